This is an optimization exercise on Yosys and OpenROAD, whose aim is small area, a short achievable clock period and few clock cycles, not a production implementation.
At most, simulation tests tie the RTL to the original design; equivalence was not proved.
The runs stand in the order in which they began. Some may have run side by side, so a run need not build on the results above it, and the first need not be the original design.
Some runs may be left out. An edit can pass the tests and still lose a function that they never use.
Only the layout flow was run in run 2; the RTL was not checked for function there.

==> design.v <==
module drumseq_engine (
    input  wire        clk,
    input  wire        rst,           
    input  wire        cmd_valid,
    output wire        cmd_ready,
    input  wire [31:0] cmd,
    output reg         rsp_valid,
    output reg         rsp_fault,
    output reg  [31:0] rsp_data,
    input  wire [15:0] now,
    input  wire        pbuf_we,
    input  wire [5:0]  pbuf_addr,
    input  wire [7:0]  pbuf_wdata,
    output wire [7:0]  pbuf_rdata,
    output reg         sdata,
    output reg         sclk,
    output reg         latch,
    output reg         oe
);
    localparam NV        = 8;
    localparam SPACE     = 64;
    localparam RS0       = 0;
    localparam RE0       = 16;
    localparam OBITS     = 32;
    localparam CHIPS     = 4;
    localparam SPB       = 4;
    localparam BPM0      = 120;
    localparam TICK_BITS = 16;
    localparam BUF_LEN   = 64;
    localparam BS_BYTES  = 47;       
    localparam DWELL     = 8;        
    localparam [7:0] C_INDEX   = 8'd1;
    localparam [7:0] C_BUFFER  = 8'd2;
    localparam [7:0] C_VOICE   = 8'd3;
    localparam [7:0] C_ILLEGAL = 8'd4;
    localparam [7:0] C_PROTO   = 8'd5;
    localparam [7:0] C_REGIDX  = 8'd6;
    function [16:0] voice_n(input [2:0] v);
        case (v)
            3'd0: voice_n = 17'd64;
            3'd1: voice_n = 17'd64;
            3'd2: voice_n = 17'd64;
            3'd3: voice_n = 17'd64;
            3'd4: voice_n = 17'd48;
            3'd5: voice_n = 17'd32;
            3'd6: voice_n = 17'd24;
            default: voice_n = 17'd13;
        endcase
    endfunction
    function [3:0] voice_l(input [2:0] v);
        case (v)
            3'd0: voice_l = 4'd8;
            3'd1: voice_l = 4'd8;
            3'd2: voice_l = 4'd8;
            3'd3: voice_l = 4'd8;
            3'd4: voice_l = 4'd6;
            3'd5: voice_l = 4'd4;
            3'd6: voice_l = 4'd3;
            default: voice_l = 4'd2;
        endcase
    endfunction
    function [5:0] voice_base(input [2:0] v);
        case (v)
            3'd0: voice_base = 6'd0;
            3'd1: voice_base = 6'd8;
            3'd2: voice_base = 6'd16;
            3'd3: voice_base = 6'd24;
            3'd4: voice_base = 6'd32;
            3'd5: voice_base = 6'd38;
            3'd6: voice_base = 6'd42;
            default: voice_base = 6'd45;
        endcase
    endfunction
    reg  [7:0]  bs   [0:BS_BYTES-1];    
    reg  [7:0]  pbuf [0:BUF_LEN-1];     
    reg  [OBITS-1:0] ob;                
    reg  signed [7:0] current;          
    reg  [5:0]  range_start;
    reg  [5:0]  range_end;
    reg         direction;              
    reg  [8:0]  bpm;
    reg  [12:0] step_dur;
    reg  [15:0] last;
    reg         cfg_mode;
    reg  [7:0]  err_cause;
    reg  [31:0] err_cmd;
    localparam S_IDLE  = 3'd0;
    localparam S_EXEC  = 3'd1;
    localparam S_COPY  = 3'd2;
    localparam S_SHIFT = 3'd3;
    localparam S_LATCH = 3'd4;
    localparam S_HS    = 3'd5;
    reg  [2:0]  state;
    reg  [31:0] cmd_r;
    reg  [3:0]  copy_k;         
    reg  [5:0]  sh_bit;         
    reg  [1:0]  sh_phase;       
    reg         sh_cfg;         
    reg  [3:0]  dwell_cnt;
    reg  [2:0]  hs_step;        
    reg  [1:0]  hs_phase;       
    assign cmd_ready  = (state == S_IDLE);
    assign pbuf_rdata = pbuf[pbuf_addr];
    wire [7:0]  op   = cmd_r[31:24];
    wire [7:0]  va   = cmd_r[23:16];
    wire [15:0] imm  = cmd_r[15:0];
    wire        bflag = cmd_r[24];
    wire is_rdsr  = (cmd_r[31:16] == 16'h0100);
    wire is_bget  = (op == 8'h10);
    wire is_btgl  = (op == 8'h11);
    wire is_bset  = (op[7:1] == 7'b0001001);
    wire is_bsave = (op == 8'h14);
    wire is_bload = (op == 8'h15);
    wire is_adv   = (cmd_r == 32'h2000_0000);
    wire is_rev   = (cmd_r == 32'h2100_0000);
    wire is_prst  = (cmd_r == 32'h2200_0000);
    wire is_rsadj = (op == 8'h23) && (va == 8'd0);
    wire is_rladj = (op == 8'h24) && (va == 8'd0);
    wire is_oget  = (op == 8'h30) && (va == 8'd0);
    wire is_oset  = (op[7:1] == 7'b0011001) && (va == 8'd0);
    wire is_flush = (cmd_r == 32'h3400_0000);
    wire is_cfgm  = (op[7:1] == 7'b0011011) && (cmd_r[23:0] == 24'd0);
    wire is_wrcfg = (op == 8'h38) && (cmd_r[23:8] == 16'd0);
    wire is_tset  = (op == 8'h40) && (va == 8'd0);
    wire is_tadj  = (op == 8'h41) && (va == 8'd0);
    wire is_tick  = (cmd_r == 32'h4200_0000);
    wire is_tsync = (cmd_r == 32'h4300_0000);
    wire is_voice_op = is_bget | is_btgl | is_bset | is_bsave | is_bload;
    wire legal = is_rdsr | is_voice_op | is_adv | is_rev | is_prst |
                 is_rsadj | is_rladj | is_oget | is_oset | is_flush |
                 is_cfgm | is_wrcfg | is_tset | is_tadj | is_tick | is_tsync;
    wire [2:0]  v       = va[2:0];
    wire        voice_ok = (va < NV);
    wire [16:0] n_v     = voice_n(v);
    wire [3:0]  l_v     = voice_l(v);
    wire [5:0]  base_v  = voice_base(v);
    wire        bit_ok  = ({1'b0, imm} < n_v);
    wire        buf_ok  = ({1'b0, imm} + {13'd0, l_v} <= BUF_LEN);
    wire [5:0]  bit_byte = base_v + imm[8:3];
    wire [7:0]  bit_mask = 8'd1 << imm[2:0];
    wire        bit_val  = bs[bit_byte][imm[2:0]];
    reg         reg_ok;
    reg  [31:0] reg_val;
    always @(*) begin
        reg_ok  = 1'b1;
        reg_val = 32'd0;
        case (imm)
            16'h0000: reg_val = {{24{current[7]}}, current};
            16'h0001: reg_val = {26'd0, range_start};
            16'h0002: reg_val = {26'd0, range_end};
            16'h0003: reg_val = {31'd0, direction};
            16'h0004: reg_val = {23'd0, bpm};
            16'h0005: reg_val = {19'd0, step_dur};
            16'h0006: reg_val = {16'd0, last};
            16'h0007: reg_val = {24'd0, err_cause};
            16'h0008: reg_val = err_cmd;
            16'h0009: reg_val = {27'd0, cfg_mode, oe, latch, sclk, sdata};
            16'h0010: reg_val = NV;
            16'h0011: reg_val = SPACE;
            16'h0012: reg_val = CHIPS;
            16'h0013: reg_val = SPB;
            16'h0014: reg_val = BUF_LEN;
            16'h0015: reg_val = TICK_BITS;
            16'h0100, 16'h0101, 16'h0102, 16'h0103,
            16'h0104, 16'h0105, 16'h0106, 16'h0107:
                      reg_val = {15'd0, voice_n(imm[2:0])};
            default:  reg_ok = 1'b0;
        endcase
    end
    reg [7:0] fault;
    always @(*) begin
        if (!legal)
            fault = C_ILLEGAL;
        else if (is_voice_op && !voice_ok)
            fault = C_VOICE;
        else if ((is_bget | is_btgl | is_bset) && !bit_ok)
            fault = C_INDEX;
        else if ((is_bsave | is_bload) && !buf_ok)
            fault = C_BUFFER;
        else if ((is_flush && cfg_mode) || (is_wrcfg && !cfg_mode))
            fault = C_PROTO;
        else if (is_rdsr && !reg_ok)
            fault = C_REGIDX;
        else
            fault = 8'd0;
    end
    wire signed [15:0] delta  = imm;
    wire signed [8:0]  lo     = {3'd0, range_start};
    wire signed [8:0]  hi     = {3'd0, range_end} - 9'sd1;
    wire signed [8:0]  cur9   = {current[7], current};
    wire signed [8:0]  c_fwd  = cur9 + 9'sd1;
    wire signed [8:0]  c_bwd  = cur9 - 9'sd1;
    wire signed [8:0]  adv_next =
        (direction == 1'b0) ? (((c_fwd > hi) || (c_fwd < lo)) ? lo : c_fwd)
                            : (((c_bwd < lo) || (c_bwd > hi)) ? hi : c_bwd);
    wire signed [17:0] rs_min = -$signed({12'd0, range_start});
    wire signed [17:0] rs_max = $signed(18'd63) - $signed({12'd0, range_end});
    wire signed [17:0] d18    = {{2{delta[15]}}, delta};
    wire signed [17:0] rs_d   = (d18 < rs_min) ? rs_min :
                                (d18 > rs_max) ? rs_max : d18;
    wire signed [17:0] re_sum = $signed({12'd0, range_end}) + d18;
    wire signed [17:0] re_lo  = $signed({12'd0, range_start});
    wire signed [17:0] re_new = (re_sum < re_lo) ? re_lo :
                                (re_sum > 18'sd63) ? 18'sd63 : re_sum;
    wire signed [17:0] bpm_sum = $signed({9'd0, bpm}) + d18;
    wire [8:0] bpm_tset = (imm < 16'd10) ? 9'd10 :
                          (imm > 16'd400) ? 9'd400 : imm[8:0];
    wire [8:0] bpm_tadj = (bpm_sum < 18'sd10) ? 9'd10 :
                          (bpm_sum > 18'sd400) ? 9'd400 : bpm_sum[8:0];
    wire [8:0]  bpm_new  = is_tset ? bpm_tset : bpm_tadj;
    wire [15:0] ms_per_beat = 16'd60000 / {7'd0, bpm_new};
    wire [15:0] dur_full = ms_per_beat / SPB;
    wire [12:0] dur_new  = dur_full[12:0];
    wire [15:0] elapsed  = now - last;
    wire        step_el  = (elapsed >= {3'd0, step_dur});
    wire [15:0] over     = elapsed - {3'd0, step_dur};
    wire [15:0] last_new = now - {1'b0, over[15:1]};
    wire hs_b  = cmd_r[24];
    wire hs_oe = (hs_step == 3'd1);
    wire hs_le = hs_b && (hs_step == 3'd3);
    wire sh_data = sh_cfg ? cmd_r[{2'd0, sh_bit[2:0]}] : ob[sh_bit[4:0]];
    integer j;
    always @(posedge clk) begin
        rsp_valid <= 1'b0;
        if (rst) begin
            for (j = 0; j < BS_BYTES; j = j + 1) bs[j] <= 8'd0;
            for (j = 0; j < BUF_LEN; j = j + 1) pbuf[j] <= 8'd0;
            ob          <= {OBITS{1'b0}};
            current     <= RS0;
            range_start <= RS0;
            range_end   <= RE0;
            direction   <= 1'b0;
            bpm         <= BPM0;
            step_dur    <= 13'd125;     
            last        <= 16'd0;
            cfg_mode    <= 1'b0;
            err_cause   <= 8'd0;
            err_cmd     <= 32'd0;
            sdata       <= 1'b0;
            sclk        <= 1'b0;
            latch       <= 1'b0;
            oe          <= 1'b1;
            state       <= S_IDLE;
            cmd_r       <= 32'd0;
            copy_k      <= 4'd0;
            sh_bit      <= 6'd0;
            sh_phase    <= 2'd0;
            sh_cfg      <= 1'b0;
            dwell_cnt   <= 4'd0;
            hs_step     <= 3'd0;
            hs_phase    <= 2'd0;
            rsp_fault   <= 1'b0;
            rsp_data    <= 32'd0;
        end else begin
            if (pbuf_we)
                pbuf[pbuf_addr] <= pbuf_wdata;
            case (state)
            S_IDLE: begin
                if (cmd_valid) begin
                    cmd_r <= cmd;
                    state <= S_EXEC;
                end
            end
            S_EXEC: begin
                rsp_fault <= 1'b0;
                rsp_data  <= 32'd0;
                if (fault != 8'd0) begin
                    err_cause <= fault;
                    err_cmd   <= cmd_r;
                    rsp_fault <= 1'b1;
                    rsp_data  <= {24'd0, fault};
                    rsp_valid <= 1'b1;
                    state     <= S_IDLE;
                end else if (is_bsave || is_bload) begin
                    copy_k <= 4'd0;
                    state  <= S_COPY;
                end else if (is_flush || is_wrcfg) begin
                    sh_cfg   <= is_wrcfg;
                    sh_bit   <= 6'd0;
                    sh_phase <= 2'd0;
                    state    <= S_SHIFT;
                end else if (is_cfgm) begin
                    hs_step  <= 3'd0;
                    hs_phase <= 2'd0;
                    state    <= S_HS;
                end else begin
                    rsp_valid <= 1'b1;
                    state     <= S_IDLE;
                    if (is_rdsr)
                        rsp_data <= reg_val;
                    if (is_bget)
                        rsp_data <= {31'd0, bit_val};
                    if (is_bset)
                        bs[bit_byte] <= bflag ? (bs[bit_byte] | bit_mask)
                                              : (bs[bit_byte] & ~bit_mask);
                    if (is_btgl)
                        bs[bit_byte] <= bs[bit_byte] ^ bit_mask;
                    if (is_adv) begin
                        current  <= adv_next[7:0];
                        rsp_data <= {{23{adv_next[8]}}, adv_next};
                    end
                    if (is_rev)
                        direction <= ~direction;
                    if (is_prst)
                        current <= {2'd0, range_start};
                    if (is_rsadj) begin
                        range_start <= range_start + rs_d[5:0];
                        range_end   <= range_end + rs_d[5:0];
                    end
                    if (is_rladj)
                        range_end <= re_new[5:0];
                    if (is_oget)
                        rsp_data <= {31'd0, (imm < OBITS) ? ob[imm[4:0]] : 1'b0};
                    if (is_oset && (imm < OBITS))
                        ob[imm[4:0]] <= bflag;
                    if (is_tset || is_tadj) begin
                        bpm      <= bpm_new;
                        step_dur <= dur_new;
                    end
                    if (is_tick) begin
                        rsp_data <= {31'd0, step_el};
                        if (step_el)
                            last <= last_new;
                    end
                    if (is_tsync)
                        last <= now;
                end
            end
            S_COPY: begin
                if (is_bsave)
                    pbuf[imm[5:0] + {2'd0, copy_k}] <= bs[base_v + {2'd0, copy_k}];
                else
                    bs[base_v + {2'd0, copy_k}] <= pbuf[imm[5:0] + {2'd0, copy_k}];
                copy_k <= copy_k + 4'd1;
                if (copy_k == l_v - 4'd1) begin
                    rsp_valid <= 1'b1;
                    state     <= S_IDLE;
                end
            end
            S_SHIFT: begin
                case (sh_phase)
                    2'd0: begin
                        sdata    <= sh_data;
                        sh_phase <= 2'd1;
                    end
                    2'd1: begin
                        sclk     <= 1'b1;
                        sh_phase <= 2'd2;
                    end
                    default: begin
                        sclk     <= 1'b0;
                        sh_phase <= 2'd0;
                        sh_bit   <= sh_bit + 6'd1;
                        if (sh_bit == OBITS - 1) begin
                            dwell_cnt <= 4'd0;
                            state     <= S_LATCH;
                        end
                    end
                endcase
            end
            S_LATCH: begin
                if (!latch) begin
                    latch     <= 1'b1;
                    dwell_cnt <= 4'd0;
                end else if (dwell_cnt == DWELL - 1) begin
                    latch     <= 1'b0;
                    rsp_valid <= 1'b1;
                    state     <= S_IDLE;
                end else begin
                    dwell_cnt <= dwell_cnt + 4'd1;
                end
            end
            S_HS: begin
                case (hs_phase)
                    2'd0: oe    <= hs_oe;
                    2'd1: latch <= hs_le;
                    2'd2: sclk  <= 1'b1;
                    default: sclk <= 1'b0;
                endcase
                hs_phase <= hs_phase + 2'd1;
                if (hs_phase == 2'd3) begin
                    hs_step <= hs_step + 3'd1;
                    if (hs_step == 3'd4) begin
                        cfg_mode  <= hs_b;
                        rsp_valid <= 1'b1;
                        state     <= S_IDLE;
                    end
                end
            end
            default: state <= S_IDLE;
            endcase
        end
    end
endmodule
==> run.sh <==
#!/bin/bash
# synth_recipe.tcl (not shown) runs the flow's synth.tcl, then flattens the netlist and writes it again
# the make line also repeats each setting of config.mk as NAME=value (left out here)
make -C /OpenROAD-flow-scripts/flow DESIGN_CONFIG=/design/flow/config.mk WORK_HOME=/design/flow/orfs CLKGATE_MAP_FILE= SYNTH_SCRIPT=/design/flow/synth_recipe.tcl finish
==> config.mk <==
export PLATFORM = sky130hd
export DESIGN_NAME = drumseq_engine
export DESIGN_NICKNAME = drumseq_engine
export VERILOG_FILES = /design/flow/design.v
export SDC_FILE = /design/flow/constraint.sdc
export NUM_CORES = 4
export LEC_CHECK = 0
export CAP_MARGIN = 20
export CORE_MARGIN = 2
export CORE_UTILIZATION = 25
export SLEW_MARGIN = 20
==> constraint.sdc <==
create_clock -name core_clock -period 24.0 [get_ports {clk}]
set_input_delay 4.8000 -clock core_clock [delete_from_list [all_inputs] [get_ports {clk}]]
set_output_delay 4.8000 -clock core_clock [all_outputs]
set_load 0.01 [all_outputs]
==> results.sh, run 1 <==
export IMPL_insertion_delay_ps=860
export IMPL_fin_nets=7702
export IMPL_startpoint_type="flop"
export IMPL_yosysSeqAreaShare_pct=45.4
export IMPL_period_share_pct=95.0
export IMPL_slew_viol_final=0
export IMPL_cts_tree="built"
export IMPL_multi_input_area_um2=40100
export IMPL_hold_buffers=0
export IMPL_timing_rr_end="step_dur[0]"
export IMPL_fmax_mhz=43.9
export IMPL_row_count=204
export IMPL_place_gp_congestion=0.940
export IMPL_clock_sinks=1246
export IMPL_ys_top_cells_by_count="edfxtp_1, nor2_1, o21ai_0"
export IMPL_synth_top_area_share_pct=39.7
export IMPL_end_kind="flop"
export IMPL_timing_rr_start="bpm[0]"
export IMPL_layout_drive_gt1_share_pct=12.3
export IMPL_critPathSlowestCell="or4b_4"
export IMPL_synth_edf_count=1024
export IMPL_critPathRequiredTime_ps=24750
export IMPL_design_core_area_um2=309000
export IMPL_synthTopCellsByArea="edfxtp_1, mux4_2, dfxtp_1"
export IMPL_holdCritPathClass="reg2reg"
export IMPL_num_vias=66000
export IMPL_routedWlPerCell_um=25.3
export IMPL_clk_pin_slew_ps=60
export IMPL_async_flop_share_pct=0
export IMPL_cts_path_max_buffers=3
export IMPL_netlist_area_um2=77500
export IMPL_min_path_cells=2
export IMPL_synthFlopType="edfxtp_1"
export IMPL_drt_wl_total_um=294000
export IMPL_min_to="rsp_data[8]"
export IMPL_slowest_delay_ps=610
export IMPL_fill_cells=31800
export IMPL_drt_iter0_drc=9003
export IMPL_grt_max_degree=131
export IMPL_ys_warn_count=1
export IMPL_ys_ff_latch=1246
export IMPL_cts_root_buffer="clkbuf_16"
export IMPL_first_global_vias=62800
export IMPL_initial_core_util_pct=25.1
export IMPL_ios=113
export IMPL_regToRegSetupSlack_ps=1200
export IMPL_die_area_um2=315000
export IMPL_viasPerCell=5.68
export IMPL_synth_area_per_cell_um2=10.3
export IMPL_setup_viol=0
export IMPL_htreeDepth=4
export IMPL_synth_top_area_cell="edfxtp_1"
export IMPL_whs_ps=456
export IMPL_finalClockSkew_ps=90.5
export IMPL_hold_viol_final=0
export IMPL_layout_min_cycle_time_ps=22800
export IMPL_worst_path_max_fanout=12
export IMPL_dp_hpwl_um=195000
export IMPL_chipHeight_um=561
export IMPL_hp_start="rsp_data[8]"
export IMPL_worstPathArrival_ps=23550
export IMPL_grt_usage_pct=17.9
export IMPL_ant_nets=0
export IMPL_synth_most_common_cell="edfxtp_1"
export IMPL_ys_types=103
export IMPL_route_detailed_drc=0
export IMPL_cts_buffers=142
export IMPL_firstDrtPassIters=9
export IMPL_worstSetupPathType="reg2reg"
export IMPL_worst_pin_slew_ps=1350
export IMPL_die_x_um=561
export IMPL_cpMostUsedCell="ha_1"
export IMPL_grt_pass1_wl_um=428000
export IMPL_status="timing/DRC/antenna clean"
export IMPL_drv_cap=0
export IMPL_grt_ovfl_total=0
export IMPL_port_buffers=112
export IMPL_antenna_found_initial=11
export IMPL_register_area_um2=35200
export IMPL_maxSlewHeadroom_pct=9.21
export IMPL_syn2layout_area_growth_pct=13.9
export IMPL_synthCells=7546
export IMPL_r2r_cells=105
## area by class of cell
type | instances | share of cell area, %
timing repair buffer | 299 | 2.87
clock buffer | 172 | 4.18
clock inverter | 85 | 1.21
tap | 4120 | 5.83
antenna | 5 | 0.0142
inverter | 160 | 0.680
sequential | 1246 | 39.8
multi-input combinational | 5541 | 45.4
## logic make-up (layout without fill, tap and decap cells)
family | count (synthesis) | after routing | synth area share (%)
and+or+nand+nor | 2499 | 2499 | 14.6
adders and majority gates | 246 | 246 | 4.08
buffers and inverters | 761 | 716 | 3.72
xor gates and xnor gates | 139 | 139 | 1.57
AOI/OAI and AO/OA | 1916 | 1916 | 15.5
other | 1 | 8 | 0.00484
muxes | 738 | 738 | 15.2
DFF | 1246 | 1246 | 45.4
## sequential cells by signal, summed over array words and instances, names as in the netlist, 8 cells and up
register	count
rsp_data	32
step_dur	13
bpm	9
pbuf	512
last	16
ob	32
bs	512
cmd_r	32
current	8
err_cmd	32
## routing by layer
layer	part of all wire (%)	vias to the layer above	wire length, µm	GRT usage [%]
li1	-	28400	-	-
met1	39	32300	113000	23.4
met2	45	4443	132000	28.2
met3	11	819	33100	3.63
met4	5.4	8	16000	8.79
met5	0.016	-	48	0
## metrics by stage
stage	worst slack [ps]	cells	cell area, µm²	utilization, %	TNS [ps]
floorplan	966	7548	77500	-	0
global placement	279	11400	83300	27.0	0
detailed placement	112	11400	83300	27.0	0
CTS	19.5	11600	88100	28.5	0
global route	-170	11600	88300	28.6	-170
finish	1200	11600	88300	28.6	0
## what timing repair did
item | 4_1_cts | 5_1_grt
gates resized for setup | 0 | 34
setup buffers | 0 | 13
setup endpoints to repair | 0 | 2
## worst max-delay path: cells and delay by family (launching register included)
| family | cells | cell delay (ps) |
|---|---|---|
| and+or+nand+nor | 30 | 6170 |
| AOI/OAI and AO/OA | 46 | 8810 |
| muxes | 5 | 1570 |
| adders and majority gates | 13 | 4290 |
| DFF | 1 | 330 |
| buffers and inverters | 11 | 1510 |
## cell usage in the layout, fill, tap and decap left out, drive strengths merged, types with 16 or more instances in the layout
master	count
a221oi	73
a31oi	96
clkdlybuf4s50	103
a22oi	192
a22o	64
a21oi	278
o22ai	141
o31ai	19
nand3	579
clkbuf	172
xor2	44
o21a	30
nor3b	18
a21o	61
nand3b	18
mux2i	351
buf	196
nand4	30
mux2	43
clkinv	67
o311ai	26
o21ai	727
a21boi	16
or3	43
nand2b	90
nor2	950
o21bai	21
dfxtp	222
inv	159
edfxtp	1024
and3	23
xnor2	95
a211oi	67
and2	29
mux4	344
nor4	33
nor3	119
nand2	481
ha	235
nor2b	42
## worst max path at each step
stage,startpoint,endpoint
after detailed placement,bpm[0],step_dur[0]
after global placement,bpm[0],step_dur[0]
after floorplan,cmd_r[1],step_dur[0]
after CTS,bpm[0],step_dur[0]
final,bpm[0],step_dur[0]
after global routing,bpm[0],step_dur[0]
Testbench counts, summed over its fixed seeds: cycles 61,854.
Power of run 1 is not shown: the default activity estimate is doubtful for this run.
==> run 2, diff against run 1 <==
==> design.v (replaced) <==
module drumseq_engine (
    input  wire        clk,
    input  wire        rst,           
    input  wire        cmd_valid,
    output wire        cmd_ready,
    input  wire [31:0] cmd,
    output reg         rsp_valid,
    output reg         rsp_fault,
    output reg  [31:0] rsp_data,
    input  wire [15:0] now,
    input  wire        pbuf_we,
    input  wire [5:0]  pbuf_addr,
    input  wire [7:0]  pbuf_wdata,
    output wire [7:0]  pbuf_rdata,
    output reg         sdata,
    output reg         sclk,
    output reg         latch,
    output reg         oe
);
    function slot_ok(input [5:0] s);
        case (s[5:3])
            3'd4:    slot_ok = (s[2:0] < 3'd6);
            3'd5:    slot_ok = (s[2:0] < 3'd4);
            3'd6:    slot_ok = (s[2:0] < 3'd3);
            3'd7:    slot_ok = (s[2:0] < 3'd2);
            default: slot_ok = 1'b1;
        endcase
    endfunction
    function [2:0] voice_lm1(input [2:0] v);
        case (v)
            3'd4:    voice_lm1 = 3'd5;
            3'd5:    voice_lm1 = 3'd3;
            3'd6:    voice_lm1 = 3'd2;
            3'd7:    voice_lm1 = 3'd1;
            default: voice_lm1 = 3'd7;
        endcase
    endfunction
    reg  [511:0] pbuf;                  
    wire [511:0] bs;                    
    reg  [31:0]  ob;                    
    reg  [6:0]  current;                
    reg  [5:0]  range_start;
    reg  [5:0]  range_end;
    reg         direction;              
    reg  [8:0]  bpm;
    reg  [10:0] step_dur;
    reg  [15:0] last;
    reg         cfg_mode;
    reg  [2:0]  err_cause;
    reg  [31:0] err_cmd;
    reg         m_sh;                   
    reg         m_hs;                   
    reg         m_cp;                   
    reg         m_dv;                   
    reg  [4:0]  cnt;                    
    reg  [1:0]  ph;                     
    reg  [8:0]  scr;                    
    wire busy = m_sh | m_hs | m_cp | m_dv;
    assign cmd_ready = ~busy;
    wire [7:0]  op    = cmd[31:24];
    wire [7:0]  va    = cmd[23:16];
    wire [15:0] imm   = cmd[15:0];
    wire        va0   = (va == 8'd0);
    wire        imm0  = (imm == 16'd0);
    wire        imm_hi0 = (imm[15:6] == 10'd0);
    wire d_rdsr  = (op == 8'h01) & va0;
    wire d_bget  = (op == 8'h10);
    wire d_btgl  = (op == 8'h11);
    wire d_bset  = (op[7:1] == 7'h09);
    wire d_bsave = (op == 8'h14);
    wire d_bload = (op == 8'h15);
    wire d_adv   = (op == 8'h20) & va0 & imm0;
    wire d_rev   = (op == 8'h21) & va0 & imm0;
    wire d_prst  = (op == 8'h22) & va0 & imm0;
    wire d_rsadj = (op == 8'h23) & va0;
    wire d_rladj = (op == 8'h24) & va0;
    wire d_oget  = (op == 8'h30) & va0;
    wire d_oset  = (op[7:1] == 7'h19) & va0;
    wire d_flush = (op == 8'h34) & va0 & imm0;
    wire d_cfgm  = (op[7:1] == 7'h1b) & va0 & imm0;
    wire d_wrcfg = (op == 8'h38) & va0 & (imm[15:8] == 8'd0);
    wire d_tset  = (op == 8'h40) & va0;
    wire d_tadj  = (op == 8'h41) & va0;
    wire d_tick  = (op == 8'h42) & va0 & imm0;
    wire d_tsync = (op == 8'h43) & va0 & imm0;
    wire d_bit   = d_bget | d_btgl | d_bset;
    wire d_copy  = d_bsave | d_bload;
    wire d_voice = d_bit | d_copy;
    wire legal   = d_rdsr | d_voice | d_adv | d_rev | d_prst | d_rsadj |
                   d_rladj | d_oget | d_oset | d_flush | d_cfgm | d_wrcfg |
                   d_tset | d_tadj | d_tick | d_tsync;
    wire [2:0] v = va[2:0];
    wire voice_ok = (va[7:3] == 5'd0);
    reg bit_ok;
    always @(*) begin
        case (v)
            3'd4:    bit_ok = imm_hi0 & (imm[5:4] != 2'b11);
            3'd5:    bit_ok = imm_hi0 & ~imm[5];
            3'd6:    bit_ok = imm_hi0 & ~imm[5] & (imm[4:3] != 2'b11);
            3'd7:    bit_ok = imm_hi0 & (imm[5:4] == 2'b00) &
                              (imm[3:0] < 4'd13);
            default: bit_ok = imm_hi0;
        endcase
    end
    wire [6:0] off_end = {1'b0, imm[5:0]} + {4'd0, voice_lm1(v)} + 7'd1;
    wire buf_ok = imm_hi0 & ~(off_end > 7'd64);
    reg         reg_ok;
    reg  [31:0] reg_val;
    always @(*) begin
        reg_ok  = 1'b1;
        reg_val = 32'd0;
        case (imm)
            16'h0000: reg_val = {{25{current[6]}}, current};
            16'h0001: reg_val = {26'd0, range_start};
            16'h0002: reg_val = {26'd0, range_end};
            16'h0003: reg_val = {31'd0, direction};
            16'h0004: reg_val = {23'd0, bpm};
            16'h0005: reg_val = {21'd0, step_dur};
            16'h0006: reg_val = {16'd0, last};
            16'h0007: reg_val = {29'd0, err_cause};
            16'h0008: reg_val = err_cmd;
            16'h0009: reg_val = {27'd0, cfg_mode, oe, latch, sclk, sdata};
            16'h0010: reg_val = 32'd8;
            16'h0011: reg_val = 32'd64;
            16'h0012: reg_val = 32'd4;
            16'h0013: reg_val = 32'd4;
            16'h0014: reg_val = 32'd64;
            16'h0015: reg_val = 32'd16;
            16'h0100, 16'h0101, 16'h0102, 16'h0103: reg_val = 32'd64;
            16'h0104: reg_val = 32'd48;
            16'h0105: reg_val = 32'd32;
            16'h0106: reg_val = 32'd24;
            16'h0107: reg_val = 32'd13;
            default:  reg_ok = 1'b0;
        endcase
    end
    reg [2:0] fault;
    always @(*) begin
        if (!legal)
            fault = 3'd4;
        else if (d_voice && !voice_ok)
            fault = 3'd3;
        else if (d_bit && !bit_ok)
            fault = 3'd1;
        else if (d_copy && !buf_ok)
            fault = 3'd2;
        else if ((d_flush && cfg_mode) || (d_wrcfg && !cfg_mode))
            fault = 3'd5;
        else if (d_rdsr && !reg_ok)
            fault = 3'd6;
        else
            fault = 3'd0;
    end
    wire acc    = cmd_valid & ~busy;
    wire ok     = (fault == 3'd0);
    wire acc_ok = acc & ok;
    wire [5:0] bs_addr = busy ? {scr[8:6], cnt[2:0]} : {v, imm[5:3]};
    wire [7:0] bs_rd   = bs[8*bs_addr +: 8];
    wire       bit_val = bs_rd[imm[2:0]];
    wire       bit_new = d_bset ? cmd[24] : ~bit_val;
    wire [7:0] bit_mask = 8'd1 << imm[2:0];
    wire [7:0] bs_mod  = (bs_rd & ~bit_mask) | (bit_mask & {8{bit_new}});
    wire [7:0] pb_rd;
    wire       bs_we    = busy ? (m_cp & ph[0]) : (acc_ok & (d_btgl | d_bset));
    wire [7:0] bs_wdata = rst ? 8'd0 : (busy ? pb_rd : bs_mod);
    genvar gs;
    generate
        for (gs = 0; gs < 64; gs = gs + 1) begin : g_bs
            if (slot_ok(gs)) begin : g_slot
                reg [7:0] q;
                always @(posedge clk)
                    if (rst | (bs_we & (bs_addr == gs)))
                        q <= bs_wdata;
                assign bs[8*gs +: 8] = q;
            end else begin : g_none
                assign bs[8*gs +: 8] = 8'd0;
            end
        end
    endgenerate
    wire [5:0] pb_addr  = busy ? scr[5:0] : pbuf_addr;
    assign     pb_rd    = pbuf[8*pb_addr +: 8];
    assign     pbuf_rdata = pb_rd;
    wire       pb_we    = busy ? (m_cp & ~ph[0]) : pbuf_we;
    wire [7:0] pb_wdata = rst ? 8'd0 : (busy ? bs_rd : pbuf_wdata);
    integer a;
    always @(posedge clk)
        for (a = 0; a < 64; a = a + 1)
            if (rst | (pb_we & (pb_addr == a)))
                pbuf[8*a +: 8] <= pb_wdata;
    wire [4:0] ob_sel = busy ? cnt : imm[4:0];
    wire       ob_bit = ob[ob_sel];
    wire       sh_bit = scr[8] ? scr[cnt[2:0]] : ob_bit;
    wire signed [15:0] delta = imm;
    wire signed [7:0]  cur8  = {current[6], current};
    wire signed [7:0]  lo    = {2'd0, range_start};
    wire signed [7:0]  hi    = {2'd0, range_end} - 8'sd1;
    wire signed [7:0]  c_fwd = cur8 + 8'sd1;
    wire signed [7:0]  c_bwd = cur8 - 8'sd1;
    wire signed [7:0]  adv_next =
        (direction == 1'b0) ? (((c_fwd > hi) || (c_fwd < lo)) ? lo : c_fwd)
                            : (((c_bwd < lo) || (c_bwd > hi)) ? hi : c_bwd);
    wire signed [16:0] d17    = {delta[15], delta};
    wire signed [16:0] rs_min = -$signed({11'd0, range_start});
    wire signed [16:0] rs_max = 17'sd63 - $signed({11'd0, range_end});
    wire signed [16:0] rs_d   = (d17 < rs_min) ? rs_min :
                                (d17 > rs_max) ? rs_max : d17;
    wire signed [16:0] re_sum = $signed({11'd0, range_end}) + d17;
    wire signed [16:0] re_lo  = $signed({11'd0, range_start});
    wire signed [16:0] re_new = (re_sum < re_lo) ? re_lo :
                                (re_sum > 17'sd63) ? 17'sd63 : re_sum;
    wire signed [16:0] bpm_sum  = $signed({8'd0, bpm}) + d17;
    wire [8:0] bpm_tset = (imm < 16'd10) ? 9'd10 :
                          (imm > 16'd400) ? 9'd400 : imm[8:0];
    wire [8:0] bpm_tadj = (bpm_sum < 17'sd10) ? 9'd10 :
                          (bpm_sum > 17'sd400) ? 9'd400 : bpm_sum[8:0];
    wire [10:0] K       = 11'b010_1001_1000;    
    wire [9:0]  dv_t    = {scr, K[cnt[3:0]]};
    wire [10:0] dv_s    = {1'b0, dv_t} - {2'b0, bpm};
    wire        dv_q    = ~dv_s[10];
    wire [15:0] elapsed  = now - last;
    wire [16:0] over     = {1'b0, elapsed} - {6'd0, step_dur};
    wire        step_el  = ~over[16];
    wire [15:0] last_new = now - {1'b0, over[15:1]};
    reg [31:0] val;
    always @(*) begin
        val = 32'd0;
        if (!ok)
            val = {29'd0, fault};
        else if (d_rdsr)
            val = reg_val;
        else if (d_bget)
            val = {31'd0, bit_val};
        else if (d_adv)
            val = {{24{adv_next[7]}}, adv_next};
        else if (d_oget)
            val = {31'd0, ob_bit & (imm[15:5] == 11'd0)};
        else if (d_tick)
            val = {31'd0, step_el};
    end
    wire first_bit = d_wrcfg ? cmd[0] : ob[0];
    always @(posedge clk) begin
        if (rst) begin
            ob          <= 32'd0;
            current     <= 7'd0;
            range_start <= 6'd0;
            range_end   <= 6'd16;
            direction   <= 1'b0;
            bpm         <= 9'd120;
            step_dur    <= 11'd125;
            last        <= 16'd0;
            cfg_mode    <= 1'b0;
            err_cause   <= 3'd0;
            err_cmd     <= 32'd0;
            sdata       <= 1'b0;
            sclk        <= 1'b0;
            latch       <= 1'b0;
            oe          <= 1'b1;
            m_sh        <= 1'b0;
            m_hs        <= 1'b0;
            m_cp        <= 1'b0;
            m_dv        <= 1'b0;
            cnt         <= 5'd0;
            ph          <= 2'd0;
            scr         <= 9'd0;
            rsp_valid   <= 1'b0;
            rsp_fault   <= 1'b0;
            rsp_data    <= 32'd0;
        end else begin
            rsp_valid <= 1'b0;
            rsp_fault <= 1'b0;
            rsp_data  <= 32'd0;
            if (acc) begin
                rsp_fault <= ~ok;
                rsp_data  <= val;
                rsp_valid <= ~ok | ~(d_copy | d_flush | d_wrcfg | d_cfgm |
                                     d_tset | d_tadj);
                if (!ok) begin
                    err_cause <= fault;
                    err_cmd   <= cmd;
                end else begin
                    if (d_adv)
                        current <= adv_next[6:0];
                    if (d_rev)
                        direction <= ~direction;
                    if (d_prst)
                        current <= {1'b0, range_start};
                    if (d_rsadj) begin
                        range_start <= range_start + rs_d[5:0];
                        range_end   <= range_end + rs_d[5:0];
                    end
                    if (d_rladj)
                        range_end <= re_new[5:0];
                    if (d_oset && imm[15:5] == 11'd0)
                        ob[imm[4:0]] <= cmd[24];
                    if (d_tick && step_el)
                        last <= last_new;
                    if (d_tsync)
                        last <= now;
                    if (d_tset || d_tadj) begin
                        bpm  <= d_tset ? bpm_tset : bpm_tadj;
                        scr  <= 9'd7;
                        cnt  <= 5'd10;
                        m_dv <= 1'b1;
                    end
                    if (d_copy) begin
                        scr  <= {v, imm[5:0]};
                        cnt  <= 5'd0;
                        ph   <= {1'b0, d_bload};
                        m_cp <= 1'b1;
                    end
                    if (d_cfgm) begin
                        scr  <= {8'd0, cmd[24]};
                        cnt  <= 5'd0;
                        m_hs <= 1'b1;
                    end
                    if (d_flush || d_wrcfg) begin
                        scr  <= {d_wrcfg, cmd[7:0]};
                        cnt  <= 5'd0;
                        m_sh <= 1'b1;
                        if (sdata != first_bit) begin
                            sdata <= first_bit;
                            ph    <= 2'd1;
                        end else begin
                            sclk  <= 1'b1;
                            ph    <= 2'd2;
                        end
                    end
                end
            end
            if (m_sh) begin
                case (ph)
                    2'd0: begin
                        if (sdata != sh_bit) begin
                            sdata <= sh_bit;
                            ph    <= 2'd1;
                        end else begin
                            sclk  <= 1'b1;
                            ph    <= 2'd2;
                        end
                    end
                    2'd1: begin
                        sclk <= 1'b1;
                        ph   <= 2'd2;
                    end
                    2'd2: begin
                        sclk <= 1'b0;
                        cnt  <= cnt + 5'd1;
                        ph   <= (cnt == 5'd31) ? 2'd3 : 2'd0;
                    end
                    default: begin
                        cnt <= cnt + 5'd1;
                        if (cnt == 5'd0)
                            latch <= 1'b1;
                        if (cnt == 5'd8) begin
                            latch     <= 1'b0;
                            rsp_valid <= 1'b1;
                            m_sh      <= 1'b0;
                            ph        <= 2'd0;
                        end
                    end
                endcase
            end
            if (m_hs) begin
                case (cnt[1:0])
                    2'd0:    oe    <= (cnt[4:2] == 3'd1);
                    2'd1:    latch <= scr[0] & (cnt[4:2] == 3'd3);
                    2'd2:    sclk  <= 1'b1;
                    default: sclk  <= 1'b0;
                endcase
                cnt <= cnt + 5'd1;
                if (cnt == 5'd19) begin
                    cfg_mode  <= scr[0];
                    rsp_valid <= 1'b1;
                    m_hs      <= 1'b0;
                end
            end
            if (m_cp) begin
                cnt      <= cnt + 5'd1;
                scr[5:0] <= scr[5:0] + 6'd1;
                if (cnt[2:0] == voice_lm1(scr[8:6])) begin
                    rsp_valid <= 1'b1;
                    m_cp      <= 1'b0;
                    ph        <= 2'd0;
                end
            end
            if (m_dv) begin
                scr      <= dv_q ? dv_s[8:0] : dv_t[8:0];
                step_dur <= {step_dur[9:0], dv_q};
                cnt      <= cnt - 5'd1;
                if (cnt == 5'd0) begin
                    rsp_valid <= 1'b1;
                    m_dv      <= 1'b0;
                end
            end
        end
    end
endmodule
==> run 2 against run 1 <==
Critical endpoint is now pbuf_rdata[5]. First-iteration DRC count shrank 49%. Sequential share of layout area increased by 11 points. Core utilization is 0.44 points higher. Design area decreased by 32%. Critical path depth decreased by 94. Count of clock-buffer cells in the layout down 48. Synthesized cell count is 42% lower. Area after synthesis shrank 33%. Global-route usage decreased by 3.1 points. Largest cell class is now flip-flops and latches. Sequential cell count is 176 lower. Clock skew down 13 ps.
==> results.sh, run 2 <==
export IMPL_status="timing/DRC/antenna clean"
export IMPL_synth_area_per_cell_um2=11.9
export IMPL_design_core_area_um2=207000
export IMPL_fill_cells=20800
export IMPL_htreeDepth=3
export IMPL_synth_top_area_cell="edfxtp_1"
export IMPL_use_met2_pct=23.9
export IMPL_layout_commonest_cell="edfxtp_1"
export IMPL_fin_nets=4659
export IMPL_worstPathArrival_ps=9610
export IMPL_met3_usage_pct=2.55
export IMPL_largest_register_ffs=512
export IMPL_cts_tree="built"
export IMPL_post_cts_buffers=0
export IMPL_synthCells=4370
export IMPL_worst_pin_slew_ps=1160
export IMPL_setup_tns_ps=0
export IMPL_top_regs="pbuf: 512 flops, g_bs.g_slot.q: 376 flops"
export IMPL_async_flop_share_pct=0
export IMPL_synth_top_area_share_pct=51.4
export IMPL_drv_cap=0
export IMPL_critPathRequiredTime_ps=19200
export IMPL_critPathSlowestCell="buf_4"
export IMPL_critPathTopFamily="buffers and inverters"
export IMPL_die_x_um=460
export IMPL_final_cell_mix="edfxtp_1, nand2_1, nor2_1"
export IMPL_insertion_delay_ps=790
export IMPL_routedWlPerCell_um=22.3
export IMPL_startpoint_type="primary input"
export IMPL_worst_path_max_fanout=56
export IMPL_top_usage_layer="met2"
export IMPL_grtUsageMet1_pct=20.2
export IMPL_syn2layout_area_growth_pct=15.7
export IMPL_synthTopCellsByArea="edfxtp_1, dfxtp_1, mux4_2"
export IMPL_drt_wl_total_um=161000
export IMPL_hold_buffers=0
export IMPL_ys_top_cells_by_count="edfxtp_1, nand2_1, nor2_1"
export IMPL_worstSetupPathType="in2out"
export IMPL_die_area_um2=211000
export IMPL_crit_buf_inv=4
export IMPL_period_share_pct=60.1
export IMPL_yosysSeqAreaShare_pct=58.4
export IMPL_slew_viol_final=0
export IMPL_synth_edf_count=888
export IMPL_setup_viol=0
export IMPL_first_global_vias=35800
export IMPL_clk_pin_slew_ps=60
export IMPL_initial_core_util_pct=25.1
export IMPL_ys_ff_latch=1070
export IMPL_end_kind="output port"
export IMPL_finalClockSkew_ps=77.6
export IMPL_drt_iter0_drc=4588
export IMPL_grt_ovfl_total=0
export IMPL_layout_min_cycle_time_ps=14410
export IMPL_ys_warn_count=1
export IMPL_route_detailed_drc=0
export IMPL_cts_root_buffer="clkbuf_16"
export IMPL_crit_chain="clkdlybuf4s50_1, nand2_1, nand2_4, buf_4, buf_4, mux4_2, o21ai_0, o22ai_1, a311oi_1, nand4_1, clkdlybuf4s50_1"
export IMPL_chipHeight_um=460
export IMPL_layout_drive_gt1_share_pct=10.6
export IMPL_netlist_area_um2=51900
export IMPL_ys_types=88
export IMPL_place_gp_congestion=0.914
export IMPL_rsz0062_at_grt="no"
export IMPL_grt_usage_pct=14.8
export IMPL_ant_nets=0
export IMPL_ios=113
export IMPL_clock_sinks=1070
export IMPL_fin_util_pct=29.0
export IMPL_postCtsResizedCells=0
export IMPL_fmax_mhz=69.4
export IMPL_hold_viol_final=0
export IMPL_synth_most_common_cell="edfxtp_1"
export IMPL_grt_max_degree=81
export IMPL_slowest_delay_ps=740
export IMPL_cts_buffers=109
export IMPL_port_buffers=112
export IMPL_row_count=167
export IMPL_synthFlopType="edfxtp_1"
export IMPL_regMostFlops="pbuf"
export IMPL_cts_path_max_buffers=3
export IMPL_antenna_found_initial=7
export IMPL_dp_hpwl_um=109000
export IMPL_holdCritPathClass="reg2reg"
export IMPL_firstDrtPassIters=9
export IMPL_maxSlewHeadroom_pct=21.9
export IMPL_viasPerCell=5.17
export IMPL_num_vias=37400
export IMPL_grt_pass1_wl_um=239000
## run 2: changes by cell type after synthesis, moves of 63 or more
cell | before | now
a22oi_1 | 192 | 43
a31oi_1 | 96 | 33
buf_1 | 83 | 19
clkbuf_1 | 510 | 165
edfxtp_1 | 1024 | 888
ha_1 | 235 | 142
mux2i_1 | 351 | 183
mux4_2 | 344 | 115
nand2_1 | 481 | 582
nand3_1 | 579 | 177
nor2_1 | 949 | 362
o21ai_0 | 719 | 160
o22ai_1 | 141 | 24
## run 2: through the flow
| step | hold WS (ps) | setup WS, ps | cell area, µm² | std cells |
|---|---|---|---|---|
| global placement | 460 | 9770 | 56300 | 7033 |
| detailed placement | 471 | 9640 | 56400 | 7033 |
| finish | 481 | 9590 | 60000 | 7237 |
| floorplan | 449 | 12330 | 51900 | 4370 |
| global route | 502 | 9470 | 60000 | 7235 |
| CTS | 478 | 9630 | 60000 | 7233 |
## run 2: cell type report
cell class,instances,area (µm²),share of cell area [%]
Sequential cell,1070,30300,50.5
Multi-Input combinational cell,2937,20400,33.9
Tap cell,2704,3380,5.64
Clock buffer,124,2810,4.69
Timing Repair Buffer,222,1930,3.22
Clock inverter,76,838,1.40
Inverter,102,390,0.650
Antenna cell,2,5.00,0.00834
## run 2: worst paths after layout
| check | from | to | slack [ps] | cells past startpoint |
|---|---|---|---|---|
| setup / recovery | pbuf_addr[1] | pbuf_rdata[5] | 9590 | 11 |
| hold / removal | ob[14] | ob[14] | 480 | 2 |
| setup reg to reg | m_cp | g_bs[11].g_slot.q[6] | 15480 | 17 |
| hold reg to reg | ob[14] | ob[14] | 480 | 2 |
## run 2: worst register-to-register path: cells and delay by family, from the launching register on
kind | cells | cell delay [ps]
AO/OA/AOI/OAI | 6 | 2390
buffers and inverters | 6 | 3020
AND/OR/NAND/NOR | 4 | 1360
multiplexers | 1 | 600
flip-flops | 1 | 900
## run 2: kinds of logic (layout without fill, tap and decap cells)
group	count (synthesis)	after routing	share of synthesized area [%]
XOR/XNOR	100	100	1.69
other	0	2	0
AND/OR/NAND/NOR	1483	1483	13.0
multiplexers	317	317	8.93
buffers and inverters	363	524	2.92
adder cells (fa/ha/maj)	151	151	3.77
AO/OA/AOI/OAI	886	886	11.3
flip-flops	1070	1070	58.4
## run 2: metal layers
layer	vias up	routed length [µm]	part of all wire, %
li1	16700	-	-
met1	18600	67800	42
met2	1817	74400	46
met3	300	13700	8.5
met4	2	5290	3.3
met5	-	7	0.0043
Power of run 2 is not shown: the default activity estimate is doubtful for this run.
==> run 3, diff against run 2 <==
--- a/design.v
+++ b/design.v
@@ -8,3 +8,3 @@
     output reg         rsp_fault,
-    output reg  [31:0] rsp_data,
+    output reg  [31:0] rsp_data,    
     input  wire [15:0] now,
@@ -104,31 +104,45 @@
     end
-    wire [6:0] off_end = {1'b0, imm[5:0]} + {4'd0, voice_lm1(v)} + 7'd1;
-    wire buf_ok = imm_hi0 & ~(off_end > 7'd64);
+    reg buf_ok;
+    always @(*) begin
+        case (v)
+            3'd4:    buf_ok = imm_hi0 & (imm[5:0] <= 6'd58);
+            3'd5:    buf_ok = imm_hi0 & (imm[5:0] <= 6'd60);
+            3'd6:    buf_ok = imm_hi0 & (imm[5:0] <= 6'd61);
+            3'd7:    buf_ok = imm_hi0 & (imm[5:0] <= 6'd62);
+            default: buf_ok = imm_hi0 & (imm[5:0] <= 6'd56);
+        endcase
+    end
+    localparam [3:0] R_ZERO = 4'd0,  R_CUR  = 4'd1,  R_RS   = 4'd2,
+                     R_RE   = 4'd3,  R_DIR  = 4'd4,  R_BPM  = 4'd5,
+                     R_DUR  = 4'd6,  R_LAST = 4'd7,  R_ECAU = 4'd8,
+                     R_ECMD = 4'd9,  R_PINS = 4'd10, R_VAL  = 4'd11;
     reg         reg_ok;
-    reg  [31:0] reg_val;
+    reg  [3:0]  reg_sel;
+    reg  [6:0]  reg_const;
     always @(*) begin
-        reg_ok  = 1'b1;
-        reg_val = 32'd0;
+        reg_ok    = 1'b1;
+        reg_sel   = R_VAL;
+        reg_const = 7'd0;
         case (imm)
-            16'h0000: reg_val = {{25{current[6]}}, current};
-            16'h0001: reg_val = {26'd0, range_start};
-            16'h0002: reg_val = {26'd0, range_end};
-            16'h0003: reg_val = {31'd0, direction};
-            16'h0004: reg_val = {23'd0, bpm};
-            16'h0005: reg_val = {21'd0, step_dur};
-            16'h0006: reg_val = {16'd0, last};
-            16'h0007: reg_val = {29'd0, err_cause};
-            16'h0008: reg_val = err_cmd;
-            16'h0009: reg_val = {27'd0, cfg_mode, oe, latch, sclk, sdata};
-            16'h0010: reg_val = 32'd8;
-            16'h0011: reg_val = 32'd64;
-            16'h0012: reg_val = 32'd4;
-            16'h0013: reg_val = 32'd4;
-            16'h0014: reg_val = 32'd64;
-            16'h0015: reg_val = 32'd16;
-            16'h0100, 16'h0101, 16'h0102, 16'h0103: reg_val = 32'd64;
-            16'h0104: reg_val = 32'd48;
-            16'h0105: reg_val = 32'd32;
-            16'h0106: reg_val = 32'd24;
-            16'h0107: reg_val = 32'd13;
+            16'h0000: reg_sel = R_CUR;
+            16'h0001: reg_sel = R_RS;
+            16'h0002: reg_sel = R_RE;
+            16'h0003: reg_sel = R_DIR;
+            16'h0004: reg_sel = R_BPM;
+            16'h0005: reg_sel = R_DUR;
+            16'h0006: reg_sel = R_LAST;
+            16'h0007: reg_sel = R_ECAU;
+            16'h0008: reg_sel = R_ECMD;
+            16'h0009: reg_sel = R_PINS;
+            16'h0010: reg_const = 7'd8;
+            16'h0011: reg_const = 7'd64;
+            16'h0012: reg_const = 7'd4;
+            16'h0013: reg_const = 7'd4;
+            16'h0014: reg_const = 7'd64;
+            16'h0015: reg_const = 7'd16;
+            16'h0100, 16'h0101, 16'h0102, 16'h0103: reg_const = 7'd64;
+            16'h0104: reg_const = 7'd48;
+            16'h0105: reg_const = 7'd32;
+            16'h0106: reg_const = 7'd24;
+            16'h0107: reg_const = 7'd13;
             default:  reg_ok = 1'b0;
@@ -192,6 +206,5 @@
     wire       sh_bit = scr[8] ? scr[cnt[2:0]] : ob_bit;
-    wire signed [15:0] delta = imm;
     wire signed [7:0]  cur8  = {current[6], current};
     wire signed [7:0]  lo    = {2'd0, range_start};
-    wire signed [7:0]  hi    = {2'd0, range_end} - 8'sd1;
+    wire signed [7:0]  re8   = {2'd0, range_end};
     wire signed [7:0]  c_fwd = cur8 + 8'sd1;
@@ -199,18 +212,22 @@
     wire signed [7:0]  adv_next =
-        (direction == 1'b0) ? (((c_fwd > hi) || (c_fwd < lo)) ? lo : c_fwd)
-                            : (((c_bwd < lo) || (c_bwd > hi)) ? hi : c_bwd);
-    wire signed [16:0] d17    = {delta[15], delta};
-    wire signed [16:0] rs_min = -$signed({11'd0, range_start});
-    wire signed [16:0] rs_max = 17'sd63 - $signed({11'd0, range_end});
-    wire signed [16:0] rs_d   = (d17 < rs_min) ? rs_min :
-                                (d17 > rs_max) ? rs_max : d17;
-    wire signed [16:0] re_sum = $signed({11'd0, range_end}) + d17;
-    wire signed [16:0] re_lo  = $signed({11'd0, range_start});
-    wire signed [16:0] re_new = (re_sum < re_lo) ? re_lo :
-                                (re_sum > 17'sd63) ? 17'sd63 : re_sum;
-    wire signed [16:0] bpm_sum  = $signed({8'd0, bpm}) + d17;
-    wire [8:0] bpm_tset = (imm < 16'd10) ? 9'd10 :
-                          (imm > 16'd400) ? 9'd400 : imm[8:0];
-    wire [8:0] bpm_tadj = (bpm_sum < 17'sd10) ? 9'd10 :
-                          (bpm_sum > 17'sd400) ? 9'd400 : bpm_sum[8:0];
+        (direction == 1'b0) ? (((c_fwd >= re8) || (c_fwd < lo)) ? lo : c_fwd)
+                            : (((c_bwd < lo) || (c_bwd >= re8)) ? re8 - 8'sd1 : c_bwd);
+    wire        d_neg  = imm[15];
+    wire        d_big  = d_neg ? (imm[15:6] != 10'h3FF) : (imm[15:6] != 10'h000);
+    wire signed [7:0] ds = d_big ? (d_neg ? -8'sd64 : 8'sd63) : {imm[6], imm[6:0]};
+    wire signed [7:0] t_rs  = lo + ds;              
+    wire signed [7:0] t_re  = re8 + ds;             
+    wire        [5:0] width = range_end - range_start;
+    wire        rs_low  = t_rs[7];                  
+    wire        re_high = ~t_re[7] & (t_re[6]);     
+    wire [5:0]  rs_adj = rs_low ? 6'd0 : re_high ? ~width : t_rs[5:0];
+    wire [5:0]  re_adj = rs_low ? width : re_high ? 6'd63 : t_re[5:0];
+    wire [5:0]  re_len = (t_re < lo) ? range_start : re_high ? 6'd63 : t_re[5:0];
+    wire        t_big  = d_neg ? (imm[15:9] != 7'h7F) : (imm[15:9] != 7'h00);
+    wire signed [10:0] tset_x = (imm[15:9] != 7'h00) ? 11'sd511 : {2'b00, imm[8:0]};
+    wire signed [10:0] tadj_d = t_big ? (d_neg ? -11'sd512 : 11'sd511) : {imm[9], imm[9:0]};
+    wire signed [10:0] tadj_x = $signed({2'b00, bpm}) + tadj_d;
+    wire signed [10:0] bpm_x  = d_tset ? tset_x : tadj_x;
+    wire [8:0]  bpm_new = (bpm_x < 11'sd10) ? 9'd10 :
+                          (bpm_x > 11'sd400) ? 9'd400 : bpm_x[8:0];
     wire [10:0] K       = 11'b010_1001_1000;    
@@ -223,17 +240,42 @@
     wire [15:0] last_new = now - {1'b0, over[15:1]};
-    reg [31:0] val;
+    reg  [3:0] rsp_sel;
+    reg  [6:0] rsp_v;
+    reg  [3:0] sel_new;
+    reg  [6:0] v_new;
     always @(*) begin
-        val = 32'd0;
+        sel_new = R_ZERO;
+        v_new   = 7'd0;
         if (!ok)
-            val = {29'd0, fault};
-        else if (d_rdsr)
-            val = reg_val;
-        else if (d_bget)
-            val = {31'd0, bit_val};
-        else if (d_adv)
-            val = {{24{adv_next[7]}}, adv_next};
-        else if (d_oget)
-            val = {31'd0, ob_bit & (imm[15:5] == 11'd0)};
-        else if (d_tick)
-            val = {31'd0, step_el};
+            sel_new = R_ECAU;
+        else if (d_rdsr) begin
+            sel_new = reg_sel;
+            v_new   = reg_const;
+        end else if (d_adv)
+            sel_new = R_CUR;
+        else if (d_bget) begin
+            sel_new = R_VAL;
+            v_new   = {6'd0, bit_val};
+        end else if (d_oget) begin
+            sel_new = R_VAL;
+            v_new   = {6'd0, ob_bit & (imm[15:5] == 11'd0)};
+        end else if (d_tick) begin
+            sel_new = R_VAL;
+            v_new   = {6'd0, step_el};
+        end
+    end
+    always @(*) begin
+        case (rsp_sel)
+            R_CUR:   rsp_data = {{25{current[6]}}, current};
+            R_RS:    rsp_data = {26'd0, range_start};
+            R_RE:    rsp_data = {26'd0, range_end};
+            R_DIR:   rsp_data = {31'd0, direction};
+            R_BPM:   rsp_data = {23'd0, bpm};
+            R_DUR:   rsp_data = {21'd0, step_dur};
+            R_LAST:  rsp_data = {16'd0, last};
+            R_ECAU:  rsp_data = {29'd0, err_cause};
+            R_ECMD:  rsp_data = err_cmd;
+            R_PINS:  rsp_data = {27'd0, cfg_mode, oe, latch, sclk, sdata};
+            R_VAL:   rsp_data = {25'd0, rsp_v};
+            default: rsp_data = 32'd0;
+        endcase
     end
@@ -266,10 +308,10 @@
             rsp_fault   <= 1'b0;
-            rsp_data    <= 32'd0;
+            rsp_sel     <= R_ZERO;
+            rsp_v       <= 7'd0;
         end else begin
             rsp_valid <= 1'b0;
-            rsp_fault <= 1'b0;
-            rsp_data  <= 32'd0;
             if (acc) begin
                 rsp_fault <= ~ok;
-                rsp_data  <= val;
+                rsp_sel   <= sel_new;
+                rsp_v     <= v_new;
                 rsp_valid <= ~ok | ~(d_copy | d_flush | d_wrcfg | d_cfgm |
@@ -287,7 +329,7 @@
                     if (d_rsadj) begin
-                        range_start <= range_start + rs_d[5:0];
-                        range_end   <= range_end + rs_d[5:0];
+                        range_start <= rs_adj;
+                        range_end   <= re_adj;
                     end
                     if (d_rladj)
-                        range_end <= re_new[5:0];
+                        range_end <= re_len;
                     if (d_oset && imm[15:5] == 11'd0)
@@ -299,3 +341,3 @@
                     if (d_tset || d_tadj) begin
-                        bpm  <= d_tset ? bpm_tset : bpm_tadj;
+                        bpm  <= bpm_new;
                         scr  <= 9'd7;
==> flow/run.sh (new file) <==
#!/bin/bash
# Own layout flow: the standard ORFS flow (standard synthesis, floorplan,
# placement, CTS, routing) unchanged, except that the timing repairs after
# CTS and after global routing aim for SETUP_SLACK_MARGIN ns of setup slack
# instead of 0, so that the achieved period (clock period less setup slack)
# shrinks. The SDC, clock period and I/O constraints are the standard flow's.
set -euo pipefail
bash standard.sh SETUP_SLACK_MARGIN=13 finish > flow_make.log 2>&1
==> standard.sh (new file) <==
#!/bin/bash
# synth_recipe.tcl (not shown) runs the flow's synth.tcl, then flattens the netlist and writes it again
# the make line also repeats each setting of config.mk as NAME=value (left out here)
make -C /OpenROAD-flow-scripts/flow DESIGN_CONFIG=/design/flow/config.mk WORK_HOME=/design/flow/orfs CLKGATE_MAP_FILE= SYNTH_SCRIPT=/design/flow/synth_recipe.tcl "${@:-finish}"
--- a/config.mk
+++ b/config.mk
@@ -9,3 +9,3 @@
 export CORE_MARGIN = 2
-export CORE_UTILIZATION = 25
+export CORE_UTILIZATION = 50
 export SLEW_MARGIN = 20
removed: run.sh
==> run 3 against run 2 <==
Still clean. Design area shrank 2.5%. Wire length shrank 8.0%. First-iteration DRC count shrank 19%. Area after synthesis shrank 3.2%. Clock skew shrank 37 ps. Synthesized cell count shrank 11%. Critical endpoint is now pbuf_rdata[1].
==> results.sh, run 3 <==
export IMPL_status="timing/DRC/antenna clean"
export IMPL_synth_top_area_share_pct=53.1
export IMPL_worst_path_max_fanout=8
export IMPL_layout_min_cycle_time_ps=11780
export IMPL_ys_top_cells_by_count="edfxtp_1, nand2_1, nor2_1"
export IMPL_place_inst=5181
export IMPL_largest_register_ffs=512
export IMPL_chipHeight_um=321
export IMPL_layout_commonest_cell="edfxtp_1"
export IMPL_row_count=116
export IMPL_n_antenna_cell=0
export IMPL_dp_hpwl_um=93500
export IMPL_startpoint_type="primary input"
export IMPL_ys_ff_latch=1048
export IMPL_holdCritPathClass="reg2reg"
export IMPL_viasPerCell=6.31
export IMPL_place_gp_congestion=0.948
export IMPL_finalClockSkew_ps=40.4
export IMPL_rsz0062_at_grt="yes"
export IMPL_design_core_area_um2=99900
export IMPL_setup_tns_ps=0
export IMPL_ys_types=96
export IMPL_num_vias=34500
export IMPL_synthCells=3901
export IMPL_antenna_found_initial=1
export IMPL_synthFlopType="edfxtp_1"
export IMPL_ys_warn_count=1
export IMPL_timing_rr_end="g_bs[40].g_slot.q[7]"
export IMPL_stdcell_count=5463
export IMPL_synth_edf_count=888
export IMPL_regMostFlops="pbuf"
export IMPL_top_regs="pbuf: 512 flops, g_bs.g_slot.q: 376 flops"
export IMPL_cts_tree="built"
export IMPL_fmax_mhz=84.9
export IMPL_hold_viol_final=0
export IMPL_ant_nets=0
export IMPL_first_global_vias=33000
export IMPL_grtUsageMet1_pct=40.6
export IMPL_htreeDepth=3
export IMPL_insertion_delay_ps=720
export IMPL_clock_sinks=1048
export IMPL_hp_start="ob[19]"
export IMPL_cts_buffers=109
export IMPL_cts_path_max_buffers=3
export IMPL_die_area_um2=103000
export IMPL_worst_pin_slew_ps=1210
export IMPL_grt_usage_pct=28.6
export IMPL_end_kind="output port"
export IMPL_period_share_pct=49.1
export IMPL_regToRegSetupSlack_ps=16650
export IMPL_drt_iter0_drc=3732
export IMPL_drt_wl_total_um=148000
export IMPL_final_cell_mix="edfxtp_1, nand2_1, nor2_1"
export IMPL_setup_viol=0
export IMPL_grt_max_degree=68
export IMPL_fin_util_pct=58.6
export IMPL_crit_end="pbuf_rdata[1]"
export IMPL_synth_area_per_cell_um2=12.9
export IMPL_use_met2_pct=45.3
export IMPL_synthTopCellsByArea="edfxtp_1, mux4_2, dfxtp_1"
export IMPL_met3_usage_pct=4.09
export IMPL_cts_root_buffer="clkbuf_16"
export IMPL_slew_viol_final=0
export IMPL_yosysSeqAreaShare_pct=59.5
export IMPL_initial_core_util_pct=50.3
export IMPL_firstDrtPassIters=6
export IMPL_maxSlewHeadroom_pct=18.1
export IMPL_routedWlPerCell_um=27.2
export IMPL_layout_drive_gt1_share_pct=16.4
export IMPL_port_buffers=112
export IMPL_grt_pass1_wl_um=219000
export IMPL_worstPathArrival_ps=6980
export IMPL_netlist_area_um2=50200
export IMPL_synth_most_common_cell="edfxtp_1"
export IMPL_drv_cap=0
export IMPL_r2r_cells=16
export IMPL_critPathLaunch="pbuf_addr[0]"
export IMPL_async_flop_share_pct=0
export IMPL_fill_cells=7953
export IMPL_worstSetupPathType="in2out"
export IMPL_grt_ovfl_total=0
export IMPL_ios=113
export IMPL_fin_nets=4269
export IMPL_top_usage_layer="met2"
export IMPL_critPathRequiredTime_ps=19200
export IMPL_syn2layout_area_growth_pct=16.5
export IMPL_timing_rr_start="m_cp"
export IMPL_die_x_um=321
export IMPL_route_detailed_drc=0
export IMPL_synth_top_area_cell="edfxtp_1"
export IMPL_clk_pin_slew_ps=60
==> run 3: per-stage QoR <==
step           hold slack [ps]  cell area (µm²)  worst slack, ps
2_1_floorplan              431            50500            12850
3_3_place_gp               456            53200            10300
3_5_place_dp               464            53200            10250
4_1_cts                    472            58300            12230
5_1_grt                    510            58500            12200
6_report                   474            58500            12220
==> run 3: area by class of cell <==
class	count	area [µm²]	area share, %
Sequential cell	1048	29900	51.1
Tap cell	1298	1620	2.78
Multi-Input combinational cell	2513	19800	33.8
Clock buffer	126	2830	4.84
Inverter	104	394	0.674
Clock inverter	75	756	1.29
Timing Repair Buffer	299	3240	5.53
==> run 3: cell families (layout without fill, tap and decap cells) <==
| family | Yosys count | in the layout | synth area share (%) |
|---|---|---|---|
| DFF | 1048 | 1048 | 59.5 |
| muxes | 340 | 347 | 11.4 |
| xor gates and xnor gates | 85 | 85 | 1.48 |
| AOI/OAI and AO/OA | 836 | 836 | 11.2 |
| buffers and inverters | 347 | 604 | 2.85 |
| adders and majority gates | 128 | 128 | 3.31 |
| and+or+nand+nor | 1117 | 1117 | 10.4 |
==> run 3: worst min path at each step <==
| stage | to | slack (ps) | cells after the start |
|---|---|---|---|
| 5_1_grt | ob[31] | 510 | 2 |
| 2_1_floorplan | rsp_v[5] | 430 | 2 |
| 6_report | ob[19] | 470 | 2 |
| 4_1_cts | rsp_sel[2] | 470 | 2 |
| 3_5_place_dp | ob[19] | 460 | 2 |
| 3_3_place_gp | ob[19] | 460 | 2 |
==> run 3: worst max-delay path: stages <==
cell and delay (ps):
buf_12 120, mux2_4 300, buf_12 150, mux4_2 440, mux2i_2 310, a21oi_2 120, a32oi_4 330, o221ai_4 200
buf_2 180
==> run 3: what timing repair did <==
item,in CTS,in global routing
pin swaps,24,23
hold buffers,0,0
setup endpoints to repair,8,102
gates cloned,23,2
setup buffers,38,17
hold endpoints to repair,0,0
resized for setup,177,8
==> run 3: layer usage <==
metal | share of wire [%] | wire length (µm) | up-vias
li1 | - | - | 15400
met1 | 43 | 63400 | 17300
met2 | 47 | 69600 | 1483
met3 | 7.1 | 10500 | 253
met4 | 3.3 | 4850 | 2
met5 | 0.0088 | 13 | -
Testbench counts for the RTL of run 3, summed over its fixed seeds: cycles 40,792.
Power of run 3 is not shown: the default activity estimate is doubtful for this run.
==> run 4, diff against run 3 <==
--- a/design.v
+++ b/design.v
@@ -177,4 +177,7 @@
     wire [7:0] pb_rd;
-    wire       bs_we    = busy ? (m_cp & ph[0]) : (acc_ok & (d_btgl | d_bset));
-    wire [7:0] bs_wdata = rst ? 8'd0 : (busy ? pb_rd : bs_mod);
+    reg  [7:0] ld_byte;
+    always @(posedge clk)
+        ld_byte <= pb_rd;
+    wire       bs_we    = busy ? (m_cp & ph[0] & ph[1]) : (acc_ok & (d_btgl | d_bset));
+    wire [7:0] bs_wdata = rst ? 8'd0 : (busy ? ld_byte : bs_mod);
     genvar gs;
@@ -193,4 +196,5 @@
     endgenerate
-    wire [5:0] pb_addr  = busy ? scr[5:0] : pbuf_addr;
-    assign     pb_rd    = pbuf[8*pb_addr +: 8];
+    wire [63:0] pb_row;
+    pbuf_rd_mux u_pb_rd (.addr(pbuf_addr), .alt(scr[5:0]), .use_alt(busy),
+                         .data(pbuf), .row(pb_row), .q(pb_rd));
     assign     pbuf_rdata = pb_rd;
@@ -201,3 +205,3 @@
         for (a = 0; a < 64; a = a + 1)
-            if (rst | (pb_we & (pb_addr == a)))
+            if (rst | (pb_we & pb_row[a]))
                 pbuf[8*a +: 8] <= pb_wdata;
@@ -206,32 +210,66 @@
     wire       sh_bit = scr[8] ? scr[cnt[2:0]] : ob_bit;
-    wire signed [7:0]  cur8  = {current[6], current};
-    wire signed [7:0]  lo    = {2'd0, range_start};
-    wire signed [7:0]  re8   = {2'd0, range_end};
-    wire signed [7:0]  c_fwd = cur8 + 8'sd1;
-    wire signed [7:0]  c_bwd = cur8 - 8'sd1;
-    wire signed [7:0]  adv_next =
-        (direction == 1'b0) ? (((c_fwd >= re8) || (c_fwd < lo)) ? lo : c_fwd)
-                            : (((c_bwd < lo) || (c_bwd >= re8)) ? re8 - 8'sd1 : c_bwd);
+    function [16:0] radd(input [15:0] a, input [15:0] b, input ci);
+        integer i;
+        reg c;
+        begin
+            c = ci;
+            for (i = 0; i < 16; i = i + 1) begin
+                radd[i] = a[i] ^ b[i] ^ c;
+                c = (a[i] & b[i]) | (c & (a[i] ^ b[i]));
+            end
+            radd[16] = c;
+        end
+    endfunction
+    function lt8(input [7:0] a, input [7:0] b);
+        reg [16:0] r;
+        begin
+            r = radd({8'd0, a}, {8'd0, ~b}, 1'b1);
+            lt8 = ~r[8];
+        end
+    endfunction
+    wire [7:0]  cur8  = {current[6], current};
+    wire [7:0]  lo    = {2'd0, range_start};
+    wire [7:0]  re8   = {2'd0, range_end};
+    wire [16:0] fwd_r = radd({8'd0, cur8}, 16'd0, 1'b1);
+    wire [16:0] bwd_r = radd({8'd0, cur8}, 16'h00FF, 1'b0);
+    wire [16:0] hi_r  = radd({8'd0, re8}, 16'h00FF, 1'b0);
+    wire [7:0]  c_fwd = fwd_r[7:0];               
+    wire [7:0]  c_bwd = bwd_r[7:0];               
+    wire        fwd_wrap = ~lt8(c_fwd, re8) | lt8(c_fwd, lo);
+    wire        bwd_wrap = c_bwd[7] | lt8(c_bwd, lo) | ~lt8(c_bwd, re8);
+    wire [7:0]  adv_next = (direction == 1'b0) ? (fwd_wrap ? lo : c_fwd)
+                                               : (bwd_wrap ? hi_r[7:0] : c_bwd);
     wire        d_neg  = imm[15];
     wire        d_big  = d_neg ? (imm[15:6] != 10'h3FF) : (imm[15:6] != 10'h000);
-    wire signed [7:0] ds = d_big ? (d_neg ? -8'sd64 : 8'sd63) : {imm[6], imm[6:0]};
-    wire signed [7:0] t_rs  = lo + ds;              
-    wire signed [7:0] t_re  = re8 + ds;             
-    wire        [5:0] width = range_end - range_start;
-    wire        rs_low  = t_rs[7];                  
-    wire        re_high = ~t_re[7] & (t_re[6]);     
+    wire [7:0]  ds     = d_big ? (d_neg ? 8'hC0 : 8'h3F) : {imm[6], imm[6:0]};
+    wire [16:0] t_rs_r = radd({8'd0, lo}, {8'd0, ds}, 1'b0);
+    wire [16:0] t_re_r = radd({8'd0, re8}, {8'd0, ds}, 1'b0);
+    wire [16:0] w_r    = radd({10'd0, range_end}, {10'd0, ~range_start}, 1'b1);
+    wire [7:0]  t_rs   = t_rs_r[7:0];             
+    wire [7:0]  t_re   = t_re_r[7:0];             
+    wire [5:0]  width  = w_r[5:0];
+    wire        rs_low  = t_rs[7];                
+    wire        re_high = ~t_re[7] & t_re[6];     
     wire [5:0]  rs_adj = rs_low ? 6'd0 : re_high ? ~width : t_rs[5:0];
     wire [5:0]  re_adj = rs_low ? width : re_high ? 6'd63 : t_re[5:0];
-    wire [5:0]  re_len = (t_re < lo) ? range_start : re_high ? 6'd63 : t_re[5:0];
+    wire        re_under = t_re[7] | lt8(t_re, lo);
+    wire [5:0]  re_len = re_under ? range_start : re_high ? 6'd63 : t_re[5:0];
     wire        t_big  = d_neg ? (imm[15:9] != 7'h7F) : (imm[15:9] != 7'h00);
-    wire signed [10:0] tset_x = (imm[15:9] != 7'h00) ? 11'sd511 : {2'b00, imm[8:0]};
-    wire signed [10:0] tadj_d = t_big ? (d_neg ? -11'sd512 : 11'sd511) : {imm[9], imm[9:0]};
-    wire signed [10:0] tadj_x = $signed({2'b00, bpm}) + tadj_d;
-    wire signed [10:0] bpm_x  = d_tset ? tset_x : tadj_x;
-    wire [8:0]  bpm_new = (bpm_x < 11'sd10) ? 9'd10 :
-                          (bpm_x > 11'sd400) ? 9'd400 : bpm_x[8:0];
+    wire [10:0] tset_x = (imm[15:9] != 7'h00) ? 11'd511 : {2'b00, imm[8:0]};
+    wire [10:0] tadj_d = t_big ? (d_neg ? 11'h600 : 11'h1FF) : {imm[9], imm[9:0]};
+    wire [16:0] tadj_r = radd({7'd0, bpm}, {5'd0, tadj_d}, 1'b0);
+    wire [10:0] bpm_x  = d_tset ? tset_x : tadj_r[10:0];
+    wire [16:0] lo_r   = radd({6'd0, bpm_x[9:0]}, {6'd0, ~10'd10}, 1'b1);
+    wire [16:0] hi_r2  = radd({6'd0, 10'd400}, {6'd0, ~bpm_x[9:0]}, 1'b1);
+    wire        bpm_lo = bpm_x[10] | ~lo_r[10];   
+    wire        bpm_hi = ~bpm_x[10] & ~hi_r2[10];  
+    wire [8:0]  bpm_new = bpm_lo ? 9'd10 : bpm_hi ? 9'd400 : bpm_x[8:0];
     wire [10:0] K       = 11'b010_1001_1000;    
     wire [9:0]  dv_t    = {scr, K[cnt[3:0]]};
-    wire [10:0] dv_s    = {1'b0, dv_t} - {2'b0, bpm};
-    wire        dv_q    = ~dv_s[10];
+    wire [16:0] dv_r    = radd({6'd0, dv_t}, {6'd0, ~{1'b0, bpm}}, 1'b1);
+    wire [9:0]  dv_s    = dv_r[9:0];
+    wire        dv_q    = dv_r[10];               
+    wire [16:0] cnt_inc = radd({11'd0, cnt}, 16'd0, 1'b1);
+    wire [16:0] cnt_dec = radd({11'd0, cnt}, 16'h001F, 1'b0);
+    wire [16:0] ptr_inc = radd({10'd0, scr[5:0]}, 16'd0, 1'b1);
     wire [15:0] elapsed  = now - last;
@@ -388,3 +426,3 @@
                         sclk <= 1'b0;
-                        cnt  <= cnt + 5'd1;
+                        cnt  <= cnt_inc[4:0];
                         ph   <= (cnt == 5'd31) ? 2'd3 : 2'd0;
@@ -392,3 +430,3 @@
                     default: begin
-                        cnt <= cnt + 5'd1;
+                        cnt <= cnt_inc[4:0];
                         if (cnt == 5'd0)
@@ -411,3 +449,3 @@
                 endcase
-                cnt <= cnt + 5'd1;
+                cnt <= cnt_inc[4:0];
                 if (cnt == 5'd19) begin
@@ -419,8 +457,12 @@
             if (m_cp) begin
-                cnt      <= cnt + 5'd1;
-                scr[5:0] <= scr[5:0] + 6'd1;
-                if (cnt[2:0] == voice_lm1(scr[8:6])) begin
-                    rsp_valid <= 1'b1;
-                    m_cp      <= 1'b0;
-                    ph        <= 2'd0;
+                if (ph[0])
+                    ph[1] <= ~ph[1];
+                if (!ph[0] || ph[1]) begin
+                    cnt      <= cnt_inc[4:0];
+                    scr[5:0] <= ptr_inc[5:0];
+                    if (cnt[2:0] == voice_lm1(scr[8:6])) begin
+                        rsp_valid <= 1'b1;
+                        m_cp      <= 1'b0;
+                        ph        <= 2'd0;
+                    end
                 end
@@ -430,3 +472,3 @@
                 step_dur <= {step_dur[9:0], dv_q};
-                cnt      <= cnt - 5'd1;
+                cnt      <= cnt_dec[4:0];
                 if (cnt == 5'd0) begin
@@ -439 +481,48 @@
 endmodule
+module pbuf_pre3 (input [2:0] a, input [2:0] alt, input use_alt,
+                  output [7:0] y_n);
+    wire [2:0] f = use_alt ? alt : a;
+    assign y_n = ~(8'd1 << f);
+endmodule
+module pbuf_rows (input [7:0] hi_n, input [7:0] lo_n, output [63:0] row);
+    genvar i;
+    generate
+        for (i = 0; i < 64; i = i + 1) begin : g_r
+            assign row[i] = ~(hi_n[i / 8] | lo_n[i % 8]);
+        end
+    endgenerate
+endmodule
+module pbuf_grp8 (input [7:0] row, input [7:0] d, output y);
+    assign y = |(row & d);
+endmodule
+module pbuf_nor2 (input a, input b, output y);
+    assign y = ~(a | b);
+endmodule
+module pbuf_nand4 (input [3:0] a, output y);
+    assign y = ~&a;
+endmodule
+module pbuf_rd_mux (input [5:0] addr, input [5:0] alt, input use_alt,
+                    input [511:0] data, output [63:0] row, output [7:0] q);
+    wire [7:0] lo_n, hi_n;
+    pbuf_pre3 u_lo  (.a(addr[2:0]), .alt(alt[2:0]), .use_alt(use_alt), .y_n(lo_n));
+    pbuf_pre3 u_hi  (.a(addr[5:3]), .alt(alt[5:3]), .use_alt(use_alt), .y_n(hi_n));
+    pbuf_rows u_row (.hi_n(hi_n), .lo_n(lo_n), .row(row));
+    genvar i, b, k;
+    generate
+        for (b = 0; b < 8; b = b + 1) begin : g_bit
+            wire [7:0] g;
+            wire [3:0] n;
+            for (i = 0; i < 8; i = i + 1) begin : g_g
+                wire [7:0] d;
+                for (k = 0; k < 8; k = k + 1) begin : g_d
+                    assign d[k] = data[8 * (8 * i + k) + b];
+                end
+                pbuf_grp8 u_g (.row(row[8 * i +: 8]), .d(d), .y(g[i]));
+            end
+            for (i = 0; i < 4; i = i + 1) begin : g_n
+                pbuf_nor2 u_n (.a(g[2 * i]), .b(g[2 * i + 1]), .y(n[i]));
+            end
+            pbuf_nand4 u_q (.a(n), .y(q[b]));
+        end
+    endgenerate
+endmodule
==> flow/run.sh (replaced) <==
#!/bin/bash
# Own layout flow: the standard ORFS flow (standard.sh: the standard
# synthesis, floorplan, placement, CTS, routing, finish) with these changes
# to how the layout is made. The SDC (clock period, I/O delays and loads) is
# the standard flow's, unchanged.
#  - SETUP_SLACK_MARGIN: the timing repairs after CTS and after global
#    routing aim for this much setup slack instead of 0, so that the
#    achieved period (clock period less setup slack) shrinks.
#  - MATCH_CELL_FOOTPRINT=0: those repairs may resize a cell to any cell of
#    the same function, not only one of the same footprint.
#  - BUFFER_PORTS_ARGS: every input and output port still gets a buffer, a
#    plain buf_2 rather than the default delay-cell buffer.
set -euo pipefail
bash standard.sh \
    SETUP_SLACK_MARGIN=12.8 \
    MATCH_CELL_FOOTPRINT=0 \
    'BUFFER_PORTS_ARGS=-buffer_cell sky130_fd_sc_hd__buf_2' \
    'CTS_ARGS=-sink_clustering_enable -repair_clock_nets -dont_use_dummy_load -sink_clustering_size 24 -sink_clustering_max_diameter 80' \
    finish > flow_make.log 2>&1
--- a/config.mk
+++ b/config.mk
@@ -11 +11,2 @@
 export SLEW_MARGIN = 20
+export SYNTH_HIERARCHICAL = 1
==> run 4 against run 3 <==
Fmax grew 1.4%. Sequential cell count grew 8. Clock skew grew 30 ps. Core utilization shrank 2.6 points. Sequential share of layout area grew 4.3 points. Final cell count shrank 1.5%. Critical path depth grew 2.
==> results.sh, run 4 <==
export IMPL_firstDrtPassIters=7
export IMPL_yosysSeqAreaShare_pct=61.1
export IMPL_initial_core_util_pct=50.6
export IMPL_ys_types=102
export IMPL_slew_viol_final=0
export IMPL_top_regs="pbuf: 512 flops, g_bs.g_slot.q: 376 flops"
export IMPL_route_detailed_drc=0
export IMPL_drt_iter0_drc=4424
export IMPL_layout_min_cycle_time_ps=11620
export IMPL_place_gp_congestion=0.922
export IMPL_htreeDepth=2
export IMPL_synth_top_area_cell="edfxtp_1"
export IMPL_setup_viol=0
export IMPL_ys_ff_latch=1056
export IMPL_grt_pass1_wl_um=220000
export IMPL_layout_drive_gt1_share_pct=15.6
export IMPL_largest_register_ffs=512
export IMPL_worstPathArrival_ps=6820
export IMPL_syn2layout_area_growth_pct=10.5
export IMPL_die_x_um=317
export IMPL_antenna_found_initial=4
export IMPL_cts_buffers=55
export IMPL_synthFlopType="edfxtp_1"
export IMPL_cts_path_max_buffers=3
export IMPL_viasPerCell=6.51
export IMPL_dp_hpwl_um=97800
export IMPL_crit_chain="buf_12, nor4bb_4, a31oi_2, buf_6, buf_12, nor2_4, a22oi_2, nand4_1, nor2_2, nand4_1, buf_2"
export IMPL_worstSetupPathType="in2out"
export IMPL_insertion_delay_ps=720
export IMPL_port_buffers=112
export IMPL_setup_tns_ps=0
export IMPL_synth_most_common_cell="edfxtp_1"
export IMPL_layout_commonest_cell="edfxtp_1"
export IMPL_row_count=114
export IMPL_hold_viol_final=0
export IMPL_synth_edf_count=888
export IMPL_ys_warn_count=7
export IMPL_slowest_delay_ps=260
export IMPL_worst_pin_slew_ps=1180
export IMPL_num_vias=35000
export IMPL_synth_area_per_cell_um2=12.2
export IMPL_grt_ovfl_total=0
export IMPL_grt_usage_pct=28.8
export IMPL_finalClockSkew_ps=70.9
export IMPL_rsz0062_at_grt="yes"
export IMPL_setup_ws_ps=12380
export IMPL_die_area_um2=101000
export IMPL_cts_tree="built"
export IMPL_fin_nets=4315
export IMPL_critPathSlowestCell="nand4_1"
export IMPL_fill_cells=7976
export IMPL_cts_root_buffer="clkbuf_16"
export IMPL_holdCritPathClass="reg2reg"
export IMPL_ys_top_cells_by_count="edfxtp_1, nand2_1, nor2_1"
export IMPL_first_global_vias=32700
export IMPL_regMostFlops="pbuf"
export IMPL_async_flop_share_pct=0
export IMPL_netlist_area_um2=49100
export IMPL_clock_sinks=1056
export IMPL_drt_wl_total_um=148000
export IMPL_drv_cap=0
export IMPL_maxSlewHeadroom_pct=20.8
export IMPL_status="timing/DRC/antenna clean"
export IMPL_synthCells=4021
export IMPL_synth_top_area_share_pct=54.3
export IMPL_synthTopCellsByArea="edfxtp_1, dfxtp_1, a22oi_1"
export IMPL_design_core_area_um2=97000
export IMPL_routedWlPerCell_um=27.6
export IMPL_clk_pin_slew_ps=90
export IMPL_chipHeight_um=317
export IMPL_grt_max_degree=103
export IMPL_final_cell_mix="edfxtp_1, nand2_1, nor2_1"
export IMPL_worst_path_max_fanout=9
export IMPL_fmax_mhz=86.0
export IMPL_place_ws_ps=11720
export IMPL_critPathRequiredTime_ps=19200
export IMPL_period_share_pct=48.4
export IMPL_ios=113
export IMPL_startpoint_type="primary input"
export IMPL_ant_nets=0
export IMPL_end_kind="output port"
## run 4: cell count changes after synthesis, moves of 43 or more
cell and delta:
a22oi_1 +244, mux4_2 -140, nor2_1 +96, nand4_1 +75
nand3_1 -43
## run 4: final timing paths
kind	end	slack [ps]	start	cells past startpoint
worst max-delay path	pbuf_rdata[6]	12380	pbuf_addr[1]	11
worst min-delay path	ob[26]	460	ob[26]	2
worst max register to register	g_bs[20].g_slot.q[0]	16280	m_dv	16
worst min register to register	ob[26]	460	ob[26]	2
## run 4: cell type report
type | count | area, µm² | area share, %
tap | 1276 | 1600 | 2.94
inverter | 127 | 487 | 0.897
multi-input combinational | 2633 | 19000 | 35.0
clock buffer | 55 | 1380 | 2.54
sequential | 1056 | 30000 | 55.4
timing repair buffer | 231 | 1780 | 3.28
antenna | 1 | 2.50 | 0.00461
## run 4: per-layer routing
layer	share of wire, %	track usage [%]
met1	44	43.3
met2	44	43.2
met4	3.0	8.43
met3	9.0	4.55
met5	0.018	0
## run 4: worst max-delay path: cells and delay by family
family | cells | cell delay (ps)
buffers and inverters | 4 | 670
AO/OA/AOI/OAI | 2 | 380
AND/OR/NAND/NOR | 5 | 960
## run 4: through the flow
step	utilization (%)	instance area (µm²)	hold slack, ps	cells
global route	55.9	54300	477	5378
CTS	55.5	53800	466	5369
detailed placement	52.6	51000	450	5269
global placement	52.6	51000	441	5269
finish	55.9	54300	462	5379
floorplan	-	49100	432	4021
## run 4: cells by family after synthesis
| logic type | after synthesis | synth area share, % |
|---|---|---|
| adders and majority gates | 145 | 4.20 |
| xor gates and xnor gates | 48 | 0.856 |
| and+or+nand+nor | 1251 | 11.8 |
| AOI/OAI and AO/OA | 1008 | 14.1 |
| muxes | 173 | 4.72 |
| DFF | 1056 | 61.1 |
| buffers and inverters | 340 | 3.15 |
## run 4: repair_timing
item                                    4_1_cts  5_1_grt
setup buffers                                35        7
hold buffers                                  0        0
endpoints found under the setup margin        8        8
pin swaps                                   112       71
cloned                                       10        1
gates resized for setup                     270       67
## run 4: per-module statistics from Yosys (local to each module, per instance), excerpt
module / cells inside / copies in the design / cell area, µm²
pbuf_nor2: 1 / 32 / 3.75
pbuf_rows: 80 / 1 / 398
pbuf_pre3: 20 / 2 / 141
pbuf_nand4: 1 / 8 / 6.26
drumseq_engine: 3541 / 1 / 45900
pbuf_grp8: 5 / 64 / 36.3
Testbench counts for the RTL of run 4, summed over its fixed seeds: cycles 40,792.
Power of run 4 is not shown: the default activity estimate is doubtful for this run.
==> run 5, diff against run 4 <==
--- a/design.v
+++ b/design.v
@@ -170,4 +170,6 @@
     wire acc_ok = acc & ok;
-    wire [5:0] bs_addr = busy ? {scr[8:6], cnt[2:0]} : {v, imm[5:3]};
-    wire [7:0] bs_rd   = bs[8*bs_addr +: 8];
+    wire [63:0] bs_row;
+    wire [7:0]  bs_rd;
+    bs_rd_mux u_bs_rd (.addr({v, imm[5:3]}), .alt({scr[8:6], cnt[2:0]}),
+                       .use_alt(busy), .data(bs), .row(bs_row), .q(bs_rd));
     wire       bit_val = bs_rd[imm[2:0]];
@@ -188,3 +190,3 @@
                 always @(posedge clk)
-                    if (rst | (bs_we & (bs_addr == gs)))
+                    if (rst | (bs_we & bs_row[gs]))
                         q <= bs_wdata;
@@ -482,22 +484,9 @@
 module pbuf_pre3 (input [2:0] a, input [2:0] alt, input use_alt,
-                  output [7:0] y_n);
+                  output [7:0] y);
     wire [2:0] f = use_alt ? alt : a;
-    assign y_n = ~(8'd1 << f);
+    assign y = 8'd1 << f;
 endmodule
-module pbuf_rows (input [7:0] hi_n, input [7:0] lo_n, output [63:0] row);
-    genvar i;
-    generate
-        for (i = 0; i < 64; i = i + 1) begin : g_r
-            assign row[i] = ~(hi_n[i / 8] | lo_n[i % 8]);
-        end
-    endgenerate
-endmodule
-module pbuf_grp8 (input [7:0] row, input [7:0] d, output y);
-    assign y = |(row & d);
-endmodule
-module pbuf_nor2 (input a, input b, output y);
-    assign y = ~(a | b);
-endmodule
-module pbuf_nand4 (input [3:0] a, output y);
-    assign y = ~&a;
+module sel_or #(parameter N = 8) (input [N-1:0] sel, input [N-1:0] d,
+                                   output y);
+    assign y = |(sel & d);
 endmodule
@@ -505,11 +494,12 @@
                     input [511:0] data, output [63:0] row, output [7:0] q);
-    wire [7:0] lo_n, hi_n;
-    pbuf_pre3 u_lo  (.a(addr[2:0]), .alt(alt[2:0]), .use_alt(use_alt), .y_n(lo_n));
-    pbuf_pre3 u_hi  (.a(addr[5:3]), .alt(alt[5:3]), .use_alt(use_alt), .y_n(hi_n));
-    pbuf_rows u_row (.hi_n(hi_n), .lo_n(lo_n), .row(row));
+    wire [7:0] lo, hi;
+    pbuf_pre3 u_lo (.a(addr[2:0]), .alt(alt[2:0]), .use_alt(use_alt), .y(lo));
+    pbuf_pre3 u_hi (.a(addr[5:3]), .alt(alt[5:3]), .use_alt(use_alt), .y(hi));
     genvar i, b, k;
     generate
+        for (i = 0; i < 64; i = i + 1) begin : g_row
+            assign row[i] = hi[i / 8] & lo[i % 8];
+        end
         for (b = 0; b < 8; b = b + 1) begin : g_bit
             wire [7:0] g;
-            wire [3:0] n;
             for (i = 0; i < 8; i = i + 1) begin : g_g
@@ -519,8 +509,30 @@
                 end
-                pbuf_grp8 u_g (.row(row[8 * i +: 8]), .d(d), .y(g[i]));
+                sel_or #(8) u_g (.sel(lo), .d(d), .y(g[i]));
             end
-            for (i = 0; i < 4; i = i + 1) begin : g_n
-                pbuf_nor2 u_n (.a(g[2 * i]), .b(g[2 * i + 1]), .y(n[i]));
+            sel_or #(8) u_q (.sel(hi), .d(g), .y(q[b]));
+        end
+    endgenerate
+endmodule
+module bs_rd_mux (input [5:0] addr, input [5:0] alt, input use_alt,
+                  input [511:0] data, output [63:0] row, output [7:0] q);
+    wire [7:0] lo, hi;
+    pbuf_pre3 u_lo (.a(addr[2:0]), .alt(alt[2:0]), .use_alt(use_alt), .y(lo));
+    pbuf_pre3 u_hi (.a(addr[5:3]), .alt(alt[5:3]), .use_alt(use_alt), .y(hi));
+    genvar i, b, k;
+    generate
+        for (i = 0; i < 64; i = i + 1) begin : g_row
+            assign row[i] = hi[i / 8] & lo[i % 8];
+        end
+        for (b = 0; b < 8; b = b + 1) begin : g_bit
+            wire [7:0] g;
+            for (i = 0; i < 8; i = i + 1) begin : g_g
+                localparam L = (i < 4) ? 8 : (i == 4) ? 6 : (i == 5) ? 4 :
+                               (i == 6) ? 3 : 2;
+                wire [L-1:0] d;
+                for (k = 0; k < L; k = k + 1) begin : g_d
+                    assign d[k] = data[8 * (8 * i + k) + b];
+                end
+                sel_or #(L) u_g (.sel(lo[L-1:0]), .d(d), .y(g[i]));
             end
-            pbuf_nand4 u_q (.a(n), .y(q[b]));
+            sel_or #(8) u_q (.sel(hi), .d(g), .y(q[b]));
         end
==> run 5 against run 4 <==
Still clean on timing, DRC and antenna. Non-clock buffer count is 6 higher. Wire length rose by 0.19%. Register-to-register slack better by 1200 ps. Global-route usage grew 0.37 points.
==> results.sh, run 5 <==
export IMPL_die_x_um=315
export IMPL_critPathRequiredTime_ps=19200
export IMPL_drt_wl_total_um=149000
export IMPL_antenna_found_initial=6
export IMPL_clock_sinks=1056
export IMPL_row_count=113
export IMPL_netlist_area_um2=48200
export IMPL_port_buffers=112
export IMPL_drv_cap=0
export IMPL_critPathSlowestCell="buf_8"
export IMPL_grt_pass1_wl_um=214000
export IMPL_rsz0062_at_grt="yes"
export IMPL_clk_pin_slew_ps=70
export IMPL_initial_core_util_pct=50.6
export IMPL_fmax_mhz=86.8
export IMPL_routedWlPerCell_um=28.3
export IMPL_num_vias=34200
export IMPL_regToRegSetupSlack_ps=17510
export IMPL_layout_drive_gt1_share_pct=11.8
export IMPL_first_global_vias=31700
export IMPL_synthCells=3836
export IMPL_dp_hpwl_um=88500
export IMPL_crit_end="pbuf_rdata[7]"
export IMPL_r2r_cells=17
export IMPL_fin_area_um2=53600
export IMPL_synth_area_per_cell_um2=12.6
export IMPL_cts_buffers=58
export IMPL_grt_usage_pct=29.2
export IMPL_slowest_delay_ps=380
export IMPL_cts_tree="built"
export IMPL_cts_root_buffer="clkbuf_16"
export IMPL_final_cell_mix="edfxtp_1, a22oi_1, nand2_1"
export IMPL_layout_commonest_cell="edfxtp_1"
export IMPL_ys_warn_count=7
export IMPL_chipHeight_um=315
export IMPL_insertion_delay_ps=720
export IMPL_cts_path_max_buffers=3
export IMPL_worstSetupPathType="in2out"
export IMPL_hp_start="bpm[8]"
export IMPL_setup_tns_ps=0
export IMPL_viasPerCell=6.52
export IMPL_largest_register_ffs=512
export IMPL_layout_min_cycle_time_ps=11520
export IMPL_top_regs="pbuf: 512 flops, g_bs.g_slot.q: 376 flops"
export IMPL_period_share_pct=48.0
export IMPL_worst_path_max_fanout=36
export IMPL_end_kind="output port"
export IMPL_slew_viol_final=0
export IMPL_design_core_area_um2=95300
export IMPL_grt_ovfl_total=0
export IMPL_maxSlewHeadroom_pct=22.1
export IMPL_ant_nets=0
export IMPL_setup_viol=0
export IMPL_hold_viol_final=0
export IMPL_route_detailed_drc=0
export IMPL_die_area_um2=98900
export IMPL_fin_nets=4191
export IMPL_timing_rr_start="m_dv"
export IMPL_finalClockSkew_ps=93.3
export IMPL_critPathLaunch="pbuf_addr[0]"
export IMPL_grt_max_degree=73
export IMPL_startpoint_type="primary input"
export IMPL_regMostFlops="pbuf"
export IMPL_drt_iter0_drc=4054
export IMPL_status="timing/DRC/antenna clean"
export IMPL_whs_ps=457
export IMPL_holdCritPathClass="reg2reg"
export IMPL_worstPathArrival_ps=6720
export IMPL_timing_rr_end="g_bs[22].g_slot.q[4]"
export IMPL_firstDrtPassIters=6
export IMPL_crit_chain="buf_8, or2_4, o22ai_4, buf_8, a22oi_1, nand4_1, a22oi_1, nand4_1, buf_2"
export IMPL_place_area_um2=50600
export IMPL_ios=113
export IMPL_htreeDepth=2
export IMPL_worst_pin_slew_ps=1160
export IMPL_syn2layout_area_growth_pct=11.1
export IMPL_place_gp_congestion=0.928
[run 5: cell types whose count changed in the layout (fill, tap and decap cells not counted), sizes merged, moves of 21 or more]
cell,before,now
mux2i,109,88
a21oi,220,138
a22oi,313,515
nand2,467,426
a211oi,72,32
nand3,82,47
o21ai,132,107
mux4,42,13
and2,16,121
nor3,65,28
nor2,358,192
nand4,97,128
nand2b,22,44
[run 5: layout make-up]
cell class                      instances  area [µm²]
Fill cell                            7996       41700
Sequential cell                      1056       30000
Multi-Input combinational cell       2507       17800
Timing Repair Buffer                  237        2220
Tap cell                             1265        1580
Clock buffer                           58        1450
Inverter                              120         455
Antenna cell                            2        5.00
[run 5: how the worst min path moves through the flow]
stage,slack [ps],depth (start not counted),end
6_report,460,2,bpm[8]
5_1_grt,480,2,bpm[8]
4_1_cts,460,2,bpm[8]
3_5_place_dp,450,2,bpm[8]
3_3_place_gp,440,2,bpm[8]
2_1_floorplan,430,2,rsp_v[4]
[run 5: repair_timing]
item,4_1_cts,5_1_grt
setup buffers,14,20
gates resized for setup,104,51
gates cloned,17,11
pin swaps,28,43
setup endpoints to repair,8,8
hold buffers,0,0
[run 5: critical path, delay by kind of cell]
family                 cells  cell delay [ps]
and+or+nand+nor            3              670
buffers and inverters      3              640
AOI/OAI and AO/OA          3              600
[run 5: through the flow]
stage	util, %	instances	worst slack [ps]
6_report	56.2	5245	12480
5_1_grt	56.2	5245	12360
4_1_cts	55.5	5210	12500
3_5_place_dp	53.1	5121	11740
3_3_place_gp	53.1	5118	11790
2_1_floorplan	-	3836	12410
[run 5: per-layer routing]
metal,track usage (%),up-vias,wire length (µm)
met3,4.51,254,12100
met1,41.6,17100,62000
li1,-,15300,-
met2,46.5,1537,69600
met4,8.39,8,4940
met5,0,-,58
Testbench counts for the RTL of run 5, summed over its fixed seeds: cycles 40,792.
Power of run 5 is not shown: the default activity estimate is doubtful for this run.
==> run 6, diff against run 5 <==
--- a/design.v
+++ b/design.v
@@ -170,6 +170,7 @@
     wire acc_ok = acc & ok;
-    wire [63:0] bs_row;
+    wire [7:0]  bs_lo, bs_hi;
     wire [7:0]  bs_rd;
     bs_rd_mux u_bs_rd (.addr({v, imm[5:3]}), .alt({scr[8:6], cnt[2:0]}),
-                       .use_alt(busy), .data(bs), .row(bs_row), .q(bs_rd));
+                       .use_alt(busy), .data(bs), .lo(bs_lo), .hi(bs_hi),
+                       .q(bs_rd));
     wire       bit_val = bs_rd[imm[2:0]];
@@ -184,2 +185,4 @@
     wire [7:0] bs_wdata = rst ? 8'd0 : (busy ? ld_byte : bs_mod);
+    wire [7:0] bs_we_hi_n = ~({8{rst}} | ({8{bs_we}} & bs_hi));
+    wire [7:0] bs_we_lo_n = ~({8{rst}} | bs_lo);
     genvar gs;
@@ -190,3 +193,3 @@
                 always @(posedge clk)
-                    if (rst | (bs_we & bs_row[gs]))
+                    if (~(bs_we_hi_n[gs / 8] | bs_we_lo_n[gs % 8]))
                         q <= bs_wdata;
@@ -198,5 +201,5 @@
     endgenerate
-    wire [63:0] pb_row;
+    wire [7:0]  pb_lo, pb_hi;
     pbuf_rd_mux u_pb_rd (.addr(pbuf_addr), .alt(scr[5:0]), .use_alt(busy),
-                         .data(pbuf), .row(pb_row), .q(pb_rd));
+                         .data(pbuf), .lo(pb_lo), .hi(pb_hi), .q(pb_rd));
     assign     pbuf_rdata = pb_rd;
@@ -204,2 +207,4 @@
     wire [7:0] pb_wdata = rst ? 8'd0 : (busy ? bs_rd : pbuf_wdata);
+    wire [7:0] pb_we_hi_n = ~({8{rst}} | ({8{pb_we}} & pb_hi));
+    wire [7:0] pb_we_lo_n = ~({8{rst}} | pb_lo);
     integer a;
@@ -207,3 +212,3 @@
         for (a = 0; a < 64; a = a + 1)
-            if (rst | (pb_we & pb_row[a]))
+            if (~(pb_we_hi_n[a / 8] | pb_we_lo_n[a % 8]))
                 pbuf[8*a +: 8] <= pb_wdata;
@@ -493,4 +498,4 @@
 module pbuf_rd_mux (input [5:0] addr, input [5:0] alt, input use_alt,
-                    input [511:0] data, output [63:0] row, output [7:0] q);
-    wire [7:0] lo, hi;
+                    input [511:0] data, output [7:0] lo, output [7:0] hi,
+                    output [7:0] q);
     pbuf_pre3 u_lo (.a(addr[2:0]), .alt(alt[2:0]), .use_alt(use_alt), .y(lo));
@@ -499,5 +504,2 @@
     generate
-        for (i = 0; i < 64; i = i + 1) begin : g_row
-            assign row[i] = hi[i / 8] & lo[i % 8];
-        end
         for (b = 0; b < 8; b = b + 1) begin : g_bit
@@ -516,4 +518,4 @@
 module bs_rd_mux (input [5:0] addr, input [5:0] alt, input use_alt,
-                  input [511:0] data, output [63:0] row, output [7:0] q);
-    wire [7:0] lo, hi;
+                  input [511:0] data, output [7:0] lo, output [7:0] hi,
+                  output [7:0] q);
     pbuf_pre3 u_lo (.a(addr[2:0]), .alt(alt[2:0]), .use_alt(use_alt), .y(lo));
@@ -522,5 +524,2 @@
     generate
-        for (i = 0; i < 64; i = i + 1) begin : g_row
-            assign row[i] = hi[i / 8] & lo[i % 8];
-        end
         for (b = 0; b < 8; b = b + 1) begin : g_bit
==> run 6 against run 5 <==
Clock skew decreased by 7.6 ps. Global-route usage decreased by 0.44 points. Hold slack improved by 7.6 ps. Sequential cell count unchanged. Largest cell class unchanged.
==> results.sh, run 6 <==
export IMPL_setup_viol=0
export IMPL_first_global_vias=31600
export IMPL_cts_root_buffer="clkbuf_16"
export IMPL_clock_sinks=1056
export IMPL_row_count=113
export IMPL_cts_path_max_buffers=3
export IMPL_grt_pass1_wl_um=210000
export IMPL_status="timing/DRC/antenna clean"
export IMPL_antenna_found_initial=4
export IMPL_netlist_area_um2=47500
export IMPL_viasPerCell=6.57
export IMPL_regMostFlops="pbuf"
export IMPL_fin_nets=4012
export IMPL_final_cell_mix="edfxtp_1, a22oi_1, nor2_1"
export IMPL_worstPathArrival_ps=6840
export IMPL_multi_input_area_um2=17100
export IMPL_worst_path_max_fanout=9
export IMPL_cpMostUsedCell="buf_2"
export IMPL_design_core_area_um2=94600
export IMPL_largest_register_ffs=512
export IMPL_port_buffers=112
export IMPL_startpoint_type="primary input"
export IMPL_whs_ps=464
export IMPL_holdCritPathClass="reg2reg"
export IMPL_ant_nets=0
export IMPL_fmax_mhz=85.9
export IMPL_ios=113
export IMPL_grt_ovfl_total=0
export IMPL_slew_viol_final=0
export IMPL_dp_hpwl_um=90900
export IMPL_drt_iter0_drc=3987
export IMPL_maxSlewHeadroom_pct=11.6
export IMPL_num_vias=33300
export IMPL_insertion_delay_ps=700
export IMPL_critPathTopFamily="compound AO/OA/AOI/OAI gates"
export IMPL_fin_util_pct=55.4
export IMPL_die_area_um2=97400
export IMPL_grt_max_degree=70
export IMPL_firstDrtPassIters=8
export IMPL_drv_cap=0
export IMPL_top_regs="pbuf: 512 flops, g_bs.g_slot.q: 376 flops"
export IMPL_cts_tree="built"
export IMPL_syn2layout_area_growth_pct=10.4
export IMPL_grt_usage_pct=28.7
export IMPL_routedWlPerCell_um=28.5
export IMPL_place_area_um2=49900
export IMPL_critPathSlowestCell="o22ai_1"
export IMPL_initial_core_util_pct=50.2
export IMPL_drt_wl_total_um=144000
export IMPL_layout_drive_gt1_share_pct=10.7
export IMPL_synth_area_per_cell_um2=12.9
export IMPL_clk_pin_slew_ps=60
export IMPL_crit_buf_inv=2
export IMPL_setup_tns_ps=0
export IMPL_end_kind="output port"
export IMPL_period_share_pct=48.5
export IMPL_critPathRequiredTime_ps=19200
export IMPL_layout_min_cycle_time_ps=11640
export IMPL_die_x_um=312
export IMPL_chipHeight_um=312
export IMPL_crit_chain="buf_2, nand2b_1, o22ai_1, a22oi_1, nand4_1, buf_2"
export IMPL_route_detailed_drc=0
export IMPL_slowest_delay_ps=1040
export IMPL_rsz0062_at_grt="yes"
export IMPL_ys_warn_count=7
export IMPL_place_gp_congestion=0.950
export IMPL_hold_viol_final=0
export IMPL_layout_commonest_cell="edfxtp_1"
export IMPL_worstSetupPathType="in2out"
export IMPL_fin_area_um2=52400
export IMPL_finalClockSkew_ps=85.7
export IMPL_synthCells=3673
export IMPL_cts_buffers=54
export IMPL_worst_pin_slew_ps=1330
export IMPL_htreeDepth=2
export IMPL_register_area_um2=30000
export IMPL_fill_cells=7847
[run 6: changes by cell type in the layout (fill, tap and decap cells not counted), moves of 11 or more]
| cell | delta |
|---|---|
| nand2_1 | -205 |
| nor3_1 | +22 |
| a211oi_1 | +11 |
| o21ai_0 | -18 |
| buf_4 | -23 |
| a22oi_1 | +12 |
| o22ai_1 | +14 |
| nand3_1 | +27 |
| nor2_1 | +81 |
| a21o_1 | +39 |
| and2_1 | -97 |
| a22oi_2 | -14 |
| mux2i_1 | +21 |
[run 6: final cells by class]
| class | instances | area share (%) |
|---|---|---|
| flip-flops and latches | 1056 | 57.3 |
| multi-input cells | 2359 | 32.6 |
| repair buffers | 203 | 3.56 |
| well taps | 1265 | 3.02 |
| clock buffers | 54 | 2.58 |
| inverters | 127 | 0.909 |
| diodes | 4 | 0.0191 |
[run 6: routing by layer]
layer  vias up  GRT usage [%]  part of all wire (%)
met5         -              0                 0.018
met4         4           8.60                   3.2
met3       240           4.34                   8.0
met2      1577           46.5                    47
met1     16700           40.3                    41
li1      14800              -                     -
[run 6: per-stage QoR]
step           setup WS (ps)  instances
2_1_floorplan          12490       3673
3_3_place_gp           11790       4970
3_5_place_dp           11740       4971
4_1_cts                12490       5049
5_1_grt                12440       5066
6_report               12360       5068
[run 6: what timing repair did]
item | in CTS | in global routing
hold buffers | 0 | 0
pin swaps | 31 | 45
endpoints found under the setup margin | 8 | 8
resized for setup | 108 | 26
cloned | 15 | 6
setup buffers | 9 | 4
[run 6: path summary, 6_finish.rpt]
check             cells past startpoint             endpoint  slack, ps          from
setup / recovery                      6        pbuf_rdata[6]      12360  pbuf_addr[3]
hold / removal                        2               ob[12]        460        ob[12]
setup reg to reg                     17  g_bs[2].g_slot.q[2]      16920          m_dv
hold reg to reg                       2               ob[12]        460        ob[12]
[run 6: worst register-to-register path, delay by kind of cell (launching register included)]
kind / cells / cell delay, ps
compound gates: 5 / 1550
buf+inv: 4 / 1320
flops: 1 / 300
mux: 3 / 1290
simple gates: 5 / 2480
Testbench counts for the RTL of run 6, summed over its fixed seeds: cycles 40,792.
Power of run 6 is not shown: the default activity estimate is doubtful for this run.
==> run 7, diff against run 6 <==
--- a/design.v
+++ b/design.v
@@ -214,2 +214,10 @@
                 pbuf[8*a +: 8] <= pb_wdata;
+    wire [31:0] ob_we  = {32{acc_ok & d_oset & (imm[15:5] == 11'd0)}} &
+                         (32'd1 << imm[4:0]);
+    wire        ob_d   = ~rst & cmd[24];
+    integer o;
+    always @(posedge clk)
+        for (o = 0; o < 32; o = o + 1)
+            if (rst | ob_we[o])
+                ob[o] <= ob_d;
     wire [4:0] ob_sel = busy ? cnt : imm[4:0];
@@ -281,6 +289,33 @@
     wire [16:0] ptr_inc = radd({10'd0, scr[5:0]}, 16'd0, 1'b1);
-    wire [15:0] elapsed  = now - last;
-    wire [16:0] over     = {1'b0, elapsed} - {6'd0, step_dur};
-    wire        step_el  = ~over[16];
-    wire [15:0] last_new = now - {1'b0, over[15:1]};
+    function [16:0] bkadd(input [15:0] a, input [15:0] b, input ci);
+        integer i, d;
+        reg [15:0] p, g, gg, pp;
+        begin
+            p  = a ^ b;
+            g  = a & b;
+            gg = g;
+            pp = p;
+            gg[0] = g[0] | (p[0] & ci);
+            for (d = 1; d < 16; d = d * 2)
+                for (i = 2 * d - 1; i < 16; i = i + 2 * d) begin
+                    gg[i] = gg[i] | (pp[i] & gg[i - d]);
+                    pp[i] = pp[i] & pp[i - d];
+                end
+            for (d = 4; d >= 1; d = d / 2)
+                for (i = 3 * d - 1; i < 16; i = i + 2 * d) begin
+                    gg[i] = gg[i] | (pp[i] & gg[i - d]);
+                    pp[i] = pp[i] & pp[i - d];
+                end
+            bkadd[0] = p[0] ^ ci;
+            for (i = 1; i < 16; i = i + 1)
+                bkadd[i] = p[i] ^ gg[i - 1];
+            bkadd[16] = gg[15];
+        end
+    endfunction
+    wire [16:0] el_r     = bkadd(now, ~last, 1'b1);
+    wire [15:0] elapsed  = el_r[15:0];
+    wire [16:0] over     = bkadd(elapsed, ~{5'd0, step_dur}, 1'b1);
+    wire        step_el  = over[16];                  
+    wire [16:0] ln_r     = bkadd(now, ~{1'b0, over[15:1]}, 1'b1);
+    wire [15:0] last_new = ln_r[15:0];
     reg  [3:0] rsp_sel;
@@ -329,3 +364,2 @@
         if (rst) begin
-            ob          <= 32'd0;
             current     <= 7'd0;
@@ -379,4 +413,2 @@
                         range_end <= re_len;
-                    if (d_oset && imm[15:5] == 11'd0)
-                        ob[imm[4:0]] <= cmd[24];
                     if (d_tick && step_el)
==> run 7 against run 6 <==
Count of clock-buffer cells in the layout is 2 higher. Still clean on timing, DRC and antenna. Sequential share of layout area rose by 1.8 points. Worst setup slack gained 46 ps. Critical path depth grew 3. Synthesized cell count decreased by 4.4%. Via count decreased by 3.5%. Critical path type unchanged. First-iteration DRC count fell by 6.8%. Area after synthesis shrank 1.5%. Hold slack better by 0.52 ps. Wire length down 3.6%. Core utilization shrank 0.22 points.
==> results.sh, run 7 <==
export IMPL_regMostFlops="pbuf"
export IMPL_min_path_cells=2
export IMPL_die_x_um=310
export IMPL_grt_ovfl_total=0
export IMPL_ys_warn_count=7
export IMPL_period_share_pct=48.3
export IMPL_register_area_um2=30400
export IMPL_drv_cap=0
export IMPL_route_detailed_drc=0
export IMPL_drt_wl_total_um=139000
export IMPL_row_count=112
export IMPL_rsz0062_at_grt="yes"
export IMPL_regToRegSetupSlack_ps=17130
export IMPL_status="timing/DRC/antenna clean"
export IMPL_synthCells=3512
export IMPL_worst_pin_slew_ps=1180
export IMPL_cts_buffers=56
export IMPL_slew_viol_final=0
export IMPL_place_inst=4798
export IMPL_grt_pass1_wl_um=204000
export IMPL_layout_min_cycle_time_ps=11590
export IMPL_clk_pin_slew_ps=70
export IMPL_chipHeight_um=310
export IMPL_grt_max_degree=82
export IMPL_layout_drive_gt1_share_pct=10.9
export IMPL_hold_buffers=0
export IMPL_fill_cells=7753
export IMPL_r2r_cells=15
export IMPL_design_core_area_um2=93000
export IMPL_synth_area_per_cell_um2=13.3
export IMPL_grt_usage_pct=28.8
export IMPL_timing_rr_end="g_bs[21].g_slot.q[4]"
export IMPL_setup_tns_ps=0
export IMPL_place_gp_congestion=0.925
export IMPL_multi_input_area_um2=16000
export IMPL_holdCritPathClass="reg2reg"
export IMPL_stdcell_count=4877
export IMPL_syn2layout_area_growth_pct=9.85
export IMPL_num_vias=32100
export IMPL_hold_viol_final=0
export IMPL_maxSlewHeadroom_pct=21.1
export IMPL_worstSetupPathType="in2out"
export IMPL_drt_iter0_drc=3714
export IMPL_first_global_vias=31000
export IMPL_antenna_found_initial=1
export IMPL_cts_tree="built"
export IMPL_cts_root_buffer="clkbuf_16"
export IMPL_routedWlPerCell_um=28.5
export IMPL_htreeDepth=2
export IMPL_viasPerCell=6.59
export IMPL_min_to="rsp_v[4]"
export IMPL_worst_path_max_fanout=8
export IMPL_end_kind="output port"
export IMPL_setup_viol=0
export IMPL_largest_register_ffs=512
export IMPL_critPathRequiredTime_ps=19200
export IMPL_die_area_um2=96000
export IMPL_ant_nets=0
export IMPL_ios=113
export IMPL_top_regs="pbuf: 512 flops, g_bs.g_slot.q: 376 flops"
export IMPL_startpoint_type="primary input"
export IMPL_n_antenna_cell=0
export IMPL_initial_core_util_pct=50.3
export IMPL_firstDrtPassIters=8
export IMPL_layout_commonest_cell="edfxtp_1"
export IMPL_worstPathArrival_ps=6790
export IMPL_whs_ps=465
export IMPL_netlist_area_um2=46800
export IMPL_clock_sinks=1056
export IMPL_port_buffers=112
export IMPL_fmax_mhz=86.3
export IMPL_timing_rr_start="m_dv"
export IMPL_finalClockSkew_ps=52.1
export IMPL_hp_start="rsp_v[4]"
export IMPL_final_cell_mix="edfxtp_1, a22oi_1, nand2_1"
export IMPL_critPathLaunch="pbuf_addr[2]"
export IMPL_cts_path_max_buffers=3
export IMPL_dp_hpwl_um=87100
export IMPL_fin_nets=3845
export IMPL_insertion_delay_ps=700
## run 7: cell types whose count changed in the layout (fill, tap and decap cells not counted), sizes merged, moves of 14 or more
cell	change
edfxtp	+32
o31ai	+15
o211ai	-14
nand3	-25
nor3	-17
mux2	+14
mux2i	-30
a21o	-39
fa	+19
dfxtp	-32
nand2	+63
nor2	-59
a211oi	-14
## run 7: critical path, cell delays in order
cell and delay [ps]:
buf_8 100, or4_4 540, o21ai_4 250, clkbuf_16 310, a22oi_2 80, nand4_1 170
a22oi_2 110, nand4_1 240, buf_2 180
## run 7: area by class of cell
type	instances	share of cell area, %
Timing Repair Buffer	188	3.05
Inverter	121	0.884
Multi-Input combinational cell	2202	31.2
Tap cell	1254	3.05
Clock buffer	56	2.73
Sequential cell	1056	59.1
## run 7: per-stage QoR
| stage | util (%) | cell area (µm²) | setup slack [ps] |
|---|---|---|---|
| floorplan | - | 46900 | 12490 |
| detailed placement | 52.8 | 49100 | 11890 |
| finish | 55.2 | 51400 | 12410 |
| CTS | 55.0 | 51200 | 12480 |
| global placement | 52.8 | 49100 | 11950 |
| global route | 55.2 | 51400 | 12400 |
## run 7: how the worst max path moves through the flow
stage                               end  slack [ps]  depth (start not counted)
after floorplan           pbuf_rdata[0]       12490                          6
after global routing      pbuf_rdata[2]       12400                          9
after CTS                 pbuf_rdata[3]       12480                          9
after global placement    pbuf_rdata[0]       11950                          9
after detailed placement  pbuf_rdata[4]       11890                          9
final                     pbuf_rdata[2]       12410                          9
## run 7: metal layers
| metal | GRT usage, % | vias to the layer above | wire [µm] | share of wire [%] |
|---|---|---|---|---|
| li1 | - | 14100 | - | - |
| met1 | 40.3 | 16300 | 57100 | 41 |
| met2 | 45.6 | 1503 | 65300 | 47 |
| met3 | 4.75 | 245 | 11500 | 8.3 |
| met4 | 10.6 | 2 | 5200 | 3.7 |
| met5 | 0 | - | 18 | 0.013 |
## run 7: timing repair
item	in CTS	in global routing
resized for setup	70	16
pin swaps	22	17
cloned	15	0
setup endpoints to repair	8	8
setup buffers	3	1
Testbench counts for the RTL of run 7, summed over its fixed seeds: cycles 40,792.
Power of run 7 is not shown: the default activity estimate is doubtful for this run.
==> run 8, diff against run 7 <==
--- a/design.v
+++ b/design.v
@@ -522,4 +522,21 @@
                   output [7:0] y);
-    wire [2:0] f = use_alt ? alt : a;
-    assign y = 8'd1 << f;
+    wire [2:0] a_n = ~a;
+    wire       nu  = ~use_alt;
+    wire [7:0] s_n = ~({8{use_alt}} & (8'd1 << alt));
+    genvar i;
+    generate
+        for (i = 0; i < 8; i = i + 1) begin : g_i
+            wire t_n;
+            cell_nand4 u_t (.a(nu), .b(i[0] ? a[0] : a_n[0]),
+                            .c(i[1] ? a[1] : a_n[1]), .d(i[2] ? a[2] : a_n[2]),
+                            .y(t_n));
+            cell_nand2 u_y (.a(t_n), .b(s_n[i]), .y(y[i]));
+        end
+    endgenerate
+endmodule
+module cell_nand4 (input a, input b, input c, input d, output y);
+    assign y = ~(a & b & c & d);
+endmodule
+module cell_nand2 (input a, input b, output y);
+    assign y = ~(a & b);
 endmodule
==> run 8 against run 7 <==
Still clean on timing, DRC and antenna. Register-to-register slack got worse by 480 ps. Critical path depth grew 2. Wire length up 5.5%. Design area rose by 0.13%. Worst setup slack gained 35 ps. Count of clock-buffer cells in the layout is 1 lower. Clock skew increased by 21 ps. Global-route usage up 1.2 points. Highest routed layer unchanged.
==> results.sh, run 8 <==
export IMPL_clock_sinks=1056
export IMPL_top_regs="pbuf: 512 flops, g_bs.g_slot.q: 376 flops"
export IMPL_viasPerCell=6.68
export IMPL_status="timing/DRC/antenna clean"
export IMPL_setup_tns_ps=0
export IMPL_ant_nets=0
export IMPL_first_global_vias=31400
export IMPL_slowest_delay_ps=270
export IMPL_grt_max_degree=78
export IMPL_cts_tree="built"
export IMPL_fin_nets=3892
export IMPL_cts_root_buffer="clkbuf_16"
export IMPL_synth_area_per_cell_um2=13.2
export IMPL_fmax_mhz=86.5
export IMPL_startpoint_type="primary input"
export IMPL_final_cell_mix="edfxtp_1, a22oi_1, nand2_1"
export IMPL_initial_core_util_pct=50.2
export IMPL_ys_warn_count=7
export IMPL_num_vias=32900
export IMPL_end_kind="output port"
export IMPL_design_core_area_um2=92900
export IMPL_drt_iter0_drc=4754
export IMPL_setup_viol=0
export IMPL_port_buffers=112
export IMPL_maxSlewHeadroom_pct=15.7
export IMPL_cts_path_max_buffers=3
export IMPL_regToRegSetupSlack_ps=16650
export IMPL_antenna_found_initial=4
export IMPL_regMostFlops="pbuf"
export IMPL_htreeDepth=2
export IMPL_worst_path_max_fanout=16
export IMPL_grt_usage_pct=30.0
export IMPL_clk_pin_slew_ps=70
export IMPL_row_count=112
export IMPL_worstSetupPathType="in2out"
export IMPL_worstPathArrival_ps=6750
export IMPL_place_gp_congestion=0.931
export IMPL_cpMostUsedCell="nand4_1"
export IMPL_drt_wl_total_um=147000
export IMPL_layout_commonest_cell="edfxtp_1"
export IMPL_hp_start="err_cause[2]"
export IMPL_firstDrtPassIters=6
export IMPL_timing_rr_end="g_bs[4].g_slot.q[4]"
export IMPL_layout_min_cycle_time_ps=11550
export IMPL_holdCritPathClass="reg2reg"
export IMPL_synthCells=3536
export IMPL_critPathRequiredTime_ps=19200
export IMPL_insertion_delay_ps=670
export IMPL_routedWlPerCell_um=29.8
export IMPL_rsz0062_at_grt="yes"
export IMPL_drv_cap=0
export IMPL_worst_pin_slew_ps=1260
export IMPL_critPathTopFamily="buffers and inverters"
export IMPL_slew_viol_final=0
export IMPL_layout_drive_gt1_share_pct=11.7
export IMPL_period_share_pct=48.1
export IMPL_grt_ovfl_total=0
export IMPL_ios=113
export IMPL_grt_pass1_wl_um=211000
export IMPL_route_detailed_drc=0
export IMPL_die_area_um2=95700
export IMPL_timing_rr_start="m_dv"
export IMPL_dp_hpwl_um=88000
export IMPL_min_path_cells=2
export IMPL_netlist_area_um2=46600
export IMPL_r2r_cells=16
export IMPL_cts_buffers=55
export IMPL_die_x_um=309
export IMPL_largest_register_ffs=512
export IMPL_finalClockSkew_ps=72.6
export IMPL_critPathSlowestCell="nand4_1"
export IMPL_syn2layout_area_growth_pct=10.3
export IMPL_crit_chain="buf_6, inv_4, nand4_1, buf_6, nand2_8, buf_4, a22oi_1, nand4_1, a22oi_2, nand4_1, buf_2"
export IMPL_hold_viol_final=0
export IMPL_min_to="err_cause[2]"
export IMPL_crit_buf_inv=5
export IMPL_chipHeight_um=309
## run 8: cell types whose count changed in the layout (fill, tap and decap cells not counted), moves of 13 or more
cell and delta:
nor3_1 +13, nand4b_1 +13, a22oi_1 -32, nand2b_1 -13, a22oi_2 +29, nand2_8 +20, nand2_4 +18, nand3_1 +32
o21ai_0 -19, nand4_1 +32, nor2_1 +25
## run 8: through the flow
| step | cells | hold WS, ps | worst slack (ps) | instance area (µm²) | utilization, % |
|---|---|---|---|---|---|
| floorplan | 3536 | 422 | 13000 | 46700 | - |
| global placement | 4816 | 450 | 12010 | 48800 | 52.6 |
| detailed placement | 4816 | 451 | 11940 | 48800 | 52.6 |
| CTS | 4913 | 460 | 12610 | 51200 | 55.1 |
| global route | 4925 | 481 | 12490 | 51400 | 55.4 |
| finish | 4926 | 461 | 12450 | 51400 | 55.4 |
## run 8: worst max-delay path by stage
stage | startpoint | to | cells after the start
floorplan | pbuf_addr[2] | pbuf_rdata[0] | 7
global placement | pbuf_addr[2] | pbuf_rdata[2] | 9
detailed placement | pbuf_addr[0] | pbuf_rdata[2] | 9
CTS | pbuf_addr[0] | pbuf_rdata[2] | 10
global route | pbuf_addr[0] | pbuf_rdata[6] | 10
finish | pbuf_addr[1] | pbuf_rdata[2] | 11
## run 8: routing by layer
| metal | GRT usage (%) | part of all wire [%] | wire length [µm] |
|---|---|---|---|
| met1 | 41.5 | 40 | 58700 |
| met4 | 11.0 | 4.1 | 5970 |
| met5 | 0 | 0.026 | 38 |
| met3 | 5.77 | 9.6 | 14100 |
| met2 | 47.5 | 46 | 68000 |
## run 8: repair_timing
action / CTS / global route
pin swaps: 63 / 20
gates cloned: 31 / 1
setup buffers: 11 / 5
gates resized for setup: 98 / 15
endpoints found under the setup margin: 8 / 8
hold buffers: 0 / 0
## run 8: worst reg2reg max path: stages, from the launching register on
cell and delay, ps:
dfxtp_2 1010, or4_2 460, buf_4 570, inv_1 350, nand4_1 180, nand2_2 510
a22oi_1 460, nand4_1 220, a22oi_1 370, nand4_1 410, mux4_2 560, mux2i_1 390
mux2i_1 390, a311oi_1 530, a21oi_1 130, nor2_4 110, buf_4 450
## run 8: layout make-up
| class | instances | area [µm²] |
|---|---|---|
| Fill cell | 7653 | 41500 |
| Sequential cell | 1056 | 30400 |
| Multi-Input combinational cell | 2248 | 16400 |
| Tap cell | 1254 | 1570 |
| Clock buffer | 55 | 1380 |
| Timing Repair Buffer | 178 | 1230 |
| Inverter | 133 | 507 |
| Antenna cell | 2 | 5.00 |
Testbench counts for the RTL of run 8, summed over its fixed seeds: cycles 40,792.
Power of run 8 is not shown: the default activity estimate is doubtful for this run.
==> run 9, diff against run 8 <==
--- a/flow/run.sh
+++ b/flow/run.sh
@@ -12,2 +12,4 @@
 #    plain buf_2 rather than the default delay-cell buffer.
+#  - IO_CONSTRAINTS (flow/io.tcl): the pbuf_addr and pbuf_rdata pins are
+#    placed together on one stretch of the die edge.
 set -euo pipefail
@@ -16,2 +18,3 @@
     MATCH_CELL_FOOTPRINT=0 \
+    IO_CONSTRAINTS=$PWD/flow/io.tcl \
     'BUFFER_PORTS_ARGS=-buffer_cell sky130_fd_sc_hd__buf_2' \
==> flow/io.tcl (new file) <==
# Pin placement: the pbuf_addr inputs and pbuf_rdata outputs, whose
# combinational path through the PBUF read port sets the achieved period,
# go together on one stretch of the left die edge.
set_io_pin_constraint -pin_names {pbuf_addr[0] pbuf_addr[1] pbuf_addr[2] pbuf_addr[3] pbuf_addr[4] pbuf_addr[5] pbuf_rdata[0] pbuf_rdata[1] pbuf_rdata[2] pbuf_rdata[3] pbuf_rdata[4] pbuf_rdata[5] pbuf_rdata[6] pbuf_rdata[7]} -region left:130-180
==> run 9 against run 8 <==
Largest cell class unchanged. Design area grew 0.68%. Fmax shrank 1.3%. First-iteration DRC count shrank 1.6%. Critical path depth is the same. Clock skew grew 14 ps. Via count grew 0.82%. Count of clock-buffer cells in the layout shrank 1. Non-clock buffer count grew 19. Hold slack gained 4.6 ps. Critical endpoint is now pbuf_rdata[6].
==> results.sh, run 9 <==
export IMPL_status="timing/DRC/antenna clean"
export IMPL_synth_area_per_cell_um2=13.2
export IMPL_holdCritPathClass="reg2reg"
export IMPL_first_global_vias=31500
export IMPL_fmax_mhz=85.4
export IMPL_final_cell_mix="edfxtp_1, a22oi_1, nand2_1"
export IMPL_synthCells=3536
export IMPL_period_share_pct=48.8
export IMPL_netlist_area_um2=46600
export IMPL_ys_warn_count=7
export IMPL_end_kind="output port"
export IMPL_cts_path_max_buffers=3
export IMPL_drt_wl_total_um=146000
export IMPL_rsz0062_at_grt="yes"
export IMPL_routedWlPerCell_um=29.6
export IMPL_drt_iter0_drc=4679
export IMPL_fin_nets=3907
export IMPL_largest_register_ffs=512
export IMPL_antenna_found_initial=3
export IMPL_die_x_um=309
export IMPL_regMostFlops="pbuf"
export IMPL_syn2layout_area_growth_pct=11.0
export IMPL_setup_viol=0
export IMPL_cts_tree="built"
export IMPL_slew_viol_final=0
export IMPL_design_core_area_um2=92900
export IMPL_fill_cells=7594
export IMPL_cts_buffers=54
export IMPL_timing_rr_start="m_dv"
export IMPL_clk_pin_slew_ps=80
export IMPL_num_vias=33200
export IMPL_grt_ovfl_total=0
export IMPL_die_area_um2=95700
export IMPL_grt_max_degree=67
export IMPL_top_regs="pbuf: 512 flops, g_bs.g_slot.q: 376 flops"
export IMPL_ios=113
export IMPL_worstSetupPathType="in2out"
export IMPL_viasPerCell=6.71
export IMPL_firstDrtPassIters=9
export IMPL_insertion_delay_ps=680
export IMPL_startpoint_type="primary input"
export IMPL_grt_pass1_wl_um=211000
export IMPL_chipHeight_um=309
export IMPL_layout_drive_gt1_share_pct=12.1
export IMPL_hp_start="rsp_v[2]"
export IMPL_grt_usage_pct=30.0
export IMPL_worst_pin_slew_ps=1230
export IMPL_timing_rr_end="g_bs[8].g_slot.q[6]"
export IMPL_route_detailed_drc=0
export IMPL_min_to="rsp_v[2]"
export IMPL_dp_hpwl_um=85200
export IMPL_initial_core_util_pct=50.2
export IMPL_worst_path_max_fanout=8
export IMPL_crit_chain="buf_12, inv_6, nand4_1, buf_12, buf_12, nand2_8, a22oi_2, nand4_1, a22oi_2, nand4_1, buf_2"
export IMPL_layout_min_cycle_time_ps=11710
export IMPL_min_path_cells=2
export IMPL_clock_sinks=1056
export IMPL_layout_commonest_cell="edfxtp_1"
export IMPL_place_gp_congestion=0.917
export IMPL_port_buffers=112
export IMPL_r2r_cells=17
export IMPL_row_count=112
export IMPL_worstPathArrival_ps=6910
export IMPL_finalClockSkew_ps=86.5
export IMPL_setup_tns_ps=0
export IMPL_drv_cap=0
export IMPL_regToRegSetupSlack_ps=17010
export IMPL_slowest_delay_ps=440
export IMPL_critPathRequiredTime_ps=19200
export IMPL_ant_nets=0
export IMPL_whs_ps=466
export IMPL_maxSlewHeadroom_pct=17.9
export IMPL_hold_viol_final=0
export IMPL_critPathSlowestCell="a22oi_2"
export IMPL_htreeDepth=2
export IMPL_cts_root_buffer="clkbuf_16"
## run 9: through the flow
step | cells | area (µm²) | utilization (%) | setup slack, ps
CTS | 4916 | 51300 | 55.3 | 12570
global placement | 4816 | 48800 | 52.6 | 11940
finish | 4940 | 51800 | 55.7 | 12290
detailed placement | 4817 | 48900 | 52.6 | 11880
global route | 4939 | 51800 | 55.7 | 12360
floorplan | 3536 | 46700 | - | 13000
## run 9: metal layers
metal | vias up | GRT usage (%) | wire (µm)
li1 | 14200 | - | -
met3 | 390 | 6.98 | 16400
met5 | - | 0 | 27
met4 | 4 | 10.8 | 6140
met2 | 1962 | 46.3 | 66000
met1 | 16600 | 41.8 | 57700
## run 9: how the worst max path moves through the flow
stage          slack, ps       endpoint  cells past startpoint         start
2_1_floorplan      13000  pbuf_rdata[0]                      7  pbuf_addr[2]
4_1_cts            12570  pbuf_rdata[6]                     10  pbuf_addr[0]
3_3_place_gp       11940  pbuf_rdata[0]                      9  pbuf_addr[2]
6_report           12290  pbuf_rdata[6]                     11  pbuf_addr[0]
5_1_grt            12360  pbuf_rdata[6]                     11  pbuf_addr[0]
3_5_place_dp       11880  pbuf_rdata[0]                      9  pbuf_addr[2]
## run 9: final cells by class
| class | count | area [µm²] | area share (%) |
|---|---|---|---|
| Sequential cell | 1056 | 30400 | 58.6 |
| Multi-Input combinational cell | 2245 | 16500 | 31.9 |
| Tap cell | 1254 | 1570 | 3.03 |
| Timing Repair Buffer | 197 | 1490 | 2.87 |
| Clock buffer | 54 | 1350 | 2.61 |
| Inverter | 133 | 512 | 0.988 |
| Antenna cell | 1 | 2.50 | 0.00483 |
## run 9: worst max-delay path, delay by kind of cell
kind                   cells  cell delay, ps
AOI/OAI and AO/OA          2             680
buffers and inverters      5             680
and+or+nand+nor            4             720
## run 9: repair_timing
item / CTS / global route
endpoints found under the setup margin: 8 / 8
resized for setup: 106 / 29
hold buffers: 0 / 0
pin swaps: 55 / 41
setup buffers: 16 / 20
gates cloned: 29 / 0
Power of run 9 is not shown: the default activity estimate is doubtful for this run.
==> run 10, diff against run 9 <==
--- a/design.v
+++ b/design.v
@@ -281,7 +281,11 @@
     wire [8:0]  bpm_new = bpm_lo ? 9'd10 : bpm_hi ? 9'd400 : bpm_x[8:0];
-    wire [10:0] K       = 11'b010_1001_1000;    
-    wire [9:0]  dv_t    = {scr, K[cnt[3:0]]};
-    wire [16:0] dv_r    = radd({6'd0, dv_t}, {6'd0, ~{1'b0, bpm}}, 1'b1);
-    wire [9:0]  dv_s    = dv_r[9:0];
-    wire        dv_q    = dv_r[10];               
+    wire [11:0] K       = 12'b1010_1001_1000;   
+    wire [9:0]  dv_t1   = {scr, K[{cnt[2:0], 1'b1}]};
+    wire [16:0] dv_r1   = radd({6'd0, dv_t1}, {6'd0, ~{1'b0, bpm}}, 1'b1);
+    wire        dv_q1   = dv_r1[10];              
+    wire [8:0]  dv_m1   = dv_q1 ? dv_r1[8:0] : dv_t1[8:0];
+    wire [9:0]  dv_t2   = {dv_m1, K[{cnt[2:0], 1'b0}]};
+    wire [16:0] dv_r2   = radd({6'd0, dv_t2}, {6'd0, ~{1'b0, bpm}}, 1'b1);
+    wire        dv_q2   = dv_r2[10];              
+    wire [8:0]  dv_m2   = dv_q2 ? dv_r2[8:0] : dv_t2[8:0];
     wire [16:0] cnt_inc = radd({11'd0, cnt}, 16'd0, 1'b1);
@@ -419,4 +423,4 @@
                         bpm  <= bpm_new;
-                        scr  <= 9'd7;
-                        cnt  <= 5'd10;
+                        scr  <= 9'd3;
+                        cnt  <= 5'd5;
                         m_dv <= 1'b1;
@@ -509,4 +513,4 @@
             if (m_dv) begin
-                scr      <= dv_q ? dv_s[8:0] : dv_t[8:0];
-                step_dur <= {step_dur[9:0], dv_q};
+                scr      <= dv_m2;
+                step_dur <= {step_dur[8:0], dv_q1, dv_q2};
                 cnt      <= cnt_dec[4:0];
@@ -522,21 +526,4 @@
                   output [7:0] y);
-    wire [2:0] a_n = ~a;
-    wire       nu  = ~use_alt;
-    wire [7:0] s_n = ~({8{use_alt}} & (8'd1 << alt));
-    genvar i;
-    generate
-        for (i = 0; i < 8; i = i + 1) begin : g_i
-            wire t_n;
-            cell_nand4 u_t (.a(nu), .b(i[0] ? a[0] : a_n[0]),
-                            .c(i[1] ? a[1] : a_n[1]), .d(i[2] ? a[2] : a_n[2]),
-                            .y(t_n));
-            cell_nand2 u_y (.a(t_n), .b(s_n[i]), .y(y[i]));
-        end
-    endgenerate
-endmodule
-module cell_nand4 (input a, input b, input c, input d, output y);
-    assign y = ~(a & b & c & d);
-endmodule
-module cell_nand2 (input a, input b, output y);
-    assign y = ~(a & b);
+    wire [2:0] f = use_alt ? alt : a;
+    assign y = 8'd1 << f;
 endmodule
--- a/flow/run.sh
+++ b/flow/run.sh
@@ -12,4 +12,2 @@
 #    plain buf_2 rather than the default delay-cell buffer.
-#  - IO_CONSTRAINTS (flow/io.tcl): the pbuf_addr and pbuf_rdata pins are
-#    placed together on one stretch of the die edge.
 set -euo pipefail
@@ -18,3 +16,2 @@
     MATCH_CELL_FOOTPRINT=0 \
-    IO_CONSTRAINTS=$PWD/flow/io.tcl \
     'BUFFER_PORTS_ARGS=-buffer_cell sky130_fd_sc_hd__buf_2' \
removed: flow/io.tcl
==> run 10 against run 9 <==
Register-to-register slack got worse by 1700 ps. Clock skew fell by 8.3 ps. Wire length decreased by 4.1%. Largest cell class unchanged. Core utilization is 0.15 points lower.
==> results.sh, run 10 <==
export IMPL_status="timing/DRC/antenna clean"
export IMPL_hold_buffers=0
export IMPL_cts_path_max_buffers=3
export IMPL_whs_ps=459
export IMPL_cts_tree="built"
export IMPL_grt_max_degree=95
export IMPL_cts_buffers=56
export IMPL_setup_viol=0
export IMPL_firstDrtPassIters=6
export IMPL_min_to="bpm[7]"
export IMPL_worst_path_max_fanout=20
export IMPL_startpoint_type="primary input"
export IMPL_grt_usage_pct=28.8
export IMPL_clock_sinks=1056
export IMPL_top_regs="pbuf: 512 flops, g_bs.g_slot.q: 376 flops"
export IMPL_end_kind="output port"
export IMPL_final_cell_mix="edfxtp_1, a22oi_1, nand2_1"
export IMPL_layout_min_cycle_time_ps=11610
export IMPL_clk_pin_slew_ps=70
export IMPL_hold_viol_final=0
export IMPL_grt_pass1_wl_um=204000
export IMPL_hp_start="bpm[7]"
export IMPL_insertion_delay_ps=680
export IMPL_cts_root_buffer="clkbuf_16"
export IMPL_min_path_cells=2
export IMPL_regMostFlops="pbuf"
export IMPL_synth_area_per_cell_um2=13.4
export IMPL_rsz0062_at_grt="yes"
export IMPL_design_core_area_um2=93200
export IMPL_initial_core_util_pct=50.4
export IMPL_finalClockSkew_ps=78.1
export IMPL_die_x_um=310
export IMPL_fmax_mhz=86.2
export IMPL_port_buffers=112
export IMPL_grt_ovfl_total=0
export IMPL_regToRegSetupSlack_ps=15280
export IMPL_slew_viol_final=0
export IMPL_fin_util_pct=55.6
export IMPL_drt_iter0_drc=4105
export IMPL_layout_commonest_cell="edfxtp_1"
export IMPL_place_gp_congestion=0.911
export IMPL_netlist_area_um2=46900
export IMPL_worstSetupPathType="in2out"
export IMPL_routedWlPerCell_um=28.7
export IMPL_worstPathArrival_ps=6810
export IMPL_critPathRequiredTime_ps=19200
export IMPL_r2r_cells=34
export IMPL_worst_pin_slew_ps=1170
export IMPL_num_vias=32000
export IMPL_ys_warn_count=7
export IMPL_holdCritPathClass="reg2reg"
export IMPL_syn2layout_area_growth_pct=10.4
export IMPL_setup_tns_ps=0
export IMPL_ios=113
export IMPL_drt_wl_total_um=140000
export IMPL_ant_nets=0
export IMPL_dp_hpwl_um=86500
export IMPL_fin_nets=3870
export IMPL_synthCells=3515
export IMPL_timing_rr_end="scr[1]"
export IMPL_fin_area_um2=51800
export IMPL_layout_drive_gt1_share_pct=11.9
export IMPL_period_share_pct=48.4
export IMPL_first_global_vias=31100
export IMPL_chipHeight_um=310
export IMPL_die_area_um2=96300
export IMPL_place_area_um2=49300
export IMPL_drv_cap=0
export IMPL_fill_cells=7615
export IMPL_largest_register_ffs=512
export IMPL_timing_rr_start="cnt[1]"
export IMPL_antenna_found_initial=1
export IMPL_route_detailed_drc=0
export IMPL_row_count=112
export IMPL_maxSlewHeadroom_pct=21.6
export IMPL_htreeDepth=2
export IMPL_viasPerCell=6.55
## run 10: changes by cell type in the layout (fill, tap and decap cells not counted), sizes merged, moves of 15 or more
cell,delta
nand2,-54
nand4,-41
nand3,-32
o22ai,+30
nor3,-26
mux2i,+25
a21o,+23
o21ai,+23
a21oi,-15
## run 10: layout make-up
class	instances	area (µm²)	area share [%]
diodes	2	5.00	0.00966
clock buffers	56	1400	2.71
inverters	131	492	0.949
multi-input cells	2202	16300	31.5
flip-flops and latches	1056	30300	58.6
well taps	1254	1570	3.03
repair buffers	193	1690	3.26
## run 10: per-layer routing
metal / track usage, % / vias to the layer above / share of wire, %
met4: 9.28 / 0 / 3.5
li1: - / 14100 / -
met5: 0 / - / 0
met3: 4.12 / 252 / 8.6
met2: 47.1 / 1553 / 48
met1: 39.8 / 16200 / 40
## run 10: repair_timing
item / CTS / global route
pin swaps: 23 / 2
gates resized for setup: 109 / 6
endpoints found under the setup margin: 8 / 8
cloned: 17 / 1
setup buffers: 4 / 3
## run 10: worst max-delay path by stage
stage / depth (start not counted) / slack [ps] / endpoint / startpoint
global placement: 9 / 11910 / pbuf_rdata[7] / pbuf_addr[0]
global route: 10 / 12420 / pbuf_rdata[0] / pbuf_addr[0]
floorplan: 6 / 12490 / pbuf_rdata[0] / pbuf_addr[0]
detailed placement: 9 / 11890 / pbuf_rdata[7] / pbuf_addr[0]
CTS: 9 / 12490 / pbuf_rdata[3] / pbuf_addr[1]
finish: 10 / 12390 / pbuf_rdata[7] / pbuf_addr[0]
## run 10: metrics by stage
stage          worst slack, ps  std cells
2_1_floorplan            12490       3515
3_3_place_gp             11910       4804
3_5_place_dp             11890       4804
4_1_cts                  12490       4881
5_1_grt                  12420       4893
6_report                 12390       4894
## run 10: critical path, cell delays in order
cell and delay, ps:
buf_2 130, nand2b_4 130, o22ai_4 130, buf_12 190, buf_16 170, a22oi_1 180, nand4_1 200, a22oi_2 350
nand4_1 270, buf_2 230
Testbench counts for the RTL of run 10, summed over its fixed seeds: cycles 40,402.
Power of run 10 is not shown: the default activity estimate is doubtful for this run.
==> run 11, diff against run 10 <==
--- a/design.v
+++ b/design.v
@@ -526,4 +526,21 @@
                   output [7:0] y);
-    wire [2:0] f = use_alt ? alt : a;
-    assign y = 8'd1 << f;
+    wire [2:0] a_n = ~a;
+    wire       nu  = ~use_alt;
+    wire [7:0] s_n = ~({8{use_alt}} & (8'd1 << alt));
+    genvar i;
+    generate
+        for (i = 0; i < 8; i = i + 1) begin : g_i
+            wire t_n;
+            cell_nand4 u_t (.a(nu), .b(i[0] ? a[0] : a_n[0]),
+                            .c(i[1] ? a[1] : a_n[1]), .d(i[2] ? a[2] : a_n[2]),
+                            .y(t_n));
+            cell_nand2 u_y (.a(t_n), .b(s_n[i]), .y(y[i]));
+        end
+    endgenerate
+endmodule
+module cell_nand4 (input a, input b, input c, input d, output y);
+    assign y = ~(a & b & c & d);
+endmodule
+module cell_nand2 (input a, input b, output y);
+    assign y = ~(a & b);
 endmodule
==> run 11 against run 10 <==
Critical endpoint is now pbuf_rdata[1]. Design area up 0.38%. First-iteration DRC count up 0.15%. Highest routed layer is now met5. Die area up 0.14%. Final cell count up 1.4%. Synthesized cell count up 1.2%. Count of clock-buffer cells in the layout unchanged. Register-to-register slack better by 70 ps. Worst setup slack better by 20 ps. Core utilization up 0.21 points. Largest cell class unchanged.
==> results.sh, run 11 <==
export IMPL_setup_viol=0
export IMPL_drt_wl_total_um=144000
export IMPL_cts_buffers=56
export IMPL_regMostFlops="pbuf"
export IMPL_period_share_pct=48.3
export IMPL_clock_sinks=1056
export IMPL_fmax_mhz=86.3
export IMPL_routedWlPerCell_um=29.1
export IMPL_crit_end="pbuf_rdata[1]"
export IMPL_layout_min_cycle_time_ps=11590
export IMPL_holdCritPathClass="reg2reg"
export IMPL_whs_ps=486
export IMPL_grt_ovfl_total=0
export IMPL_htreeDepth=2
export IMPL_hold_buffers=0
export IMPL_timing_rr_end="scr[0]"
export IMPL_grt_pass1_wl_um=211000
export IMPL_die_area_um2=96500
export IMPL_grt_max_degree=108
export IMPL_synth_area_per_cell_um2=13.2
export IMPL_regToRegSetupSlack_ps=15350
export IMPL_grt_usage_pct=29.2
export IMPL_dp_hpwl_um=86400
export IMPL_clk_pin_slew_ps=80
export IMPL_cts_tree="built"
export IMPL_place_ws_ps=11950
export IMPL_num_vias=32700
export IMPL_fin_nets=3940
export IMPL_route_detailed_drc=0
export IMPL_viasPerCell=6.60
export IMPL_largest_register_ffs=512
export IMPL_chipHeight_um=311
export IMPL_setup_ws_ps=12410
export IMPL_antenna_found_initial=4
export IMPL_layout_drive_gt1_share_pct=11.9
export IMPL_firstDrtPassIters=7
export IMPL_worstPathArrival_ps=6790
export IMPL_first_global_vias=31600
export IMPL_finalClockSkew_ps=87.0
export IMPL_ant_nets=0
export IMPL_syn2layout_area_growth_pct=10.6
export IMPL_cts_path_max_buffers=3
export IMPL_timing_rr_start="cnt[2]"
export IMPL_insertion_delay_ps=680
export IMPL_final_cell_mix="edfxtp_1, a22oi_1, nand2_1"
export IMPL_startpoint_type="primary input"
export IMPL_netlist_area_um2=47000
export IMPL_worst_pin_slew_ps=1210
export IMPL_place_gp_congestion=0.925
export IMPL_ios=113
export IMPL_drt_iter0_drc=4111
export IMPL_setup_tns_ps=0
export IMPL_drv_cap=0
export IMPL_worstSetupPathType="in2out"
export IMPL_maxSlewHeadroom_pct=19.1
export IMPL_design_core_area_um2=93200
export IMPL_top_regs="pbuf: 512 flops, g_bs.g_slot.q: 376 flops"
export IMPL_critPathRequiredTime_ps=19200
export IMPL_critPathLaunch="pbuf_addr[1]"
export IMPL_cts_root_buffer="clkbuf_16"
export IMPL_initial_core_util_pct=50.4
export IMPL_end_kind="output port"
export IMPL_synthCells=3556
export IMPL_status="timing/DRC/antenna clean"
export IMPL_die_x_um=311
export IMPL_rsz0062_at_grt="yes"
export IMPL_slew_viol_final=0
export IMPL_layout_commonest_cell="edfxtp_1"
export IMPL_port_buffers=112
export IMPL_r2r_cells=34
export IMPL_row_count=112
export IMPL_hold_viol_final=0
export IMPL_worst_path_max_fanout=16
export IMPL_ys_warn_count=7
run 11: cell types whose count changed in the layout (fill, tap and decap cells not counted), sizes merged, moves of 16 or more:
cell and change:
a21o -23, nand2 +74, nand2b -16, nand3 +22, nand4 +34, nor2 -17
nor3 +19, o21ai -24, o22ai -26
run 11: metrics by stage:
stage / instances / util [%] / cell area [µm²]
2_1_floorplan: 3556 / - / 47000
3_3_place_gp: 4846 / 52.9 / 49300
3_5_place_dp: 4846 / 52.9 / 49300
4_1_cts: 4948 / 55.4 / 51700
5_1_grt: 4963 / 55.8 / 52000
6_report: 4963 / 55.8 / 52000
run 11: critical path, stage by stage:
cell	delay [ps]
buf_8	90
inv_6	30
nand4_1	170
buf_4	220
nand2_8	160
a22oi_2	270
nand4_1	210
a22oi_2	350
nand4_1	250
buf_2	210
run 11: what timing repair did:
item	in CTS	in global routing
cloned	23	4
resized for setup	89	24
setup buffers	23	6
setup endpoints to repair	8	8
pin swaps	55	37
run 11: worst min-delay path by stage:
stage          endpoint  depth (start not counted)      from
6_report       rsp_v[2]                          2  rsp_v[2]
2_1_floorplan  rsp_v[2]                          2  rsp_v[2]
3_3_place_gp   rsp_v[2]                          2  rsp_v[2]
5_1_grt        rsp_v[2]                          2  rsp_v[2]
4_1_cts        rsp_v[2]                          2  rsp_v[2]
3_5_place_dp   rsp_v[2]                          2  rsp_v[2]
run 11: final cells by class:
cell class,count,area (µm²)
Tap cell,1254,1570
Sequential cell,1056,30300
Inverter,138,527
Clock buffer,56,1400
Timing Repair Buffer,199,1520
Antenna cell,1,2.50
Multi-Input combinational cell,2259,16600
Fill cell,7513,41200
run 11: metal layers:
metal / GRT usage, % / vias up / wire (µm)
met5: 0 / - / 40
met4: 9.34 / 6 / 5300
met3: 4.93 / 322 / 12900
met2: 46.4 / 1667 / 67400
met1: 41.0 / 16500 / 58800
li1: - / 14300 / -
Testbench counts for the RTL of run 11, summed over its fixed seeds: cycles 40,402.
Power of run 11 is not shown: the default activity estimate is doubtful for this run.
==> run 12, diff against run 11 <==
--- a/config.mk
+++ b/config.mk
@@ -9,3 +9,3 @@
 export CORE_MARGIN = 2
-export CORE_UTILIZATION = 50
+export CORE_UTILIZATION = 65
 export SLEW_MARGIN = 20
==> run 12 against run 11 <==
The layout now fails its checks (capacitance limit). Worst setup slack lost 66 ps. Non-clock buffer count grew 3. Via count grew 2.7%. Critical endpoint is now pbuf_rdata[2]. Design area shrank 0.58%. Hold slack gained 1.1 ps. Final cell count shrank 6.0%. Global-route usage grew 7.9 points. Synthesized cell count is the same. Die area shrank 23%. First-iteration DRC count grew 24%. Count of clock-buffer cells in the layout shrank 1. Sequential share of layout area grew 0.34 points.
==> results.sh, run 12 <==
export IMPL_status="failed layout checks"
export IMPL_failed_checks="capacitance limit"
export IMPL_regMostFlops="pbuf"
export IMPL_cts_buffers=55
export IMPL_dp_hpwl_um=81700
export IMPL_cts_path_max_buffers=3
export IMPL_worst_pin_slew_ps=1390
export IMPL_place_inst=4534
export IMPL_route_detailed_drc=0
export IMPL_clock_sinks=1056
export IMPL_viasPerCell=7.21
export IMPL_n_antenna_cell=0
export IMPL_clk_pin_slew_ps=60
export IMPL_port_buffers=112
export IMPL_holdCritPathClass="reg2reg"
export IMPL_chipHeight_um=273
export IMPL_hold_viol_final=0
export IMPL_whs_ps=487
export IMPL_rsz0062_at_grt="yes"
export IMPL_synth_area_per_cell_um2=13.2
export IMPL_fin_util_pct=72.3
export IMPL_stdcell_count=4665
export IMPL_grt_max_degree=66
export IMPL_worstSetupPathType="in2out"
export IMPL_critPathRequiredTime_ps=19200
export IMPL_syn2layout_area_growth_pct=10.0
export IMPL_drt_wl_total_um=140000
export IMPL_multi_input_area_um2=16700
export IMPL_ys_warn_count=7
export IMPL_fill_cells=4767
export IMPL_antenna_found_initial=1
export IMPL_htreeDepth=2
export IMPL_die_x_um=273
export IMPL_synthCells=3556
export IMPL_register_area_um2=30300
export IMPL_firstDrtPassIters=7
export IMPL_worst_path_max_fanout=16
export IMPL_grt_pass1_wl_um=205000
export IMPL_insertion_delay_ps=680
export IMPL_routedWlPerCell_um=30.0
export IMPL_setup_tns_ps=0
export IMPL_layout_commonest_cell="edfxtp_1"
export IMPL_worstPathArrival_ps=6850
export IMPL_row_count=98
export IMPL_place_gp_congestion=0.956
export IMPL_finalClockSkew_ps=96.2
export IMPL_layout_drive_gt1_share_pct=12.1
export IMPL_regToRegSetupSlack_ps=15440
export IMPL_largest_register_ffs=512
export IMPL_final_cell_mix="edfxtp_1, a22oi_1, nand2_1"
export IMPL_startpoint_type="primary input"
export IMPL_drv_cap=1
export IMPL_fin_nets=3947
export IMPL_design_core_area_um2=71500
export IMPL_ios=113
export IMPL_cts_root_buffer="clkbuf_16"
export IMPL_cts_tree="built"
export IMPL_layout_min_cycle_time_ps=11650
export IMPL_end_kind="output port"
export IMPL_ant_nets=0
export IMPL_netlist_area_um2=47000
export IMPL_num_vias=33600
export IMPL_grt_usage_pct=37.1
export IMPL_die_area_um2=74500
export IMPL_period_share_pct=48.6
export IMPL_grt_ovfl_total=0
export IMPL_hold_buffers=0
export IMPL_initial_core_util_pct=65.7
export IMPL_top_regs="pbuf: 512 flops, g_bs.g_slot.q: 376 flops"
export IMPL_fmax_mhz=85.8
export IMPL_drt_iter0_drc=5107
export IMPL_first_global_vias=32300
export IMPL_setup_viol=0
export IMPL_slew_viol_final=0
export IMPL_maxSlewHeadroom_pct=6.73
run 12: area by class of cell:
cell class                      instances  share of cell area (%)
Clock buffer                           55                    2.66
Inverter                              138                    1.02
Multi-Input combinational cell       2264                    32.4
Sequential cell                      1056                    58.7
Tap cell                              950                    2.30
Timing Repair Buffer                  202                    2.93
run 12: worst paths after layout:
kind                    to  cells after the start          from
max reg2reg         scr[0]                     34        cnt[2]
min reg2reg       rsp_v[2]                      2      rsp_v[2]
min               rsp_v[2]                      2      rsp_v[2]
max          pbuf_rdata[2]                     10  pbuf_addr[0]
run 12: metal layers:
layer	track usage, %	vias to the layer above	wire length [µm]
met3	7.57	501	16400
met2	57.7	2373	64000
met1	50.4	16400	51500
li1	-	14300	-
met5	0	-	9
met4	17.9	2	8050
run 12: through the flow:
step / cell area, µm² / setup WS, ps
after floorplan: 47000 / 13000
after global placement: 48800 / 12160
after detailed placement: 48800 / 12090
after CTS: 51300 / 12660
after global routing: 51700 / 12410
final: 51700 / 12350
run 12: worst max-delay path: stages:
cell and delay [ps]:
buf_8 90, inv_4 40, nand4_1 230, buf_4 200, nand2_8 150, a22oi_2 200, nand4_1 390, a22oi_1 320
nand4_1 220, buf_2 210
run 12: repair_timing:
item	4_1_cts	5_1_grt
cloned	28	2
gates resized for setup	101	17
pin swaps	61	29
endpoints found under the setup margin	8	8
setup buffers	24	15
Power of run 12 is not shown: the default activity estimate is doubtful for this run.
==> run 13, diff against run 12 <==
--- a/design.v
+++ b/design.v
@@ -49,3 +49,4 @@
     reg  [2:0]  err_cause;
-    reg  [31:0] err_cmd;
+    reg  [31:0] err_cmd;                
+    reg         err_set;
     reg         m_sh;                   
@@ -359,3 +360,3 @@
             R_ECAU:  rsp_data = {29'd0, err_cause};
-            R_ECMD:  rsp_data = err_cmd;
+            R_ECMD:  rsp_data = err_set ? err_cmd : 32'd0;
             R_PINS:  rsp_data = {27'd0, cfg_mode, oe, latch, sclk, sdata};
@@ -366,2 +367,5 @@
     wire first_bit = d_wrcfg ? cmd[0] : ob[0];
+    always @(posedge clk)
+        if (~rst & acc & ~ok)
+            err_cmd <= cmd;
     always @(posedge clk) begin
@@ -377,3 +381,3 @@
             err_cause   <= 3'd0;
-            err_cmd     <= 32'd0;
+            err_set     <= 1'b0;
             sdata       <= 1'b0;
@@ -403,3 +407,3 @@
                     err_cause <= fault;
-                    err_cmd   <= cmd;
+                    err_set   <= 1'b1;
                 end else begin
@@ -526,21 +530,4 @@
                   output [7:0] y);
-    wire [2:0] a_n = ~a;
-    wire       nu  = ~use_alt;
-    wire [7:0] s_n = ~({8{use_alt}} & (8'd1 << alt));
-    genvar i;
-    generate
-        for (i = 0; i < 8; i = i + 1) begin : g_i
-            wire t_n;
-            cell_nand4 u_t (.a(nu), .b(i[0] ? a[0] : a_n[0]),
-                            .c(i[1] ? a[1] : a_n[1]), .d(i[2] ? a[2] : a_n[2]),
-                            .y(t_n));
-            cell_nand2 u_y (.a(t_n), .b(s_n[i]), .y(y[i]));
-        end
-    endgenerate
-endmodule
-module cell_nand4 (input a, input b, input c, input d, output y);
-    assign y = ~(a & b & c & d);
-endmodule
-module cell_nand2 (input a, input b, output y);
-    assign y = ~(a & b);
+    wire [2:0] f = use_alt ? alt : a;
+    assign y = 8'd1 << f;
 endmodule
--- a/flow/run.sh
+++ b/flow/run.sh
@@ -17,3 +17,3 @@
     'BUFFER_PORTS_ARGS=-buffer_cell sky130_fd_sc_hd__buf_2' \
-    'CTS_ARGS=-sink_clustering_enable -repair_clock_nets -dont_use_dummy_load -sink_clustering_size 24 -sink_clustering_max_diameter 80' \
+    'CTS_ARGS=-sink_clustering_enable -repair_clock_nets -dont_use_dummy_load -sink_clustering_size 28 -sink_clustering_max_diameter 90' \
     finish > flow_make.log 2>&1
--- a/config.mk
+++ b/config.mk
@@ -9,3 +9,3 @@
 export CORE_MARGIN = 2
-export CORE_UTILIZATION = 65
+export CORE_UTILIZATION = 50
 export SLEW_MARGIN = 20
==> run 13 against run 12 <==
The run now finishes clean. Via count decreased by 6.0%. Die area increased by 29%. Hold slack got worse by 24 ps. Worst setup slack improved by 14 ps. Critical path type unchanged. Non-clock buffer count decreased by 10. Design area decreased by 0.68%. Clock skew decreased by 20 ps. Wire length decreased by 2.3%. Highest routed layer is now met4. Sequential share of layout area increased by 1.1 points. Register-to-register slack got worse by 50 ps. Critical path depth decreased by 1. Core utilization decreased by 17 points.
==> results.sh, run 13 <==
export IMPL_chipHeight_um=310
export IMPL_routedWlPerCell_um=28.3
export IMPL_insertion_delay_ps=670
export IMPL_clk_pin_slew_ps=80
export IMPL_setup_viol=0
export IMPL_crit_buf_inv=3
export IMPL_setup_ws_ps=12360
export IMPL_crit_chain="buf_8, or4_4, o21ai_4, buf_12, a22oi_1, nand4_1, a22oi_2, nand4_1, buf_2"
export IMPL_setup_tns_ps=0
export IMPL_cts_tree="built"
export IMPL_fmax_mhz=85.9
export IMPL_critPathSlowestCell="or4_4"
export IMPL_maxSlewHeadroom_pct=27.4
export IMPL_ys_warn_count=7
export IMPL_grt_max_degree=73
export IMPL_die_x_um=310
export IMPL_slowest_delay_ps=540
export IMPL_critPathRequiredTime_ps=19200
export IMPL_critPathTopFamily="simple AND/OR/NAND/NOR gates"
export IMPL_netlist_area_um2=46900
export IMPL_ios=113
export IMPL_holdCritPathClass="reg2reg"
export IMPL_r2r_cells=35
export IMPL_dp_hpwl_um=85700
export IMPL_timing_rr_end="scr[1]"
export IMPL_layout_min_cycle_time_ps=11640
export IMPL_regToRegSetupSlack_ps=15390
export IMPL_synth_area_per_cell_um2=13.6
export IMPL_finalClockSkew_ps=76.3
export IMPL_final_cell_mix="edfxtp_1, a22oi_1, nand2_1"
export IMPL_fin_nets=3800
export IMPL_layout_commonest_cell="edfxtp_1"
export IMPL_n_antenna_cell=0
export IMPL_end_kind="output port"
export IMPL_port_buffers=112
export IMPL_cts_root_buffer="clkbuf_16"
export IMPL_startpoint_type="primary input"
export IMPL_hold_viol_final=0
export IMPL_cts_buffers=48
export IMPL_htreeDepth=2
export IMPL_drt_wl_total_um=137000
export IMPL_top_regs="pbuf: 512 flops, g_bs.g_slot.q: 376 flops"
export IMPL_hp_start="err_set"
export IMPL_largest_register_ffs=512
export IMPL_ant_nets=0
export IMPL_place_gp_congestion=0.917
export IMPL_antenna_found_initial=2
export IMPL_design_core_area_um2=93200
export IMPL_slew_viol_final=0
export IMPL_initial_core_util_pct=50.3
export IMPL_firstDrtPassIters=8
export IMPL_status="timing/DRC/antenna clean"
export IMPL_row_count=112
export IMPL_drt_iter0_drc=3687
export IMPL_synthCells=3453
export IMPL_viasPerCell=6.55
export IMPL_hold_buffers=0
export IMPL_cts_path_max_buffers=3
export IMPL_timing_rr_start="cnt[2]"
export IMPL_place_ws_ps=11910
export IMPL_rsz0062_at_grt="yes"
export IMPL_grt_usage_pct=28.0
export IMPL_clock_sinks=1057
export IMPL_worstPathArrival_ps=6840
export IMPL_grt_ovfl_total=0
export IMPL_drv_cap=0
export IMPL_fin_area_um2=51300
export IMPL_period_share_pct=48.5
export IMPL_die_area_um2=96300
export IMPL_min_path_cells=2
export IMPL_syn2layout_area_growth_pct=9.44
export IMPL_worst_pin_slew_ps=1090
export IMPL_regMostFlops="pbuf"
export IMPL_worstSetupPathType="in2out"
export IMPL_layout_drive_gt1_share_pct=10.9
export IMPL_worst_path_max_fanout=8
export IMPL_first_global_vias=30200
export IMPL_num_vias=31600
export IMPL_fill_cells=7623
export IMPL_place_area_um2=49400
export IMPL_cpMostUsedCell="nand4_1"
export IMPL_grt_pass1_wl_um=200000
export IMPL_route_detailed_drc=0
export IMPL_min_to="err_set"
[run 13: worst max path at each step]
stage               slack [ps]          from             to  cells past startpoint
detailed placement       11910  pbuf_addr[0]  pbuf_rdata[4]                      9
CTS                      12490  pbuf_addr[1]  pbuf_rdata[4]                      9
global route             12410  pbuf_addr[1]  pbuf_rdata[6]                      9
floorplan                12490  pbuf_addr[0]  pbuf_rdata[0]                      6
finish                   12360  pbuf_addr[1]  pbuf_rdata[4]                      9
global placement         11950  pbuf_addr[0]  pbuf_rdata[0]                      9
[run 13: cell type report]
class	instances	area (µm²)	area share, %
inverter	129	484	0.943
multi-input combinational	2145	15900	30.9
timing repair buffer	192	1550	3.01
clock buffer	48	1200	2.34
sequential	1057	30700	59.8
tap	1254	1570	3.06
[run 13: worst reg2reg max path, delay by kind of cell (launching register included)]
family / cells / cell delay [ps]
compound gates: 4 / 820
fa+ha+maj: 17 / 5200
buf+inv: 11 / 990
flops: 1 / 630
mux: 1 / 350
simple gates: 2 / 480
[run 13: per-layer routing]
layer | track usage (%) | share of wire [%] | vias to the layer above | routed length, µm
met5 | 0 | 0 | - | 0
met4 | 9.36 | 3.5 | 0 | 4770
met3 | 2.89 | 7.4 | 232 | 10200
met2 | 44.6 | 47 | 1413 | 64100
met1 | 40.6 | 42 | 16100 | 57600
li1 | - | - | 13900 | -
[run 13: metrics by stage]
step,utilization [%],hold slack [ps],std cells
global placement,52.9,449,4750
finish,55.1,463,4825
detailed placement,53.0,453,4751
global route,55.1,494,4825
CTS,55.0,465,4819
floorplan,-,421,3453
[run 13: timing repair]
item	4_1_cts	5_1_grt
cloned	15	0
setup buffers	5	1
pin swaps	17	6
endpoints found under the setup margin	8	8
gates resized for setup	86	2
Testbench counts for the RTL of run 13, summed over its fixed seeds: cycles 40,402.
Power of run 13 is not shown: the default activity estimate is doubtful for this run.

[separate check: timing with driven ports]
No port has a modelled driver above. Below, the same layouts with a new extraction and two added sets of constraints. Step 1 sets driving cells, clkbuf_16 on the clock port and buf_2 on the other inputs (assumed; they add their load-dependent delay and slew). Step 2, shift: input delay + t, output delay - t, t = (earliest + latest rising clock arrival at the registers) / 2. This alone moves slack from input paths to output paths. Three values: ideal, step 1, step 2; two values: the first two.
run	t, ns	setup WS [ns]	worst hold slack (ns)	worst setup path after step 2	worst data-port slew with drivers (ns)
run 1	0.903	1.199 / 1.199 / 1.199	0.456 / 0.456 / 0.456	register to register	0.09
run 2	0.836	9.586 / 9.555 / 9.555	0.481 / 0.481 / 0.481	input to output	0.15
run 3	0.773	12.218 / 12.171 / 12.171	0.474 / 0.474 / 0.474	input to output	0.13
run 4	0.748	12.378 / 12.309 / 12.309	0.462 / 0.462 / 0.462	input to output	0.16
run 5	0.741	12.482 / 12.442 / 12.442	0.457 / 0.457 / 0.457	input to output	0.15
run 6	0.719	12.364 / 12.342 / 12.342	0.464 / 0.464 / 0.464	input to output	0.11
run 7	0.742	12.410 / 12.369 / 12.369	0.465 / 0.465 / 0.465	input to output	0.06
run 8	0.693	12.445 / 12.390 / 12.390	0.461 / 0.461 / 0.461	input to output	0.08
run 9	0.689	12.294 / 12.233 / 12.233	0.466 / 0.466 / 0.466	input to output	0.09
run 10	0.717	12.393 / 12.353 / 12.353	0.459 / 0.459 / 0.459	input to output	0.07
run 11	0.706	12.413 / 12.364 / 12.364	0.486 / 0.486 / 0.486	input to output	0.16
run 12	0.689	12.347 / 12.296 / 12.296	0.487 / 0.487 / 0.487	input to output	0.06
run 13	0.703	12.362 / 12.324 / 12.324	0.463 / 0.463 / 0.463	input to output	0.06
For run 4, which loses most, drivers alone change the setup slack by -0.069 ns; drivers and shift together by -0.069 ns.
